This design comes from an exercise in tuning for small area on the open sky130 flow, not from production work.
The RTL was checked by simulation tests, not by an equivalence proof against the original design.
Order is by start time. A run may have started before the one above it ended, and the first run may already hold edits.
The series may have gaps, and a smaller design here may also do less where the tests do not look.
Power is estimated from default activity; no workload was simulated.

[flow/run.sh]
#!/bin/bash
# synth_recipe.tcl (not shown) runs the flow's synth.tcl, then flattens the netlist and writes it again
# the make line also repeats each setting of config.mk as NAME=value (left out here)
make -C /OpenROAD-flow-scripts/flow DESIGN_CONFIG=/design/flow/config.mk WORK_HOME=/design/flow/orfs CLKGATE_MAP_FILE= SYNTH_SCRIPT=/design/flow/synth_recipe.tcl finish
[flow/constraint.sdc]
create_clock -name core_clock -period 10.0 [get_ports {clk}]
set_input_delay 2.0000 -clock core_clock [delete_from_list [all_inputs] [get_ports {clk}]]
set_output_delay 2.0000 -clock core_clock [all_outputs]
set_load 0.01 [all_outputs]
[flow/config.mk]
export PLATFORM = sky130hd
export DESIGN_NAME = twms
export DESIGN_NICKNAME = twms
export VERILOG_FILES = /design/flow/design.v
export SDC_FILE = /design/flow/constraint.sdc
export NUM_CORES = 4
export LEC_CHECK = 0
export CAP_MARGIN = 20
export CORE_MARGIN = 2
export CORE_UTILIZATION = 40
export PLACE_DENSITY = 0.6
export SLEW_MARGIN = 20
[flow/design.v]
module twms_decode (
  input  logic [1:0]  port,        
  input  logic [31:0] w,           
  input  logic        halted,
  input  logic [1:0]  avail,       
  output logic [4:0]  op,          
  output logic [3:0]  reason       
);
  localparam logic [1:0] P_HOST = 2'd0, P_ENV = 2'd1, P_SEV = 2'd2;
  localparam logic [4:0] OP_NONE = 5'd0,  OP_XSTART = 5'd1, OP_XSTAT = 5'd2,
                         OP_BUFWR = 5'd3, OP_BUFRD = 5'd4,  OP_EVPOST = 5'd5,
                         OP_EVCLR = 5'd6, OP_EVPEND = 5'd7, OP_EMBLK = 5'd8,
                         OP_EMUNBLK = 5'd9, OP_EMCDA = 5'd10, OP_EMSLEEP = 5'd11,
                         OP_SUBEV = 5'd12, OP_IRQRAISE = 5'd13, OP_IRQEN = 5'd14,
                         OP_IRQSTAT = 5'd15, OP_FSTAT = 5'd16, OP_WAKE = 5'd17;
  localparam int NBUS    = 2;
  localparam int NLEVELS = 5;
  localparam int NMAX    = 4;
  logic malformed, out_of_range, busy;
  logic bus_bad;
  assign bus_bad = (w[27:26] >= NBUS);
  always_comb begin
    op           = OP_NONE;
    malformed    = 1'b1;
    out_of_range = 1'b0;
    case (w[31:28])
      4'h1: begin
        op           = OP_XSTART;
        malformed    = (port != P_HOST) || (w[6:5] != 2'b0);
        out_of_range = bus_bad || (w[9:7] == 3'd0) || (w[9:7] > NMAX);
      end
      4'h2: begin
        op           = OP_XSTAT;
        malformed    = (port != P_HOST) || (w[25:0] != 26'b0);
        out_of_range = bus_bad;
      end
      4'h3: begin
        op           = OP_BUFWR;
        malformed    = (port != P_HOST) || (w[23:8] != 16'b0);
        out_of_range = bus_bad;
      end
      4'h4: begin
        op           = OP_BUFRD;
        malformed    = (port != P_HOST) || (w[25:0] != 26'b0);
        out_of_range = bus_bad;
      end
      4'h5: begin
        op        = OP_EVPOST;
        malformed = (port != P_HOST) || (w[27:5] != 23'b0);
      end
      4'h6: begin
        op        = OP_EVCLR;
        malformed = (port != P_HOST) || (w[27:5] != 23'b0);
      end
      4'h7: begin
        op        = OP_EVPEND;
        malformed = (port != P_HOST) || (w[27:0] != 28'b0);
      end
      4'h8: begin
        op           = OP_EMBLK;
        malformed    = (port != P_HOST) || (w[27:3] != 25'b0);
        out_of_range = (w[2:0] >= NLEVELS);
      end
      4'h9: begin
        op           = OP_EMUNBLK;
        malformed    = (port != P_HOST) || (w[27:3] != 25'b0);
        out_of_range = (w[2:0] >= NLEVELS);
      end
      4'hA: begin
        op        = OP_EMCDA;
        malformed = (port != P_HOST) || (w[27:0] != 28'b0);
      end
      4'hB: begin
        op        = OP_EMSLEEP;
        malformed = (port != P_HOST) || (w[27:0] != 28'b0);
      end
      4'hC: begin
        op           = OP_SUBEV;
        malformed    = (port != P_SEV) || (w[23:8] != 16'b0) || (w[25:24] == 2'd3) ||
                       ((w[25:24] != 2'd1) && (w[7:0] != 8'b0));
        out_of_range = bus_bad;
      end
      4'hD: begin
        case (w[25:24])
          2'd0: begin
            op           = OP_IRQRAISE;
            malformed    = (port != P_ENV) || (w[21:8] != 14'b0) || (w[23:22] == 2'd3) ||
                           ((w[23:22] != 2'd1) && (w[7:0] != 8'b0));
            out_of_range = bus_bad;
          end
          2'd1: begin
            op           = OP_IRQEN;
            malformed    = (port != P_HOST) || (w[23:3] != 21'b0);
            out_of_range = bus_bad;
          end
          2'd2: begin
            op           = OP_IRQSTAT;
            malformed    = (port != P_HOST) || (w[23:0] != 24'b0);
            out_of_range = bus_bad;
          end
          default: ;
        endcase
      end
      4'hE: begin
        case (w[27:24])
          4'd0: begin
            op        = OP_FSTAT;
            malformed = (port != P_HOST) || (w[23:0] != 24'b0);
          end
          4'd1: begin
            op        = OP_WAKE;
            malformed = (port != P_ENV) || (w[23:0] != 24'b0);
          end
          default: ;
        endcase
      end
      default: ;
    endcase
  end
  assign busy = ((op == OP_XSTART) || (op == OP_BUFWR)) && !avail[w[26]];
  always_comb begin
    if (halted && !((port == P_HOST) && (w == 32'hE000_0000)))
      reason = 4'd4;         
    else if (malformed)
      reason = 4'd1;         
    else if (out_of_range)
      reason = 4'd2;         
    else if (busy)
      reason = 4'd3;         
    else
      reason = 4'd0;
  end
endmodule
module twms (
  input  logic        clk,
  input  logic        rst,           
  input  logic        cmd_valid,
  input  logic [1:0]  cmd_port,      
  input  logic [31:0] cmd_word,
  output logic        rsp_valid,
  output logic        rsp_ok,
  output logic [31:0] rsp_data,
  output logic [1:0]  bo0_cnt,       
  output logic [10:0] bo0_act0,
  output logic [10:0] bo0_act1,
  output logic [1:0]  bo1_cnt,       
  output logic [10:0] bo1_act0,
  output logic [10:0] bo1_act1,
  output logic        sleep_valid,   
  output logic [2:0]  sleep_level,
  output logic        pwr_asleep,    
  output logic [2:0]  pwr_level,
  output logic        halt,          
  output logic [2:0]  fcode,
  output logic [7:0]  finfo
);
  localparam int NBUS             = 2;
  localparam int NLEVELS          = 5;
  localparam int VOTE_MAX         = 5;
  localparam int BUS_ACTIVE_LEVEL = 2;
  localparam logic [4:0] OP_XSTART = 5'd1, OP_XSTAT = 5'd2,
                         OP_BUFWR = 5'd3, OP_BUFRD = 5'd4,  OP_EVPOST = 5'd5,
                         OP_EVCLR = 5'd6, OP_EVPEND = 5'd7, OP_EMBLK = 5'd8,
                         OP_EMUNBLK = 5'd9, OP_EMCDA = 5'd10, OP_EMSLEEP = 5'd11,
                         OP_SUBEV = 5'd12, OP_IRQRAISE = 5'd13, OP_IRQEN = 5'd14,
                         OP_IRQSTAT = 5'd15, OP_FSTAT = 5'd16, OP_WAKE = 5'd17;
  localparam logic [2:0] S_IDLE = 3'd0, S_ADDR_ACK = 3'd1, S_REG_ACK = 3'd2,
                         S_RESTART_ACK = 3'd3, S_WRITING = 3'd4, S_RECEIVING = 3'd5,
                         S_AWAIT_STOP = 3'd6;
  localparam logic [1:0] K_ACK = 2'd0, K_RX = 2'd1, K_STOP = 2'd2;
  localparam logic [10:0] BA_START = 11'h000, BA_STOP = 11'h100,
                          BA_ACK = 11'h200, BA_NACK = 11'h300, BA_TX = 11'h400;
  logic [NBUS-1:0][2:0]  state_q,  state_d;
  logic [NBUS-1:0]       avail_q,  avail_d;
  logic [NBUS-1:0]       mode_q,   mode_d;
  logic [NBUS-1:0][6:0]  paddr_q,  paddr_d;
  logic [NBUS-1:0][7:0]  raddr_q,  raddr_d;
  logic [NBUS-1:0][2:0]  rem_q,    rem_d;
  logic [NBUS-1:0][31:0] buf_q,    buf_d;
  logic [NBUS-1:0][4:0]  evid_q,   evid_d;
  logic [NBUS-1:0][2:0]  if_q,     if_d;
  logic [NBUS-1:0][2:0]  ien_q,    ien_d;
  logic [NBUS-1:0][7:0]  rxdata_q, rxdata_d;
  logic [31:0]             ev_q,   ev_d;
  logic [NLEVELS-1:0][7:0] vote_q, vote_d;
  logic                    halt_q, halt_d;
  logic [2:0]              fcode_q, fcode_d;
  logic [7:0]              finfo_q, finfo_d;
  logic                    asleep_q, asleep_d;
  logic [2:0]              plevel_q, plevel_d;
  logic                  rsp_valid_q, rsp_valid_d;
  logic                  rsp_ok_q,    rsp_ok_d;
  logic [31:0]           rsp_data_q,  rsp_data_d;
  logic [NBUS-1:0][1:0]  bo_cnt_q,    bo_cnt_d;
  logic [NBUS-1:0][10:0] bo_a0_q,     bo_a0_d;
  logic [NBUS-1:0][10:0] bo_a1_q,     bo_a1_d;
  logic                  slp_valid_q, slp_valid_d;
  logic [2:0]            slp_level_q, slp_level_d;
  logic [4:0] op;
  logic [3:0] reason;
  twms_decode u_decode (
    .port   (cmd_port),
    .w      (cmd_word),
    .halted (halt_q),
    .avail  (avail_q),
    .op     (op),
    .reason (reason)
  );
  logic       c_bus;
  logic [1:0] c_lane;
  logic [4:0] c_evid;
  logic [2:0] c_level;
  assign c_bus   = cmd_word[26];    
  assign c_lane  = cmd_word[25:24];
  assign c_evid  = cmd_word[4:0];
  assign c_level = cmd_word[2:0];
  logic [2:0] cda;
  always_comb begin
    cda = 3'(NLEVELS - 1);
    for (int l = NLEVELS - 1; l >= 0; l--)
      if (vote_q[l] != 8'd0) cda = 3'(l);
  end
  logic       dlv_any;
  logic       dlv_bus;
  logic [1:0] dlv_kind;
  always_comb begin
    logic [2:0] pend;
    dlv_any  = 1'b0;
    dlv_bus  = 1'b0;
    dlv_kind = K_ACK;
    for (int b = NBUS - 1; b >= 0; b--)
      if ((if_q[b] & ien_q[b]) != 3'b0) begin
        dlv_any = 1'b1;
        dlv_bus = b[0];
      end
    pend = if_q[dlv_bus] & ien_q[dlv_bus];
    if (pend[0])      dlv_kind = K_ACK;
    else if (pend[1]) dlv_kind = K_RX;
    else              dlv_kind = K_STOP;
  end
  logic       sub_go;       
  logic       sub_b;
  logic [1:0] sub_k;
  logic [7:0] sub_v;
  logic       fatal;
  logic [2:0] fatal_code;
  logic [7:0] fatal_info;
  logic [2:0] rem_new;
  always_comb begin
    state_d  = state_q;
    avail_d  = avail_q;
    mode_d   = mode_q;
    paddr_d  = paddr_q;
    raddr_d  = raddr_q;
    rem_d    = rem_q;
    buf_d    = buf_q;
    evid_d   = evid_q;
    if_d     = if_q;
    ien_d    = ien_q;
    rxdata_d = rxdata_q;
    ev_d     = ev_q;
    vote_d   = vote_q;
    halt_d   = halt_q;
    fcode_d  = fcode_q;
    finfo_d  = finfo_q;
    asleep_d = asleep_q;
    plevel_d = plevel_q;
    rsp_valid_d = 1'b0;
    rsp_ok_d    = 1'b0;
    rsp_data_d  = 32'b0;
    bo_cnt_d    = '0;
    bo_a0_d     = '0;
    bo_a1_d     = '0;
    slp_valid_d = 1'b0;
    slp_level_d = 3'b0;
    sub_go     = 1'b0;
    sub_b      = 1'b0;
    sub_k      = K_ACK;
    sub_v      = 8'b0;
    fatal      = 1'b0;
    fatal_code = 3'd0;
    fatal_info = 8'd0;
    rem_new    = 3'd0;
    if (cmd_valid) begin
      rsp_valid_d = 1'b1;
      if (reason != 4'd0) begin
        rsp_ok_d   = 1'b0;
        rsp_data_d = {28'b0, reason};
      end else begin
        rsp_ok_d = 1'b1;
        case (op)
          OP_XSTART: begin
            if (vote_q[BUS_ACTIVE_LEVEL] == 8'(VOTE_MAX)) begin
              fatal      = 1'b1;
              fatal_code = 3'd3;
              fatal_info = 8'(BUS_ACTIVE_LEVEL);
            end else begin
              vote_d[BUS_ACTIVE_LEVEL] = vote_q[BUS_ACTIVE_LEVEL] + 8'd1;
              avail_d[c_bus] = 1'b0;
              mode_d[c_bus]  = cmd_word[25];
              paddr_d[c_bus] = cmd_word[24:18];
              raddr_d[c_bus] = cmd_word[17:10];
              rem_d[c_bus]   = cmd_word[9:7];
              evid_d[c_bus]  = cmd_word[4:0];
              state_d[c_bus] = S_ADDR_ACK;
              bo_cnt_d[c_bus] = 2'd2;
              bo_a0_d[c_bus]  = BA_START;
              bo_a1_d[c_bus]  = BA_TX | {3'b0, cmd_word[24:18], 1'b0};
            end
          end
          OP_XSTAT:
            rsp_data_d = {24'b0, mode_q[c_bus], rem_q[c_bus], state_q[c_bus], avail_q[c_bus]};
          OP_BUFWR:
            buf_d[c_bus][8*c_lane +: 8] = cmd_word[7:0];
          OP_BUFRD:
            rsp_data_d = buf_q[c_bus];
          OP_EVPOST:
            ev_d[c_evid] = 1'b1;
          OP_EVCLR:
            ev_d[c_evid] = 1'b0;
          OP_EVPEND:
            rsp_data_d = ev_q;
          OP_EMBLK: begin
            if (vote_q[c_level] == 8'(VOTE_MAX)) begin
              fatal      = 1'b1;
              fatal_code = 3'd3;
              fatal_info = {5'b0, c_level};
            end else begin
              vote_d[c_level] = vote_q[c_level] + 8'd1;
            end
          end
          OP_EMUNBLK: begin
            if (vote_q[c_level] == 8'd0) begin
              fatal      = 1'b1;
              fatal_code = 3'd2;
              fatal_info = {5'b0, c_level};
            end else begin
              vote_d[c_level] = vote_q[c_level] - 8'd1;
            end
          end
          OP_EMCDA:
            rsp_data_d = {29'b0, cda};
          OP_EMSLEEP: begin
            slp_valid_d = 1'b1;
            slp_level_d = cda;
            asleep_d    = 1'b1;
            plevel_d    = cda;
            rsp_data_d  = {29'b0, cda};
          end
          OP_SUBEV: begin
            sub_go = 1'b1;
            sub_b  = c_bus;
            sub_k  = cmd_word[25:24];
            sub_v  = cmd_word[7:0];
          end
          OP_IRQRAISE: begin
            if_d[c_bus][cmd_word[23:22]] = 1'b1;
            if (cmd_word[23:22] == K_RX)
              rxdata_d[c_bus] = cmd_word[7:0];
          end
          OP_IRQEN:
            ien_d[c_bus] = cmd_word[2:0];
          OP_IRQSTAT:
            rsp_data_d = {16'b0, rxdata_q[c_bus], 2'b0, ien_q[c_bus], if_q[c_bus]};
          OP_FSTAT:
            rsp_data_d = {16'b0, finfo_q, 4'b0, fcode_q, halt_q};
          OP_WAKE:
            asleep_d = 1'b0;
          default: ;
        endcase
      end
    end else if (!halt_q && dlv_any) begin
      if_d[dlv_bus][dlv_kind] = 1'b0;
      sub_go = 1'b1;
      sub_b  = dlv_bus;
      sub_k  = dlv_kind;
      sub_v  = (dlv_kind == K_RX) ? rxdata_q[dlv_bus] : 8'b0;
    end
    if (sub_go) begin
      asleep_d = 1'b0;
      rem_new  = rem_q[sub_b] - 3'd1;
      if (state_q[sub_b] == S_ADDR_ACK && sub_k == K_ACK) begin
        bo_cnt_d[sub_b] = 2'd1;
        bo_a0_d[sub_b]  = BA_TX | {3'b0, raddr_q[sub_b]};
        state_d[sub_b]  = mode_q[sub_b] ? S_REG_ACK : S_WRITING;
      end else if (state_q[sub_b] == S_REG_ACK && sub_k == K_ACK) begin
        bo_cnt_d[sub_b] = 2'd2;
        bo_a0_d[sub_b]  = BA_START;
        bo_a1_d[sub_b]  = BA_TX | {3'b0, paddr_q[sub_b], 1'b1};
        state_d[sub_b]  = S_RESTART_ACK;
      end else if (state_q[sub_b] == S_RESTART_ACK && sub_k == K_ACK) begin
        state_d[sub_b] = S_RECEIVING;
      end else if ((state_q[sub_b] == S_RESTART_ACK || state_q[sub_b] == S_RECEIVING) &&
                   sub_k == K_RX) begin
        rem_d[sub_b] = rem_new;
        buf_d[sub_b][8*rem_new[1:0] +: 8] = sub_v;
        if (rem_new != 3'd0) begin
          bo_cnt_d[sub_b] = 2'd1;
          bo_a0_d[sub_b]  = BA_ACK;
          state_d[sub_b]  = S_RECEIVING;
        end else begin
          bo_cnt_d[sub_b] = 2'd2;
          bo_a0_d[sub_b]  = BA_NACK;
          bo_a1_d[sub_b]  = BA_STOP;
          state_d[sub_b]  = S_AWAIT_STOP;
        end
      end else if (state_q[sub_b] == S_WRITING && sub_k == K_ACK) begin
        rem_d[sub_b]    = rem_new;
        bo_a0_d[sub_b]  = BA_TX | {3'b0, buf_q[sub_b][8*rem_new[1:0] +: 8]};
        if (rem_new == 3'd0) begin
          bo_cnt_d[sub_b] = 2'd2;
          bo_a1_d[sub_b]  = BA_STOP;
          state_d[sub_b]  = S_AWAIT_STOP;
        end else begin
          bo_cnt_d[sub_b] = 2'd1;
        end
      end else if (state_q[sub_b] == S_AWAIT_STOP && sub_k == K_STOP) begin
        if (vote_q[BUS_ACTIVE_LEVEL] == 8'd0) begin
          fatal      = 1'b1;
          fatal_code = 3'd2;
          fatal_info = 8'(BUS_ACTIVE_LEVEL);
        end else begin
          vote_d[BUS_ACTIVE_LEVEL] = vote_q[BUS_ACTIVE_LEVEL] - 8'd1;
          avail_d[sub_b] = 1'b1;
          state_d[sub_b] = S_IDLE;
          ev_d[evid_q[sub_b]] = 1'b1;
        end
      end else begin
        fatal      = 1'b1;
        fatal_code = 3'd1;
        fatal_info = {1'b0, 1'b0, sub_b, state_q[sub_b], sub_k};
      end
    end
    if (fatal) begin
      state_d  = state_q;
      avail_d  = avail_q;
      rem_d    = rem_q;
      buf_d    = buf_q;
      ev_d     = ev_q;
      vote_d   = vote_q;
      bo_cnt_d = '0;
      bo_a0_d  = '0;
      bo_a1_d  = '0;
      halt_d   = 1'b1;
      fcode_d  = fatal_code;
      finfo_d  = fatal_info;
      if (cmd_valid) begin
        rsp_ok_d   = 1'b0;
        rsp_data_d = 32'd5;    
      end
    end
  end
  always_ff @(posedge clk) begin
    if (rst) begin
      state_q     <= '0;
      avail_q     <= '1;
      mode_q      <= '0;
      paddr_q     <= '0;
      raddr_q     <= '0;
      rem_q       <= '0;
      buf_q       <= '0;
      evid_q      <= '0;
      if_q        <= '0;
      ien_q       <= '1;
      rxdata_q    <= '0;
      ev_q        <= '0;
      vote_q      <= '0;
      halt_q      <= 1'b0;
      fcode_q     <= 3'd0;
      finfo_q     <= 8'd0;
      asleep_q    <= 1'b0;
      plevel_q    <= 3'd0;
      rsp_valid_q <= 1'b0;
      rsp_ok_q    <= 1'b0;
      rsp_data_q  <= 32'b0;
      bo_cnt_q    <= '0;
      bo_a0_q     <= '0;
      bo_a1_q     <= '0;
      slp_valid_q <= 1'b0;
      slp_level_q <= 3'b0;
    end else begin
      state_q     <= state_d;
      avail_q     <= avail_d;
      mode_q      <= mode_d;
      paddr_q     <= paddr_d;
      raddr_q     <= raddr_d;
      rem_q       <= rem_d;
      buf_q       <= buf_d;
      evid_q      <= evid_d;
      if_q        <= if_d;
      ien_q       <= ien_d;
      rxdata_q    <= rxdata_d;
      ev_q        <= ev_d;
      vote_q      <= vote_d;
      halt_q      <= halt_d;
      fcode_q     <= fcode_d;
      finfo_q     <= finfo_d;
      asleep_q    <= asleep_d;
      plevel_q    <= plevel_d;
      rsp_valid_q <= rsp_valid_d;
      rsp_ok_q    <= rsp_ok_d;
      rsp_data_q  <= rsp_data_d;
      bo_cnt_q    <= bo_cnt_d;
      bo_a0_q     <= bo_a0_d;
      bo_a1_q     <= bo_a1_d;
      slp_valid_q <= slp_valid_d;
      slp_level_q <= slp_level_d;
    end
  end
  assign rsp_valid   = rsp_valid_q;
  assign rsp_ok      = rsp_ok_q;
  assign rsp_data    = rsp_data_q;
  assign bo0_cnt     = bo_cnt_q[0];
  assign bo0_act0    = bo_a0_q[0];
  assign bo0_act1    = bo_a1_q[0];
  assign bo1_cnt     = bo_cnt_q[1];
  assign bo1_act0    = bo_a0_q[1];
  assign bo1_act1    = bo_a1_q[1];
  assign sleep_valid = slp_valid_q;
  assign sleep_level = slp_level_q;
  assign pwr_asleep  = asleep_q;
  assign pwr_level   = plevel_q;
  assign halt        = halt_q;
  assign fcode       = fcode_q;
  assign finfo       = finfo_q;
endmodule
==> results of run 1 <==
==> power by group through the flow <==
stage	Clock, mW	Sequential [mW]	Combinational, mW
2_1_floorplan	0	1.29	0.153
3_3_place_gp	0	1.30	0.238
3_5_place_dp	0	1.30	0.237
4_1_cts	1.51	1.27	0.239
5_1_grt	1.56	1.27	0.260
6_report	1.48	1.27	0.245
==> cells in the final DEF, fill, tap and decap left out, types with 46 or more instances in the layout <==
cell	n
mux2_2	56
a211oi_1	53
nand2_1	266
mux2i_1	85
a21oi_1	259
o21ai_0	68
clkdlybuf4s50_1	130
dfxtp_1	317
a22oi_1	50
nor3_1	46
nor2_1	261
==> routing by layer <==
| layer | global-route usage | wire [um] | vias to the layer above | share of wire |
|---|---|---|---|---|
| met5 | 0 | 59 | - | 0.00081 |
| met4 | 0.1148 | 2868 | 4 | 0.039 |
| met3 | 0.06401 | 6875 | 178 | 0.094 |
| met2 | 0.4714 | 31900 | 980 | 0.44 |
| met1 | 0.4136 | 31200 | 8796 | 0.43 |
| li1 | - | - | 8222 | - |
==> worst max-delay path by stage <==
stage                 start   endpoint  slack (ns)
2_1_floorplan   cmd_word[0]  buf_q[60]        2.76
3_3_place_gp   cmd_word[24]  buf_q[62]        1.63
3_5_place_dp   cmd_word[24]  buf_q[62]        1.40
4_1_cts        cmd_word[24]  buf_q[62]        1.98
5_1_grt        cmd_word[25]  buf_q[62]        1.54
6_report       cmd_word[24]  buf_q[26]        1.80
==> synth_stat cells (10+ instances only) <==
cell and instances:
a211o_1 12, a211oi_1 53, a21oi_1 259, a222oi_1 18
a22oi_1 50, a31oi_1 13, and2_1 21, and3_1 16
buf_2 26, clkbuf_1 108, dfxtp_1 317, ha_1 44
inv_1 44, mux2_2 56, mux2i_1 85, mux4_2 16
nand2_1 267, nand2b_1 34, nand3_1 31, nand3b_1 10
nand4_1 19, nor2_1 264, nor2b_1 31, nor3_1 48
nor4_1 23, o21ai_0 68, o22ai_1 35, o31ai_1 12
or3_1 11, xnor2_1 22
==> critical path, stage by stage <==
cell	delay, ns
clkdlybuf4s50_1	0.77
inv_1	0.42
ha_1	0.36
inv_1	0.15
nor4_4	0.35
a31oi_1	0.15
or3_1	0.62
or3_4	0.49
nand2_4	0.29
inv_2	0.31
nand2_1	0.17
nand2_2	0.11
ha_1	0.66
nand3b_1	0.42
ha_1	0.53
nor2_1	0.31
nand2_1	0.20
a211oi_1	0.29
==> per-stage QoR <==
| step | worst slack, ns | utilization | area, sq um |
|---|---|---|---|
| 6_report | 1.796 | 0.4742 | 21110 |
| 2_1_floorplan | 2.760 | - | 18140 |
| 3_3_place_gp | 1.626 | 0.4445 | 19780 |
| 3_5_place_dp | 1.404 | 0.4445 | 19780 |
| 4_1_cts | 1.982 | 0.4741 | 21100 |
| 5_1_grt | 1.537 | 0.4742 | 21110 |
==> cells by family after synthesis <==
kind of cell | Yosys count | synth area share
buf+inv | 200 | 0.04571
flops | 317 | 0.3502
simple gates | 846 | 0.2279
mux | 158 | 0.1023
fa+ha+maj | 45 | 0.03149
other cells | 1 | 0.0002069
compound gates | 638 | 0.2272
xor+xnor | 31 | 0.01498
==> layout make-up <==
class,instances,area [sq um]
Fill cell,4356,23400
Timing Repair Buffer,159,1518
Multi-Input combinational cell,1723,10990
Clock buffer,49,1064
Inverter,51,191.4
Tap cell,592,740.7
Sequential cell,317,6346
Clock inverter,19,257.7
==> flow_summary.toml, run 1 <==
[pwr]
ir_drop_uv = 121.0
p_seq_frac = 0.423
internal_power_mw = 2.243
p_sw_mw = 0.7542
power_density_nw_per_um2 = 142.0
power_mw = 2.997
pwr-share-comb = 0.082
swShare = 0.2516
p_clk_frac = 0.495
p_leak_nw = 7.646

[place]
dp.cells = 2842
place_hpwl_um = 53040
placement.io_buffers = 133
place_congestion = 0.9837

[global_route]
grt.overflow.total = 0
antenna_found_initial = 2
grt_max_degree = 77
grt_usage = 0.3036
first_global_vias = 17220
grt_pass1_wl_um = 109000

[critical_path]
crit_path_start_kind = "primary input"
end_kind = "register"
worst_ep_arrival_time_ns = 8.66
rrSetupSlack_ns = 4.22
required_ns = 10.46
r2r-end = "buf_q[26]"
crit_fanout = 25
worstSetupPathType = "primary input to register"
r2r_cells = 13

[die]
dieArea_sq_um = 47020
core-area_sq_um = 44510
ios = 139
start_util = 0.4071
rows = 77
die_height_um = 216.8
dieWidth_um = 216.8

[logic_synthesis]
synth_top_cell_by_area = "dfxtp_1"
ys_top_cells_by_area = "dfxtp_1 (35%), a21oi_1 (7.2%), nand2_1 (5.5%), nor2_1 (5.5%), mux2i_1 (4.7%)"
netlist_instances = 2236
ys_seq_elements = 317
synth_cell_types = 111
synth-edff-count = 0
synth_warnings = 2
synth-seq-area-share = 0.3502
synth_top_area_share = 0.3502
async_reset_ff_frac = 0
postSynthAreaPerCell_sq_um = 8.104
synth-main-ff-cell = "dfxtp_1"
syn_area_sq_um = 18120

[final_layout]
antennaDiodeCount = 0
fin_nets = 2371
fin_cells = 2910
drive_gt1_frac = 0.09664
area_delta_synth_final_pct = 16.47

[detailed_routing]
wl_per_cell_um = 25.05
antenna_left = 0
dr.pass1.iters = 9
drc = 0
via_per_inst = 6.247
drt_iter0_drc = 2093
drt-total-wl_um = 72900
dr_total_vias = 18180

[timing]
relSlewSlack = 0.1868
finalSetupViolCount = 0
worst_slew_pin_slew_ns = 1.215
hold_ws_ns = 0.4495
fin_setup_tns_ns = 0
fin_worst_skew_ns = 0.01667
period_share = 0.8204
finalHoldViolCount = 0
layout_min_cycle_time_ns = 8.204
rsz0062_at_grt = "no"
timing.fmax_ghz = 0.1219
report.final.slew_viol_count = 0

[clocking]
htree_levels = 2
cts_hold_buffers = 0
cts_max_path_buffers = 3
cts_setup_buffers = 0
cts_resized = 0
cts_made_buffers = 37
cts_tree = "done"
root_buffer = "clkbuf_16"
clock_sinks = 317
clk_latency_ns = 0.57
clk_pin_slew_ns = 0.06

[flow_run]
maxCapViolCount = 0

[run_status]
status = "finished clean"

[min_path]
hold-path-cell-count = 2
hold_path_class = "register to register"
==> run 2: changes to the inputs <==
==> flow/design.v (replaced) <==
module twms_decode (
  input  logic [1:0]  port,        
  input  logic [31:0] w,           
  input  logic        halted,
  input  logic [1:0]  avail,       
  output logic [16:0] op,          
  output logic [2:0]  reason       
);
  logic z27_26, z25_24, z23_22, z21_8, z7, z6_5, z4_3, z2_0;
  assign z27_26 = (w[27:26] == 2'b0);
  assign z25_24 = (w[25:24] == 2'b0);
  assign z23_22 = (w[23:22] == 2'b0);
  assign z21_8  = (w[21:8]  == 14'b0);
  assign z7     = ~w[7];
  assign z6_5   = (w[6:5]   == 2'b0);
  assign z4_3   = (w[4:3]   == 2'b0);
  assign z2_0   = (w[2:0]   == 3'b0);
  logic z23_8, z7_0, z23_3, z27_3;
  assign z23_8 = z23_22 & z21_8;
  assign z7_0  = z7 & z6_5 & z4_3 & z2_0;
  assign z23_3 = z23_8 & z7 & z6_5 & z4_3;
  assign z27_3 = z27_26 & z25_24 & z23_3;
  logic host, env, sev;
  assign host = (port == 2'd0);
  assign env  = (port == 2'd1);
  assign sev  = (port == 2'd2);
  logic [15:0] n;    
  always_comb begin
    n = '0;
    n[w[31:28]] = 1'b1;
  end
  logic bus_bad, cnt_bad, lvl_bad;
  assign bus_bad = w[27];
  assign cnt_bad = (w[9:7] == 3'd0) || (w[9] && (w[8] || w[7]));
  assign lvl_bad = w[2] && (w[1] || w[0]);
  assign op[0]  = n[1];
  assign op[1]  = n[2];
  assign op[2]  = n[3];
  assign op[3]  = n[4];
  assign op[4]  = n[5];
  assign op[5]  = n[6];
  assign op[6]  = n[7];
  assign op[7]  = n[8];
  assign op[8]  = n[9];
  assign op[9]  = n[10];
  assign op[10] = n[11];
  assign op[11] = n[12];
  assign op[12] = n[13] & z25_24;
  assign op[13] = n[13] & (w[25:24] == 2'd1);
  assign op[14] = n[13] & (w[25:24] == 2'd2);
  assign op[15] = n[14] & (w[27:24] == 4'd0);
  assign op[16] = n[14] & (w[27:24] == 4'd1);
  logic rx_sev, rx_raise;
  assign rx_sev   = (w[25:24] == 2'd1);
  assign rx_raise = (w[23:22] == 2'd1);
  logic ok_form, in_range, busy;
  assign ok_form =
      (op[0]  & host & z6_5) |
      ((op[1] | op[3]) & host & z25_24 & z23_8 & z7_0) |
      (op[2]  & host & z23_8) |
      ((op[4] | op[5]) & host & z27_26 & z25_24 & z23_8 & z7 & z6_5) |
      ((op[6] | op[9] | op[10]) & host & z27_3 & z2_0) |
      ((op[7] | op[8]) & host & z27_3) |
      (op[11] & sev & z23_8 & (w[25:24] != 2'd3) & (rx_sev | z7_0)) |
      (op[12] & env & z21_8 & (w[23:22] != 2'd3) & (rx_raise | z7_0)) |
      (op[13] & host & z23_3) |
      (op[14] & host & z23_3 & z2_0) |
      (op[15] & host & z23_3 & z2_0) |
      (op[16] & env  & z23_3 & z2_0);
  assign in_range = ~(((op[0] | op[1] | op[2] | op[3] | op[11] | op[12] | op[13] | op[14]) & bus_bad) |
                      (op[0] & cnt_bad) |
                      ((op[7] | op[8]) & lvl_bad));
  assign busy = (op[0] | op[2]) & ~avail[w[26]];
  always_comb begin
    if (halted && !(host && w == 32'hE000_0000))
      reason = 3'd4;         
    else if (!ok_form)
      reason = 3'd1;         
    else if (!in_range)
      reason = 3'd2;         
    else if (busy)
      reason = 3'd3;         
    else
      reason = 3'd0;
  end
endmodule
module twms (
  input  logic        clk,
  input  logic        rst,           
  input  logic        cmd_valid,
  input  logic [1:0]  cmd_port,      
  input  logic [31:0] cmd_word,
  output logic        rsp_valid,
  output logic        rsp_ok,
  output logic [31:0] rsp_data,
  output logic [1:0]  bo0_cnt,       
  output logic [10:0] bo0_act0,
  output logic [10:0] bo0_act1,
  output logic [1:0]  bo1_cnt,       
  output logic [10:0] bo1_act0,
  output logic [10:0] bo1_act1,
  output logic        sleep_valid,   
  output logic [2:0]  sleep_level,
  output logic        pwr_asleep,    
  output logic [2:0]  pwr_level,
  output logic        halt,          
  output logic [2:0]  fcode,
  output logic [7:0]  finfo
);
  localparam logic [2:0] R_ZERO = 3'd0, R_XSTAT = 3'd1, R_BUFRD = 3'd2, R_EVPEND = 3'd3,
                         R_CDA = 3'd4, R_SLEEP = 3'd5, R_IRQSTAT = 3'd6, R_FSTAT = 3'd7;
  logic [1:0][2:0]  state_q;
  logic [1:0]       mode_q;
  logic [1:0][6:0]  paddr_q;
  logic [1:0][7:0]  raddr_q;
  logic [1:0][2:0]  rem_q;
  logic [1:0][31:0] buf_q;
  logic [1:0][4:0]  evid_q;
  logic [1:0][2:0]  if_q;
  logic [1:0][2:0]  ien_q;
  logic [1:0][7:0]  rxdata_q;
  logic [31:0]      ev_q;
  logic [4:0][2:0]  vote_q;
  logic [1:0]       fcode_q;
  logic [5:0]       finfo_q;
  logic             asleep_q;
  logic [2:0]       plevel_q;
  logic             rsp_valid_q;
  logic [3:0]       rsp_code_q;
  logic             step_bus_q;
  logic             emit_q;
  logic halt_q;
  assign halt_q = fcode_q[1] | fcode_q[0];
  logic [1:0] avail;
  assign avail[0] = (state_q[0] == 3'd0);
  assign avail[1] = (state_q[1] == 3'd0);
  logic [16:0] op;
  logic [2:0]  reason;
  twms_decode u_decode (
    .port   (cmd_port),
    .w      (cmd_word),
    .halted (halt_q),
    .avail  (avail),
    .op     (op),
    .reason (reason)
  );
  logic ex;    
  assign ex = cmd_valid & (reason == 3'd0);
  logic [4:0] nz;
  logic [2:0] cda;
  always_comb begin
    for (int l = 0; l < 5; l++) nz[l] = (vote_q[l] != 3'd0);
    if (nz[0])      cda = 3'd0;
    else if (nz[1]) cda = 3'd1;
    else if (nz[2]) cda = 3'd2;
    else if (nz[3]) cda = 3'd3;
    else            cda = 3'd4;
  end
  logic [2:0] pend0, pend1, pend;
  logic       dlv_bus;
  logic [1:0] dlv_kind;
  logic       dlv;
  assign pend0    = if_q[0] & ien_q[0];
  assign pend1    = if_q[1] & ien_q[1];
  assign dlv_bus  = (pend0 == 3'b0);
  assign pend     = dlv_bus ? pend1 : pend0;
  assign dlv_kind = pend[0] ? 2'd0 : (pend[1] ? 2'd1 : 2'd2);
  assign dlv      = ~cmd_valid & ~halt_q & ((pend0 | pend1) != 3'b0);
  logic       b;           
  logic [1:0] k;           
  logic       sub;         
  logic [7:0] wd;          
  assign b   = cmd_valid ? cmd_word[26] : dlv_bus;
  assign k   = cmd_valid ? cmd_word[25:24] : dlv_kind;
  assign sub = (ex & op[11]) | dlv;
  assign wd  = cmd_valid ? cmd_word[7:0] : rxdata_q[dlv_bus];
  logic [2:0] st, st_ext, rem_b, rem_new;
  assign st      = state_q[b];
  assign st_ext  = (st == 3'd7) ? 3'd4 : st;
  assign rem_b   = rem_q[b];
  assign rem_new = rem_b - 3'd1;
  logic h_addr, h_reg, h_rst, h_rx, h_wr, h_stop, h_ok;
  assign h_addr = (st == 3'd1) & (k == 2'd0);
  assign h_reg  = (st == 3'd2) & (k == 2'd0);
  assign h_rst  = (st == 3'd3) & (k == 2'd0);
  assign h_rx   = ((st == 3'd3) | (st == 3'd5)) & (k == 2'd1);
  assign h_wr   = ((st == 3'd4) | (st == 3'd7)) & (k == 2'd0);
  assign h_stop = (st == 3'd6) & (k == 2'd2);
  assign h_ok   = h_addr | h_reg | h_rst | h_rx | h_wr | h_stop;
  logic       v_inc, v_dec;
  logic [2:0] lvl, vsel, vnew;
  logic       v_fatal;
  assign v_inc   = ex & (op[0] | op[7]);
  assign v_dec   = (ex & op[8]) | (sub & h_stop);
  assign lvl     = (cmd_valid & (cmd_word[31:29] == 3'b100)) ? cmd_word[2:0] : 3'd2;
  assign vsel    = vote_q[lvl];
  assign vnew    = v_inc ? (vsel + 3'd1) : (vsel - 3'd1);
  assign v_fatal = (v_inc & (vsel == 3'd5)) | (v_dec & (vsel == 3'd0));
  logic fatal;
  assign fatal = v_fatal | (sub & ~h_ok);
  logic [1:0] fcode_new;
  logic [5:0] finfo_new;
  assign fcode_new = (sub & ~h_ok) ? 2'd1 : (v_inc ? 2'd3 : 2'd2);
  assign finfo_new = (sub & ~h_ok) ? {b, st_ext, k} : {3'b0, lvl};
  logic [2:0] st_new;
  always_comb begin
    if (ex & op[0])  st_new = 3'd1;
    else if (h_addr) st_new = mode_q[b] ? 3'd2 : 3'd7;
    else if (h_reg)  st_new = 3'd3;
    else if (h_rst)  st_new = 3'd5;
    else if (h_rx)   st_new = (rem_new == 3'd0) ? 3'd6 : 3'd5;
    else if (h_wr)   st_new = (rem_new == 3'd0) ? 3'd6 : 3'd4;
    else             st_new = 3'd0;
  end
  logic st_we, rem_we, xs, bw;
  logic [1:0] lane;
  assign xs     = ex & op[0];
  assign st_we  = xs | sub;
  assign rem_we = xs | (sub & (k[0] | (st[2] & ~k[1])));
  assign bw     = (ex & op[2]) | (sub & h_rx);
  assign lane   = (cmd_valid & ~cmd_word[31]) ? cmd_word[25:24] : rem_new[1:0];
  logic       ev_we, ev_val;
  logic [4:0] ev_idx;
  assign ev_we  = (ex & (op[4] | op[5])) | (sub & h_stop);
  assign ev_idx = (cmd_valid & ~cmd_word[31]) ? cmd_word[4:0] : evid_q[b];
  assign ev_val = (cmd_valid & ~cmd_word[31]) ? cmd_word[28] : 1'b1;
  logic [3:0] rsp_code;
  always_comb begin
    if (reason != 3'd0)  rsp_code = {1'b0, reason};
    else if (fatal)      rsp_code = 4'd5;
    else if (op[1])      rsp_code = {1'b1, R_XSTAT};
    else if (op[3])      rsp_code = {1'b1, R_BUFRD};
    else if (op[6])      rsp_code = {1'b1, R_EVPEND};
    else if (op[9])      rsp_code = {1'b1, R_CDA};
    else if (op[10])     rsp_code = {1'b1, R_SLEEP};
    else if (op[14])     rsp_code = {1'b1, R_IRQSTAT};
    else if (op[15])     rsp_code = {1'b1, R_FSTAT};
    else                 rsp_code = {1'b1, R_ZERO};
  end
  logic emit;
  assign emit = ~fatal & (xs | (sub & (h_addr | h_reg | h_rx | h_wr)));
  logic [7:0] wdr;
  logic       evr;
  assign wdr = wd & {8{~rst}};
  assign evr = ev_val & ~rst;
  always_ff @(posedge clk) begin
    for (int x = 0; x < 2; x++) begin
      for (int l = 0; l < 4; l++)
        if (rst | (bw & (b == x[0]) & (lane == l[1:0]))) buf_q[x][8*l +: 8] <= wdr;
      if (rst | (ex & op[12] & (b == x[0]) & (cmd_word[23:22] == 2'd1))) rxdata_q[x] <= wdr;
    end
    for (int i = 0; i < 32; i++)
      if (rst | (ev_we & (ev_idx == i[4:0]))) ev_q[i] <= evr;
  end
  logic [2:0] rem_in;
  assign rem_in = xs ? cmd_word[9:7] : rem_new;
  always_ff @(posedge clk) begin
    for (int x = 0; x < 2; x++) begin
      if (rst | (st_we & (b == x[0])))      state_q[x] <= st_new & {3{~rst}};
      if (rst | (xs & (b == x[0])))         mode_q[x]  <= cmd_word[25] & ~rst;
      if (rst | (rem_we & (b == x[0])))     rem_q[x]   <= rem_in & {3{~rst}};
      if (rst | (ex & op[13] & (b == x[0]))) ien_q[x]  <= cmd_word[2:0] | {3{rst}};
      for (int f = 0; f < 3; f++)
        if (rst | (ex & op[12] & (b == x[0]) & (cmd_word[23:22] == f[1:0])) |
            (dlv & (dlv_bus == x[0]) & (dlv_kind == f[1:0])))
          if_q[x][f] <= ~rst & cmd_valid;
    end
    for (int l = 0; l < 5; l++)
      if (rst | ((v_inc | v_dec) & (lvl == l[2:0]))) vote_q[l] <= vnew & {3{~rst}};
    if (rst | fatal) begin
      fcode_q <= fcode_new & {2{~rst}};
      finfo_q <= finfo_new & {6{~rst}};
    end
    if (rst | (ex & (op[10] | op[16])) | sub) asleep_q <= ~rst & ex & op[10];
    rsp_valid_q <= ~rst & cmd_valid;
    emit_q      <= ~rst & emit;
  end
  always_ff @(posedge clk) begin
    if (xs) begin
      paddr_q[b] <= cmd_word[24:18];
      raddr_q[b] <= cmd_word[17:10];
      evid_q[b]  <= cmd_word[4:0];
    end
    if (ex & op[10]) plevel_q <= cda;
    rsp_code_q <= rsp_code;
    step_bus_q <= b;
  end
  logic [2:0] so;         
  logic [2:0] so_ext;
  logic [31:0] bsel;
  logic [7:0]  lane_o;
  assign so     = state_q[step_bus_q];
  assign so_ext = (so == 3'd7) ? 3'd4 : so;
  assign bsel   = buf_q[step_bus_q];
  assign lane_o = bsel[8*rem_q[step_bus_q][1:0] +: 8];
  logic ok;
  logic [2:0] kind;
  assign ok   = rsp_code_q[3];
  assign kind = rsp_code_q[2:0];
  always_comb begin
    rsp_data = 32'b0;
    if (!ok) rsp_data[2:0] = kind;
    else case (kind)
      R_XSTAT:   rsp_data[7:0] = {mode_q[step_bus_q], rem_q[step_bus_q], so_ext, so == 3'd0};
      R_BUFRD:   rsp_data = bsel;
      R_EVPEND:  rsp_data = ev_q;
      R_CDA, R_SLEEP: rsp_data[2:0] = cda;
      R_IRQSTAT: rsp_data[15:0] = {rxdata_q[step_bus_q], 2'b0, ien_q[step_bus_q], if_q[step_bus_q]};
      R_FSTAT:   rsp_data[15:0] = {2'b0, finfo_q, 4'b0, 1'b0, fcode_q, halt_q};
      default: ;
    endcase
  end
  assign rsp_valid = rsp_valid_q;
  assign rsp_ok    = ok;
  logic [1:0]  cnt;
  logic [10:0] a0;
  assign cnt[1] = emit_q & ((so == 3'd1) | (so == 3'd3) | (so == 3'd6));
  assign cnt[0] = emit_q & ~cnt[1];
  always_comb begin
    case (so)
      3'd1, 3'd3: a0 = 11'h000;                                     
      3'd2, 3'd7: a0 = {3'b100, raddr_q[step_bus_q]};                
      3'd5:       a0 = 11'h200;                                     
      3'd6:       a0 = mode_q[step_bus_q] ? 11'h300 : {3'b100, lane_o};  
      default:    a0 = {3'b100, lane_o};                            
    endcase
  end
  assign bo0_cnt  = step_bus_q ? 2'b0 : cnt;
  assign bo1_cnt  = step_bus_q ? cnt : 2'b0;
  assign bo0_act0 = a0;
  assign bo1_act0 = a0;
  assign bo0_act1 = {~so[2], 1'b0, so[2], paddr_q[0] & {7{~so[2]}}, so[1] & so[0]};
  assign bo1_act1 = {~so[2], 1'b0, so[2], paddr_q[1] & {7{~so[2]}}, so[1] & so[0]};
  assign sleep_valid = rsp_valid_q & ok & (kind == R_SLEEP);
  assign sleep_level = plevel_q;
  assign pwr_asleep  = asleep_q;
  assign pwr_level   = plevel_q;
  assign halt        = halt_q;
  assign fcode       = {1'b0, fcode_q};
  assign finfo       = {2'b0, finfo_q};
endmodule
==> flow_summary.toml, run 2 <==
[run_status]
status = "finished clean"

[timing]
finalSetupViolCount = 0
relSlewSlack = 0.3289
timing.fmax_ghz = 0.1453
fin_setup_tns_ns = 0
finalHoldViolCount = 0
period_share = 0.6881
rsz0062_at_grt = "no"
fin_worst_skew_ns = 0.01679
worst_slew_pin_slew_ns = 1.007
layout_min_cycle_time_ns = 6.881
report.final.slew_viol_count = 0
worst_slack_ns = 3.119
hold_ws_ns = 0.6661

[critical_path]
crit_fanout = 30
end_kind = "register"
worst_ep_arrival_time_ns = 7.06
crit_path_start_kind = "primary input"
required_ns = 10.18
worstSetupPathType = "primary input to register"
r2r_cells = 9

[logic_synthesis]
synth-edff-count = 205
postSynthAreaPerCell_sq_um = 10.84
syn_area_sq_um = 11790
synth_top_area_share = 0.5220
synth_common_cells = "edfxtp_1 (205), nor2_1 (131), mux2i_1 (90), a21oi_1 (83), nand2_1 (70)"
synth_top_cell_by_area = "edfxtp_1"
synth-main-ff-cell = "edfxtp_1"
netlist_instances = 1088
synth_cell_types = 80
synth_most_common_cell = "edfxtp_1"
synth_warnings = 2
ys_top_cells_by_area = "edfxtp_1 (52%), mux2i_1 (7.6%), nor2_1 (4.2%), a21oi_1 (3.5%), nand2_1 (2.2%)"
ys_seq_elements = 212
synth-seq-area-share = 0.5339
async_reset_ff_frac = 0

[final_layout]
mostFrequentLayoutCells = "edfxtp_1 (205), clkdlybuf4s50_1 (132), nor2_1 (131), mux2i_1 (88), a21oi_1 (82)"
fin_area_sq_um = 14080
area_delta_synth_final_pct = 19.44
fin_cells = 1577
multi_input_area_sq_um = 5035
final_common_cell = "edfxtp_1"
drive_gt1_frac = 0.1006
antennaDiodeCount = 0
final_util = 0.4881
nFillCells = 2655
fin_nets = 1220
area.sequential_sq_um = 6300

[global_route]
first_global_vias = 8729
grt_max_degree = 95
grt.overflow.total = 0
antenna_found_initial = 0
grt_usage = 0.2266
grt_pass1_wl_um = 53260

[detailed_routing]
drc = 0
drt-total-wl_um = 35730
via_per_inst = 5.894
wl_per_cell_um = 22.65
dr_total_vias = 9295
dr.pass1.iters = 7
wl_met3_um = 2836
drt_iter0_drc = 1037
highest_layer = "met4"
met2WireLength_um = 15780
antenna_left = 0
detail_route.wirelength.met1_um = 16240

[clocking]
cts_tree = "done"
cts_max_path_buffers = 3
clock_sinks = 212
cts_made_buffers = 25
cts_resized = 0
htree_levels = 1
clk_latency_ns = 0.53
clk_pin_slew_ns = 0.05
cts_hold_buffers = 0
cts_setup_buffers = 0
root_buffer = "clkbuf_16"

[die]
dieWidth_um = 175.7
start_util = 0.4086
die_height_um = 175.7
dieArea_sq_um = 30870
core-area_sq_um = 28860
rows = 62
ios = 139

[pwr]
power_density_nw_per_um2 = 171.7
ir_drop_uv = 144.9
p_leak_nw = 4.972
power_mw = 2.418

[place]
placement.io_buffers = 133
pre_cts_ws_ns = 2.687
place_congestion = 0.9768
placed_area_sq_um = 13330
place_hpwl_um = 26050
dp.cells = 1533

[flow_run]
maxCapViolCount = 0

[min_path]
hold_path_class = "register to register"
hold-path-cell-count = 2
==> run 2: cells by family (layout without fill, tap and decap cells) <==
| kind of cell | after synthesis | in the layout | synth area share |
|---|---|---|---|
| AO/OA/AOI/OAI | 296 | 296 | 0.1739 |
| XOR/XNOR | 8 | 8 | 0.005942 |
| adder cells (fa/ha/maj) | 7 | 7 | 0.008064 |
| buffers and inverters | 114 | 215 | 0.04499 |
| flip-flops | 212 | 212 | 0.5339 |
| multiplexers | 102 | 102 | 0.09072 |
| other | 1 | 5 | 0.0003180 |
| AND/OR/NAND/NOR | 348 | 348 | 0.1422 |
==> run 2: layer usage <==
layer  vias to the layer above  GRT usage
li1                       4277          -
met1                      4512     0.3322
met2                       455     0.3522
met3                        51    0.03506
met4                         0    0.05647
met5                         -          0
==> run 2: worst paths after layout <==
| kind | slack, ns | to | start |
|---|---|---|---|
| worst max register to register | 5.20 | finfo_q[0] | ien_q[0] |
| worst min register to register | 0.67 | plevel_q[0] | vote_q[1] |
| worst min-delay path | 0.67 | plevel_q[0] | vote_q[1] |
| worst max-delay path | 3.12 | finfo_q[0] | cmd_valid |
==> run 2: power breakdown <==
group | switching, mW | internal (mW) | leakage [nW] | total, mW
sequential | 0.0445 | 1.05 | 2.08 | 1.09
combinational | 0.291 | 0.200 | 2.54 | 0.491
clock | 0.352 | 0.483 | 0.358 | 0.835
total | 0.688 | 1.73 | 4.97 | 2.42
==> run 2: critical path, stage by stage <==
cell and delay, ns:
clkdlybuf4s50_1 0.72, inv_1 0.75, mux2i_4 0.70, inv_2 0.46
mux2i_1 0.63, o21ai_0 0.27, o211ai_1 0.18, o211ai_1 0.14
a21oi_1 0.73, or3_1 0.46
==> run 2: layout make-up <==
type                       instances  area share
timing repair buffer             149      0.1027
clock buffer                      31     0.04602
sequential                       212      0.4473
tap                              384     0.03411
multi-input combinational        766      0.3575
clock inverter                    13    0.006574
inverter                          22    0.005863
==> run 3: changes to the inputs <==
==> flow/flow/run.sh (new file) <==
#!/bin/bash
set -euo pipefail
bash standard.sh \
  "BUFFER_PORTS_ARGS=-buffer_cell sky130_fd_sc_hd__buf_1" \
  "CTS_ARGS=-sink_clustering_enable -repair_clock_nets -dont_use_dummy_load -buf_list sky130_fd_sc_hd__clkbuf_4 -root_buf sky130_fd_sc_hd__clkbuf_8" \
  finish > standard.log 2>&1
==> flow/standard.sh (new file) <==
#!/bin/bash
# synth_recipe.tcl (not shown) runs the flow's synth.tcl, then flattens the netlist and writes it again
# the make line also repeats each setting of config.mk as NAME=value (left out here)
make -C /OpenROAD-flow-scripts/flow DESIGN_CONFIG=/design/flow/config.mk WORK_HOME=/design/flow/orfs CLKGATE_MAP_FILE= SYNTH_SCRIPT=/design/flow/synth_recipe.tcl "${@:-finish}"
--- a/flow/config.mk
+++ b/flow/config.mk
@@ -5,6 +5,7 @@
 export SDC_FILE = /design/flow/constraint.sdc
 export NUM_CORES = 4
 export LEC_CHECK = 0
+export ABC_AREA = 1
 export CAP_MARGIN = 20
 export CORE_MARGIN = 2
 export CORE_UTILIZATION = 40
removed: flow/run.sh
==> flow_summary.toml, run 3 <==
[global_route]
antenna_found_initial = 0
grt_pass1_wl_um = 50670
grt_usage = 0.2333
grt_max_degree = 72
first_global_vias = 8698
grt.overflow.total = 0

[timing]
timing.fmax_ghz = 0.1789
finalHoldViolCount = 0
finalSetupViolCount = 0
period_share = 0.5590
worst_slack_ns = 4.410
fin_setup_tns_ns = 0
layout_min_cycle_time_ns = 5.590
fin_worst_skew_ns = 0.04162
worst_slew_pin_slew_ns = 1.033
rsz0062_at_grt = "no"
relSlewSlack = 0.3067
report.final.slew_viol_count = 0

[logic_synthesis]
synth_top_area_share = 0.5492
synth_comb_area_leader = "simple AND/OR/NAND/NOR gates"
netlist_instances = 1224
synth_xor_area_frac = 0.002344
ys_seq_elements = 212
synth_compound_area_frac = 0.1420
muxShareOfSynthArea = 0.004465
synth_cell_types = 58
synth-main-ff-cell = "edfxtp_1"
synth_warnings = 2
synth_common_cells = "nand2_1 (285), edfxtp_1 (205), nor2_1 (145), inv_1 (120), o21ai_0 (96)"
synthSimpleGateAreaFrac = 0.2029
synth_most_common_cell = "nand2_1"
postSynthAreaPerCell_sq_um = 9.158
syn_area_sq_um = 11210
ys_top_cells_by_area = "edfxtp_1 (55%), nand2_1 (9.5%), nor2_1 (4.9%), o21ai_0 (4.3%), inv_1 (4.0%)"
synth-seq-area-share = 0.5617
synth_top_cell_by_area = "edfxtp_1"
synthAdderAreaFrac = 0.008483
async_reset_ff_frac = 0
synth-edff-count = 205

[clocking]
clk_latency_ns = 0.54
cts_made_buffers = 55
cts_hold_buffers = 0
root_buffer = "clkbuf_8"
cts_resized = 0
clock_sinks = 212
cts_max_path_buffers = 3
cts_tree = "done"
clk_pin_slew_ns = 0.06
cts_setup_buffers = 0
htree_levels = 2

[run_status]
status = "finished clean"

[final_layout]
mostFrequentLayoutCells = "nand2_1 (285), edfxtp_1 (205), nor2_1 (141), buf_1 (133), inv_1 (120)"
area_delta_synth_final_pct = 10.19
fin_area_sq_um = 12350
final_common_cell = "nand2_1"
fin_cells = 1734
nFillCells = 2732
drive_gt1_frac = 0.08997
fin_nets = 1402
antennaDiodeCount = 0

[critical_path]
crit_fanout = 49
r2r_cells = 11
worstSetupPathType = "register to output pin"
crit_path_start_kind = "register"
worst_ep_arrival_time_ns = 3.59
end_kind = "output pin"
rrSetupSlack_ns = 5.69
endpoint = "rsp_data[0]"
r2r-start = "if_q[1]"
crit_path_start = "step_bus_q"
r2r-end = "buf_q[52]"
required_ns = 8.00

[place]
pre_cts_ws_ns = 4.181
place_hpwl_um = 25780
place_congestion = 0.9597
dp.cells = 1679
placement.io_buffers = 133
placed_area_sq_um = 11900

[pwr]
power_density_nw_per_um2 = 162.3
p_leak_nw = 4.771
ir_drop_uv = 66.84

[flow_run]
maxCapViolCount = 0

[detailed_routing]
dr_total_vias = 9342
dr.pass1.iters = 6
drt_iter0_drc = 1009
via_per_inst = 5.388
drc = 0
antenna_left = 0
wl_per_cell_um = 19.93
drt-total-wl_um = 34560

[die]
rows = 61
core-area_sq_um = 27710
dieWidth_um = 171.4
start_util = 0.4046
ios = 139
die_height_um = 171.4
dieArea_sq_um = 29380

[min_path]
worstHoldStart = "ien_q[0]"
hold_path_class = "register to register"
[run 3: cell types whose count changed in the layout (fill, tap and decap cells not counted), sizes merged, moves of 86 or more]
cell and delta:
o21ai +104, buf +126, clkdlybuf4s50 -132, nand2 +230, inv +105, mux2i -86
[run 3: kinds of logic after synthesis]
| kind of cell | count (synthesis) |
|---|---|
| other | 1 |
| multiplexers | 5 |
| AND/OR/NAND/NOR | 529 |
| XOR/XNOR | 3 |
| buffers and inverters | 199 |
| flip-flops | 212 |
| AO/OA/AOI/OAI | 268 |
| adder cells (fa/ha/maj) | 7 |
[run 3: layout make-up]
type                            instances  area, sq um  share of cell area
Sequential cell                       212         6297              0.5098
Multi-Input combinational cell        817         4076              0.3300
Tap cell                              378        473.0             0.03829
Inverter                              129        486.7             0.03940
Clock buffer                           55        444.2             0.03596
Timing Repair Buffer                  143        574.3             0.04650
[run 3: stage by stage]
| stage | power (mW) | hold WS, ns | util |
|---|---|---|---|
| global route | 2.109 | 0.8546 | 0.4458 |
| detailed placement | 1.446 | 0.7851 | 0.4294 |
| global placement | 1.444 | 0.7730 | 0.4294 |
| CTS | 2.021 | 0.8136 | 0.4455 |
| finish | 2.005 | 0.8043 | 0.4458 |
| floorplan | 1.327 | 0.6213 | - |
[run 3: per-layer routing]
layer	vias up	GRT usage	share of wire
li1	4427	-	-
met1	4401	0.2929	0.41
met2	433	0.3860	0.47
met3	79	0.04855	0.071
met4	2	0.1054	0.040
met5	-	0.02435	0.0027
[run 3: power by group]
group | switching (mW) | internal, mW
Combinational | 0.265 | 0.0931
Sequential | 0.0267 | 1.05
Clock | 0.301 | 0.272
[run 3: worst min path at each step]
| stage | cells past startpoint | endpoint | slack (ns) |
|---|---|---|---|
| finish | 2 | if_q[0] | 0.80 |
| global route | 3 | plevel_q[2] | 0.85 |
| CTS | 3 | plevel_q[2] | 0.81 |
| detailed placement | 3 | plevel_q[2] | 0.79 |
| global placement | 3 | plevel_q[2] | 0.77 |
| floorplan | 2 | plevel_q[1] | 0.62 |
[run 3: critical path: stages, from the launching register on]
cell and delay, ns:
dfxtp_2 0.71, buf_4 0.57, inv_1 0.08, buf_4 0.32
nand2_1 0.12, nand2_1 0.15, a221oi_1 0.33, nand2_1 0.08
a221oi_1 0.21, o21ai_0 0.24, buf_1 0.21
==> run 4: changes to the inputs <==
--- a/flow/design.v
+++ b/flow/design.v
@@ -113,7 +113,7 @@
   logic [1:0]       mode_q;
   logic [1:0][6:0]  paddr_q;
   logic [1:0][7:0]  raddr_q;
-  logic [1:0][2:0]  rem_q;
+  logic [1:0][1:0]  rem_q;         
   logic [1:0][31:0] buf_q;
   logic [1:0][4:0]  evid_q;
   logic [1:0][2:0]  if_q;
@@ -174,11 +174,13 @@
   assign k   = cmd_valid ? cmd_word[25:24] : dlv_kind;
   assign sub = (ex & op[11]) | dlv;
   assign wd  = cmd_valid ? cmd_word[7:0] : rxdata_q[dlv_bus];
-  logic [2:0] st, st_ext, rem_b, rem_new;
+  logic [2:0] st, st_ext;
+  logic [1:0] rem_b;       
+  logic       last;        
   assign st      = state_q[b];
   assign st_ext  = (st == 3'd7) ? 3'd4 : st;
   assign rem_b   = rem_q[b];
-  assign rem_new = rem_b - 3'd1;
+  assign last    = (rem_b == 2'd0);
   logic h_addr, h_reg, h_rst, h_rx, h_wr, h_stop, h_ok;
   assign h_addr = (st == 3'd1) & (k == 2'd0);
   assign h_reg  = (st == 3'd2) & (k == 2'd0);
@@ -208,8 +210,8 @@
     else if (h_addr) st_new = mode_q[b] ? 3'd2 : 3'd7;
     else if (h_reg)  st_new = 3'd3;
     else if (h_rst)  st_new = 3'd5;
-    else if (h_rx)   st_new = (rem_new == 3'd0) ? 3'd6 : 3'd5;
-    else if (h_wr)   st_new = (rem_new == 3'd0) ? 3'd6 : 3'd4;
+    else if (h_rx)   st_new = last ? 3'd6 : 3'd5;
+    else if (h_wr)   st_new = last ? 3'd6 : 3'd4;
     else             st_new = 3'd0;
   end
   logic st_we, rem_we, xs, bw;
@@ -218,7 +220,7 @@
   assign st_we  = xs | sub;
   assign rem_we = xs | (sub & (k[0] | (st[2] & ~k[1])));
   assign bw     = (ex & op[2]) | (sub & h_rx);
-  assign lane   = (cmd_valid & ~cmd_word[31]) ? cmd_word[25:24] : rem_new[1:0];
+  assign lane   = (cmd_valid & ~cmd_word[31]) ? cmd_word[25:24] : rem_b;
   logic       ev_we, ev_val;
   logic [4:0] ev_idx;
   assign ev_we  = (ex & (op[4] | op[5])) | (sub & h_stop);
@@ -252,13 +254,13 @@
     for (int i = 0; i < 32; i++)
       if (rst | (ev_we & (ev_idx == i[4:0]))) ev_q[i] <= evr;
   end
-  logic [2:0] rem_in;
-  assign rem_in = xs ? cmd_word[9:7] : rem_new;
+  logic [1:0] rem_in;
+  assign rem_in = (xs ? cmd_word[8:7] : rem_b) - 2'd1;
   always_ff @(posedge clk) begin
     for (int x = 0; x < 2; x++) begin
       if (rst | (st_we & (b == x[0])))      state_q[x] <= st_new & {3{~rst}};
       if (rst | (xs & (b == x[0])))         mode_q[x]  <= cmd_word[25] & ~rst;
-      if (rst | (rem_we & (b == x[0])))     rem_q[x]   <= rem_in & {3{~rst}};
+      if (rst | (rem_we & (b == x[0])))     rem_q[x]   <= rem_in & {2{~rst}};
       if (rst | (ex & op[13] & (b == x[0]))) ien_q[x]  <= cmd_word[2:0] | {3{rst}};
       for (int f = 0; f < 3; f++)
         if (rst | (ex & op[12] & (b == x[0]) & (cmd_word[23:22] == f[1:0])) |
@@ -292,24 +294,36 @@
   assign so     = state_q[step_bus_q];
   assign so_ext = (so == 3'd7) ? 3'd4 : so;
   assign bsel   = buf_q[step_bus_q];
-  assign lane_o = bsel[8*rem_q[step_bus_q][1:0] +: 8];
+  logic [1:0] ro;
+  assign ro = rem_q[step_bus_q];
+  always_comb begin
+    case (ro)
+      2'd3:    lane_o = bsel[7:0];
+      2'd0:    lane_o = bsel[15:8];
+      2'd1:    lane_o = bsel[23:16];
+      default: lane_o = bsel[31:24];
+    endcase
+  end
+  logic [2:0] rem_x;
+  assign rem_x = ((so == 3'd0) | (so == 3'd6)) ? 3'd0 : ({1'b0, ro} + 3'd1);
   logic ok;
   logic [2:0] kind;
   assign ok   = rsp_code_q[3];
   assign kind = rsp_code_q[2:0];
-  always_comb begin
-    rsp_data = 32'b0;
-    if (!ok) rsp_data[2:0] = kind;
-    else case (kind)
-      R_XSTAT:   rsp_data[7:0] = {mode_q[step_bus_q], rem_q[step_bus_q], so_ext, so == 3'd0};
-      R_BUFRD:   rsp_data = bsel;
-      R_EVPEND:  rsp_data = ev_q;
-      R_CDA, R_SLEEP: rsp_data[2:0] = cda;
-      R_IRQSTAT: rsp_data[15:0] = {rxdata_q[step_bus_q], 2'b0, ien_q[step_bus_q], if_q[step_bus_q]};
-      R_FSTAT:   rsp_data[15:0] = {2'b0, finfo_q, 4'b0, 1'b0, fcode_q, halt_q};
-      default: ;
-    endcase
-  end
+  logic s_rs, s_xs, s_bu, s_ev, s_cd, s_iq, s_fs;
+  assign s_rs = ~ok;
+  assign s_xs = ok & (kind == R_XSTAT);
+  assign s_bu = ok & (kind == R_BUFRD);
+  assign s_ev = ok & (kind == R_EVPEND);
+  assign s_cd = ok & ((kind == R_CDA) | (kind == R_SLEEP));
+  assign s_iq = ok & (kind == R_IRQSTAT);
+  assign s_fs = ok & (kind == R_FSTAT);
+  assign rsp_data = ({32{s_bu}} & bsel) | ({32{s_ev}} & ev_q) |
+                    ({32{s_rs}} & {29'b0, kind}) |
+                    ({32{s_xs}} & {24'b0, mode_q[step_bus_q], rem_x, so_ext, so == 3'd0}) |
+                    ({32{s_cd}} & {29'b0, cda}) |
+                    ({32{s_iq}} & {16'b0, rxdata_q[step_bus_q], 2'b0, ien_q[step_bus_q], if_q[step_bus_q]}) |
+                    ({32{s_fs}} & {16'b0, 2'b0, finfo_q, 4'b0, 1'b0, fcode_q, halt_q});
   assign rsp_valid = rsp_valid_q;
   assign rsp_ok    = ok;
   logic [1:0]  cnt;
==> flow/flow/run.sh (replaced) <==
#!/bin/bash
set -euo pipefail
bash standard.sh \
  "BUFFER_PORTS_ARGS=-buffer_cell sky130_fd_sc_hd__buf_1" \
  "CTS_ARGS=-sink_clustering_enable -repair_clock_nets -dont_use_dummy_load -buf_list sky130_fd_sc_hd__clkbuf_8 -root_buf sky130_fd_sc_hd__clkbuf_8 -sink_clustering_size 14 -sink_clustering_max_diameter 60" \
  RECOVER_POWER=100 \
  finish > standard.log 2>&1
==> flow_summary.toml, run 4 <==
[logic_synthesis]
synth_cell_types = 56
synth-edff-count = 203
synth_most_common_cell = "nand2_1"
ys_top_cells_by_area = "edfxtp_1 (55%), nand2_1 (11%), inv_1 (4.4%), o21ai_0 (4.3%), nor2_1 (4.1%)"
synth_common_cells = "nand2_1 (337), edfxtp_1 (203), inv_1 (130), nor2_1 (121), o21ai_0 (95)"
synth-seq-area-share = 0.5597
synth_top_area_share = 0.5471
postSynthAreaPerCell_sq_um = 9.081
netlist_instances = 1227
ys_seq_elements = 210
synth_warnings = 2
synth-main-ff-cell = "edfxtp_1"
syn_area_sq_um = 11140
synth_top_cell_by_area = "edfxtp_1"
async_reset_ff_frac = 0

[die]
ios = 139
start_util = 0.4033
dieArea_sq_um = 29210
rows = 61
die_height_um = 170.9
core-area_sq_um = 27630
dieWidth_um = 170.9

[timing]
layout_min_cycle_time_ns = 7.004
fin_worst_skew_ns = 0.06436
report.final.slew_viol_count = 180
rsz0062_at_grt = "no"
finalHoldViolCount = 0
relSlewSlack = -0.8172
finalSetupViolCount = 0
period_share = 0.7004
timing.fmax_ghz = 0.1428
worst_slew_pin_slew_ns = 2.726
fin_setup_tns_ns = 0

[pwr]
p_leak_nw = 4.680
p_clk_frac = 0.250
swShare = 0.3038
p_sw_mw = 0.5699
ir_drop_uv = 91.72
pwr-share-comb = 0.186
internal_power_mw = 1.306
p_seq_frac = 0.565
power_density_nw_per_um2 = 156.1

[critical_path]
crit_fanout = 26
crit_path_start_kind = "primary input"
r2r-end = "buf_q[57]"
r2r-start = "ien_q[0]"
r2r_cells = 12
worst_ep_arrival_time_ns = 7.15
rrSetupSlack_ns = 4.90
cpMaxStageDelayCell = "o21ai_0"
cp_slowest_stage_delay_ns = 1.06
required_ns = 10.15
cp_cell_sequence = "buf_1, clkbuf_1, inv_1, a21boi_0, clkbuf_1, o21ai_0, inv_1, nor2_1, nor2_1, nand2_1, o22ai_1, nand2_1, o21ai_0"
worstSetupPathType = "primary input to register"
end_kind = "register"

[global_route]
first_global_vias = 8500
grt.overflow.total = 0
grt_pass1_wl_um = 50930
antenna_found_initial = 1
grt_max_degree = 71
grt_usage = 0.2340

[clocking]
htree_levels = 1
clock_sinks = 210
cts_tree = "done"
cts_setup_buffers = 0
clk_pin_slew_ns = 0.09
cts_made_buffers = 21
cts_max_path_buffers = 3
cts_hold_buffers = 0
clk_latency_ns = 0.55
cts_resized = 0
root_buffer = "clkbuf_8"

[final_layout]
mostFrequentLayoutCells = "nand2_1 (344), edfxtp_1 (203), inv_1 (134), o21ai_0 (127), buf_1 (126)"
final_util = 0.4350
area_delta_synth_final_pct = 7.872
final_common_cell = "nand2_1"
fin_area_sq_um = 12020
fin_cells = 1710
fin_nets = 1379
drive_gt1_frac = 0.04282

[place]
placed_area_sq_um = 11850
placement.io_buffers = 133
place_congestion = 0.9316
dp.cells = 1687
place_hpwl_um = 26000

[detailed_routing]
via_per_inst = 5.305
antenna_left = 0
drt-total-wl_um = 34470
dr_total_vias = 9071
wl_per_cell_um = 20.16
dr.pass1.iters = 7
drt_iter0_drc = 920
drc = 0

[min_path]
holdPathEnd = "plevel_q[1]"
hold_path_class = "register to register"
hold-path-cell-count = 3
worstHoldStart = "vote_q[2]"

[run_status]
status = "finished with violations"
so_faults = "max-capacitance violations, max-slew violations"

[flow_run]
maxCapViolCount = 6
==> run 4: final cells by class <==
cell class | instances | area, sq um
well taps | 378 | 473.0
inverters | 141 | 529.3
fillers | 2800 | 15610
repair buffers | 142 | 544.3
clock buffers | 21 | 289.0
multi-input cells | 817 | 3945
flip-flops and latches | 210 | 6236
diodes | 1 | 2.502
==> run 4: metal layers <==
| metal | track usage | up-vias | part of all wire |
|---|---|---|---|
| li1 | - | 4320 | - |
| met1 | 0.3079 | 4278 | 0.42 |
| met2 | 0.3946 | 409 | 0.47 |
| met3 | 0.03632 | 64 | 0.072 |
| met4 | 0.08106 | 0 | 0.034 |
| met5 | 0 | - | 0 |
==> run 4: cell families after synthesis <==
kind of cell | Yosys count | synth area share
DFF | 210 | 0.5597
AOI/OAI and AO/OA | 223 | 0.1198
buffers and inverters | 204 | 0.07872
muxes | 6 | 0.005390
xor gates and xnor gates | 1 | 0.0007862
adders and majority gates | 9 | 0.01078
other | 1 | 0.0003366
and+or+nand+nor | 573 | 0.2245
==> run 4: worst max path at each step <==
stage | startpoint | end | slack, ns | cells after the start
2_1_floorplan | step_bus_q | bo1_act0[2] | 4.99 | 13
3_3_place_gp | cmd_valid | finfo_q[4] | 4.62 | 16
3_5_place_dp | cmd_word[28] | buf_q[11] | 4.53 | 22
4_1_cts | step_bus_q | rsp_data[0] | 4.32 | 8
5_1_grt | cmd_valid | buf_q[59] | 2.58 | 13
6_report | cmd_valid | buf_q[57] | 3.00 | 13
==> run 4: worst max-delay path: cells and delay by family <==
kind            cells  cell delay, ns
compound gates      4            2.08
simple gates        4            0.49
buf+inv             5            2.58
==> run 4: through the flow <==
step | power, mW | worst slack (ns) | hold WS [ns]
6_report | 1.876 | 2.996 | 0.7294
5_1_grt | 1.950 | 2.583 | 0.7671
4_1_cts | 1.885 | 4.315 | 0.7273
3_5_place_dp | 1.429 | 4.527 | 0.7068
3_3_place_gp | 1.427 | 4.620 | 0.7132
2_1_floorplan | 1.305 | 4.994 | 0.6512
==> run 4: power by group through the flow <==
| stage | clock network [mW] | registers, mW | logic, mW |
|---|---|---|---|
| 3_5_place_dp | 0 | 1.08 | 0.350 |
| 4_1_cts | 0.474 | 1.06 | 0.352 |
| 6_report | 0.469 | 1.06 | 0.348 |
| 2_1_floorplan | 0 | 1.07 | 0.239 |
| 5_1_grt | 0.501 | 1.07 | 0.384 |
| 3_3_place_gp | 0 | 1.08 | 0.350 |
==> run 5: changes to the inputs <==
==> flow/flow/run.sh (replaced) <==
#!/bin/bash
set -euo pipefail
bash standard.sh \
  "BUFFER_PORTS_ARGS=-buffer_cell sky130_fd_sc_hd__buf_1" \
  "CTS_ARGS=-sink_clustering_enable -repair_clock_nets -dont_use_dummy_load -buf_list sky130_fd_sc_hd__clkbuf_4 -root_buf sky130_fd_sc_hd__clkbuf_8 -sink_clustering_size 9 -sink_clustering_max_diameter 40" \
  RECOVER_POWER=100 \
  finish > standard.log 2>&1
==> flow_summary.toml, run 5 <==
[clocking]
htree_levels = 2
root_buffer = "clkbuf_8"
clk_pin_slew_ns = 0.08
clk_latency_ns = 0.54
cts_made_buffers = 35
cts_setup_buffers = 0
cts_hold_buffers = 0
cts_resized = 0
cts_tree = "done"
clock_sinks = 210
cts_max_path_buffers = 3

[detailed_routing]
drt_iter0_drc = 969
dr_total_vias = 9158
antenna_left = 0
drc = 0
via_per_inst = 5.312
dr.pass1.iters = 7
drt-total-wl_um = 34470
wl_per_cell_um = 19.99

[timing]
rsz0062_at_grt = "no"
relSlewSlack = -0.8342
fin_setup_tns_ns = 0
timing.fmax_ghz = 0.1419
worst_slew_pin_slew_ns = 2.751
layout_min_cycle_time_ns = 7.049
period_share = 0.7049
fin_worst_skew_ns = 0.09005
finalHoldViolCount = 0
finalSetupViolCount = 0
report.final.slew_viol_count = 180

[pwr]
power_density_nw_per_um2 = 156.2
p_leak_nw = 4.703
ir_drop_uv = 98.19

[global_route]
top_usage_layer = "met2"
grt.overflow.total = 0
grt_use_met1 = 0.3027
first_global_vias = 8662
grt_use_met3 = 0.04464
grt_max_degree = 71
grt_usage = 0.2367
grt_pass1_wl_um = 51160
antenna_found_initial = 1
grt.met2_usage = 0.3895

[final_layout]
drive_gt1_frac = 0.05279
multi_input_area_sq_um = 3945
mostFrequentLayoutCells = "nand2_1 (344), edfxtp_1 (203), inv_1 (134), o21ai_0 (127), buf_1 (126)"
final_common_cell = "nand2_1"
fin_nets = 1393
fin_area_sq_um = 12020
nFillCells = 2816
area_delta_synth_final_pct = 7.917
area.sequential_sq_um = 6236

[logic_synthesis]
synth_cell_types = 56
netlist_instances = 1227
postSynthAreaPerCell_sq_um = 9.081
synth-seq-area-share = 0.5597
synth-edff-count = 203
ys_seq_elements = 210
synth_most_common_cell = "nand2_1"
async_reset_ff_frac = 0
ys_top_cells_by_area = "edfxtp_1 (55%), nand2_1 (11%), inv_1 (4.4%), o21ai_0 (4.3%), nor2_1 (4.1%)"
syn_area_sq_um = 11140
synth_top_area_share = 0.5471
synth_common_cells = "nand2_1 (337), edfxtp_1 (203), inv_1 (130), nor2_1 (121), o21ai_0 (95)"
synth-main-ff-cell = "edfxtp_1"
synth_top_cell_by_area = "edfxtp_1"
synth_warnings = 2

[die]
start_util = 0.4033
die_height_um = 170.9
ios = 139
core-area_sq_um = 27630
rows = 61
dieArea_sq_um = 29210
dieWidth_um = 170.9

[run_status]
status = "finished with violations"
so_faults = "max-capacitance violations, max-slew violations"

[critical_path]
crit_path_start_kind = "primary input"
end_kind = "register"
worstSetupPathType = "primary input to register"
crit_fanout = 26
rrSetupSlack_ns = 4.89
required_ns = 10.15
worst_ep_arrival_time_ns = 7.20

[place]
place_hpwl_um = 26000
place_congestion = 0.9316
placement.io_buffers = 133
placed_area_sq_um = 11850

[min_path]
hold_path_class = "register to register"

[flow_run]
maxCapViolCount = 6
run 5: path summary, 6_finish.rpt:
kind,cells past startpoint,startpoint,end
setup reg to reg,12,if_q[1],buf_q[61]
hold / removal,3,vote_q[2],plevel_q[1]
setup / recovery,13,cmd_valid,buf_q[61]
hold reg to reg,3,vote_q[2],plevel_q[1]
run 5: power breakdown:
group / switching, mW / leakage [nW] / total, mW / internal, mW
registers: 0.0268 / 2.06 / 1.06 / 1.03
clock network: 0.287 / 0.174 / 0.471 / 0.184
logic: 0.261 / 2.46 / 0.348 / 0.0864
run 5: logic make-up after synthesis:
family / Yosys count / share of synthesized area
AO/OA/AOI/OAI: 223 / 0.1198
other: 1 / 0.0003366
flip-flops: 210 / 0.5597
adder cells (fa/ha/maj): 9 / 0.01078
multiplexers: 6 / 0.005390
XOR/XNOR: 1 / 0.0007862
AND/OR/NAND/NOR: 573 / 0.2245
buffers and inverters: 204 / 0.07872
run 5: worst max-delay path, cell delays in order:
cell	delay (ns)
buf_1	0.07
clkbuf_1	1.00
inv_1	0.41
a21boi_0	0.27
clkbuf_1	0.84
o21ai_0	0.45
inv_1	0.29
nor2_1	0.10
nor2_1	0.09
nand2_1	0.12
o22ai_1	0.32
nand2_1	0.18
o21ai_0	1.05
run 5: through the flow:
| stage | utilization | std cells | total power [mW] | hold WS, ns | setup WS (ns) |
|---|---|---|---|---|---|
| after floorplan | - | 1231 | 1.305 | 0.6512 | 4.994 |
| after CTS | 0.4397 | 1722 | 1.892 | 0.7262 | 4.338 |
| after detailed placement | 0.4290 | 1687 | 1.429 | 0.7068 | 4.527 |
| after global placement | 0.4290 | 1687 | 1.427 | 0.7132 | 4.620 |
| after global routing | 0.4351 | 1723 | 1.962 | 0.7667 | 2.565 |
| final | 0.4352 | 1724 | 1.878 | 0.7259 | 2.951 |
run 5: layout make-up:
| type | count | share of cell area |
|---|---|---|
| sequential | 210 | 0.5186 |
| multi-input combinational | 817 | 0.3281 |
| timing repair buffer | 142 | 0.04527 |
| inverter | 141 | 0.04402 |
| tap | 378 | 0.03933 |
| clock buffer | 35 | 0.02445 |
| antenna | 1 | 0.0002081 |
run 5: metal layers:
layer,routed length [um],part of all wire
met1,14110,0.41
met4,1606,0.047
met5,0,0
met3,2724,0.079
met2,16030,0.46
==> run 6: changes to the inputs <==
==> flow/flow/run.sh (replaced) <==
#!/bin/bash
# The standard layout (standard.sh) with two changes: the port buffers are
# the smallest buffer (buf_1), and the clock tree uses clkbuf_8 buffers with
# clusters of at most 14 sinks and no dummy loads.
set -euo pipefail
bash standard.sh \
  "BUFFER_PORTS_ARGS=-buffer_cell sky130_fd_sc_hd__buf_1" \
  "CTS_ARGS=-sink_clustering_enable -repair_clock_nets -dont_use_dummy_load -buf_list sky130_fd_sc_hd__clkbuf_8 -root_buf sky130_fd_sc_hd__clkbuf_8 -sink_clustering_size 14 -sink_clustering_max_diameter 60" \
  finish > standard.log 2>&1
==> flow_summary.toml, run 6 <==
[final_layout]
drive_gt1_frac = 0.06536
final_common_cell = "nand2_1"
fin_area_sq_um = 12160
area_delta_synth_final_pct = 9.163
final_util = 0.4402
fin_nets = 1379
mostFrequentLayoutCells = "nand2_1 (337), edfxtp_1 (203), buf_1 (133), inv_1 (129), nor2_1 (118)"

[detailed_routing]
detail_route.wirelength.met1_um = 14090
wl_met3_um = 2758
highest_layer = "met4"
drt-total-wl_um = 34400
antenna_left = 0
met2WireLength_um = 16240
drt_iter0_drc = 908
via_per_inst = 5.278
dr.pass1.iters = 5
dr_total_vias = 9025
drc = 0
wl_per_cell_um = 20.12

[pwr]
power_density_nw_per_um2 = 154.5
ir_drop_uv = 90.92
power_mw = 1.880
p_leak_nw = 4.758

[logic_synthesis]
synth_warnings = 2
ys_seq_elements = 210
synth_common_cells = "nand2_1 (337), edfxtp_1 (203), inv_1 (130), nor2_1 (121), o21ai_0 (95)"
syn_area_sq_um = 11140
synth-seq-area-share = 0.5597
ys_top_cells_by_area = "edfxtp_1 (55%), nand2_1 (11%), inv_1 (4.4%), o21ai_0 (4.3%), nor2_1 (4.1%)"
synth_top_cell_by_area = "edfxtp_1"
async_reset_ff_frac = 0
synth_most_common_cell = "nand2_1"
synth_top_area_share = 0.5471
postSynthAreaPerCell_sq_um = 9.081
netlist_instances = 1227
synth-edff-count = 203
synth-main-ff-cell = "edfxtp_1"
synth_cell_types = 56

[die]
core-area_sq_um = 27630
start_util = 0.4033
rows = 61
dieWidth_um = 170.9
ios = 139
die_height_um = 170.9
dieArea_sq_um = 29210

[critical_path]
crit_path_start_kind = "register"
worstSetupPathType = "register to output pin"
worst_ep_arrival_time_ns = 3.76
r2r_cells = 12
crit_fanout = 46
required_ns = 8.00
end_kind = "output pin"

[clocking]
cts_setup_buffers = 0
cts_resized = 0
clk_pin_slew_ns = 0.09
clk_latency_ns = 0.55
htree_levels = 1
cts_tree = "done"
clock_sinks = 210
root_buffer = "clkbuf_8"
cts_made_buffers = 21
cts_max_path_buffers = 3
cts_hold_buffers = 0

[global_route]
grt.overflow.total = 0
grt_max_degree = 71
grt_pass1_wl_um = 50930
antenna_found_initial = 1
first_global_vias = 8500
grt_usage = 0.2340

[timing]
fin_setup_tns_ns = 0
report.final.slew_viol_count = 0
worst_slew_pin_slew_ns = 0.9347
timing.fmax_ghz = 0.1737
finalHoldViolCount = 0
fin_worst_skew_ns = 0.06372
relSlewSlack = 0.3689
finalSetupViolCount = 0
worst_slack_ns = 4.242
period_share = 0.5758
rsz0062_at_grt = "no"
layout_min_cycle_time_ns = 5.758

[place]
placement.io_buffers = 133
placed_area_sq_um = 11850
pre_cts_ws_ns = 4.527
place_hpwl_um = 26000
place_congestion = 0.9316

[min_path]
hold-path-cell-count = 3
hold_path_class = "register to register"

[flow_run]
maxCapViolCount = 0

[run_status]
status = "finished clean"
run 6: cell counts after synthesis:
Identical to the previous run, type by type.
run 6: kinds of logic (layout without fill, tap and decap cells):
logic type | Yosys count | count (layout) | synth area share
simple gates | 573 | 573 | 0.2245
xor+xnor | 1 | 1 | 0.0007862
other cells | 1 | 6 | 0.0003366
compound gates | 223 | 223 | 0.1198
flops | 210 | 210 | 0.5597
buf+inv | 204 | 304 | 0.07872
mux | 6 | 6 | 0.005390
fa+ha+maj | 9 | 9 | 0.01078
run 6: stage by stage:
step / instances / hold WS, ns
after detailed placement: 1687 / 0.7068
after global routing: 1709 / 0.7671
after floorplan: 1231 / 0.6512
after CTS: 1708 / 0.7273
final: 1710 / 0.7307
after global placement: 1687 / 0.7132
run 6: cell type report:
cell class	count	area (sq um)
Clock buffer	21	289.0
Antenna cell	1	2.502
Tap cell	378	473.0
Sequential cell	210	6237
Multi-Input combinational cell	817	4065
Timing Repair Buffer	142	566.8
Inverter	141	529.3
Fill cell	2771	15470
run 6: worst paths after layout:
check / startpoint / endpoint / slack [ns]
hold / removal: vote_q[2] / plevel_q[1] / 0.73
hold reg to reg: vote_q[2] / plevel_q[1] / 0.73
setup reg to reg: ien_q[0] / buf_q[12] / 6.11
setup / recovery: step_bus_q / rsp_data[0] / 4.24
run 6: power by group:
part           internal (mW)  total (mW)  switching, mW
registers               1.03        1.06         0.0269
clock network          0.187       0.467          0.280
logic                 0.0882       0.354          0.266
total                   1.31        1.88          0.572
run 6: routing by layer:
layer  vias up  global-route usage
met5         -                   0
met4         0             0.08106
met3        84             0.03632
met2       418              0.3946
met1      4202              0.3079
li1       4321                   -
run 6: worst max-delay path, cell delays in order, from the launching register on:
cell and delay [ns]:
dfxtp_2 0.64, buf_4 0.56, inv_2 0.50, nand2_1 0.16, nand2_1 0.13, a221o_1 0.34
a221oi_1 0.24, o311ai_0 0.38, buf_1 0.23
==> run 7: changes to the inputs <==
--- a/flow/config.mk
+++ b/flow/config.mk
@@ -8,6 +8,6 @@
 export ABC_AREA = 1
 export CAP_MARGIN = 20
 export CORE_MARGIN = 2
-export CORE_UTILIZATION = 40
-export PLACE_DENSITY = 0.6
+export CORE_UTILIZATION = 65
+export PLACE_DENSITY = 0.8
 export SLEW_MARGIN = 20
==> flow_summary.toml, run 7 <==
[run_status]
status = "finished clean"

[critical_path]
cp_cell_sequence = "buf_4, o21ai_0, ha_1, inv_1, o21ai_0, a221oi_1, o31ai_1, buf_1"
cpMaxStageDelayCell = "buf_4"
worst_ep_arrival_time_ns = 3.58
required_ns = 8.00
crit_fanout = 65
crit_path_start_kind = "register"
cpLargestDelayFamily = "compound AO/OA/AOI/OAI gates"
worstSetupPathType = "register to output pin"
path_common_cell = "o21ai_0"
end_kind = "output pin"
cp_slowest_stage_delay_ns = 0.57
path_buf_inv = 3

[logic_synthesis]
synth_most_common_cell = "nand2_1"
synth_cell_types = 56
ys_seq_elements = 210
syn_area_sq_um = 11140
postSynthAreaPerCell_sq_um = 9.081
synth_top_cell_by_area = "edfxtp_1"
synth_warnings = 2
ys_top_cells_by_area = "edfxtp_1 (55%), nand2_1 (11%), inv_1 (4.4%), o21ai_0 (4.3%), nor2_1 (4.1%)"
synth-seq-area-share = 0.5597
synth_common_cells = "nand2_1 (337), edfxtp_1 (203), inv_1 (130), nor2_1 (121), o21ai_0 (95)"
synth-edff-count = 203
async_reset_ff_frac = 0
synth_top_area_share = 0.5471
netlist_instances = 1227
synth-main-ff-cell = "edfxtp_1"

[final_layout]
fin_area_sq_um = 11920
nFillCells = 1346
area.sequential_sq_um = 6237
antennaDiodeCount = 0
fin_nets = 1377
multi_input_area_sq_um = 4054
fin_cells = 1549
mostFrequentLayoutCells = "nand2_1 (337), edfxtp_1 (203), buf_1 (133), inv_1 (130), nor2_1 (119)"
drive_gt1_frac = 0.06245
final_common_cell = "nand2_1"
area_delta_synth_final_pct = 7.018

[timing]
period_share = 0.5575
report.final.slew_viol_count = 0
relSlewSlack = 0.2693
finalSetupViolCount = 0
layout_min_cycle_time_ns = 5.575
fin_setup_tns_ns = 0
timing.fmax_ghz = 0.1794
worst_slew_pin_slew_ns = 1.096
finalHoldViolCount = 0
rsz0062_at_grt = "no"
fin_worst_skew_ns = 0.06230

[global_route]
grt_pass1_wl_um = 46090
grt.overflow.total = 0
antenna_found_initial = 0
grt_max_degree = 70
grt_usage = 0.3381
first_global_vias = 8398

[die]
start_util = 0.6695
ios = 139
rows = 47
dieWidth_um = 134.9
dieArea_sq_um = 18200
core-area_sq_um = 16640
die_height_um = 134.9

[pwr]
internal_power_mw = 1.290
ir_drop_uv = 137.0
swShare = 0.2963
p_sw_mw = 0.5431
p_clk_frac = 0.235
p_leak_nw = 4.746
p_seq_frac = 0.577
pwr-share-comb = 0.189
power_density_nw_per_um2 = 153.7

[detailed_routing]
dr.pass1.iters = 8
wl_per_cell_um = 19.64
via_per_inst = 5.925
dr_total_vias = 9178
antenna_left = 0
drt_iter0_drc = 1133
drc = 0
drt-total-wl_um = 30430

[place]
dp.cells = 1530
place_congestion = 0.9978
placement.io_buffers = 133
place_hpwl_um = 22800
placed_area_sq_um = 11660

[clocking]
cts_hold_buffers = 0
root_buffer = "clkbuf_8"
cts_tree = "done"
cts_resized = 0
cts_max_path_buffers = 3
clock_sinks = 210
cts_made_buffers = 19
clk_pin_slew_ns = 0.09
cts_setup_buffers = 0
clk_latency_ns = 0.53
htree_levels = 1

[min_path]
hold_path_class = "register to register"

[flow_run]
maxCapViolCount = 0
[run 7: worst min-delay path, cell delays in order (launching register included)]
cell      delay, ns
edfxtp_1       0.35
nor3_1         0.06
nand2_1        0.08
nor2_1         0.10
[run 7: path summary, 6_finish.rpt]
path	cells past startpoint	slack [ns]	from	endpoint
setup / recovery	8	4.42	step_bus_q	bo0_act0[0]
hold / removal	3	0.77	vote_q[5]	plevel_q[1]
setup reg to reg	14	6.14	if_q[1]	buf_q[23]
hold reg to reg	3	0.77	vote_q[5]	plevel_q[1]
[run 7: cell families (layout without fill, tap and decap cells)]
logic type	after synthesis	after routing	synth area share
muxes	6	6	0.005390
adders and majority gates	9	9	0.01078
buffers and inverters	204	302	0.07872
other	1	5	0.0003366
and+or+nand+nor	573	573	0.2245
xor gates and xnor gates	1	1	0.0007862
DFF	210	210	0.5597
AOI/OAI and AO/OA	223	223	0.1198
[run 7: power groups by stage]
stage	logic [mW]	clock network (mW)	registers (mW)
CTS	0.339	0.431	1.06
global route	0.378	0.459	1.06
finish	0.346	0.431	1.06
detailed placement	0.337	0	1.08
global placement	0.332	0	1.07
floorplan	0.239	0	1.07
[run 7: cell type report]
class	count	share of cell area
clock buffers	19	0.02193
repair buffers	142	0.04753
flip-flops and latches	210	0.5231
well taps	220	0.02309
inverters	141	0.04439
multi-input cells	817	0.3400
[run 7: routing by layer]
| layer | global-route usage | routed length (um) | vias to the layer above | share of wire |
|---|---|---|---|---|
| li1 | - | - | 4326 | - |
| met1 | 0.4507 | 11580 | 4222 | 0.38 |
| met2 | 0.5415 | 14220 | 529 | 0.47 |
| met3 | 0.05856 | 3064 | 101 | 0.10 |
| met4 | 0.1673 | 1566 | 0 | 0.051 |
| met5 | 0 | 0 | - | 0 |
[run 7: per-stage QoR]
step           setup slack (ns)  hold slack, ns    util  total power, mW
5_1_grt                   4.148          0.7954  0.7165            1.898
6_report                  4.425          0.7695  0.7165            1.833
3_5_place_dp              4.481          0.7488  0.7005            1.412
4_1_cts                   4.547          0.7581  0.7162            1.826
2_1_floorplan             4.994          0.6512       -            1.305
3_3_place_gp              4.687          0.7598  0.7005            1.407
==> run 8: changes to the inputs <==
==> flow/flow/run.sh (replaced) <==
#!/bin/bash
# The standard layout (standard.sh) with two changes: the port buffers are
# the smallest buffer (buf_1), and the clock tree uses clkbuf_8 buffers with
# clusters of at most 14 sinks and no dummy loads.
set -euo pipefail
bash standard.sh \
  "BUFFER_PORTS_ARGS=-buffer_cell sky130_fd_sc_hd__buf_1" \
  "CTS_ARGS=-sink_clustering_enable -repair_clock_nets -dont_use_dummy_load -buf_list sky130_fd_sc_hd__clkbuf_4 -root_buf sky130_fd_sc_hd__clkbuf_8 -sink_clustering_size 9 -sink_clustering_max_diameter 40" \
  finish > standard.log 2>&1
--- a/flow/config.mk
+++ b/flow/config.mk
@@ -8,6 +8,6 @@
 export ABC_AREA = 1
 export CAP_MARGIN = 20
 export CORE_MARGIN = 2
-export CORE_UTILIZATION = 65
-export PLACE_DENSITY = 0.8
+export CORE_UTILIZATION = 40
+export PLACE_DENSITY = 0.6
 export SLEW_MARGIN = 20
==> flow_summary.toml, run 8 <==
[run_status]
status = "finished clean"

[global_route]
grt_pass1_wl_um = 51160
grt_max_degree = 71
antenna_found_initial = 1
grt.overflow.total = 0
first_global_vias = 8662
grt_usage = 0.2367

[clocking]
htree_levels = 2
cts_made_buffers = 35
clk_pin_slew_ns = 0.08
cts_resized = 0
cts_tree = "done"
clock_sinks = 210
cts_max_path_buffers = 3
root_buffer = "clkbuf_8"
cts_hold_buffers = 0
clk_latency_ns = 0.54
cts_setup_buffers = 0

[detailed_routing]
via_per_inst = 5.282
wl_per_cell_um = 20.02
dr.pass1.iters = 6
detail_route.wirelength.met1_um = 14330
dr_total_vias = 9107
drc = 0
drt-total-wl_um = 34510
wl_met3_um = 2459
highest_layer = "met4"
drt_iter0_drc = 847
met2WireLength_um = 16280
antenna_left = 0

[logic_synthesis]
synth_top_cell_by_area = "edfxtp_1"
syn_area_sq_um = 11140
ys_top_cells_by_area = "edfxtp_1 (55%), nand2_1 (11%), inv_1 (4.4%), o21ai_0 (4.3%), nor2_1 (4.1%)"
synth_warnings = 2
ys_seq_elements = 210
synth_common_cells = "nand2_1 (337), edfxtp_1 (203), inv_1 (130), nor2_1 (121), o21ai_0 (95)"
synth_cell_types = 56
async_reset_ff_frac = 0
synth-main-ff-cell = "edfxtp_1"
synth_most_common_cell = "nand2_1"
synth-edff-count = 203
netlist_instances = 1227
postSynthAreaPerCell_sq_um = 9.081
synth-seq-area-share = 0.5597
synth_top_area_share = 0.5471

[final_layout]
area_delta_synth_final_pct = 9.208
final_common_cell = "nand2_1"
drive_gt1_frac = 0.07509
fin_cells = 1724
fin_nets = 1393
mostFrequentLayoutCells = "nand2_1 (337), edfxtp_1 (203), buf_1 (133), inv_1 (129), nor2_1 (118)"
fin_area_sq_um = 12170

[timing]
layout_min_cycle_time_ns = 5.742
worst_slew_pin_slew_ns = 0.9899
period_share = 0.5742
fin_setup_tns_ns = 0
relSlewSlack = 0.3317
hold_ws_ns = 0.7323
finalSetupViolCount = 0
fin_worst_skew_ns = 0.08839
rsz0062_at_grt = "no"
finalHoldViolCount = 0
timing.fmax_ghz = 0.1741
report.final.slew_viol_count = 0

[place]
place_congestion = 0.9316
place_hpwl_um = 26000
dp.cells = 1687
placed_area_sq_um = 11850
placement.io_buffers = 133

[flow_run]
maxCapViolCount = 0

[critical_path]
crit_fanout = 46
cpMaxStageDelayCell = "dfxtp_2"
end_kind = "output pin"
worst_ep_arrival_time_ns = 3.74
crit_path_start = "step_bus_q"
crit_path_start_kind = "register"
worstSetupPathType = "register to output pin"
cp_cell_sequence = "buf_4, inv_2, nand2_1, nand2_1, a221o_1, a221oi_1, o311ai_0, buf_1"
path_common_cell = "nand2_1"
endpoint = "rsp_data[0]"
r2r-end = "buf_q[10]"
r2r_cells = 12
rrSetupSlack_ns = 6.02
cp_slowest_stage_delay_ns = 0.64
r2r-start = "if_q[1]"
required_ns = 8.00

[die]
die_height_um = 170.9
dieWidth_um = 170.9
ios = 139
start_util = 0.4033
dieArea_sq_um = 29210
core-area_sq_um = 27630
rows = 61

[pwr]
p_leak_nw = 4.781
ir_drop_uv = 97.02
power_density_nw_per_um2 = 154.8
power_mw = 1.883

[min_path]
hold_path_class = "register to register"
## run 8: layout make-up
class | count | area (sq um)
multi-input combinational | 817 | 4065
antenna | 1 | 2.502
sequential | 210 | 6237
inverter | 141 | 529.3
clock buffer | 35 | 294.0
fill | 2787 | 15460
timing repair buffer | 142 | 566.8
tap | 378 | 473.0
## run 8: cells by family after synthesis
family | after synthesis | synth area share
buf+inv | 204 | 0.07872
compound gates | 223 | 0.1198
mux | 6 | 0.005390
other cells | 1 | 0.0003366
simple gates | 573 | 0.2245
flops | 210 | 0.5597
fa+ha+maj | 9 | 0.01078
xor+xnor | 1 | 0.0007862
## run 8: layer usage
| metal | global-route usage | vias up |
|---|---|---|
| met5 | 0 | - |
| met4 | 0.1109 | 0 |
| met3 | 0.04464 | 77 |
| met2 | 0.3895 | 382 |
| met1 | 0.3027 | 4289 |
| li1 | - | 4359 |
## run 8: critical path: cells and delay by family, from the launching register on
kind                   cells  cell delay, ns
AOI/OAI and AO/OA          3            0.96
and+or+nand+nor            2            0.30
buffers and inverters      3            1.29
DFF                        1            0.64
## run 8: how the worst min path moves through the flow
stage,start,end,depth (start not counted)
4_1_cts,vote_q[2],plevel_q[2],3
6_report,vote_q[2],plevel_q[1],3
5_1_grt,vote_q[2],plevel_q[2],3
3_5_place_dp,vote_q[2],plevel_q[2],3
3_3_place_gp,vote_q[2],plevel_q[1],3
2_1_floorplan,vote_q[8],plevel_q[2],3
## run 8: metrics by stage
stage,setup slack (ns),utilization
3_3_place_gp,4.620,0.4290
6_report,4.258,0.4404
2_1_floorplan,4.994,-
4_1_cts,4.338,0.4397
5_1_grt,3.999,0.4403
3_5_place_dp,4.527,0.4290
## run 8: power breakdown
part / switching, mW / internal (mW) / total (mW)
clock network: 0.286 / 0.184 / 0.470
logic: 0.266 / 0.0882 / 0.354
registers: 0.0270 / 1.03 / 1.06
==> run 9: changes to the inputs <==
--- a/flow/design.v
+++ b/flow/design.v
@@ -26,8 +26,7 @@
   assign sev  = (port == 2'd2);
   logic [15:0] n;    
   always_comb begin
-    n = '0;
-    n[w[31:28]] = 1'b1;
+    for (int i = 0; i < 16; i++) n[i] = (w[31:28] == i[3:0]);
   end
   logic bus_bad, cnt_bad, lvl_bad;
   assign bus_bad = w[27];
@@ -195,9 +194,36 @@
   assign v_inc   = ex & (op[0] | op[7]);
   assign v_dec   = (ex & op[8]) | (sub & h_stop);
   assign lvl     = (cmd_valid & (cmd_word[31:29] == 3'b100)) ? cmd_word[2:0] : 3'd2;
-  assign vsel    = vote_q[lvl];
-  assign vnew    = v_inc ? (vsel + 3'd1) : (vsel - 3'd1);
-  assign v_fatal = (v_inc & (vsel == 3'd5)) | (v_dec & (vsel == 3'd0));
+  always_comb begin
+    case (lvl)
+      3'd0:    vsel = vote_q[0];
+      3'd1:    vsel = vote_q[1];
+      3'd2:    vsel = vote_q[2];
+      3'd3:    vsel = vote_q[3];
+      default: vsel = vote_q[4];
+    endcase
+  end
+  always_comb begin
+    case ({v_inc, vsel})
+      4'b1_000: vnew = 3'd1;
+      4'b1_001: vnew = 3'd2;
+      4'b1_010: vnew = 3'd3;
+      4'b1_011: vnew = 3'd4;
+      4'b1_100: vnew = 3'd5;
+      4'b1_101: vnew = 3'd6;
+      4'b1_110: vnew = 3'd7;
+      4'b1_111: vnew = 3'd0;
+      4'b0_000: vnew = 3'd7;
+      4'b0_001: vnew = 3'd0;
+      4'b0_010: vnew = 3'd1;
+      4'b0_011: vnew = 3'd2;
+      4'b0_100: vnew = 3'd3;
+      4'b0_101: vnew = 3'd4;
+      4'b0_110: vnew = 3'd5;
+      default:  vnew = 3'd6;
+    endcase
+  end
+  assign v_fatal = (v_inc & vsel[2] & vsel[0]) | (v_dec & (vsel == 3'd0));    
   logic fatal;
   assign fatal = v_fatal | (sub & ~h_ok);
   logic [1:0] fcode_new;
@@ -255,7 +281,9 @@
       if (rst | (ev_we & (ev_idx == i[4:0]))) ev_q[i] <= evr;
   end
   logic [1:0] rem_in;
-  assign rem_in = (xs ? cmd_word[8:7] : rem_b) - 2'd1;
+  logic [1:0] rem_pre;
+  assign rem_pre = xs ? cmd_word[8:7] : rem_b;
+  assign rem_in  = {rem_pre[1] ~^ rem_pre[0], ~rem_pre[0]};
   always_ff @(posedge clk) begin
     for (int x = 0; x < 2; x++) begin
       if (rst | (st_we & (b == x[0])))      state_q[x] <= st_new & {3{~rst}};
@@ -305,7 +333,7 @@
     endcase
   end
   logic [2:0] rem_x;
-  assign rem_x = ((so == 3'd0) | (so == 3'd6)) ? 3'd0 : ({1'b0, ro} + 3'd1);
+  assign rem_x = ((so == 3'd0) | (so == 3'd6)) ? 3'd0 : {ro[1] & ro[0], ro[1] ^ ro[0], ~ro[0]};
   logic ok;
   logic [2:0] kind;
   assign ok   = rsp_code_q[3];
==> flow/flow/run.sh (replaced) <==
#!/bin/bash
# The standard layout (standard.sh) with two changes: the port buffers are
# the smallest buffer (buf_1), and the clock tree uses clkbuf_8 buffers with
# clusters of at most 14 sinks and no dummy loads.
set -euo pipefail
bash standard.sh \
  "BUFFER_PORTS_ARGS=-buffer_cell sky130_fd_sc_hd__buf_1" \
  "CTS_ARGS=-sink_clustering_enable -repair_clock_nets -dont_use_dummy_load -buf_list sky130_fd_sc_hd__clkbuf_8 -root_buf sky130_fd_sc_hd__clkbuf_8 -sink_clustering_size 14 -sink_clustering_max_diameter 60" \
  finish > standard.log 2>&1
==> flow_summary.toml, run 9 <==
[die]
ios = 139
start_util = 0.4053
die_height_um = 169.0
dieArea_sq_um = 28560
rows = 60
dieWidth_um = 169.0
core-area_sq_um = 26880

[timing]
worst_slew_pin_slew_ns = 1.052
fin_worst_skew_ns = 0.04750
fin_setup_tns_ns = 0
layout_min_cycle_time_ns = 6.124
finalSetupViolCount = 0
timing.fmax_ghz = 0.1633
hold_ws_ns = 0.7359
finalHoldViolCount = 0
relSlewSlack = 0.2984
report.final.slew_viol_count = 0
rsz0062_at_grt = "no"
period_share = 0.6124

[clocking]
cts_setup_buffers = 0
clock_sinks = 210
root_buffer = "clkbuf_8"
cts_max_path_buffers = 3
cts_resized = 0
cts_made_buffers = 21
cts_hold_buffers = 0
clk_latency_ns = 0.52
htree_levels = 1
cts_tree = "done"
clk_pin_slew_ns = 0.08

[final_layout]
antennaDiodeCount = 0
fin_area_sq_um = 11860
drive_gt1_frac = 0.04747
final_util = 0.4411
fin_nets = 1332
mostFrequentLayoutCells = "nand2_1 (310), edfxtp_1 (203), inv_1 (137), buf_1 (133), nor2_1 (116)"
final_common_cell = "nand2_1"
area_delta_synth_final_pct = 8.845
fin_cells = 1626

[critical_path]
worstSetupPathType = "primary input to register"
end_kind = "register"
required_ns = 10.15
cp_cell_sequence = "buf_1, inv_1, a21boi_4, inv_2, or2_2, o21ai_2, nor2_1, nor2_1, nand2_1, o22ai_1, nand2_1, o21ai_0"
worst_ep_arrival_time_ns = 6.27
crit_path_start_kind = "primary input"
cpMaxStageDelayCell = "o21ai_0"
crit_fanout = 24
cp_slowest_stage_delay_ns = 0.83

[logic_synthesis]
synth_top_cell_by_area = "edfxtp_1"
ys_top_cells_by_area = "edfxtp_1 (56%), nand2_1 (11%), o21ai_0 (5.2%), inv_1 (4.7%), nor2_1 (4.1%)"
synth_common_cells = "nand2_1 (310), edfxtp_1 (203), inv_1 (137), nor2_1 (119), o21ai_0 (114)"
netlist_instances = 1182
postSynthAreaPerCell_sq_um = 9.215
synth-main-ff-cell = "edfxtp_1"
syn_area_sq_um = 10890
ys_seq_elements = 210
synth-edff-count = 203
synth_warnings = 2
async_reset_ff_frac = 0
synth_top_area_share = 0.5597
synth_cell_types = 55
synth-seq-area-share = 0.5725
synth_most_common_cell = "nand2_1"

[place]
dp.cells = 1605
placement.io_buffers = 133
place_hpwl_um = 25740
place_congestion = 0.9134
placed_area_sq_um = 11560

[global_route]
grt.overflow.total = 0
grt_max_degree = 64
first_global_vias = 8259
antenna_found_initial = 0
grt_pass1_wl_um = 49960
grt_usage = 0.2344

[detailed_routing]
via_per_inst = 5.375
dr.pass1.iters = 5
dr_total_vias = 8739
antenna_left = 0
drc = 0
drt-total-wl_um = 33770
drt_iter0_drc = 924
wl_per_cell_um = 20.77

[run_status]
status = "finished clean"

[flow_run]
maxCapViolCount = 0

[pwr]
ir_drop_uv = 76.40
power_density_nw_per_um2 = 155.9
p_leak_nw = 4.581

[min_path]
hold_path_class = "register to register"
run 9: cell types whose count changed after synthesis, moves of 4 or more:
cell | before | now
a22o_1 | 14 | 10
o22ai_1 | 6 | 11
o21ai_1 | 32 | 22
o21ai_0 | 95 | 114
nand2_1 | 337 | 310
inv_2 | 11 | 2
inv_1 | 130 | 137
a21oi_1 | 27 | 32
nand2_4 | 8 | 3
nand3_1 | 47 | 29
run 9: worst paths after layout:
path | startpoint | endpoint | slack, ns | cells after the start
worst max-delay path | cmd_valid | buf_q[46] | 3.88 | 12
worst min-delay path | vote_q[8] | plevel_q[2] | 0.74 | 3
worst max register to register | ien_q[0] | buf_q[46] | 5.65 | 12
worst min register to register | vote_q[8] | plevel_q[2] | 0.74 | 3
run 9: report_power, final:
| part | internal (mW) | switching, mW |
|---|---|---|
| combinational | 0.0819 | 0.249 |
| clock | 0.187 | 0.272 |
| sequential | 1.03 | 0.0264 |
| total | 1.30 | 0.548 |
run 9: metrics by stage:
stage / total power [mW] / setup slack (ns)
floorplan: 1.288 / 5.245
detailed placement: 1.405 / 3.309
global placement: 1.402 / 3.536
CTS: 1.853 / 3.887
global route: 1.923 / 3.483
finish: 1.848 / 3.876
run 9: routing by layer:
metal,GRT usage,share of wire,wire [um],vias up
met5,0,0,0,-
met4,0.06949,0.032,1068,0
met3,0.02642,0.061,2076,56
met2,0.4098,0.49,16520,331
met1,0.3080,0.42,14110,4157
li1,-,-,-,4195
run 9: critical path: cells and delay by family:
| family | cells | cell delay (ns) |
|---|---|---|
| compound gates | 4 | 1.87 |
| simple gates | 5 | 0.91 |
| buf+inv | 3 | 1.45 |
run 9: cell families after synthesis:
| logic type | count (synthesis) | share of synthesized area |
|---|---|---|
| buf+inv | 202 | 0.07995 |
| compound gates | 240 | 0.1342 |
| fa+ha+maj | 8 | 0.009190 |
| mux | 8 | 0.007352 |
| simple gates | 512 | 0.1956 |
| other cells | 1 | 0.0003443 |
| xor+xnor | 1 | 0.0008043 |
| flops | 210 | 0.5725 |
run 9: layout make-up:
type | instances | area [sq um]
Inverter | 139 | 521.8
Fill cell | 2617 | 15020
Tap cell | 341 | 426.7
Timing Repair Buffer | 141 | 559.3
Clock buffer | 21 | 289.0
Sequential cell | 210 | 6237
Multi-Input combinational cell | 774 | 3821
==> run 10: changes to the inputs <==
--- a/flow/design.v
+++ b/flow/design.v
@@ -306,8 +306,10 @@
     emit_q      <= ~rst & emit;
   end
   always_ff @(posedge clk) begin
+    for (int x = 0; x < 2; x++)
+      if ((xs | (sub & (st[2] | (st[1] & st[0])))) & (b == x[0]))
+        paddr_q[x] <= cmd_word[24:18] & {7{cmd_valid & ~cmd_word[31]}};
     if (xs) begin
-      paddr_q[b] <= cmd_word[24:18];
       raddr_q[b] <= cmd_word[17:10];
       evid_q[b]  <= cmd_word[4:0];
     end
@@ -371,8 +373,8 @@
   assign bo1_cnt  = step_bus_q ? cnt : 2'b0;
   assign bo0_act0 = a0;
   assign bo1_act0 = a0;
-  assign bo0_act1 = {~so[2], 1'b0, so[2], paddr_q[0] & {7{~so[2]}}, so[1] & so[0]};
-  assign bo1_act1 = {~so[2], 1'b0, so[2], paddr_q[1] & {7{~so[2]}}, so[1] & so[0]};
+  assign bo0_act1 = {~so[2], 1'b0, so[2], paddr_q[0], so[1] & so[0]};
+  assign bo1_act1 = {~so[2], 1'b0, so[2], paddr_q[1], so[1] & so[0]};
   assign sleep_valid = rsp_valid_q & ok & (kind == R_SLEEP);
   assign sleep_level = plevel_q;
   assign pwr_asleep  = asleep_q;
==> flow_summary.toml, run 10 <==
[pwr]
p_clk_frac = 0.251
swShare = 0.3012
power_density_nw_per_um2 = 157.1
p_leak_nw = 4.615
p_seq_frac = 0.568
p_sw_mw = 0.5633
ir_drop_uv = 90.71
pwr-share-comb = 0.182
internal_power_mw = 1.307
power_mw = 1.870

[timing]
report.final.slew_viol_count = 0
fin_setup_tns_ns = 0
fin_worst_skew_ns = 0.06553
worst_slew_pin_slew_ns = 0.9991
finalHoldViolCount = 0
period_share = 0.5611
layout_min_cycle_time_ns = 5.611
rsz0062_at_grt = "no"
timing.fmax_ghz = 0.1782
relSlewSlack = 0.3339
finalSetupViolCount = 0

[critical_path]
end_kind = "output pin"
crit_fanout = 74
crit_path_start_kind = "register"
r2r_cells = 13
worst_ep_arrival_time_ns = 3.61
required_ns = 8.00
worstSetupPathType = "register to output pin"

[global_route]
grt_max_degree = 75
antenna_found_initial = 0
grt.overflow.total = 0
grt_use_met1 = 0.3154
top_usage_layer = "met2"
first_global_vias = 8512
grt_use_met3 = 0.04711
grt.met2_usage = 0.4004
grt_pass1_wl_um = 51330
grt_usage = 0.2388

[logic_synthesis]
synth-main-ff-cell = "edfxtp_1"
synth-seq-area-share = 0.5686
synth_compound_area_frac = 0.1258
synth_cell_types = 55
synth-edff-count = 203
synth_top_cell_by_area = "edfxtp_1"
postSynthAreaPerCell_sq_um = 9.262
synth_xor_area_frac = 0
async_reset_ff_frac = 0
synthAdderAreaFrac = 0.009127
synth_top_area_share = 0.5558
synth_warnings = 2
synthSimpleGateAreaFrac = 0.2086
ys_top_cells_by_area = "edfxtp_1 (56%), nand2_1 (10%), nor2_1 (4.6%), o21ai_0 (4.3%), inv_1 (4.2%)"
synth_most_common_cell = "nand2_1"
synth_comb_area_leader = "simple AND/OR/NAND/NOR gates"
synth_common_cells = "nand2_1 (292), edfxtp_1 (203), nor2_1 (135), inv_1 (122), o21ai_0 (95)"
ys_seq_elements = 210
syn_area_sq_um = 10970
muxShareOfSynthArea = 0.01004
netlist_instances = 1184

[clocking]
cts_tree = "done"
cts_resized = 0
cts_made_buffers = 21
root_buffer = "clkbuf_8"
clk_latency_ns = 0.55
clk_pin_slew_ns = 0.09
clock_sinks = 210
cts_hold_buffers = 0
cts_max_path_buffers = 3
cts_setup_buffers = 0
htree_levels = 1

[detailed_routing]
dr_total_vias = 9007
via_per_inst = 5.536
antenna_left = 0
wl_per_cell_um = 21.26
dr.pass1.iters = 5
drc = 0
drt_iter0_drc = 980
drt-total-wl_um = 34590

[final_layout]
mostFrequentLayoutCells = "nand2_1 (292), edfxtp_1 (203), nor2_1 (134), buf_1 (133), inv_1 (122)"
drive_gt1_frac = 0.06221
antennaDiodeCount = 0
fin_cells = 1627
final_common_cell = "nand2_1"
fin_nets = 1333
area_delta_synth_final_pct = 8.545

[min_path]
hold-path-cell-count = 3
hold_path_class = "register to register"

[die]
dieArea_sq_um = 28760
core-area_sq_um = 26950
rows = 60
die_height_um = 169.6
ios = 139
start_util = 0.4069
dieWidth_um = 169.6

[place]
place_hpwl_um = 26550
placement.io_buffers = 133
dp.cells = 1606
place_congestion = 0.9607

[run_status]
status = "finished clean"

[flow_run]
maxCapViolCount = 0
[run 10: cell types whose count changed after synthesis, sizes merged, moves of 7 or more]
cell	previous run	this run
buf	32	41
clkbuf	31	24
inv	139	125
nand2	318	303
nand3	30	49
nor2	122	147
o21ai	140	126
o32ai	0	7
[run 10: layout make-up]
class	instances	area, sq um
Clock buffer	21	289.0
Inverter	128	485.5
Sequential cell	210	6237
Timing Repair Buffer	142	566.8
Tap cell	341	426.7
Fill cell	2619	15050
Multi-Input combinational cell	785	3899
[run 10: power groups by stage]
stage | registers (mW) | clock network (mW) | logic (mW)
global placement | 1.08 | 0 | 0.331
CTS | 1.06 | 0.473 | 0.337
finish | 1.06 | 0.469 | 0.340
floorplan | 1.07 | 0 | 0.231
global route | 1.07 | 0.502 | 0.376
detailed placement | 1.08 | 0 | 0.335
[run 10: cells by family (layout without fill, tap and decap cells)]
group	after synthesis	after routing
DFF	210	210
other	1	5
buffers and inverters	193	291
and+or+nand+nor	537	537
adders and majority gates	8	8
AOI/OAI and AO/OA	224	224
muxes	11	11
[run 10: worst paths after layout]
path / start / slack [ns] / to
setup / recovery: step_bus_q / 4.39 / bo1_act0[6]
hold / removal: vote_q[7] / 0.73 / plevel_q[2]
setup reg to reg: if_q[1] / 6.37 / buf_q[46]
hold reg to reg: vote_q[7] / 0.73 / plevel_q[2]
[run 10: stage by stage]
stage	hold slack [ns]	worst slack (ns)	instance area (sq um)	utilization
detailed placement	0.7151	4.145	11610	0.4310
global route	0.7825	4.117	11900	0.4417
global placement	0.7052	4.245	11610	0.4307
finish	0.7335	4.389	11900	0.4417
CTS	0.7380	4.361	11900	0.4417
floorplan	0.6505	5.218	10980	-
[run 10: layer usage]
layer | vias to the layer above | wire length [um] | part of all wire
li1 | 4221 | - | -
met1 | 4292 | 14400 | 0.42
met2 | 426 | 16350 | 0.47
met3 | 68 | 2752 | 0.080
met4 | 0 | 1087 | 0.031
met5 | - | 0 | 0
[run 10: critical path: stages, from the launching register on]
cell and delay (ns):
dfxtp_2 0.33, buf_4 0.62, nand2_1 0.10, o21ai_1 0.48, inv_1 0.33, nor2_1 0.22, a21oi_1 0.11, buf_4 0.21
nor2_1 0.10, o21ai_0 0.16, o31ai_1 0.19, buf_1 0.20
==> run 11: changes to the inputs <==
==> flow/flow/run.sh (replaced) <==
#!/bin/bash
# The standard layout (standard.sh) with two changes: the port buffers are
# the smallest buffer (buf_1), and the clock tree uses clkbuf_8 buffers with
# clusters of at most 14 sinks and no dummy loads.
set -euo pipefail
bash standard.sh \
  "BUFFER_PORTS_ARGS=-buffer_cell sky130_fd_sc_hd__buf_1" \
  "CTS_ARGS=-sink_clustering_enable -repair_clock_nets -dont_use_dummy_load -buf_list sky130_fd_sc_hd__clkbuf_2 -root_buf sky130_fd_sc_hd__clkbuf_8 -sink_clustering_size 6 -sink_clustering_max_diameter 25" \
  finish > standard.log 2>&1
==> flow_summary.toml, run 11 <==
[die]
core-area_sq_um = 26950
die_height_um = 169.6
rows = 60
dieArea_sq_um = 28760
dieWidth_um = 169.6
ios = 139
start_util = 0.4069

[clocking]
cts_tree = "done"
cts_hold_buffers = 0
root_buffer = "clkbuf_8"
htree_levels = 3
cts_made_buffers = 66
clock_sinks = 210
clk_latency_ns = 0.56
cts_resized = 0
clk_pin_slew_ns = 0.07
cts_max_path_buffers = 3
cts_setup_buffers = 0

[final_layout]
final_common_cell = "nand2_1"
final_util = 0.4461
fin_cells = 1672
drive_gt1_frac = 0.09391
area_delta_synth_final_pct = 9.640
fin_nets = 1378
mostFrequentLayoutCells = "nand2_1 (292), edfxtp_1 (203), nor2_1 (134), buf_1 (133), inv_1 (122)"
antennaDiodeCount = 0

[critical_path]
cpLargestDelayFamily = "compound AO/OA/AOI/OAI gates"
required_ns = 8.00
crit_fanout = 74
end_kind = "output pin"
cp_slowest_stage_delay_ns = 0.86
rrSetupSlack_ns = 6.37
cp_cell_sequence = "buf_4, o21ai_1, inv_1, nand2_1, o311ai_0, buf_1"
cpMaxStageDelayCell = "o311ai_0"
worst_ep_arrival_time_ns = 3.58
path_buf_inv = 3
crit_path_start_kind = "register"
worstSetupPathType = "register to output pin"

[timing]
period_share = 0.5580
hold_ws_ns = 0.7165
fin_worst_skew_ns = 0.09104
fin_setup_tns_ns = 0
relSlewSlack = 0.3157
rsz0062_at_grt = "no"
worst_slew_pin_slew_ns = 1.014
report.final.slew_viol_count = 0
finalSetupViolCount = 0
timing.fmax_ghz = 0.1792
layout_min_cycle_time_ns = 5.580
finalHoldViolCount = 0

[place]
place_hpwl_um = 26550
placement.io_buffers = 133
place_congestion = 0.9607
dp.cells = 1606

[logic_synthesis]
synth-seq-area-share = 0.5686
synth_top_area_share = 0.5558
synth-main-ff-cell = "edfxtp_1"
postSynthAreaPerCell_sq_um = 9.262
ys_top_cells_by_area = "edfxtp_1 (56%), nand2_1 (10%), nor2_1 (4.6%), o21ai_0 (4.3%), inv_1 (4.2%)"
synth_warnings = 2
ys_seq_elements = 210
synth_most_common_cell = "nand2_1"
netlist_instances = 1184
synth_top_cell_by_area = "edfxtp_1"
synth_cell_types = 55
async_reset_ff_frac = 0
synth-edff-count = 203
syn_area_sq_um = 10970
synth_common_cells = "nand2_1 (292), edfxtp_1 (203), nor2_1 (135), inv_1 (122), o21ai_0 (95)"

[global_route]
grt.overflow.total = 0
first_global_vias = 8871
top_usage_layer = "met2"
grt_use_met1 = 0.3114
grt_max_degree = 75
antenna_found_initial = 0
grt_usage = 0.2429
grt_use_met3 = 0.05947
grt_pass1_wl_um = 52010
grt.met2_usage = 0.4000

[detailed_routing]
via_per_inst = 5.489
drt_iter0_drc = 935
drt-total-wl_um = 34940
dr_total_vias = 9178
drc = 0
dr.pass1.iters = 5
wl_per_cell_um = 20.90
antenna_left = 0

[pwr]
power_density_nw_per_um2 = 163.1
p_leak_nw = 4.766
ir_drop_uv = 77.74

[flow_run]
maxCapViolCount = 0

[min_path]
hold_path_class = "register to register"

[run_status]
status = "finished clean"
run 11: cell counts after synthesis:
Identical to the previous run, type by type.
run 11: cell type report:
class,count,area [sq um]
Fill cell,2649,14930
Sequential cell,210,6237
Multi-Input combinational cell,785,3899
Timing Repair Buffer,142,566.8
Inverter,128,485.5
Tap cell,341,426.7
Clock buffer,66,409.1
run 11: final timing paths:
check        startpoint  cells after the start     endpoint
max          step_bus_q                      6  rsp_data[0]
min           vote_q[7]                      3  plevel_q[2]
max reg2reg     if_q[1]                     13    buf_q[42]
min reg2reg   vote_q[7]                      3  plevel_q[2]
run 11: power by group:
part	total, mW	switching (mW)	internal [mW]	leakage [nW]
Clock	0.558	0.326	0.232	0.301
Sequential	1.06	0.0280	1.03	2.06
Combinational	0.340	0.255	0.0854	2.40
Total	1.96	0.608	1.35	4.77
run 11: cell families (layout without fill, tap and decap cells):
family          Yosys count  in the layout  share of synthesized area
buf+inv                 193            336                    0.07747
simple gates            537            537                     0.2086
other cells               1              5                  0.0003419
fa+ha+maj                 8              8                   0.009128
flops                   210            210                     0.5686
mux                      11             11                    0.01004
compound gates          224            224                     0.1258
run 11: worst reg2reg max path: stages, from the launching register on:
cell      delay [ns]
edfxtp_1        0.39
nand2_2         0.09
nand3_2         0.22
nand2_1         0.10
nand2_2         0.44
inv_1           0.50
or2_2           0.41
o21ai_0         0.08
inv_1           0.09
o21ai_0         0.30
inv_1           0.10
nor2_1          0.14
nand3_1         0.11
nand2_1         0.32
run 11: routing by layer:
metal	wire length [um]	up-vias
li1	-	4327
met5	0	-
met2	16490	455
met1	14350	4332
met4	1022	0
met3	3084	64
run 11: metrics by stage:
stage / total power [mW] / instance area [sq um] / setup WS [ns]
floorplan: 1.300 / 10980 / 5.218
global placement: 1.413 / 11610 / 4.245
detailed placement: 1.417 / 11610 / 4.145
CTS: 1.968 / 12020 / 4.400
global route: 2.054 / 12020 / 4.136
finish: 1.961 / 12020 / 4.420
==> run 12: changes to the inputs <==
--- a/flow/design.v
+++ b/flow/design.v
@@ -179,7 +179,7 @@
   assign st      = state_q[b];
   assign st_ext  = (st == 3'd7) ? 3'd4 : st;
   assign rem_b   = rem_q[b];
-  assign last    = (rem_b == 2'd0);
+  assign last    = (rem_b == 2'd1);
   logic h_addr, h_reg, h_rst, h_rx, h_wr, h_stop, h_ok;
   assign h_addr = (st == 3'd1) & (k == 2'd0);
   assign h_reg  = (st == 3'd2) & (k == 2'd0);
@@ -203,27 +203,8 @@
       default: vsel = vote_q[4];
     endcase
   end
-  always_comb begin
-    case ({v_inc, vsel})
-      4'b1_000: vnew = 3'd1;
-      4'b1_001: vnew = 3'd2;
-      4'b1_010: vnew = 3'd3;
-      4'b1_011: vnew = 3'd4;
-      4'b1_100: vnew = 3'd5;
-      4'b1_101: vnew = 3'd6;
-      4'b1_110: vnew = 3'd7;
-      4'b1_111: vnew = 3'd0;
-      4'b0_000: vnew = 3'd7;
-      4'b0_001: vnew = 3'd0;
-      4'b0_010: vnew = 3'd1;
-      4'b0_011: vnew = 3'd2;
-      4'b0_100: vnew = 3'd3;
-      4'b0_101: vnew = 3'd4;
-      4'b0_110: vnew = 3'd5;
-      default:  vnew = 3'd6;
-    endcase
-  end
-  assign v_fatal = (v_inc & vsel[2] & vsel[0]) | (v_dec & (vsel == 3'd0));    
+  assign vnew = v_inc ? {vsel[1], vsel[0], ~vsel[2]} : {~vsel[0], vsel[2], vsel[1]};
+  assign v_fatal = (v_inc & vsel[2] & ~vsel[1]) | (v_dec & ~vsel[2] & ~vsel[0]);   
   logic fatal;
   assign fatal = v_fatal | (sub & ~h_ok);
   logic [1:0] fcode_new;
@@ -246,7 +227,7 @@
   assign st_we  = xs | sub;
   assign rem_we = xs | (sub & (k[0] | (st[2] & ~k[1])));
   assign bw     = (ex & op[2]) | (sub & h_rx);
-  assign lane   = (cmd_valid & ~cmd_word[31]) ? cmd_word[25:24] : rem_b;
+  assign lane   = (cmd_valid & ~cmd_word[31]) ? cmd_word[25:24] : rem_b - 2'd1;
   logic       ev_we, ev_val;
   logic [4:0] ev_idx;
   assign ev_we  = (ex & (op[4] | op[5])) | (sub & h_stop);
@@ -281,9 +262,7 @@
       if (rst | (ev_we & (ev_idx == i[4:0]))) ev_q[i] <= evr;
   end
   logic [1:0] rem_in;
-  logic [1:0] rem_pre;
-  assign rem_pre = xs ? cmd_word[8:7] : rem_b;
-  assign rem_in  = {rem_pre[1] ~^ rem_pre[0], ~rem_pre[0]};
+  assign rem_in = xs ? cmd_word[8:7] : {rem_b[1] ~^ rem_b[0], ~rem_b[0]};
   always_ff @(posedge clk) begin
     for (int x = 0; x < 2; x++) begin
       if (rst | (st_we & (b == x[0])))      state_q[x] <= st_new & {3{~rst}};
@@ -328,14 +307,14 @@
   assign ro = rem_q[step_bus_q];
   always_comb begin
     case (ro)
-      2'd3:    lane_o = bsel[7:0];
-      2'd0:    lane_o = bsel[15:8];
-      2'd1:    lane_o = bsel[23:16];
+      2'd0:    lane_o = bsel[7:0];
+      2'd1:    lane_o = bsel[15:8];
+      2'd2:    lane_o = bsel[23:16];
       default: lane_o = bsel[31:24];
     endcase
   end
   logic [2:0] rem_x;
-  assign rem_x = ((so == 3'd0) | (so == 3'd6)) ? 3'd0 : {ro[1] & ro[0], ro[1] ^ ro[0], ~ro[0]};
+  assign rem_x = ((so == 3'd0) | (so == 3'd6)) ? 3'd0 : {ro == 2'd0, ro};
   logic ok;
   logic [2:0] kind;
   assign ok   = rsp_code_q[3];
==> flow/flow/run.sh (replaced) <==
#!/bin/bash
# The standard layout (standard.sh) with two changes: the port buffers are
# the smallest buffer (buf_1), and the clock tree uses clkbuf_8 buffers with
# clusters of at most 14 sinks and no dummy loads.
set -euo pipefail
bash standard.sh \
  "BUFFER_PORTS_ARGS=-buffer_cell sky130_fd_sc_hd__buf_1" \
  "CTS_ARGS=-sink_clustering_enable -repair_clock_nets -dont_use_dummy_load -buf_list sky130_fd_sc_hd__clkbuf_8 -root_buf sky130_fd_sc_hd__clkbuf_8 -sink_clustering_size 14 -sink_clustering_max_diameter 60" \
  finish > standard.log 2>&1
==> flow_summary.toml, run 12 <==
[logic_synthesis]
async_reset_ff_frac = 0
ys_seq_elements = 210
synth-seq-area-share = 0.5804
synth_warnings = 2
synth_most_common_cell = "nand2_1"
synth-main-ff-cell = "edfxtp_1"
postSynthAreaPerCell_sq_um = 9.262
synth_common_cells = "nand2_1 (316), edfxtp_1 (203), inv_1 (112), nor2_1 (111), o21ai_0 (105)"
netlist_instances = 1160
ys_top_cells_by_area = "edfxtp_1 (57%), nand2_1 (11%), o21ai_0 (4.9%), inv_1 (3.9%), nor2_1 (3.9%)"
synth_top_area_share = 0.5674
synth_cell_types = 53
syn_area_sq_um = 10740
synth-edff-count = 203
synth_top_cell_by_area = "edfxtp_1"

[timing]
layout_min_cycle_time_ns = 5.867
finalHoldViolCount = 0
report.final.slew_viol_count = 0
rsz0062_at_grt = "no"
timing.fmax_ghz = 0.1704
relSlewSlack = 0.2727
worst_slack_ns = 4.133
fin_setup_tns_ns = 0
period_share = 0.5867
fin_worst_skew_ns = 0.06314
finalSetupViolCount = 0
worst_slew_pin_slew_ns = 1.091
hold_ws_ns = 0.7062

[pwr]
p_leak_nw = 4.444
ir_drop_uv = 81.72
power_density_nw_per_um2 = 158.0
power_mw = 1.851

[critical_path]
end_kind = "output pin"
rrSetupSlack_ns = 5.63
r2r-start = "ien_q[1]"
r2r-end = "ev_q[10]"
required_ns = 8.00
crit_fanout = 67
r2r_cells = 9
worst_ep_arrival_time_ns = 3.87
crit_path_start_kind = "register"
worstSetupPathType = "register to output pin"

[clocking]
cts_max_path_buffers = 3
cts_setup_buffers = 0
htree_levels = 1
root_buffer = "clkbuf_8"
cts_made_buffers = 21
cts_hold_buffers = 0
clk_latency_ns = 0.55
cts_resized = 0
cts_tree = "done"
clk_pin_slew_ns = 0.08
clock_sinks = 210

[final_layout]
mostFrequentLayoutCells = "nand2_1 (316), edfxtp_1 (203), buf_1 (133), inv_1 (112), nor2_1 (109)"
antennaDiodeCount = 0
nFillCells = 2565
multi_input_area_sq_um = 3736
fin_nets = 1307
drive_gt1_frac = 0.06235
area_delta_synth_final_pct = 9.025
final_util = 0.4470
final_common_cell = "nand2_1"
area.sequential_sq_um = 6237

[die]
core-area_sq_um = 26210
ios = 139
dieArea_sq_um = 28190
rows = 59
die_height_um = 167.9
dieWidth_um = 167.9
start_util = 0.4100

[detailed_routing]
drt-total-wl_um = 34080
dr.pass1.iters = 6
drc = 0
wl_per_cell_um = 21.27
antenna_left = 0
dr_total_vias = 8866
via_per_inst = 5.534
drt_iter0_drc = 944

[min_path]
hold-path-cell-count = 3
hold_path_class = "register to register"
worstHoldStart = "vote_q[0]"
holdPathEnd = "plevel_q[2]"

[flow_run]
maxCapViolCount = 0

[place]
place_congestion = 1.021
place_hpwl_um = 25520
placement.io_buffers = 133
pre_cts_ws_ns = 4.383

[global_route]
first_global_vias = 8273
grt_max_degree = 72
antenna_found_initial = 0
grt_usage = 0.2370
grt_pass1_wl_um = 50120
grt.overflow.total = 0

[run_status]
status = "finished clean"
run 12: critical path: stages, from the launching register on:
cell	delay, ns
dfxtp_2	0.43
buf_4	0.66
inv_1	0.64
buf_4	0.40
nand2_1	0.10
a21oi_1	0.13
a2111oi_0	0.58
nand3_1	0.21
buf_1	0.18
run 12: area by class of cell:
type / instances / area share
clock buffers: 21 / 0.02467
inverters: 122 / 0.03909
multi-input cells: 771 / 0.3189
flip-flops and latches: 210 / 0.5325
well taps: 335 / 0.03578
repair buffers: 143 / 0.04903
run 12: worst max path at each step:
stage | startpoint | endpoint | slack, ns
after floorplan | cmd_word[31] | if_q[4] | 5.52
after global placement | cmd_valid | ev_q[10] | 4.27
after detailed placement | cmd_valid | ev_q[14] | 4.38
after CTS | step_bus_q | rsp_data[2] | 4.09
after global routing | step_bus_q | rsp_data[2] | 3.97
final | step_bus_q | rsp_data[2] | 4.13
run 12: per-layer routing:
metal  up-vias  wire [um]  global-route usage
met5         -          0            0.001739
met4         0       1255             0.07826
met3        83       2730             0.03808
met2       435      15870              0.3909
met1      4220      14220              0.3204
li1       4128          -                   -
run 12: through the flow:
step / cell area (sq um) / cells
2_1_floorplan: 10760 / 1164
3_3_place_gp: 11420 / 1581
3_5_place_dp: 11420 / 1581
4_1_cts: 11710 / 1602
5_1_grt: 11710 / 1602
6_report: 11710 / 1602
run 12: kinds of logic after synthesis:
family / count (synthesis) / share of synthesized area
adder cells (fa/ha/maj): 1 / 0.001164
other: 1 / 0.0003490
multiplexers: 10 / 0.009317
flip-flops: 210 / 0.5804
buffers and inverters: 183 / 0.07371
XOR/XNOR: 1 / 0.0008153
AND/OR/NAND/NOR: 526 / 0.2067
AO/OA/AOI/OAI: 228 / 0.1275
run 12: report_power, final:
group          switching, mW  leakage, nW  total, mW  internal [mW]
clock network          0.278        0.151      0.466          0.187
registers             0.0228         2.07       1.05           1.03
logic                  0.248         2.22      0.331         0.0831
total                  0.549         4.44       1.85           1.30
==> run 13: changes to the inputs <==
--- a/flow/design.v
+++ b/flow/design.v
@@ -267,7 +267,6 @@
     for (int x = 0; x < 2; x++) begin
       if (rst | (st_we & (b == x[0])))      state_q[x] <= st_new & {3{~rst}};
       if (rst | (xs & (b == x[0])))         mode_q[x]  <= cmd_word[25] & ~rst;
-      if (rst | (rem_we & (b == x[0])))     rem_q[x]   <= rem_in & {2{~rst}};
       if (rst | (ex & op[13] & (b == x[0]))) ien_q[x]  <= cmd_word[2:0] | {3{rst}};
       for (int f = 0; f < 3; f++)
         if (rst | (ex & op[12] & (b == x[0]) & (cmd_word[23:22] == f[1:0])) |
@@ -288,6 +287,7 @@
     for (int x = 0; x < 2; x++)
       if ((xs | (sub & (st[2] | (st[1] & st[0])))) & (b == x[0]))
         paddr_q[x] <= cmd_word[24:18] & {7{cmd_valid & ~cmd_word[31]}};
+    if (rem_we) rem_q[b] <= rem_in;
     if (xs) begin
       raddr_q[b] <= cmd_word[17:10];
       evid_q[b]  <= cmd_word[4:0];
==> flow_summary.toml, run 13 <==
[critical_path]
crit_path_start = "step_bus_q"
crit_fanout = 71
cpMaxStageDelayCell = "buf_4"
cp_slowest_stage_delay_ns = 0.62
worst_ep_arrival_time_ns = 3.54
worstSetupPathType = "register to output pin"
crit_path_start_kind = "register"
cp_cell_sequence = "buf_4, nand2_1, o21ai_1, nand2_1, o21ai_1, inv_1, a21oi_1, a31o_2, buf_1"
end_kind = "output pin"
r2r-start = "if_q[1]"
cpLargestDelayFamily = "compound AO/OA/AOI/OAI gates"
path_buf_inv = 3
required_ns = 8.00

[final_layout]
area_delta_synth_final_pct = 9.311
antennaDiodeCount = 0
fin_area_sq_um = 11660
final_common_cell = "nand2_1"
fin_cells = 1606
mostFrequentLayoutCells = "nand2_1 (345), edfxtp_1 (203), buf_1 (133), inv_1 (121), o21ai_0 (106)"
final_util = 0.4463
fin_nets = 1311
drive_gt1_frac = 0.05193

[clocking]
cts_max_path_buffers = 3
cts_setup_buffers = 0
htree_levels = 1
clk_pin_slew_ns = 0.08
clk_latency_ns = 0.54
cts_made_buffers = 21
root_buffer = "clkbuf_8"
clock_sinks = 210
cts_resized = 0
cts_hold_buffers = 0
cts_tree = "done"

[min_path]
hold_path_class = "register to register"
worstHoldStart = "vote_q[6]"

[run_status]
status = "finished clean"

[flow_run]
maxCapViolCount = 0

[timing]
layout_min_cycle_time_ns = 5.537
timing.fmax_ghz = 0.1806
finalSetupViolCount = 0
relSlewSlack = 0.2336
finalHoldViolCount = 0
period_share = 0.5537
worst_slack_ns = 4.463
fin_setup_tns_ns = 0
report.final.slew_viol_count = 0
worst_slew_pin_slew_ns = 1.150
fin_worst_skew_ns = 0.03441
rsz0062_at_grt = "no"

[pwr]
ir_drop_uv = 97.03
power_density_nw_per_um2 = 156.8
p_leak_nw = 4.589

[detailed_routing]
drt_iter0_drc = 959
via_per_inst = 5.413
dr.pass1.iters = 24
antenna_left = 0
drt-total-wl_um = 33450
dr_total_vias = 8693
wl_per_cell_um = 20.83
drc = 0

[global_route]
grt.overflow.total = 0
grt_max_degree = 72
first_global_vias = 8351
antenna_found_initial = 0
grt_pass1_wl_um = 49780
grt_usage = 0.2364

[logic_synthesis]
ys_top_cells_by_area = "edfxtp_1 (57%), nand2_1 (12%), o21ai_0 (5.3%), inv_1 (4.3%), nor2_1 (3.3%)"
ys_seq_elements = 210
synthAdderAreaFrac = 0.001173
synth_common_cells = "nand2_1 (345), edfxtp_1 (203), inv_1 (121), o21ai_0 (112), nor2_1 (94)"
synth-main-ff-cell = "edfxtp_1"
synth_top_cell_by_area = "edfxtp_1"
muxShareOfSynthArea = 0.006567
synth_xor_area_frac = 0.0008209
synth_most_common_cell = "nand2_1"
synth-seq-area-share = 0.5845
async_reset_ff_frac = 0
synthSimpleGateAreaFrac = 0.2053
netlist_instances = 1160
synth_compound_area_frac = 0.1256
syn_area_sq_um = 10670
postSynthAreaPerCell_sq_um = 9.197
synth-edff-count = 203
synth_warnings = 2
synth_comb_area_leader = "simple AND/OR/NAND/NOR gates"
synth_cell_types = 51
synth_top_area_share = 0.5714

[place]
dp.cells = 1584
place_congestion = 0.9556
pre_cts_ws_ns = 4.434
placed_area_sq_um = 11370
place_hpwl_um = 25770
placement.io_buffers = 133

[die]
die_height_um = 167.3
start_util = 0.4083
core-area_sq_um = 26130
ios = 139
rows = 59
dieWidth_um = 167.3
dieArea_sq_um = 27990
## run 13: changes by cell type after synthesis, sizes merged, moves of 4 or more
cell     before  now
a22o          0   10
nand3        53   39
nand4        13   20
o21ai       130  138
nor4          7    1
o311ai        4    0
a31o          8    3
nor2        116   99
a21oi        39   26
nand2       325  353
inv         118  128
o2111ai       4    8
o211ai       12    7
## run 13: through the flow
| stage | hold slack, ns | total power, mW |
|---|---|---|
| 2_1_floorplan | 0.6505 | 1.270 |
| 5_1_grt | 0.7527 | 1.902 |
| 6_report | 0.7235 | 1.829 |
| 3_5_place_dp | 0.7232 | 1.384 |
| 4_1_cts | 0.7102 | 1.835 |
| 3_3_place_gp | 0.7189 | 1.383 |
## run 13: worst reg2reg max path, stage by stage, from the launching register on
cell and delay [ns]:
edfxtp_1 0.41, nand2_1 0.15, nand3_2 0.24, inv_1 0.39, nand2_1 0.15, nand2_1 0.09
nand2_1 0.10, o21ai_0 0.43, inv_1 0.20, nand2_1 0.10, nor2_1 0.05, nand2_1 0.12
nand2_1 0.10, nor3_1 0.18, nand2_1 0.18, inv_1 0.17, o211ai_1 0.17, o22ai_1 0.33
## run 13: cell families after synthesis
kind of cell	Yosys count
adder cells (fa/ha/maj)	1
flip-flops	210
AND/OR/NAND/NOR	526
buffers and inverters	188
AO/OA/AOI/OAI	226
other	1
multiplexers	7
XOR/XNOR	1
## run 13: layout make-up
type	instances	area, sq um
timing repair buffer	145	586.8
multi-input combinational	766	3643
inverter	129	486.7
clock buffer	21	289.0
fill	2636	14470
sequential	210	6237
tap	335	419.2
## run 13: path summary, 6_finish.rpt
kind	endpoint	slack (ns)	cells after the start
setup / recovery	bo0_act0[6]	4.46	9
hold / removal	plevel_q[2]	0.72	3
setup reg to reg	finfo_q[2]	6.25	17
hold reg to reg	plevel_q[2]	0.72	3
## run 13: report_power, final
group	leakage, nW	internal (mW)	switching (mW)
clock network	0.151	0.187	0.274
logic	2.37	0.0760	0.238
registers	2.06	1.03	0.0236
## run 13: layer usage
metal  wire (um)  track usage  share of wire  vias up
li1            -            -              -     4147
met1       13500       0.3095           0.40     4038
met2       15510       0.3828           0.46      426
met3        2624      0.03522          0.078       82
met4        1811       0.1240          0.054        0
met5           0            0              0        -
==> run 14: changes to the inputs <==
--- a/flow/config.mk
+++ b/flow/config.mk
@@ -8,6 +8,6 @@
 export ABC_AREA = 1
 export CAP_MARGIN = 20
 export CORE_MARGIN = 2
-export CORE_UTILIZATION = 40
-export PLACE_DENSITY = 0.6
+export CORE_UTILIZATION = 45
+export PLACE_DENSITY = 0.65
 export SLEW_MARGIN = 20
==> flow_summary.toml, run 14 <==
[run_status]
status = "finished clean"

[logic_synthesis]
synthSimpleGateAreaFrac = 0.2053
postSynthAreaPerCell_sq_um = 9.197
synth_compound_area_frac = 0.1256
synth_warnings = 2
synth_cell_types = 51
syn_area_sq_um = 10670
netlist_instances = 1160
synth_comb_area_leader = "simple AND/OR/NAND/NOR gates"
ys_seq_elements = 210
muxShareOfSynthArea = 0.006567
synth-main-ff-cell = "edfxtp_1"
synthAdderAreaFrac = 0.001173
synth-edff-count = 203
synth_top_area_share = 0.5714
synth_xor_area_frac = 0.0008209
synth_most_common_cell = "nand2_1"
async_reset_ff_frac = 0
synth_common_cells = "nand2_1 (345), edfxtp_1 (203), inv_1 (121), o21ai_0 (112), nor2_1 (94)"
ys_top_cells_by_area = "edfxtp_1 (57%), nand2_1 (12%), o21ai_0 (5.3%), inv_1 (4.3%), nor2_1 (3.3%)"
synth-seq-area-share = 0.5845
synth_top_cell_by_area = "edfxtp_1"

[final_layout]
fin_nets = 1309
final_common_cell = "nand2_1"
mostFrequentLayoutCells = "nand2_1 (345), edfxtp_1 (203), buf_1 (133), inv_1 (121), o21ai_0 (105)"
area_delta_synth_final_pct = 9.030
drive_gt1_frac = 0.05201
antennaDiodeCount = 0
fin_area_sq_um = 11630
nFillCells = 2281
final_util = 0.4971
fin_cells = 1588

[clocking]
htree_levels = 1
clk_pin_slew_ns = 0.09
cts_max_path_buffers = 3
clock_sinks = 210
cts_hold_buffers = 0
clk_latency_ns = 0.55
cts_setup_buffers = 0
cts_made_buffers = 21
cts_tree = "done"
cts_resized = 0
root_buffer = "clkbuf_8"

[global_route]
first_global_vias = 8160
antenna_found_initial = 0
grt_usage = 0.2580
grt.overflow.total = 0
grt_max_degree = 69
grt_pass1_wl_um = 47810

[place]
placed_area_sq_um = 11330
placement.io_buffers = 133
place_congestion = 0.9560
pre_cts_ws_ns = 4.089
place_hpwl_um = 24560
dp.cells = 1566

[pwr]
ir_drop_uv = 75.90
power_mw = 1.824
p_leak_nw = 4.578
power_density_nw_per_um2 = 156.8

[timing]
fin_worst_skew_ns = 0.06779
report.final.slew_viol_count = 0
layout_min_cycle_time_ns = 5.817
finalSetupViolCount = 0
worst_slew_pin_slew_ns = 1.066
timing.fmax_ghz = 0.1719
rsz0062_at_grt = "no"
finalHoldViolCount = 0
worst_slack_ns = 4.183
relSlewSlack = 0.2864
fin_setup_tns_ns = 0
hold_ws_ns = 0.6970
period_share = 0.5817

[die]
dieArea_sq_um = 24960
die_height_um = 158.0
rows = 56
start_util = 0.4559
dieWidth_um = 158.0
ios = 139
core-area_sq_um = 23400

[flow_run]
maxCapViolCount = 0

[detailed_routing]
antenna_left = 0
drt-total-wl_um = 32200
via_per_inst = 5.494
drt_iter0_drc = 882
wl_per_cell_um = 20.28
dr_total_vias = 8724
drc = 0
dr.pass1.iters = 6

[critical_path]
worst_ep_arrival_time_ns = 3.82
end_kind = "output pin"
required_ns = 8.00
crit_fanout = 56
crit_path_start_kind = "register"
worstSetupPathType = "register to output pin"

[min_path]
hold_path_class = "register to register"
-- run 14: power breakdown --
part | total (mW) | switching, mW | internal, mW
Combinational | 0.306 | 0.231 | 0.0752
Clock | 0.464 | 0.276 | 0.187
Sequential | 1.05 | 0.0241 | 1.03
-- run 14: worst max-delay path, cell delays in order, from the launching register on --
cell and delay (ns):
dfxtp_2 0.57, buf_4 0.60, clkinv_1 0.71, buf_4 0.46, nand2_1 0.09, nand2_1 0.09
a22o_1 0.22, a221oi_1 0.22, o21ai_0 0.15, buf_1 0.15
-- run 14: kinds of logic (layout without fill, tap and decap cells) --
family,count (synthesis),count (layout)
adder cells (fa/ha/maj),1,1
AO/OA/AOI/OAI,226,226
flip-flops,210,210
AND/OR/NAND/NOR,526,526
multiplexers,7,7
XOR/XNOR,1,1
buffers and inverters,188,293
other,1,5
-- run 14: final timing paths --
| kind | startpoint | end | slack, ns | depth (start not counted) |
|---|---|---|---|---|
| max | step_bus_q | bo1_act0[7] | 4.18 | 9 |
| min | vote_q[6] | plevel_q[2] | 0.70 | 3 |
| min reg2reg | vote_q[6] | plevel_q[2] | 0.70 | 3 |
| max reg2reg | ien_q[0] | buf_q[45] | 6.00 | 13 |
-- run 14: area by class of cell --
type / count / area [sq um] / share of cell area
Clock buffer: 21 / 289.0 / 0.02485
Inverter: 129 / 486.7 / 0.04184
Multi-Input combinational cell: 766 / 3649 / 0.3136
Sequential cell: 210 / 6237 / 0.5362
Tap cell: 319 / 399.1 / 0.03431
Timing Repair Buffer: 143 / 571.8 / 0.04916
-- run 14: layer usage --
layer | track usage | wire (um)
met5 | 0 | 0
met4 | 0.1077 | 1355
met3 | 0.03613 | 2405
met2 | 0.4308 | 15410
met1 | 0.3387 | 13020
==> run 15: changes to the inputs <==
==> flow/flow/run.sh (replaced) <==
#!/bin/bash
# The standard layout (standard.sh) with two changes: the port buffers are
# the smallest buffer (buf_1), and the clock tree uses clkbuf_8 buffers with
# clusters of at most 14 sinks and no dummy loads.
set -euo pipefail
bash standard.sh \
  "BUFFER_PORTS_ARGS=-buffer_cell sky130_fd_sc_hd__buf_1" \
  "CTS_ARGS=-sink_clustering_enable -repair_clock_nets -dont_use_dummy_load -buf_list sky130_fd_sc_hd__clkbuf_8 -root_buf sky130_fd_sc_hd__clkbuf_8 -sink_clustering_size 17 -sink_clustering_max_diameter 50" \
  finish > standard.log 2>&1
==> flow_summary.toml, run 15 <==
[critical_path]
end_kind = "output pin"
cpMaxStageDelayCell = "clkinv_1"
worst_ep_arrival_time_ns = 3.84
worstSetupPathType = "register to output pin"
crit_fanout = 56
required_ns = 8.00
cp_slowest_stage_delay_ns = 0.71
crit_path_start_kind = "register"
cp_cell_sequence = "buf_4, clkinv_1, buf_4, nand2_1, nand2_1, a22o_1, a221oi_1, o21ai_0, buf_1"

[timing]
finalHoldViolCount = 0
rsz0062_at_grt = "no"
layout_min_cycle_time_ns = 5.842
timing.fmax_ghz = 0.1712
report.final.slew_viol_count = 0
worst_slew_pin_slew_ns = 1.075
fin_worst_skew_ns = 0.04031
relSlewSlack = 0.2810
period_share = 0.5842
finalSetupViolCount = 0
fin_setup_tns_ns = 0

[die]
dieWidth_um = 158.0
die_height_um = 158.0
rows = 56
ios = 139
start_util = 0.4559
core-area_sq_um = 23400
dieArea_sq_um = 24960

[clocking]
clock_sinks = 210
cts_hold_buffers = 0
cts_max_path_buffers = 3
cts_setup_buffers = 0
htree_levels = 1
root_buffer = "clkbuf_8"
cts_made_buffers = 22
cts_resized = 0
clk_latency_ns = 0.55
cts_tree = "done"
clk_pin_slew_ns = 0.08

[global_route]
grt_pass1_wl_um = 47660
grt_use_met3 = 0.03887
grt_max_degree = 69
antenna_found_initial = 0
grt.met2_usage = 0.4313
grt_usage = 0.2578
grt.overflow.total = 0
first_global_vias = 8117
top_usage_layer = "met2"
grt_use_met1 = 0.3376

[logic_synthesis]
synth_common_cells = "nand2_1 (345), edfxtp_1 (203), inv_1 (121), o21ai_0 (112), nor2_1 (94)"
synth_top_area_share = 0.5714
ys_seq_elements = 210
synth-seq-area-share = 0.5845
async_reset_ff_frac = 0
synth_top_cell_by_area = "edfxtp_1"
postSynthAreaPerCell_sq_um = 9.197
synth-edff-count = 203
synth_cell_types = 51
netlist_instances = 1160
ys_top_cells_by_area = "edfxtp_1 (57%), nand2_1 (12%), o21ai_0 (5.3%), inv_1 (4.3%), nor2_1 (3.3%)"
syn_area_sq_um = 10670
synth-main-ff-cell = "edfxtp_1"
synth_warnings = 2
synth_most_common_cell = "nand2_1"

[flow_run]
maxCapViolCount = 0

[place]
dp.cells = 1566
placement.io_buffers = 133
place_hpwl_um = 24560
placed_area_sq_um = 11330
place_congestion = 0.9560

[detailed_routing]
via_per_inst = 5.514
dr.pass1.iters = 7
antenna_left = 0
dr_total_vias = 8762
drt-total-wl_um = 32100
wl_per_cell_um = 20.20
drc = 0
drt_iter0_drc = 920

[final_layout]
nFillCells = 2294
fin_area_sq_um = 11650
drive_gt1_frac = 0.05276
antennaDiodeCount = 0
fin_nets = 1310
final_util = 0.4976
final_common_cell = "nand2_1"
mostFrequentLayoutCells = "nand2_1 (345), edfxtp_1 (203), buf_1 (133), inv_1 (121), o21ai_0 (105)"
area_delta_synth_final_pct = 9.159
fin_cells = 1589

[pwr]
p_leak_nw = 4.585
ir_drop_uv = 90.35
power_density_nw_per_um2 = 157.2

[min_path]
hold_path_class = "register to register"

[run_status]
status = "finished clean"
-- run 15: cell counts after synthesis --
Identical to the previous run, type by type.
-- run 15: per-stage QoR --
stage	power [mW]	hold WS, ns	setup slack (ns)
after floorplan	1.270	0.6505	5.337
after global placement	1.373	0.7100	4.133
after detailed placement	1.375	0.7183	4.089
after CTS	1.830	0.7378	4.189
after global routing	1.904	0.7789	3.885
final	1.831	0.7338	4.158
-- run 15: area by class of cell --
class,instances,area [sq um],share of cell area
Tap cell,319,399.1,0.03427
Clock buffer,22,302.8,0.02600
Inverter,129,486.7,0.04179
Multi-Input combinational cell,766,3649,0.3133
Sequential cell,210,6237,0.5356
Timing Repair Buffer,143,571.8,0.04910
-- run 15: kinds of logic after synthesis --
group / after synthesis / share of synthesized area
buffers and inverters: 188 / 0.07564
other: 1 / 0.0003515
muxes: 7 / 0.006568
xor gates and xnor gates: 1 / 0.0008211
AOI/OAI and AO/OA: 226 / 0.1256
adders and majority gates: 1 / 0.001173
DFF: 210 / 0.5845
and+or+nand+nor: 526 / 0.2053
-- run 15: critical path, delay by kind of cell (launching register included) --
family	cells	cell delay, ns
buffers and inverters	4	1.92
AOI/OAI and AO/OA	3	0.62
and+or+nand+nor	2	0.18
DFF	1	0.57
-- run 15: metal layers --
layer	up-vias	share of wire
met3	96	0.080
met5	-	0
met2	444	0.47
met1	4087	0.41
met4	0	0.040
li1	4135	-
-- run 15: where the power goes --
group / switching (mW) / internal (mW)
Combinational: 0.231 / 0.0752
Clock: 0.274 / 0.196
Sequential: 0.0244 / 1.03
Total: 0.530 / 1.30
-- run 15: worst paths after layout --
kind                    from           to  slack, ns  cells past startpoint
hold / removal     vote_q[6]  plevel_q[2]       0.73                      3
setup reg to reg    ien_q[0]    buf_q[41]       5.96                     11
setup / recovery  step_bus_q  bo1_act0[7]       4.16                      9
hold reg to reg    vote_q[6]  plevel_q[2]       0.73                      3
==> run 16: changes to the inputs <==
==> flow/flow/run.sh (replaced) <==
#!/bin/bash
# The standard layout (standard.sh) with two changes: the port buffers are
# the smallest buffer (buf_1), and the clock tree uses clkbuf_8 buffers with
# clusters of at most 14 sinks and no dummy loads.
set -euo pipefail
bash standard.sh \
  "BUFFER_PORTS_ARGS=-buffer_cell sky130_fd_sc_hd__buf_1" \
  "CTS_ARGS=-sink_clustering_enable -repair_clock_nets -dont_use_dummy_load -buf_list sky130_fd_sc_hd__clkbuf_16 -root_buf sky130_fd_sc_hd__clkbuf_8 -sink_clustering_size 26 -sink_clustering_max_diameter 70" \
  finish > standard.log 2>&1
==> flow_summary.toml, run 16 <==
[final_layout]
antennaDiodeCount = 0
mostFrequentLayoutCells = "nand2_1 (345), edfxtp_1 (203), buf_1 (133), inv_1 (121), o21ai_0 (105)"
final_common_cell = "nand2_1"
fin_cells = 1582
drive_gt1_frac = 0.04751
fin_nets = 1303
final_util = 0.4993
fin_area_sq_um = 11690
area_delta_synth_final_pct = 9.523

[die]
ios = 139
dieWidth_um = 158.0
start_util = 0.4559
die_height_um = 158.0
dieArea_sq_um = 24960
core-area_sq_um = 23400
rows = 56

[critical_path]
end_kind = "output pin"
r2r_cells = 11
worst_ep_arrival_time_ns = 3.88
worstSetupPathType = "register to output pin"
rrSetupSlack_ns = 5.98
r2r-start = "ien_q[0]"
endpoint = "bo1_act0[7]"
r2r-end = "buf_q[45]"
crit_fanout = 56
crit_path_start_kind = "register"
required_ns = 8.00
crit_path_start = "step_bus_q"

[logic_synthesis]
async_reset_ff_frac = 0
synth-edff-count = 203
synth_top_area_share = 0.5714
synth-main-ff-cell = "edfxtp_1"
synth_common_cells = "nand2_1 (345), edfxtp_1 (203), inv_1 (121), o21ai_0 (112), nor2_1 (94)"
synth_cell_types = 51
syn_area_sq_um = 10670
synth_top_cell_by_area = "edfxtp_1"
ys_top_cells_by_area = "edfxtp_1 (57%), nand2_1 (12%), o21ai_0 (5.3%), inv_1 (4.3%), nor2_1 (3.3%)"
synth_warnings = 2
postSynthAreaPerCell_sq_um = 9.197
netlist_instances = 1160
synth_most_common_cell = "nand2_1"
ys_seq_elements = 210
synth-seq-area-share = 0.5845

[timing]
rsz0062_at_grt = "no"
report.final.slew_viol_count = 0
worst_slew_pin_slew_ns = 1.081
period_share = 0.5875
finalHoldViolCount = 0
fin_setup_tns_ns = 0
worst_slack_ns = 4.125
layout_min_cycle_time_ns = 5.875
finalSetupViolCount = 0
hold_ws_ns = 0.7094
relSlewSlack = 0.2768
fin_worst_skew_ns = 0.09413
timing.fmax_ghz = 0.1702

[clocking]
cts_resized = 0
cts_max_path_buffers = 3
cts_tree = "done"
clock_sinks = 210
clk_latency_ns = 0.56
htree_levels = 1
clk_pin_slew_ns = 0.10
cts_setup_buffers = 0
cts_hold_buffers = 0
root_buffer = "clkbuf_8"
cts_made_buffers = 15

[place]
placed_area_sq_um = 11330
placement.io_buffers = 133
place_hpwl_um = 24560
place_congestion = 0.9560
pre_cts_ws_ns = 4.089
dp.cells = 1566

[flow_run]
maxCapViolCount = 0

[global_route]
grt_pass1_wl_um = 47490
antenna_found_initial = 0
grt_max_degree = 69
grt.overflow.total = 0
first_global_vias = 8087
grt_usage = 0.2563

[detailed_routing]
drt_iter0_drc = 965
dr.pass1.iters = 5
wl_per_cell_um = 20.25
via_per_inst = 5.521
dr_total_vias = 8734
drc = 0
antenna_left = 0
drt-total-wl_um = 32030

[pwr]
power_density_nw_per_um2 = 159.8
ir_drop_uv = 138.2
p_leak_nw = 4.597
power_mw = 1.867

[min_path]
hold_path_class = "register to register"

[run_status]
status = "finished clean"
## run 16: routing by layer
metal,vias to the layer above,track usage,wire length (um)
li1,4123,-,-
met1,4101,0.3355,12870
met2,416,0.4251,15140
met3,94,0.03860,2542
met4,0,0.1115,1485
met5,-,0,0
## run 16: worst min-delay path by stage
| stage | from | to | depth (start not counted) | slack [ns] |
|---|---|---|---|---|
| after floorplan | vote_q[0] | plevel_q[2] | 3 | 0.65 |
| after global placement | vote_q[3] | plevel_q[1] | 3 | 0.71 |
| after detailed placement | vote_q[3] | plevel_q[1] | 3 | 0.72 |
| after CTS | vote_q[6] | plevel_q[2] | 3 | 0.72 |
| after global routing | vote_q[10] | plevel_q[2] | 3 | 0.76 |
| final | vote_q[6] | plevel_q[2] | 3 | 0.71 |
## run 16: power breakdown
| part | switching (mW) | leakage (nW) | internal (mW) |
|---|---|---|---|
| Sequential | 0.0240 | 2.06 | 1.03 |
| Combinational | 0.230 | 2.36 | 0.0752 |
| Clock | 0.269 | 0.169 | 0.239 |
| Total | 0.523 | 4.60 | 1.34 |
## run 16: area by class of cell
class                           instances  area (sq um)
Inverter                              129         486.7
Tap cell                              319         399.1
Fill cell                            2282         11720
Multi-Input combinational cell        766          3649
Sequential cell                       210          6237
Clock buffer                           15         341.6
Timing Repair Buffer                  143         571.8
## run 16: logic make-up after synthesis
kind of cell	synth area share
flip-flops	0.5845
AO/OA/AOI/OAI	0.1256
other	0.0003515
XOR/XNOR	0.0008211
adder cells (fa/ha/maj)	0.001173
multiplexers	0.006568
buffers and inverters	0.07564
AND/OR/NAND/NOR	0.2053
## run 16: worst max-delay path, cell delays in order (launching register included)
cell and delay [ns]:
dfxtp_2 0.57, buf_4 0.60, clkinv_1 0.71, buf_4 0.46, nand2_1 0.09, nand2_1 0.09, a22o_1 0.23, a221oi_1 0.25
o21ai_0 0.16, buf_1 0.15
==> run 17: changes to the inputs <==
==> flow/flow/run.sh (replaced) <==
#!/bin/bash
# The standard layout (standard.sh) with two changes: the port buffers are
# the smallest buffer (buf_1), and the clock tree uses clkbuf_8 buffers with
# clusters of at most 14 sinks and no dummy loads.
set -euo pipefail
bash standard.sh \
  "BUFFER_PORTS_ARGS=-buffer_cell sky130_fd_sc_hd__buf_1" \
  "CTS_ARGS=-sink_clustering_enable -repair_clock_nets -dont_use_dummy_load -buf_list sky130_fd_sc_hd__clkbuf_8 -root_buf sky130_fd_sc_hd__clkbuf_8 -sink_clustering_size 20 -sink_clustering_max_diameter 100" \
  finish > standard.log 2>&1
==> flow_summary.toml, run 17 <==
[critical_path]
r2r-end = "buf_q[45]"
end_kind = "output pin"
crit_path_start_kind = "register"
required_ns = 8.00
r2r_cells = 11
r2r-start = "if_q[1]"
worstSetupPathType = "register to output pin"
worst_ep_arrival_time_ns = 3.79
crit_fanout = 56
rrSetupSlack_ns = 5.97

[global_route]
first_global_vias = 8063
grt_usage = 0.2567
grt.overflow.total = 0
grt_max_degree = 69
grt_pass1_wl_um = 47580
antenna_found_initial = 0

[timing]
timing.fmax_ghz = 0.1727
worst_slew_pin_slew_ns = 1.089
rsz0062_at_grt = "no"
finalHoldViolCount = 0
relSlewSlack = 0.2710
report.final.slew_viol_count = 0
fin_worst_skew_ns = 0.04651
fin_setup_tns_ns = 0
period_share = 0.5791
layout_min_cycle_time_ns = 5.791
finalSetupViolCount = 0

[logic_synthesis]
synth_common_cells = "nand2_1 (345), edfxtp_1 (203), inv_1 (121), o21ai_0 (112), nor2_1 (94)"
synth-edff-count = 203
postSynthAreaPerCell_sq_um = 9.197
syn_area_sq_um = 10670
netlist_instances = 1160
synth_top_cell_by_area = "edfxtp_1"
synth-main-ff-cell = "edfxtp_1"
ys_seq_elements = 210
synth-seq-area-share = 0.5845
synth_warnings = 2
synth_top_area_share = 0.5714
async_reset_ff_frac = 0
ys_top_cells_by_area = "edfxtp_1 (57%), nand2_1 (12%), o21ai_0 (5.3%), inv_1 (4.3%), nor2_1 (3.3%)"
synth_cell_types = 51
synth_most_common_cell = "nand2_1"

[final_layout]
fin_area_sq_um = 11540
area_delta_synth_final_pct = 8.127
drive_gt1_frac = 0.04675
antennaDiodeCount = 0
fin_nets = 1302
final_common_cell = "nand2_1"
mostFrequentLayoutCells = "nand2_1 (345), edfxtp_1 (203), buf_1 (133), inv_1 (121), o21ai_0 (105)"

[die]
dieWidth_um = 158.0
ios = 139
rows = 56
core-area_sq_um = 23400
dieArea_sq_um = 24960
die_height_um = 158.0
start_util = 0.4559

[place]
placed_area_sq_um = 11330
place_congestion = 0.9560
placement.io_buffers = 133
place_hpwl_um = 24560

[pwr]
p_leak_nw = 4.528
ir_drop_uv = 125.7
power_mw = 1.741
power_density_nw_per_um2 = 150.9

[detailed_routing]
drt_iter0_drc = 1011
via_per_inst = 5.493
wl_per_cell_um = 20.23
dr.pass1.iters = 6
antenna_left = 0
drt-total-wl_um = 31990
dr_total_vias = 8684
drc = 0

[clocking]
cts_tree = "done"
cts_hold_buffers = 0
clk_latency_ns = 0.51
cts_resized = 0
cts_made_buffers = 14
root_buffer = "clkbuf_8"
htree_levels = 1
cts_setup_buffers = 0
clk_pin_slew_ns = 0.12
cts_max_path_buffers = 3
clock_sinks = 210

[min_path]
worstHoldStart = "vote_q[6]"
holdPathEnd = "plevel_q[2]"
hold-path-cell-count = 3
hold_path_class = "register to register"

[flow_run]
maxCapViolCount = 0

[run_status]
status = "finished clean"
==> run 17: cell counts after synthesis <==
No cell type changed its count.
==> run 17: kinds of logic (layout without fill, tap and decap cells) <==
group                    count (synthesis)  after routing  synth area share
adder cells (fa/ha/maj)                  1              1          0.001173
multiplexers                             7              7          0.006568
XOR/XNOR                                 1              1         0.0008211
AND/OR/NAND/NOR                        526            526            0.2053
flip-flops                             210            210            0.5845
other                                    1              5         0.0003515
buffers and inverters                  188            286           0.07564
AO/OA/AOI/OAI                          226            226            0.1256
==> run 17: power breakdown <==
group          switching [mW]  internal (mW)
clock                   0.254          0.128
combinational           0.231         0.0752
sequential             0.0239           1.03
total                   0.509           1.23
==> run 17: metrics by stage <==
stage               std cells  utilization  hold WS, ns  worst slack [ns]
floorplan                1164            -       0.6505             5.337
global placement         1566       0.4843       0.7100             4.133
detailed placement       1566       0.4843       0.7183             4.089
CTS                      1580       0.4925       0.7405             4.215
global route             1581       0.4929       0.7770             3.907
finish                   1581       0.4929       0.7358             4.209
==> run 17: worst max-delay path, stage by stage, from the launching register on <==
cell and delay [ns]:
dfxtp_2 0.57, buf_4 0.60, clkinv_1 0.72, buf_4 0.46
nand2_1 0.09, nand2_1 0.09, a22o_1 0.22, a221oi_1 0.22
o21ai_0 0.15, buf_1 0.15
==> run 17: layer usage <==
layer | up-vias | part of all wire | global-route usage
li1 | 4119 | - | -
met1 | 4079 | 0.41 | 0.3388
met2 | 410 | 0.48 | 0.4300
met3 | 76 | 0.068 | 0.03285
met4 | 0 | 0.041 | 0.1051
met5 | - | 0 | 0
==> run 17: final cells by class <==
cell class	instances	area (sq um)
Clock buffer	14	192.7
Fill cell	2300	11870
Inverter	129	486.7
Multi-Input combinational cell	766	3649
Sequential cell	210	6237
Tap cell	319	399.1
Timing Repair Buffer	143	571.8
==> run 17: worst max path at each step <==
stage                 start          end  slack (ns)  depth (start not counted)
3_5_place_dp      cmd_valid    buf_q[42]        4.09                         12
6_report         step_bus_q  bo1_act0[7]        4.21                          9
5_1_grt          step_bus_q  bo1_act0[7]        3.91                          9
3_3_place_gp      cmd_valid    buf_q[42]        4.13                         12
2_1_floorplan  cmd_word[26]     buf_q[0]        5.34                         11
4_1_cts          step_bus_q  bo0_act0[7]        4.21                          9
==> run 18: changes to the inputs <==
==> flow/flow/run.sh (replaced) <==
#!/bin/bash
# The standard layout (standard.sh) with two changes: the port buffers are
# the smallest buffer (buf_1), and the clock tree uses clkbuf_8 buffers with
# clusters of at most 14 sinks and no dummy loads.
set -euo pipefail
bash standard.sh \
  "BUFFER_PORTS_ARGS=-buffer_cell sky130_fd_sc_hd__buf_1" \
  "CTS_ARGS=-sink_clustering_enable -repair_clock_nets -dont_use_dummy_load -buf_list sky130_fd_sc_hd__clkbuf_8 -root_buf sky130_fd_sc_hd__clkbuf_8 -sink_clustering_size 17 -sink_clustering_max_diameter 50" \
  finish > standard.log 2>&1
--- a/flow/config.mk
+++ b/flow/config.mk
@@ -8,6 +8,6 @@
 export ABC_AREA = 1
 export CAP_MARGIN = 20
 export CORE_MARGIN = 2
-export CORE_UTILIZATION = 45
-export PLACE_DENSITY = 0.65
+export CORE_UTILIZATION = 65
+export PLACE_DENSITY = 0.8
 export SLEW_MARGIN = 20
==> flow_summary.toml, run 18 <==
[critical_path]
cpLargestDelayFamily = "compound AO/OA/AOI/OAI gates"
worstSetupPathType = "register to output pin"
worst_ep_arrival_time_ns = 3.55
r2r-end = "buf_q[4]"
path_common_cell = "inv_1"
required_ns = 8.00
cp_cell_sequence = "buf_4, o21ai_0, inv_1, nor2_1, nand2_1, o21ai_1, inv_1, a21oi_1, a31o_2, buf_1"
r2r-start = "ien_q[0]"
end_kind = "output pin"
cp_slowest_stage_delay_ns = 0.69
crit_fanout = 74
path_buf_inv = 4
crit_path_start_kind = "register"
r2r_cells = 14
cpMaxStageDelayCell = "o21ai_0"
rrSetupSlack_ns = 6.19

[timing]
fin_setup_tns_ns = 0
worst_slack_ns = 4.447
relSlewSlack = 0.2356
timing.fmax_ghz = 0.1801
report.final.slew_viol_count = 0
period_share = 0.5553
finalHoldViolCount = 0
fin_worst_skew_ns = 0.05371
layout_min_cycle_time_ns = 5.553
rsz0062_at_grt = "no"
finalSetupViolCount = 0
worst_slew_pin_slew_ns = 1.135
hold_ws_ns = 0.7472

[final_layout]
final_util = 0.7202
fin_cells = 1483
antennaDiodeCount = 0
drive_gt1_frac = 0.05051
fin_area_sq_um = 11480
area_delta_synth_final_pct = 7.623
fin_nets = 1307
mostFrequentLayoutCells = "nand2_1 (345), edfxtp_1 (203), buf_1 (133), inv_1 (121), o21ai_0 (108)"
nFillCells = 1235
final_common_cell = "nand2_1"

[logic_synthesis]
ys_top_cells_by_area = "edfxtp_1 (57%), nand2_1 (12%), o21ai_0 (5.3%), inv_1 (4.3%), nor2_1 (3.3%)"
async_reset_ff_frac = 0
ys_seq_elements = 210
synth_most_common_cell = "nand2_1"
synth-edff-count = 203
synth-main-ff-cell = "edfxtp_1"
netlist_instances = 1160
synth-seq-area-share = 0.5845
synth_cell_types = 51
synth_common_cells = "nand2_1 (345), edfxtp_1 (203), inv_1 (121), o21ai_0 (112), nor2_1 (94)"
syn_area_sq_um = 10670
synth_top_area_share = 0.5714
synth_top_cell_by_area = "edfxtp_1"
postSynthAreaPerCell_sq_um = 9.197
synth_warnings = 2

[global_route]
grt_pass1_wl_um = 46400
grt_use_met3 = 0.05152
grt.overflow.total = 0
grt_usage = 0.3487
grt_max_degree = 75
first_global_vias = 8467
grt_use_met1 = 0.4508
antenna_found_initial = 0
grt.met2_usage = 0.5686
top_usage_layer = "met2"

[detailed_routing]
via_per_inst = 6.056
antenna_left = 0
wl_per_cell_um = 20.78
drt-total-wl_um = 30820
drc = 0
drt_iter0_drc = 1145
dr_total_vias = 8981
dr.pass1.iters = 6

[place]
placement.io_buffers = 133
placed_area_sq_um = 11200
place_hpwl_um = 23080
dp.cells = 1462
place_congestion = 1.059
pre_cts_ws_ns = 4.051

[pwr]
ir_drop_uv = 127.9
power_density_nw_per_um2 = 157.1
p_leak_nw = 4.566
power_mw = 1.804

[clocking]
cts_made_buffers = 20
cts_resized = 0
clock_sinks = 210
cts_hold_buffers = 0
htree_levels = 1
clk_pin_slew_ns = 0.10
root_buffer = "clkbuf_8"
cts_max_path_buffers = 3
clk_latency_ns = 0.53
cts_setup_buffers = 0
cts_tree = "done"

[die]
die_height_um = 132.1
rows = 46
ios = 139
start_util = 0.6692
dieWidth_um = 132.1
core-area_sq_um = 15940
dieArea_sq_um = 17450

[min_path]
holdPathEnd = "plevel_q[2]"
hold_path_class = "register to register"
worstHoldStart = "vote_q[6]"
hold-path-cell-count = 3

[flow_run]
maxCapViolCount = 0

[run_status]
status = "finished clean"
[run 18: cell counts after synthesis]
Identical to the previous run, type by type.
[run 18: worst max-delay path by stage]
stage,start,end,slack [ns],cells past startpoint
3_3_place_gp,cmd_valid,buf_q[43],4.23,12
4_1_cts,step_bus_q,bo0_act0[6],4.52,11
2_1_floorplan,cmd_word[26],buf_q[0],5.34,11
6_report,step_bus_q,bo0_act0[6],4.45,10
5_1_grt,cmd_valid,buf_q[4],4.18,12
3_5_place_dp,cmd_valid,buf_q[43],4.05,12
[run 18: cell families (layout without fill, tap and decap cells)]
group,Yosys count,after routing,synth area share
AND/OR/NAND/NOR,526,526,0.2053
other,1,5,0.0003515
buffers and inverters,188,291,0.07564
adder cells (fa/ha/maj),1,1,0.001173
flip-flops,210,210,0.5845
AO/OA/AOI/OAI,226,226,0.1256
XOR/XNOR,1,1,0.0008211
multiplexers,7,7,0.006568
[run 18: worst register-to-register path, cell delays in order (launching register included)]
cell and delay, ns:
edfxtp_1 0.41, nand2_1 0.16, nand3_2 0.25, a21boi_2 0.19, buf_4 0.28, nand2_1 0.09, o21ai_1 0.18, inv_2 0.08
nor2_1 0.13, nor2_1 0.07, nor2_1 0.08, nand2_1 0.10, o22ai_1 0.27, nand2_1 0.18, o21ai_0 0.92
[run 18: layout make-up]
| type | count | area, sq um | share of cell area |
|---|---|---|---|
| flip-flops and latches | 210 | 6237 | 0.5432 |
| multi-input cells | 766 | 3649 | 0.3177 |
| repair buffers | 142 | 564.3 | 0.04914 |
| inverters | 129 | 486.7 | 0.04239 |
| clock buffers | 20 | 275.3 | 0.02397 |
| well taps | 216 | 270.3 | 0.02354 |
[run 18: per-layer routing]
metal | part of all wire | wire [um] | vias to the layer above
met5 | 0 | 0 | -
met4 | 0.064 | 1977 | 0
met3 | 0.098 | 3020 | 126
met2 | 0.47 | 14430 | 573
met1 | 0.37 | 11390 | 4155
li1 | - | - | 4127
[run 18: report_power, final]
part | internal (mW) | switching (mW)
combinational | 0.0756 | 0.232
clock | 0.179 | 0.264
sequential | 1.03 | 0.0239
total | 1.29 | 0.519
==> run 19: changes to the inputs <==
==> flow/flow/run.sh (replaced) <==
#!/bin/bash
# The standard layout (standard.sh) with two changes: the port buffers are
# the smallest buffer (buf_1), and the clock tree uses clkbuf_8 buffers with
# clusters of at most 14 sinks and no dummy loads.
set -euo pipefail
bash standard.sh \
  "BUFFER_PORTS_ARGS=-buffer_cell sky130_fd_sc_hd__buf_1" \
  "CTS_ARGS=-sink_clustering_enable -repair_clock_nets -dont_use_dummy_load -buf_list sky130_fd_sc_hd__clkbuf_8 -root_buf sky130_fd_sc_hd__clkbuf_8 -sink_clustering_size 18 -sink_clustering_max_diameter 90" \
  finish > standard.log 2>&1
--- a/flow/config.mk
+++ b/flow/config.mk
@@ -8,6 +8,6 @@
 export ABC_AREA = 1
 export CAP_MARGIN = 20
 export CORE_MARGIN = 2
-export CORE_UTILIZATION = 65
-export PLACE_DENSITY = 0.8
+export CORE_UTILIZATION = 45
+export PLACE_DENSITY = 0.65
 export SLEW_MARGIN = 20
==> flow_summary.toml, run 19 <==
[run_status]
status = "finished clean"

[logic_synthesis]
synth_cell_types = 51
syn_area_sq_um = 10670
synth-main-ff-cell = "edfxtp_1"
synth_common_cells = "nand2_1 (345), edfxtp_1 (203), inv_1 (121), o21ai_0 (112), nor2_1 (94)"
async_reset_ff_frac = 0
synth_top_cell_by_area = "edfxtp_1"
synth_most_common_cell = "nand2_1"
synth_warnings = 2
netlist_instances = 1160
ys_top_cells_by_area = "edfxtp_1 (57%), nand2_1 (12%), o21ai_0 (5.3%), inv_1 (4.3%), nor2_1 (3.3%)"
ys_seq_elements = 210
synth-edff-count = 203
postSynthAreaPerCell_sq_um = 9.197
synth_top_area_share = 0.5714
synth-seq-area-share = 0.5845

[final_layout]
fin_cells = 1583
nFillCells = 2302
fin_nets = 1304
final_common_cell = "nand2_1"
mostFrequentLayoutCells = "nand2_1 (345), edfxtp_1 (203), buf_1 (133), inv_1 (121), o21ai_0 (105)"
area_delta_synth_final_pct = 8.385
drive_gt1_frac = 0.04826
antennaDiodeCount = 0

[clocking]
cts_tree = "done"
clk_latency_ns = 0.54
clk_pin_slew_ns = 0.12
clock_sinks = 210
htree_levels = 1
cts_made_buffers = 16
root_buffer = "clkbuf_8"
cts_hold_buffers = 0
cts_max_path_buffers = 3
cts_resized = 0
cts_setup_buffers = 0

[flow_run]
maxCapViolCount = 0

[timing]
finalHoldViolCount = 0
relSlewSlack = 0.2845
period_share = 0.5836
rsz0062_at_grt = "no"
fin_setup_tns_ns = 0
timing.fmax_ghz = 0.1713
report.final.slew_viol_count = 0
layout_min_cycle_time_ns = 5.836
worst_slew_pin_slew_ns = 1.069
finalSetupViolCount = 0
fin_worst_skew_ns = 0.06029

[critical_path]
worstSetupPathType = "register to output pin"
worst_ep_arrival_time_ns = 3.84
endpoint = "bo1_act0[7]"
crit_path_start_kind = "register"
rrSetupSlack_ns = 5.97
r2r-start = "if_q[1]"
crit_path_start = "step_bus_q"
r2r_cells = 11
end_kind = "output pin"
crit_fanout = 56
r2r-end = "buf_q[45]"
required_ns = 8.00

[pwr]
p_clk_frac = 0.230
internal_power_mw = 1.250
p_sw_mw = 0.5151
p_seq_frac = 0.597
pwr-share-comb = 0.173
swShare = 0.2918
power_density_nw_per_um2 = 152.6
ir_drop_uv = 110.1
p_leak_nw = 4.542

[detailed_routing]
wl_per_cell_um = 20.18
drt-total-wl_um = 31950
via_per_inst = 5.497
antenna_left = 0
dr_total_vias = 8702
dr.pass1.iters = 5
drt_iter0_drc = 881
drc = 0

[place]
dp.cells = 1566
place_hpwl_um = 24560
placement.io_buffers = 133
place_congestion = 0.9560

[global_route]
grt_max_degree = 69
grt_usage = 0.2568
first_global_vias = 8088
antenna_found_initial = 0
grt_pass1_wl_um = 47510
grt.overflow.total = 0

[die]
start_util = 0.4559
dieWidth_um = 158.0
dieArea_sq_um = 24960
core-area_sq_um = 23400
die_height_um = 158.0
rows = 56
ios = 139

[min_path]
hold_path_class = "register to register"
worstHoldStart = "vote_q[10]"
## run 19: area by class of cell
class                           instances  area (sq um)  share of cell area
Clock buffer                           16         220.2             0.01904
Inverter                              129         486.7             0.04209
Multi-Input combinational cell        766          3649              0.3155
Sequential cell                       210          6237              0.5394
Tap cell                              319         399.1             0.03452
Timing Repair Buffer                  143         571.8             0.04945
## run 19: metrics by stage
stage	total power, mW	setup WS (ns)	instance area (sq um)	hold WS (ns)	utilization
finish	1.765	4.164	11560	0.7493	0.4941
global route	1.838	3.879	11560	0.7774	0.4941
CTS	1.765	4.191	11550	0.7451	0.4937
detailed placement	1.375	4.089	11330	0.7183	0.4843
global placement	1.373	4.133	11330	0.7100	0.4843
floorplan	1.270	5.337	10680	0.6505	-
## run 19: how the worst min path moves through the flow
stage / endpoint / cells past startpoint / slack (ns)
2_1_floorplan: plevel_q[2] / 3 / 0.65
3_3_place_gp: plevel_q[1] / 3 / 0.71
3_5_place_dp: plevel_q[1] / 3 / 0.72
4_1_cts: plevel_q[2] / 3 / 0.75
5_1_grt: plevel_q[2] / 3 / 0.78
6_report: plevel_q[2] / 3 / 0.75
## run 19: cell families (layout without fill, tap and decap cells)
kind of cell,Yosys count,count (layout),share of synthesized area
compound gates,226,226,0.1256
simple gates,526,526,0.2053
other cells,1,5,0.0003515
flops,210,210,0.5845
mux,7,7,0.006568
fa+ha+maj,1,1,0.001173
buf+inv,188,288,0.07564
xor+xnor,1,1,0.0008211
## run 19: critical path, stage by stage, from the launching register on
cell	delay, ns
dfxtp_2	0.58
buf_4	0.60
clkinv_1	0.70
buf_4	0.45
nand2_1	0.09
nand2_1	0.09
a22o_1	0.22
a221oi_1	0.23
o21ai_0	0.15
buf_1	0.15
## run 19: per-layer routing
metal | wire, um | vias up | track usage
li1 | - | 4127 | -
met1 | 12700 | 4060 | 0.3364
met2 | 15330 | 432 | 0.4302
met3 | 2641 | 83 | 0.03860
met4 | 1283 | 0 | 0.1025
met5 | 0 | - | 0
## run 19: power groups by stage
| stage | logic [mW] | registers (mW) | clock network, mW |
|---|---|---|---|
| 2_1_floorplan | 0.206 | 1.06 | 0 |
| 3_3_place_gp | 0.300 | 1.07 | 0 |
| 3_5_place_dp | 0.302 | 1.07 | 0 |
| 4_1_cts | 0.302 | 1.05 | 0.409 |
| 5_1_grt | 0.340 | 1.06 | 0.439 |
| 6_report | 0.306 | 1.05 | 0.406 |
==> run 20: changes to the inputs <==
==> flow/flow/run.sh (replaced) <==
#!/bin/bash
# The standard layout (standard.sh) with two changes: the port buffers are
# the smallest buffer (buf_1), and the clock tree uses clkbuf_8 buffers with
# clusters of at most 14 sinks and no dummy loads.
set -euo pipefail
bash standard.sh \
  "BUFFER_PORTS_ARGS=-buffer_cell sky130_fd_sc_hd__buf_1" \
  "CTS_ARGS=-sink_clustering_enable -repair_clock_nets -dont_use_dummy_load -buf_list sky130_fd_sc_hd__clkbuf_8 -root_buf sky130_fd_sc_hd__clkbuf_8 -sink_clustering_size 20 -sink_clustering_max_diameter 100" \
  finish > standard.log 2>&1
--- a/flow/config.mk
+++ b/flow/config.mk
@@ -8,6 +8,6 @@
 export ABC_AREA = 1
 export CAP_MARGIN = 20
 export CORE_MARGIN = 2
-export CORE_UTILIZATION = 45
-export PLACE_DENSITY = 0.65
+export CORE_UTILIZATION = 65
+export PLACE_DENSITY = 0.8
 export SLEW_MARGIN = 20
==> flow_summary.toml, run 20 <==
[timing]
finalSetupViolCount = 0
finalHoldViolCount = 0
timing.fmax_ghz = 0.1805
report.final.slew_viol_count = 0
worst_slack_ns = 4.459
fin_setup_tns_ns = 0
relSlewSlack = 0.2861
fin_worst_skew_ns = 0.05448
hold_ws_ns = 0.7243
layout_min_cycle_time_ns = 5.541
worst_slew_pin_slew_ns = 1.060
rsz0062_at_grt = "no"
period_share = 0.5541

[clocking]
htree_levels = 1
clk_pin_slew_ns = 0.11
cts_setup_buffers = 0
cts_hold_buffers = 0
clock_sinks = 210
cts_max_path_buffers = 3
clk_latency_ns = 0.51
cts_tree = "done"
root_buffer = "clkbuf_8"
cts_resized = 0
cts_made_buffers = 14

[logic_synthesis]
synth-main-ff-cell = "edfxtp_1"
synthSimpleGateAreaFrac = 0.2053
ys_seq_elements = 210
muxShareOfSynthArea = 0.006567
syn_area_sq_um = 10670
synth_top_cell_by_area = "edfxtp_1"
synth_compound_area_frac = 0.1256
postSynthAreaPerCell_sq_um = 9.197
synth_xor_area_frac = 0.0008209
synth_common_cells = "nand2_1 (345), edfxtp_1 (203), inv_1 (121), o21ai_0 (112), nor2_1 (94)"
synth_warnings = 2
synthAdderAreaFrac = 0.001173
synth-edff-count = 203
synth_most_common_cell = "nand2_1"
synth-seq-area-share = 0.5845
synth_top_area_share = 0.5714
synth_comb_area_leader = "simple AND/OR/NAND/NOR gates"
async_reset_ff_frac = 0
ys_top_cells_by_area = "edfxtp_1 (57%), nand2_1 (12%), o21ai_0 (5.3%), inv_1 (4.3%), nor2_1 (3.3%)"
netlist_instances = 1160
synth_cell_types = 51

[place]
place_congestion = 1.059
pre_cts_ws_ns = 4.051
place_hpwl_um = 23080
placement.io_buffers = 133
placed_area_sq_um = 11200

[pwr]
p_clk_frac = 0.217
p_seq_frac = 0.606
p_leak_nw = 4.523
swShare = 0.2908
ir_drop_uv = 101.0
power_density_nw_per_um2 = 152.6
power_mw = 1.739
p_sw_mw = 0.5058
internal_power_mw = 1.233
pwr-share-comb = 0.177

[critical_path]
worst_ep_arrival_time_ns = 3.54
crit_path_start_kind = "register"
end_kind = "output pin"
r2r-end = "buf_q[6]"
rrSetupSlack_ns = 6.27
worstSetupPathType = "register to output pin"
r2r_cells = 12
crit_fanout = 74
r2r-start = "if_q[1]"
required_ns = 8.00

[detailed_routing]
drc = 0
drt-total-wl_um = 30810
dr_total_vias = 8967
drt_iter0_drc = 1104
dr.pass1.iters = 5
wl_per_cell_um = 20.86
antenna_left = 0
via_per_inst = 6.071

[final_layout]
final_common_cell = "nand2_1"
mostFrequentLayoutCells = "nand2_1 (345), edfxtp_1 (203), buf_1 (133), inv_1 (121), o21ai_0 (108)"
fin_nets = 1301
drive_gt1_frac = 0.04600
fin_area_sq_um = 11400
area_delta_synth_final_pct = 6.849
antennaDiodeCount = 0

[global_route]
grt_max_degree = 75
first_global_vias = 8467
grt.overflow.total = 0
grt_usage = 0.3506
grt_pass1_wl_um = 46690
antenna_found_initial = 0

[run_status]
status = "finished clean"

[min_path]
worstHoldStart = "vote_q[6]"
hold_path_class = "register to register"
hold-path-cell-count = 3
holdPathEnd = "plevel_q[2]"

[die]
core-area_sq_um = 15940
dieWidth_um = 132.1
dieArea_sq_um = 17450
start_util = 0.6692
ios = 139
die_height_um = 132.1
rows = 46

[flow_run]
maxCapViolCount = 0
-- run 20: worst max-delay path by stage --
stage | startpoint | endpoint | slack (ns) | cells after the start
6_report | step_bus_q | bo0_act0[6] | 4.46 | 10
5_1_grt | cmd_valid | buf_q[6] | 4.23 | 12
4_1_cts | step_bus_q | bo0_act0[6] | 4.56 | 11
3_5_place_dp | cmd_valid | buf_q[43] | 4.05 | 12
3_3_place_gp | cmd_valid | buf_q[43] | 4.23 | 12
2_1_floorplan | cmd_word[26] | buf_q[0] | 5.34 | 11
-- run 20: stage by stage --
stage	std cells	utilization
6_report	1477	0.7150
5_1_grt	1477	0.7150
4_1_cts	1476	0.7144
3_5_place_dp	1462	0.7023
3_3_place_gp	1462	0.7023
2_1_floorplan	1164	-
-- run 20: cell type report --
cell class,instances,area (sq um)
flip-flops and latches,210,6237
fillers,1238,4543
multi-input cells,766,3649
repair buffers,142,564.3
inverters,129,486.7
well taps,216,270.3
clock buffers,14,192.7
-- run 20: logic make-up (layout without fill, tap and decap cells) --
group | count (synthesis) | count (layout)
multiplexers | 7 | 7
XOR/XNOR | 1 | 1
AO/OA/AOI/OAI | 226 | 226
flip-flops | 210 | 210
AND/OR/NAND/NOR | 526 | 526
other | 1 | 5
buffers and inverters | 188 | 285
adder cells (fa/ha/maj) | 1 | 1
-- run 20: layer usage --
| metal | track usage | share of wire | up-vias |
|---|---|---|---|
| li1 | - | - | 4115 |
| met1 | 0.4534 | 0.37 | 4182 |
| met2 | 0.5773 | 0.47 | 552 |
| met3 | 0.04460 | 0.091 | 118 |
| met4 | 0.1981 | 0.059 | 0 |
| met5 | 0 | 0 | - |
-- run 20: worst max-delay path, stage by stage, from the launching register on --
cell     delay (ns)
dfxtp_2        0.34
buf_4          0.36
o21ai_0        0.69
inv_1          0.22
nor2_1         0.22
nand2_1        0.14
o21ai_1        0.35
inv_1          0.17
a21oi_1        0.23
a31o_2         0.19
buf_1          0.16
-- run 20: power groups by stage --
stage / Sequential [mW] / Clock, mW / Combinational, mW
after floorplan: 1.06 / 0 / 0.206
after global placement: 1.07 / 0 / 0.292
after detailed placement: 1.07 / 0 / 0.298
after CTS: 1.05 / 0.380 / 0.299
after global routing: 1.06 / 0.403 / 0.335
final: 1.05 / 0.378 / 0.307
==> run 21: changes to the inputs <==
==> flow/flow/run.sh (replaced) <==
#!/bin/bash
# The standard layout (standard.sh) with three changes: the port buffers
# are the smallest buffer (buf_1); before the placement repair, gates with
# slack are sized down (flow/downsize.tcl); and the clock tree uses clkbuf_8
# buffers with clusters of at most 14 sinks and no dummy loads.
set -euo pipefail
here=$(pwd)
bash standard.sh \
  "BUFFER_PORTS_ARGS=-buffer_cell sky130_fd_sc_hd__buf_1" \
  "PRE_RESIZE_TCL=$here/flow/downsize.tcl" \
  "CTS_ARGS=-sink_clustering_enable -repair_clock_nets -dont_use_dummy_load -buf_list sky130_fd_sc_hd__clkbuf_8 -root_buf sky130_fd_sc_hd__clkbuf_8 -sink_clustering_size 14 -sink_clustering_max_diameter 60" \
  finish > standard.log 2>&1
==> flow/flow/downsize.tcl (new file) <==
# Before the placement repair: shrink gates that synthesis sized up for speed
# the design does not need; repair_design then fixes any slew or load limit.
set_dont_use $::env(DONT_USE_CELLS)
estimate_parasitics -placement
repair_timing -recover_power 100 -verbose
--- a/flow/config.mk
+++ b/flow/config.mk
@@ -8,6 +8,6 @@
 export ABC_AREA = 1
 export CAP_MARGIN = 20
 export CORE_MARGIN = 2
-export CORE_UTILIZATION = 65
-export PLACE_DENSITY = 0.8
+export CORE_UTILIZATION = 45
+export PLACE_DENSITY = 0.65
 export SLEW_MARGIN = 20
==> flow_summary.toml, run 21 <==
[run_status]
status = "finished clean"

[die]
dieArea_sq_um = 24960
die_height_um = 158.0
start_util = 0.4559
rows = 56
ios = 139
core-area_sq_um = 23400
dieWidth_um = 158.0

[critical_path]
end_kind = "output pin"
cp_slowest_stage_delay_ns = 0.80
crit_path_start_kind = "register"
worst_ep_arrival_time_ns = 4.39
required_ns = 8.00
worstSetupPathType = "register to output pin"
crit_fanout = 56
path_common_cell = "nand2_1"
cpMaxStageDelayCell = "dfxtp_1"
cp_cell_sequence = "clkbuf_4, clkinv_1, clkbuf_2, nand2_1, nand2_1, a22o_1, a221oi_1, o21ai_0, buf_1"
r2r-start = "ien_q[0]"
crit_path_start = "step_bus_q"

[timing]
period_share = 0.6387
rsz0062_at_grt = "no"
report.final.slew_viol_count = 0
hold_ws_ns = 0.7056
fin_worst_skew_ns = 0.03434
worst_slew_pin_slew_ns = 1.076
relSlewSlack = 0.2799
worst_slack_ns = 3.613
fin_setup_tns_ns = 0
layout_min_cycle_time_ns = 6.387
timing.fmax_ghz = 0.1566
finalSetupViolCount = 0
finalHoldViolCount = 0

[logic_synthesis]
synth_top_area_share = 0.5714
synth_most_common_cell = "nand2_1"
async_reset_ff_frac = 0
netlist_instances = 1160
synth_top_cell_by_area = "edfxtp_1"
synth-edff-count = 203
postSynthAreaPerCell_sq_um = 9.197
ys_seq_elements = 210
synth_cell_types = 51
synth_common_cells = "nand2_1 (345), edfxtp_1 (203), inv_1 (121), o21ai_0 (112), nor2_1 (94)"
ys_top_cells_by_area = "edfxtp_1 (57%), nand2_1 (12%), o21ai_0 (5.3%), inv_1 (4.3%), nor2_1 (3.3%)"
synth_warnings = 2
synth-main-ff-cell = "edfxtp_1"
syn_area_sq_um = 10670
synth-seq-area-share = 0.5845

[place]
dp.cells = 1567
placement.io_buffers = 133
pre_cts_ws_ns = 3.262
place_congestion = 0.9560
place_hpwl_um = 24730
placed_area_sq_um = 11300

[global_route]
grt_pass1_wl_um = 47750
grt.met2_usage = 0.4294
grt_use_met3 = 0.04462
grt_use_met1 = 0.3314
first_global_vias = 8165
grt_max_degree = 57
grt_usage = 0.2583
grt.overflow.total = 0
top_usage_layer = "met2"
antenna_found_initial = 0

[final_layout]
mostFrequentLayoutCells = "nand2_1 (346), edfxtp_1 (203), buf_1 (130), o21ai_0 (126), inv_1 (124)"
fin_cells = 1588
final_util = 0.4953
drive_gt1_frac = 0.04413
fin_area_sq_um = 11590
antennaDiodeCount = 0
fin_nets = 1309
final_common_cell = "nand2_1"
area_delta_synth_final_pct = 8.643

[clocking]
htree_levels = 1
clk_latency_ns = 0.54
cts_tree = "done"
cts_hold_buffers = 0
root_buffer = "clkbuf_8"
cts_max_path_buffers = 3
cts_setup_buffers = 0
cts_resized = 0
clock_sinks = 210
clk_pin_slew_ns = 0.08
cts_made_buffers = 20

[detailed_routing]
drt-total-wl_um = 32530
wl_per_cell_um = 20.48
via_per_inst = 5.537
antenna_left = 0
dr_total_vias = 8792
dr.pass1.iters = 6
drc = 0
drt_iter0_drc = 880

[pwr]
swShare = 0.2897
p_leak_nw = 4.551
p_seq_frac = 0.583
pwr-share-comb = 0.169
ir_drop_uv = 100.1
p_sw_mw = 0.5237
p_clk_frac = 0.248
power_mw = 1.808
internal_power_mw = 1.284
power_density_nw_per_um2 = 156.0

[min_path]
worstHoldStart = "vote_q[3]"
hold_path_class = "register to register"

[flow_run]
maxCapViolCount = 0
==> run 21: cell count changes in the layout (fill, tap and decap cells not counted), moves of 3 or more <==
cell and delta:
o21ai_0 +18, o21ai_1 -17, clkbuf_8 +6, buf_4 -4, clkbuf_1 +4, buf_1 -3
inv_1 +3, inv_2 -3
==> run 21: worst max-delay path, delay by kind of cell, from the launching register on <==
family / cells / cell delay (ns)
AOI/OAI and AO/OA: 3 / 0.62
buffers and inverters: 4 / 2.16
DFF: 1 / 0.80
and+or+nand+nor: 2 / 0.26
==> run 21: area by class of cell <==
class / instances / area (sq um)
Multi-Input combinational cell: 766 / 3613
Inverter: 129 / 486.7
Sequential cell: 210 / 6236
Timing Repair Buffer: 144 / 580.6
Clock buffer: 20 / 275.3
Fill cell: 2248 / 11810
Tap cell: 319 / 399.1
==> run 21: logic make-up (layout without fill, tap and decap cells) <==
family | Yosys count | in the layout | share of synthesized area
other | 1 | 5 | 0.0003515
AO/OA/AOI/OAI | 226 | 226 | 0.1256
AND/OR/NAND/NOR | 526 | 526 | 0.2053
flip-flops | 210 | 210 | 0.5845
buffers and inverters | 188 | 293 | 0.07564
XOR/XNOR | 1 | 1 | 0.0008211
multiplexers | 7 | 7 | 0.006568
adder cells (fa/ha/maj) | 1 | 1 | 0.001173
==> run 21: final timing paths <==
kind	to	slack (ns)	cells past startpoint
max	bo0_act0[7]	3.61	9
min	plevel_q[1]	0.71	3
max reg2reg	buf_q[46]	5.84	11
min reg2reg	plevel_q[1]	0.71	3
==> run 21: power groups by stage <==
| stage | Combinational [mW] | Clock (mW) | Sequential, mW |
|---|---|---|---|
| floorplan | 0.206 | 0 | 1.06 |
| global placement | 0.300 | 0 | 1.07 |
| detailed placement | 0.301 | 0 | 1.07 |
| CTS | 0.302 | 0.453 | 1.05 |
| global route | 0.338 | 0.481 | 1.06 |
| finish | 0.306 | 0.448 | 1.05 |
==> run 21: layer usage <==
metal	vias to the layer above	share of wire
li1	4137	-
met1	4140	0.40
met2	423	0.47
met3	92	0.081
met4	0	0.049
met5	-	0
==> run 22: changes to the inputs <==
==> flow/flow/run.sh (replaced) <==
#!/bin/bash
# The standard layout (standard.sh) with three changes: the port buffers
# are the smallest buffer (buf_1); before the placement repair, gates with
# slack are sized down (flow/downsize.tcl); and the clock tree uses clkbuf_8
# buffers with clusters of at most 16 sinks and no dummy loads.
set -euo pipefail
here=$(pwd)
bash standard.sh \
  "BUFFER_PORTS_ARGS=-buffer_cell sky130_fd_sc_hd__buf_1" \
  "PRE_RESIZE_TCL=$here/flow/downsize.tcl" \
  "CTS_ARGS=-sink_clustering_enable -repair_clock_nets -dont_use_dummy_load -buf_list sky130_fd_sc_hd__clkbuf_8 -root_buf sky130_fd_sc_hd__clkbuf_8 -sink_clustering_size 16 -sink_clustering_max_diameter 80" \
  finish > standard.log 2>&1
==> flow_summary.toml, run 22 <==
[run_status]
status = "finished clean"

[critical_path]
r2r_cells = 11
worst_ep_arrival_time_ns = 4.38
path_common_cell = "nand2_1"
crit_fanout = 56
rrSetupSlack_ns = 5.84
crit_path_start_kind = "register"
required_ns = 8.00
path_buf_inv = 4
crit_path_start = "step_bus_q"
cpLargestDelayFamily = "buffers and inverters"
r2r-start = "if_q[1]"
r2r-end = "buf_q[44]"
cpMaxStageDelayCell = "dfxtp_1"
cp_cell_sequence = "clkbuf_4, clkinv_1, clkbuf_2, nand2_1, nand2_1, a22o_1, a221oi_1, o21ai_0, buf_1"
cp_slowest_stage_delay_ns = 0.79
end_kind = "output pin"
worstSetupPathType = "register to output pin"

[logic_synthesis]
ys_top_cells_by_area = "edfxtp_1 (57%), nand2_1 (12%), o21ai_0 (5.3%), inv_1 (4.3%), nor2_1 (3.3%)"
synth_cell_types = 51
synth_warnings = 2
synth_comb_area_leader = "simple AND/OR/NAND/NOR gates"
synth_top_area_share = 0.5714
synth-edff-count = 203
syn_area_sq_um = 10670
synth_common_cells = "nand2_1 (345), edfxtp_1 (203), inv_1 (121), o21ai_0 (112), nor2_1 (94)"
synth_most_common_cell = "nand2_1"
synthSimpleGateAreaFrac = 0.2053
netlist_instances = 1160
synthAdderAreaFrac = 0.001173
synth-seq-area-share = 0.5845
synth_compound_area_frac = 0.1256
async_reset_ff_frac = 0
synth_xor_area_frac = 0.0008209
ys_seq_elements = 210
muxShareOfSynthArea = 0.006567
synth-main-ff-cell = "edfxtp_1"
synth_top_cell_by_area = "edfxtp_1"
postSynthAreaPerCell_sq_um = 9.197

[final_layout]
final_common_cell = "nand2_1"
drive_gt1_frac = 0.04262
area_delta_synth_final_pct = 8.303
nFillCells = 2253
final_util = 0.4937
fin_nets = 1307
area.sequential_sq_um = 6236
fin_area_sq_um = 11550
mostFrequentLayoutCells = "nand2_1 (346), edfxtp_1 (203), buf_1 (130), o21ai_0 (127), inv_1 (124)"
antennaDiodeCount = 0
multi_input_area_sq_um = 3613

[die]
start_util = 0.4559
die_height_um = 158.0
core-area_sq_um = 23400
dieWidth_um = 158.0
rows = 56
dieArea_sq_um = 24960
ios = 139

[flow_run]
maxCapViolCount = 0

[timing]
finalHoldViolCount = 0
layout_min_cycle_time_ns = 6.382
fin_worst_skew_ns = 0.03702
fin_setup_tns_ns = 0
timing.fmax_ghz = 0.1567
finalSetupViolCount = 0
worst_slew_pin_slew_ns = 1.079
relSlewSlack = 0.2767
period_share = 0.6382
rsz0062_at_grt = "no"
report.final.slew_viol_count = 0

[place]
placement.io_buffers = 133
placed_area_sq_um = 11300
place_congestion = 0.9560
place_hpwl_um = 24730

[global_route]
grt_pass1_wl_um = 47750
first_global_vias = 8199
grt_max_degree = 57
grt_usage = 0.2584
grt.overflow.total = 0
antenna_found_initial = 0

[pwr]
pwr-share-comb = 0.172
p_seq_frac = 0.593
p_clk_frac = 0.235
power_density_nw_per_um2 = 153.8
swShare = 0.2919
ir_drop_uv = 107.5
p_leak_nw = 4.534
power_mw = 1.777
p_sw_mw = 0.5188
internal_power_mw = 1.258

[min_path]
worstHoldStart = "vote_q[7]"
hold_path_class = "register to register"
hold-path-cell-count = 3
holdPathEnd = "plevel_q[2]"

[detailed_routing]
antenna_left = 0
wl_per_cell_um = 20.48
drt_iter0_drc = 927
drc = 0
dr_total_vias = 8820
dr.pass1.iters = 6
drt-total-wl_um = 32480
via_per_inst = 5.561

[clocking]
cts_max_path_buffers = 3
cts_hold_buffers = 0
htree_levels = 1
root_buffer = "clkbuf_8"
clock_sinks = 210
clk_pin_slew_ns = 0.11
cts_tree = "done"
cts_setup_buffers = 0
cts_resized = 0
cts_made_buffers = 17
clk_latency_ns = 0.52
## run 22: cell count changes in the layout (fill, tap and decap cells not counted), sizes merged
cell,before,now
clkbuf,28,25
buf,136,137
## run 22: cell families after synthesis
family	count (synthesis)
AND/OR/NAND/NOR	526
AO/OA/AOI/OAI	226
flip-flops	210
buffers and inverters	188
multiplexers	7
adder cells (fa/ha/maj)	1
other	1
XOR/XNOR	1
## run 22: power groups by stage
stage | Clock [mW] | Combinational [mW] | Sequential (mW)
3_5_place_dp | 0 | 0.301 | 1.07
2_1_floorplan | 0 | 0.206 | 1.06
4_1_cts | 0.423 | 0.302 | 1.05
3_3_place_gp | 0 | 0.300 | 1.07
5_1_grt | 0.448 | 0.338 | 1.06
6_report | 0.417 | 0.306 | 1.05
## run 22: final cells by class
type                       instances  area share
timing repair buffer             145     0.05068
sequential                       210      0.5397
multi-input combinational        766      0.3127
inverter                         129     0.04212
clock buffer                      17     0.02025
tap                              319     0.03454
## run 22: through the flow
| stage | setup slack, ns | cells | hold slack [ns] |
|---|---|---|---|
| 2_1_floorplan | 5.337 | 1164 | 0.6505 |
| 3_3_place_gp | 4.133 | 1566 | 0.7100 |
| 3_5_place_dp | 3.262 | 1567 | 0.7260 |
| 4_1_cts | 3.507 | 1584 | 0.7563 |
| 5_1_grt | 3.342 | 1586 | 0.7777 |
| 6_report | 3.618 | 1586 | 0.7583 |
## run 22: worst min-delay path: stages, from the launching register on
cell and delay (ns):
edfxtp_1 0.36, nor3_1 0.07, inv_1 0.07, nor3_1 0.08
## run 22: routing by layer
layer | track usage | share of wire | up-vias
li1 | - | - | 4130
met1 | 0.3328 | 0.40 | 4171
met5 | 0 | 0 | -
met3 | 0.04216 | 0.078 | 97
met4 | 0.1188 | 0.051 | 0
met2 | 0.4292 | 0.47 | 422
## run 22: worst max path at each step
| stage | end | slack [ns] | depth (start not counted) |
|---|---|---|---|
| after global placement | buf_q[42] | 4.13 | 12 |
| final | bo0_act0[7] | 3.62 | 9 |
| after floorplan | buf_q[0] | 5.34 | 11 |
| after global routing | bo1_act0[7] | 3.34 | 9 |
| after detailed placement | buf_q[42] | 3.26 | 12 |
| after CTS | bo0_act0[7] | 3.51 | 9 |
==> run 23: changes to the inputs <==
==> flow/flow/run.sh (replaced) <==
#!/bin/bash
# The standard layout (standard.sh) with three changes: the port buffers
# are the smallest buffer (buf_1); before the placement repair, gates with
# slack are sized down (flow/downsize.tcl); and the clock tree uses clkbuf_8
# buffers with clusters of at most 18 sinks and no dummy loads.
set -euo pipefail
here=$(pwd)
bash standard.sh \
  "BUFFER_PORTS_ARGS=-buffer_cell sky130_fd_sc_hd__buf_1" \
  "PRE_RESIZE_TCL=$here/flow/downsize.tcl" \
  "CTS_ARGS=-sink_clustering_enable -repair_clock_nets -dont_use_dummy_load -buf_list sky130_fd_sc_hd__clkbuf_8 -root_buf sky130_fd_sc_hd__clkbuf_8 -sink_clustering_size 18 -sink_clustering_max_diameter 90" \
  finish > standard.log 2>&1
==> flow_summary.toml, run 23 <==
[timing]
worst_slew_pin_slew_ns = 1.079
fin_worst_skew_ns = 0.05947
timing.fmax_ghz = 0.1570
fin_setup_tns_ns = 0
rsz0062_at_grt = "no"
layout_min_cycle_time_ns = 6.369
period_share = 0.6369
report.final.slew_viol_count = 0
worst_slack_ns = 3.631
finalHoldViolCount = 0
relSlewSlack = 0.2779
finalSetupViolCount = 0
hold_ws_ns = 0.7356

[detailed_routing]
drc = 0
drt-total-wl_um = 32180
dr.pass1.iters = 6
dr_total_vias = 8770
wl_per_cell_um = 20.32
antenna_left = 0
via_per_inst = 5.537
drt_iter0_drc = 832

[logic_synthesis]
synth_top_area_share = 0.5714
netlist_instances = 1160
synth_top_cell_by_area = "edfxtp_1"
synth_common_cells = "nand2_1 (345), edfxtp_1 (203), inv_1 (121), o21ai_0 (112), nor2_1 (94)"
synth-main-ff-cell = "edfxtp_1"
async_reset_ff_frac = 0
postSynthAreaPerCell_sq_um = 9.197
synth_cell_types = 51
synth-edff-count = 203
ys_seq_elements = 210
synth_warnings = 2
synth-seq-area-share = 0.5845
syn_area_sq_um = 10670
ys_top_cells_by_area = "edfxtp_1 (57%), nand2_1 (12%), o21ai_0 (5.3%), inv_1 (4.3%), nor2_1 (3.3%)"
synth_most_common_cell = "nand2_1"

[global_route]
grt_usage = 0.2570
grt_pass1_wl_um = 47640
antenna_found_initial = 0
grt_max_degree = 57
first_global_vias = 8146
grt.overflow.total = 0

[clocking]
cts_max_path_buffers = 3
cts_resized = 0
root_buffer = "clkbuf_8"
cts_hold_buffers = 0
cts_tree = "done"
htree_levels = 1
clock_sinks = 210
cts_setup_buffers = 0
clk_latency_ns = 0.52
clk_pin_slew_ns = 0.11
cts_made_buffers = 15

[final_layout]
fin_nets = 1305
fin_cells = 1584
antennaDiodeCount = 0
drive_gt1_frac = 0.04111
fin_area_sq_um = 11530
area_delta_synth_final_pct = 8.045
final_util = 0.4926
final_common_cell = "nand2_1"
mostFrequentLayoutCells = "nand2_1 (346), edfxtp_1 (203), buf_1 (130), o21ai_0 (127), inv_1 (124)"

[critical_path]
cp_slowest_stage_delay_ns = 0.78
worst_ep_arrival_time_ns = 4.37
crit_fanout = 56
cp_cell_sequence = "clkbuf_4, clkinv_1, clkbuf_2, nand2_1, nand2_1, a22o_1, a221oi_1, o21ai_0, buf_1"
rrSetupSlack_ns = 5.90
path_common_cell = "nand2_1"
worstSetupPathType = "register to output pin"
r2r-end = "buf_q[45]"
required_ns = 8.00
cpMaxStageDelayCell = "dfxtp_1"
crit_path_start_kind = "register"
r2r-start = "if_q[1]"
r2r_cells = 11
end_kind = "output pin"

[pwr]
pwr-share-comb = 0.175
p_leak_nw = 4.519
p_sw_mw = 0.5092
p_clk_frac = 0.223
ir_drop_uv = 143.9
p_seq_frac = 0.602
swShare = 0.2910
internal_power_mw = 1.241
power_mw = 1.750
power_density_nw_per_um2 = 151.8

[min_path]
hold_path_class = "register to register"
worstHoldStart = "vote_q[7]"
hold-path-cell-count = 3
holdPathEnd = "plevel_q[2]"

[place]
pre_cts_ws_ns = 3.262
dp.cells = 1567
place_congestion = 0.9560
placement.io_buffers = 133
place_hpwl_um = 24730
placed_area_sq_um = 11300

[die]
start_util = 0.4559
rows = 56
dieWidth_um = 158.0
core-area_sq_um = 23400
dieArea_sq_um = 24960
ios = 139
die_height_um = 158.0

[run_status]
status = "finished clean"

[flow_run]
maxCapViolCount = 0
## run 23: cell count changes in the layout (fill, tap and decap cells not counted), sizes merged
cell    delta
clkbuf     -2
## run 23: layout make-up
| type | instances | area [sq um] |
|---|---|---|
| Multi-Input combinational cell | 766 | 3613 |
| Clock buffer | 15 | 206.4 |
| Timing Repair Buffer | 145 | 585.6 |
| Inverter | 129 | 486.7 |
| Fill cell | 2257 | 11880 |
| Tap cell | 319 | 399.1 |
| Sequential cell | 210 | 6236 |
## run 23: worst max-delay path: cells and delay by family (launching register included)
kind | cells | cell delay [ns]
compound gates | 3 | 0.63
buf+inv | 4 | 2.15
flops | 1 | 0.78
simple gates | 2 | 0.26
## run 23: metal layers
metal  wire length [um]  global-route usage  part of all wire
met4               1368              0.1030             0.043
met1              12900              0.3358              0.40
met2              15250              0.4313              0.47
met5                  0                   0                 0
met3               2668             0.03832             0.083
## run 23: power by group through the flow
stage	clock, mW	combinational, mW	sequential [mW]
finish	0.391	0.306	1.05
floorplan	0	0.206	1.06
global route	0.428	0.338	1.06
detailed placement	0	0.301	1.07
CTS	0.397	0.302	1.05
global placement	0	0.300	1.07
## run 23: worst max-delay path by stage
stage / start / to / slack, ns / cells past startpoint
floorplan: cmd_word[26] / buf_q[0] / 5.34 / 11
global placement: cmd_valid / buf_q[42] / 4.13 / 12
detailed placement: cmd_valid / buf_q[42] / 3.26 / 12
CTS: step_bus_q / bo0_act0[7] / 3.49 / 9
global route: step_bus_q / bo1_act0[7] / 3.33 / 9
finish: step_bus_q / bo0_act0[7] / 3.63 / 9
## run 23: cell families (layout without fill, tap and decap cells)
group / Yosys count / in the layout / share of synthesized area
AOI/OAI and AO/OA: 226 / 226 / 0.1256
and+or+nand+nor: 526 / 526 / 0.2053
xor gates and xnor gates: 1 / 1 / 0.0008211
adders and majority gates: 1 / 1 / 0.001173
DFF: 210 / 210 / 0.5845
other: 1 / 5 / 0.0003515
buffers and inverters: 188 / 289 / 0.07564
muxes: 7 / 7 / 0.006568
==> run 24: changes to the inputs <==
==> flow/flow/run.sh (replaced) <==
#!/bin/bash
# The standard layout (standard.sh) with three changes: the port buffers
# are the smallest buffer (buf_1); before the placement repair, gates with
# slack are sized down (flow/downsize.tcl); and the clock tree uses clkbuf_8
# buffers with clusters of at most 16 sinks and no dummy loads.
set -euo pipefail
here=$(pwd)
bash standard.sh \
  "BUFFER_PORTS_ARGS=-buffer_cell sky130_fd_sc_hd__buf_1" \
  "PRE_RESIZE_TCL=$here/flow/downsize.tcl" \
  "CTS_ARGS=-sink_clustering_enable -repair_clock_nets -dont_use_dummy_load -buf_list sky130_fd_sc_hd__clkbuf_8 -root_buf sky130_fd_sc_hd__clkbuf_8 -sink_clustering_size 16 -sink_clustering_max_diameter 80" \
  finish > standard.log 2>&1
--- a/flow/config.mk
+++ b/flow/config.mk
@@ -6,8 +6,8 @@
 export NUM_CORES = 4
 export LEC_CHECK = 0
 export ABC_AREA = 1
-export CAP_MARGIN = 20
+export CAP_MARGIN = 5
 export CORE_MARGIN = 2
 export CORE_UTILIZATION = 45
 export PLACE_DENSITY = 0.65
-export SLEW_MARGIN = 20
+export SLEW_MARGIN = 5
==> flow_summary.toml, run 24 <==
[min_path]
worstHoldStart = "vote_q[3]"
holdPathEnd = "plevel_q[1]"
hold_path_class = "register to register"
hold-path-cell-count = 3

[die]
start_util = 0.4559
core-area_sq_um = 23400
ios = 139
rows = 56
dieArea_sq_um = 24960
dieWidth_um = 158.0
die_height_um = 158.0

[place]
placement.io_buffers = 133
placed_area_sq_um = 11330
place_congestion = 0.9560
place_hpwl_um = 24760
dp.cells = 1569
pre_cts_ws_ns = 3.289

[timing]
finalHoldViolCount = 0
relSlewSlack = 0.1972
finalSetupViolCount = 0
worst_slack_ns = 3.408
worst_slew_pin_slew_ns = 1.192
report.final.slew_viol_count = 0
layout_min_cycle_time_ns = 6.592
period_share = 0.6592
rsz0062_at_grt = "no"
timing.fmax_ghz = 0.1517
fin_worst_skew_ns = 0.04366
fin_setup_tns_ns = 0

[final_layout]
final_common_cell = "nand2_1"
fin_area_sq_um = 11570
drive_gt1_frac = 0.03946
area_delta_synth_final_pct = 8.420
area.sequential_sq_um = 6236
multi_input_area_sq_um = 3608
nFillCells = 2290
mostFrequentLayoutCells = "nand2_1 (346), edfxtp_1 (203), o21ai_0 (134), buf_1 (130), inv_1 (124)"
antennaDiodeCount = 0
fin_nets = 1307
fin_cells = 1586

[logic_synthesis]
ys_seq_elements = 210
synth-seq-area-share = 0.5845
synth-main-ff-cell = "edfxtp_1"
synth_common_cells = "nand2_1 (345), edfxtp_1 (203), inv_1 (121), o21ai_0 (112), nor2_1 (94)"
synth_top_cell_by_area = "edfxtp_1"
synth-edff-count = 203
synth_most_common_cell = "nand2_1"
syn_area_sq_um = 10670
synth_cell_types = 51
synth_top_area_share = 0.5714
async_reset_ff_frac = 0
synth_warnings = 2
netlist_instances = 1160
ys_top_cells_by_area = "edfxtp_1 (57%), nand2_1 (12%), o21ai_0 (5.3%), inv_1 (4.3%), nor2_1 (3.3%)"
postSynthAreaPerCell_sq_um = 9.197

[critical_path]
path_buf_inv = 4
cp_cell_sequence = "clkbuf_2, clkinv_1, clkbuf_1, nand2_1, nand2_1, a22o_1, a221oi_1, o21ai_0, buf_1"
cp_slowest_stage_delay_ns = 0.78
crit_fanout = 33
end_kind = "output pin"
r2r-start = "if_q[2]"
worst_ep_arrival_time_ns = 4.59
required_ns = 8.00
cpLargestDelayFamily = "buffers and inverters"
worstSetupPathType = "register to output pin"
cpMaxStageDelayCell = "clkbuf_2"
r2r-end = "buf_q[45]"
rrSetupSlack_ns = 5.60
crit_path_start = "step_bus_q"
path_common_cell = "nand2_1"
r2r_cells = 11
crit_path_start_kind = "register"

[clocking]
clk_latency_ns = 0.51
cts_tree = "done"
htree_levels = 1
cts_max_path_buffers = 3
cts_resized = 0
cts_setup_buffers = 0
cts_hold_buffers = 0
clk_pin_slew_ns = 0.10
clock_sinks = 210
root_buffer = "clkbuf_8"
cts_made_buffers = 17

[pwr]
p_leak_nw = 4.539
p_seq_frac = 0.594
pwr-share-comb = 0.173
p_sw_mw = 0.5134
power_density_nw_per_um2 = 153.4
internal_power_mw = 1.261
p_clk_frac = 0.233
ir_drop_uv = 100.2
swShare = 0.2894

[detailed_routing]
via_per_inst = 5.488
dr_total_vias = 8704
drt_iter0_drc = 918
antenna_left = 0
dr.pass1.iters = 6
wl_per_cell_um = 20.23
drt-total-wl_um = 32080
drc = 0

[global_route]
grt.overflow.total = 0
grt_pass1_wl_um = 48000
first_global_vias = 8184
antenna_found_initial = 0
grt_max_degree = 37
grt_usage = 0.2585

[run_status]
status = "finished clean"

[flow_run]
maxCapViolCount = 0
[run 24: cell counts after synthesis]
Identical to the previous run, type by type.
[run 24: layer usage]
| layer | GRT usage | routed length (um) |
|---|---|---|
| met5 | 0 | 0 |
| met1 | 0.3362 | 13020 |
| met3 | 0.03696 | 2374 |
| met2 | 0.4366 | 15280 |
| met4 | 0.1038 | 1410 |
[run 24: worst max path at each step]
stage	to	slack [ns]	cells after the start
floorplan	buf_q[0]	5.34	11
global placement	buf_q[42]	4.13	12
detailed placement	buf_q[42]	3.29	12
CTS	bo0_act0[7]	3.44	9
global route	bo1_act0[7]	3.12	9
finish	bo1_act0[7]	3.41	9
[run 24: area by class of cell]
cell class | instances | area share
clock buffer | 17 | 0.02023
inverter | 129 | 0.04208
multi-input combinational | 766 | 0.3120
sequential | 210 | 0.5391
tap | 319 | 0.03451
timing repair buffer | 145 | 0.05214
[run 24: worst min-delay path: stages, from the launching register on]
cell      delay, ns
edfxtp_1       0.36
nor3_1         0.06
nand2_1        0.08
nor2_1         0.07
[run 24: cells by family after synthesis]
logic type / after synthesis / synth area share
compound gates: 226 / 0.1256
xor+xnor: 1 / 0.0008211
fa+ha+maj: 1 / 0.001173
buf+inv: 188 / 0.07564
flops: 210 / 0.5845
mux: 7 / 0.006568
other cells: 1 / 0.0003515
simple gates: 526 / 0.2053
[run 24: power groups by stage]
| stage | Combinational [mW] | Sequential, mW | Clock [mW] |
|---|---|---|---|
| 5_1_grt | 0.341 | 1.06 | 0.446 |
| 4_1_cts | 0.304 | 1.05 | 0.421 |
| 6_report | 0.307 | 1.05 | 0.413 |
| 3_3_place_gp | 0.300 | 1.07 | 0 |
| 2_1_floorplan | 0.206 | 1.06 | 0 |
| 3_5_place_dp | 0.303 | 1.07 | 0 |
[run 24: stage by stage]
stage / utilization / hold WS (ns) / total power, mW
2_1_floorplan: - / 0.6505 / 1.270
5_1_grt: 0.4943 / 0.7715 / 1.846
3_5_place_dp: 0.4843 / 0.7195 / 1.377
6_report: 0.4943 / 0.7439 / 1.774
3_3_place_gp: 0.4843 / 0.7100 / 1.373
4_1_cts: 0.4943 / 0.7383 / 1.779
==> run 25: changes to the inputs <==
==> flow/flow/run.sh (replaced) <==
#!/bin/bash
# The standard layout (standard.sh) with three changes: the port buffers
# are the smallest buffer (buf_1); before the placement repair, gates with
# slack are sized down (flow/downsize.tcl); and the clock tree uses clkbuf_8
# buffers with clusters of at most 18 sinks and no dummy loads.
set -euo pipefail
here=$(pwd)
bash standard.sh \
  "BUFFER_PORTS_ARGS=-buffer_cell sky130_fd_sc_hd__buf_1" \
  "PRE_RESIZE_TCL=$here/flow/downsize.tcl" \
  "CTS_ARGS=-sink_clustering_enable -repair_clock_nets -dont_use_dummy_load -buf_list sky130_fd_sc_hd__clkbuf_8 -root_buf sky130_fd_sc_hd__clkbuf_8 -sink_clustering_size 18 -sink_clustering_max_diameter 90" \
  finish > standard.log 2>&1
--- a/flow/config.mk
+++ b/flow/config.mk
@@ -6,8 +6,8 @@
 export NUM_CORES = 4
 export LEC_CHECK = 0
 export ABC_AREA = 1
-export CAP_MARGIN = 5
+export CAP_MARGIN = 20
 export CORE_MARGIN = 2
-export CORE_UTILIZATION = 45
+export CORE_UTILIZATION = 55
 export PLACE_DENSITY = 0.65
-export SLEW_MARGIN = 5
+export SLEW_MARGIN = 20
==> flow_summary.toml, run 25 <==
[run_status]
status = "finished clean"

[logic_synthesis]
synth_top_cell_by_area = "edfxtp_1"
syn_area_sq_um = 10670
postSynthAreaPerCell_sq_um = 9.197
synthSimpleGateAreaFrac = 0.2053
synth-seq-area-share = 0.5845
synth-main-ff-cell = "edfxtp_1"
netlist_instances = 1160
synth_xor_area_frac = 0.0008209
synth-edff-count = 203
synth_cell_types = 51
synth_comb_area_leader = "simple AND/OR/NAND/NOR gates"
synthAdderAreaFrac = 0.001173
synth_most_common_cell = "nand2_1"
synth_common_cells = "nand2_1 (345), edfxtp_1 (203), inv_1 (121), o21ai_0 (112), nor2_1 (94)"
ys_seq_elements = 210
muxShareOfSynthArea = 0.006567
synth_warnings = 2
synth_compound_area_frac = 0.1256
ys_top_cells_by_area = "edfxtp_1 (57%), nand2_1 (12%), o21ai_0 (5.3%), inv_1 (4.3%), nor2_1 (3.3%)"
synth_top_area_share = 0.5714
async_reset_ff_frac = 0

[clocking]
clk_pin_slew_ns = 0.11
htree_levels = 1
clock_sinks = 210
root_buffer = "clkbuf_8"
cts_max_path_buffers = 3
cts_resized = 0
cts_hold_buffers = 0
clk_latency_ns = 0.52
cts_tree = "done"
cts_made_buffers = 15
cts_setup_buffers = 0

[final_layout]
final_common_cell = "nand2_1"
area_delta_synth_final_pct = 7.647
fin_nets = 1305
drive_gt1_frac = 0.04111
fin_area_sq_um = 11480
antennaDiodeCount = 0
mostFrequentLayoutCells = "nand2_1 (347), edfxtp_1 (203), buf_1 (129), o21ai_0 (125), inv_1 (123)"

[timing]
rsz0062_at_grt = "no"
timing.fmax_ghz = 0.1808
hold_ws_ns = 0.7348
finalHoldViolCount = 0
relSlewSlack = 0.3018
fin_worst_skew_ns = 0.04394
fin_setup_tns_ns = 0
worst_slew_pin_slew_ns = 1.047
report.final.slew_viol_count = 0
worst_slack_ns = 4.470
layout_min_cycle_time_ns = 5.530
period_share = 0.5530
finalSetupViolCount = 0

[place]
place_congestion = 0.9735
pre_cts_ws_ns = 3.771
placement.io_buffers = 133
place_hpwl_um = 23890
placed_area_sq_um = 11270

[detailed_routing]
via_per_inst = 5.760
dr.pass1.iters = 5
wl_per_cell_um = 20.80
drc = 0
dr_total_vias = 8784
drt-total-wl_um = 31730
antenna_left = 0
drt_iter0_drc = 938

[critical_path]
crit_path_start_kind = "primary input"
cp_slowest_stage_delay_ns = 0.78
worst_ep_arrival_time_ns = 5.68
crit_fanout = 25
required_ns = 10.14
worstSetupPathType = "primary input to register"
cpMaxStageDelayCell = "clkbuf_1"
end_kind = "register"
cp_cell_sequence = "buf_1, clkbuf_1, inv_1, a21boi_2, buf_6, nand2_1, o21ai_0, inv_1, ha_1, or2_2, o21ai_0, nand2_1, o21ai_1"

[global_route]
grt_usage = 0.3117
grt_max_degree = 60
grt.overflow.total = 0
antenna_found_initial = 0
grt_pass1_wl_um = 47480
first_global_vias = 8093

[die]
die_height_um = 143.3
dieWidth_um = 143.3
start_util = 0.5647
rows = 50
core-area_sq_um = 18890
dieArea_sq_um = 20530
ios = 139

[pwr]
ir_drop_uv = 106.2
power_density_nw_per_um2 = 153.1
power_mw = 1.759
p_leak_nw = 4.531

[min_path]
hold_path_class = "register to register"

[flow_run]
maxCapViolCount = 0
[run 25: cell counts after synthesis]
Identical to the previous run, type by type.
[run 25: kinds of logic after synthesis]
family / after synthesis
flip-flops: 210
multiplexers: 7
other: 1
AO/OA/AOI/OAI: 226
XOR/XNOR: 1
buffers and inverters: 188
adder cells (fa/ha/maj): 1
AND/OR/NAND/NOR: 526
[run 25: area by class of cell]
class,count,area (sq um)
timing repair buffer,145,621.8
tap,260,325.3
sequential,210,6236
inverter,129,486.7
clock buffer,15,206.4
fill,1697,7408
multi-input combinational,766,3608
[run 25: final timing paths]
path	end	cells after the start	slack [ns]	from
worst max-delay path	buf_q[43]	13	4.47	cmd_valid
worst min-delay path	plevel_q[2]	3	0.73	vote_q[0]
worst max register to register	finfo_q[4]	17	6.17	ien_q[1]
worst min register to register	plevel_q[2]	3	0.73	vote_q[0]
[run 25: where the power goes]
| group | switching (mW) | internal [mW] |
|---|---|---|
| Combinational | 0.233 | 0.0790 |
| Sequential | 0.0232 | 1.03 |
| Clock | 0.257 | 0.137 |
| Total | 0.513 | 1.25 |
[run 25: worst max-delay path: cells and delay by family]
| family | cells | cell delay [ns] |
|---|---|---|
| and+or+nand+nor | 3 | 0.49 |
| buffers and inverters | 5 | 1.44 |
| AOI/OAI and AO/OA | 4 | 1.41 |
| adders and majority gates | 1 | 0.31 |
[run 25: layer usage]
metal	vias to the layer above	share of wire	track usage
met2	423	0.48	0.5173
met4	0	0.052	0.1450
met1	4151	0.41	0.4114
li1	4131	-	-
met5	-	0	0
met3	79	0.063	0.03890
[run 25: stage by stage]
step | instances | util
2_1_floorplan | 1164 | -
3_3_place_gp | 1507 | 0.5960
3_5_place_dp | 1510 | 0.5967
4_1_cts | 1525 | 0.6076
5_1_grt | 1525 | 0.6079
6_report | 1525 | 0.6079
==> run 26: changes to the inputs <==
--- a/flow/config.mk
+++ b/flow/config.mk
@@ -8,6 +8,6 @@
 export ABC_AREA = 1
 export CAP_MARGIN = 20
 export CORE_MARGIN = 2
-export CORE_UTILIZATION = 55
-export PLACE_DENSITY = 0.65
+export CORE_UTILIZATION = 50
+export PLACE_DENSITY = 0.75
 export SLEW_MARGIN = 20
==> flow_summary.toml, run 26 <==
[run_status]
status = "finished clean"

[final_layout]
final_util = 0.5480
antennaDiodeCount = 0
fin_nets = 1305
area_delta_synth_final_pct = 7.634
mostFrequentLayoutCells = "nand2_1 (346), edfxtp_1 (203), buf_1 (130), o21ai_0 (129), inv_1 (124)"
drive_gt1_frac = 0.03874
final_common_cell = "nand2_1"

[timing]
fin_worst_skew_ns = 0.05595
rsz0062_at_grt = "no"
relSlewSlack = 0.2737
finalHoldViolCount = 0
layout_min_cycle_time_ns = 5.652
hold_ws_ns = 0.7192
period_share = 0.5652
fin_setup_tns_ns = 0
finalSetupViolCount = 0
report.final.slew_viol_count = 0
worst_slew_pin_slew_ns = 1.089
timing.fmax_ghz = 0.1769

[pwr]
ir_drop_uv = 109.6
swShare = 0.2887
pwr-share-comb = 0.175
p_leak_nw = 4.535
power_mw = 1.747
internal_power_mw = 1.243
p_seq_frac = 0.603
power_density_nw_per_um2 = 152.1
p_clk_frac = 0.222
p_sw_mw = 0.5043

[min_path]
hold-path-cell-count = 3
holdPathEnd = "plevel_q[2]"
worstHoldStart = "vote_q[3]"
hold_path_class = "register to register"

[clocking]
clk_latency_ns = 0.53
htree_levels = 1
cts_resized = 0
root_buffer = "clkbuf_8"
clock_sinks = 210
cts_made_buffers = 15
cts_max_path_buffers = 3
cts_tree = "done"
clk_pin_slew_ns = 0.11
cts_hold_buffers = 0
cts_setup_buffers = 0

[critical_path]
r2r-start = "if_q[1]"
crit_fanout = 67
rrSetupSlack_ns = 5.83
r2r-end = "buf_q[51]"
path_buf_inv = 5
end_kind = "output pin"
r2r_cells = 13
cpMaxStageDelayCell = "clkbuf_4"
required_ns = 8.00
cp_cell_sequence = "clkbuf_4, nand2_1, o21ai_0, clkbuf_1, inv_1, nor2_1, inv_1, o221ai_1, a21oi_1, o21ai_0, buf_1"
worstSetupPathType = "register to output pin"
cp_slowest_stage_delay_ns = 0.71
cpLargestDelayFamily = "buffers and inverters"
crit_path_start_kind = "register"
worst_ep_arrival_time_ns = 3.65
crit_path_start = "step_bus_q"

[logic_synthesis]
ys_top_cells_by_area = "edfxtp_1 (57%), nand2_1 (12%), o21ai_0 (5.3%), inv_1 (4.3%), nor2_1 (3.3%)"
synth_most_common_cell = "nand2_1"
ys_seq_elements = 210
synth-seq-area-share = 0.5845
synthAdderAreaFrac = 0.001173
syn_area_sq_um = 10670
synth_compound_area_frac = 0.1256
async_reset_ff_frac = 0
synth_xor_area_frac = 0.0008209
synth_common_cells = "nand2_1 (345), edfxtp_1 (203), inv_1 (121), o21ai_0 (112), nor2_1 (94)"
postSynthAreaPerCell_sq_um = 9.197
synth_top_area_share = 0.5714
muxShareOfSynthArea = 0.006567
synth_comb_area_leader = "simple AND/OR/NAND/NOR gates"
netlist_instances = 1160
synth_warnings = 2
synth_cell_types = 51
synth-edff-count = 203
synthSimpleGateAreaFrac = 0.2053
synth_top_cell_by_area = "edfxtp_1"
synth-main-ff-cell = "edfxtp_1"

[flow_run]
maxCapViolCount = 0

[global_route]
grt_pass1_wl_um = 47310
grt_usage = 0.2808
grt.overflow.total = 0
first_global_vias = 8221
grt_max_degree = 68
antenna_found_initial = 0

[die]
die_height_um = 150.1
rows = 53
dieArea_sq_um = 22520
core-area_sq_um = 20960
ios = 139
start_util = 0.5091
dieWidth_um = 150.1

[detailed_routing]
dr_total_vias = 8780
drc = 0
via_per_inst = 5.701
dr.pass1.iters = 7
drt_iter0_drc = 1119
antenna_left = 0
wl_per_cell_um = 20.22
drt-total-wl_um = 31150

[place]
place_congestion = 1.013
placement.io_buffers = 133
place_hpwl_um = 23790
## run 26: cell types whose count changed in the layout (fill, tap and decap cells not counted), sizes merged
cell    before  now
clkinv       2    1
inv        127  128
## run 26: power groups by stage
stage               clock network, mW  registers, mW  logic (mW)
finish                          0.388           1.05       0.306
global placement                    0           1.07       0.297
global route                    0.420           1.06       0.341
floorplan                           0           1.06       0.206
detailed placement                  0           1.07       0.301
CTS                             0.390           1.05       0.302
## run 26: kinds of logic (layout without fill, tap and decap cells)
group | after synthesis | after routing
adder cells (fa/ha/maj) | 1 | 1
buffers and inverters | 188 | 289
multiplexers | 7 | 7
XOR/XNOR | 1 | 1
AND/OR/NAND/NOR | 526 | 526
AO/OA/AOI/OAI | 226 | 226
other | 1 | 5
flip-flops | 210 | 210
## run 26: worst max-delay path by stage
| stage | to | slack [ns] | depth (start not counted) |
|---|---|---|---|
| global placement | buf_q[14] | 4.24 | 12 |
| global route | bo1_act0[4] | 4.00 | 11 |
| floorplan | buf_q[0] | 5.34 | 11 |
| detailed placement | buf_q[63] | 3.40 | 14 |
| finish | bo0_act0[4] | 4.35 | 11 |
| CTS | buf_q[63] | 3.94 | 14 |
## run 26: through the flow
stage | setup WS, ns | cells | cell area (sq um)
after global routing | 3.998 | 1540 | 11480
after global placement | 4.241 | 1522 | 11280
final | 4.348 | 1540 | 11480
after detailed placement | 3.396 | 1525 | 11270
after floorplan | 5.337 | 1164 | 10680
after CTS | 3.937 | 1540 | 11480
## run 26: worst reg2reg max path, cell delays in order (launching register included)
cell	delay (ns)
edfxtp_1	0.42
nand2_1	0.14
nand3_2	0.23
a21boi_2	0.84
nand2_1	0.10
o21ai_0	0.23
inv_2	0.11
nor2_1	0.14
nor2_1	0.07
nor2_1	0.09
nand2_1	0.10
o22ai_1	0.27
nand2_1	0.20
o21ai_0	0.86
## run 26: cell type report
type	count	area, sq um
Fill cell	1929	9472
Sequential cell	210	6236
Multi-Input combinational cell	766	3603
Timing Repair Buffer	145	606.8
Inverter	129	486.7
Tap cell	275	344.1
Clock buffer	15	206.4
## run 26: routing by layer
metal	track usage	vias to the layer above	share of wire
met5	0	-	0
met4	0.1156	0	0.047
met3	0.03628	92	0.076
met2	0.4676	491	0.47
met1	0.3733	4073	0.40
li1	-	4124	-

[what the ideal ports hide]
The flow's constraints put no driver on any port. The routed layouts listed below were extracted and timed again, unchanged, in two steps.
Step 1, drivers: a clkbuf_16 drives clk and a buf_2 each remaining input, both assumed.
Step 2 times the ports against the registers' clock, not the clock port: input delays grow and output delays shrink by t, the midpoint of the rising clock arrivals with the driver on.
a / b / c = ideal / step 1 / step 2; a / b = the first two.
run | t (ns) | setup slack, ns | pins driven straight from the clock port
run 1 | 0.619 | 1.796 / 1.831 / 1.212 | 1
run 2 | 0.570 | 3.119 / 3.147 / 2.577 | 1
run 3 | 0.556 | 4.410 / 4.369 / 4.011 | 1
run 4 | 0.558 | 2.996 / 3.013 / 2.455 | 1
run 5 | 0.536 | 2.951 / 2.971 / 2.435 | 1
run 6 | 0.554 | 4.242 / 4.202 / 4.499 | 1
run 7 | 0.536 | 4.425 / 4.384 / 4.448 | 1
run 8 | 0.538 | 4.258 / 4.215 / 4.454 | 1
run 9 | 0.550 | 3.876 / 3.892 / 3.342 | 1
run 10 | 0.566 | 4.389 / 4.344 / 4.006 | 1
run 11 | 0.558 | 4.420 / 4.375 / 3.973 | 1
run 12 | 0.566 | 4.133 / 4.088 / 4.253 | 1
run 13 | 0.562 | 4.463 / 4.423 / 4.528 | 1
run 14 | 0.556 | 4.183 / 4.139 / 4.334 | 1
run 15 | 0.572 | 4.158 / 4.113 / 4.279 | 1
run 16 | 0.552 | 4.125 / 4.081 / 4.293 | 1
run 17 | 0.526 | 4.209 / 4.168 / 4.302 | 1
run 18 | 0.543 | 4.447 / 4.406 / 3.929 | 1
run 19 | 0.546 | 4.164 / 4.123 / 4.318 | 1
run 20 | 0.525 | 4.459 / 4.418 / 4.060 | 1
run 21 | 0.561 | 3.613 / 3.569 / 3.921 | 1
run 22 | 0.544 | 3.618 / 3.575 / 3.929 | 1
run 23 | 0.532 | 3.631 / 3.590 / 3.982 | 1
run 24 | 0.536 | 3.408 / 3.362 / 3.106 | 1
run 25 | 0.543 | 4.470 / 4.479 / 3.936 | 1
run 26 | 0.537 | 4.348 / 4.309 / 3.917 | 1
For run 1, which loses most, drivers alone change the setup slack by +0.035 ns; drivers and shift together by -0.584 ns.
